This design comes from an exercise in tuning for small area and a short achievable clock period on the open sky130 flow, not from production work. Where RTL was checked, it was by simulation tests only, not by an equivalence proof against the original. Runs are listed by start time; runs that overlapped did not see each other's results, and the first one shown may already differ from the original design. The series may have gaps, and a smaller design here may also do less where the tests do not look. Function not checked in runs 4 and 5: the RTL went through the layout flow alone. The flow treats the clock pin as an ideal source, which a real chip does not have. Power figures rest on the tool's default switching activity, not on a simulated workload.

--- flow/run.sh ---
#!/bin/bash
# synth_recipe.tcl (not shown) runs the flow's synth.tcl, then flattens the netlist and writes it again
# the make line also repeats each setting of config.mk as NAME=value (left out here)
make -C /OpenROAD-flow-scripts/flow DESIGN_CONFIG=/design/flow/config.mk WORK_HOME=/design/flow/orfs CLKGATE_MAP_FILE= SYNTH_SCRIPT=/design/flow/synth_recipe.tcl finish
--- flow/config.mk ---
export PLATFORM = sky130hd
export DESIGN_NAME = albert_periph
export DESIGN_NICKNAME = albert_periph
export VERILOG_FILES = /design/flow/design.v
export SDC_FILE = /design/flow/constraint.sdc
export NUM_CORES = 4
export LEC_CHECK = 0
export CAP_MARGIN = 20
export CORE_MARGIN = 2
export CORE_UTILIZATION = 40
export SLEW_MARGIN = 20
--- flow/constraint.sdc ---
create_clock -name core_clock -period 10.0 [get_ports {clk}]
set_input_delay 2.0000 -clock core_clock [delete_from_list [all_inputs] [get_ports {clk}]]
set_output_delay 2.0000 -clock core_clock [all_outputs]
set_load 0.01 [all_outputs]
--- flow/design.v ---
module albert_fifo #(
    parameter CAP = 16
) (
    input            clk,
    input            rst,
    input            clear,
    input            push_en,
    input      [7:0] push_data,
    input            pop_en,
    output     [7:0] pop_data,
    output reg [$clog2(CAP+1)-1:0] count
);
    localparam PW = (CAP > 1) ? $clog2(CAP) : 1;
    reg [7:0]    mem [0:CAP-1];
    reg [PW-1:0] wr_ptr;
    reg [PW-1:0] rd_ptr;
    function [PW-1:0] next_ptr(input [PW-1:0] p);
        next_ptr = (p == CAP - 1) ? {PW{1'b0}} : p + 1'b1;
    endfunction
    assign pop_data = (count == 0) ? push_data : mem[rd_ptr];
    always @(posedge clk) begin
        if (push_en)
            mem[wr_ptr] <= push_data;
    end
    always @(posedge clk) begin
        if (rst || clear) begin
            wr_ptr <= {PW{1'b0}};
            rd_ptr <= {PW{1'b0}};
            count  <= 0;
        end else begin
            if (push_en)
                wr_ptr <= next_ptr(wr_ptr);
            if (pop_en)
                rd_ptr <= next_ptr(rd_ptr);
            if (push_en && !pop_en)
                count <= count + 1'b1;
            else if (pop_en && !push_en)
                count <= count - 1'b1;
        end
    end
endmodule
module albert_serial #(
    parameter RX_CAP      = 16,
    parameter TX_CAP      = 16,
    parameter INGRESS_CAP = 10,
    parameter N_RX        = 1200,
    parameter N_TX        = 1200
) (
    input             clk,
    input             rst,
    input             soft_rst,
    input             host_valid,
    input      [7:0]  host_data,
    output            host_ready,
    output reg        tx_valid,
    output reg [7:0]  tx_data,
    output reg        rx_overrun,
    input             reg_rd,
    input             reg_wr,
    input      [3:0]  reg_sub,
    input      [7:0]  reg_wdata,
    output reg [15:0] reg_rdata,
    output            reg_warn,
    output            rx_half_full,
    output            rx_quarter_full
);
    localparam RXW = $clog2(RX_CAP + 1);
    localparam TXW = $clog2(TX_CAP + 1);
    localparam IGW = $clog2(INGRESS_CAP + 1);
    localparam CW  = $clog2(((N_RX > N_TX) ? N_RX : N_TX) + 1);
    localparam [15:0] SER_TRUE = 16'h0001;
    wire tick = !soft_rst;
    wire [IGW-1:0] ig_count;
    wire [7:0]     ig_head;
    wire           ig_push = host_valid && host_ready;
    wire           ig_pop;
    assign host_ready = !rst && (ig_count < INGRESS_CAP);
    albert_fifo #(.CAP(INGRESS_CAP)) u_ingress (
        .clk(clk), .rst(rst), .clear(1'b0),
        .push_en(ig_push), .push_data(host_data),
        .pop_en(ig_pop), .pop_data(ig_head), .count(ig_count)
    );
    reg  [CW-1:0] ticks_since_rx;
    wire [CW-1:0] ticks_inc = (ticks_since_rx < N_RX) ? ticks_since_rx + 1'b1 : ticks_since_rx;
    wire          ig_avail  = (ig_count != 0) || ig_push;
    assign ig_pop = tick && (ticks_inc == N_RX) && ig_avail;
    wire [RXW-1:0] rx_count;
    wire           rx_push = ig_pop && (rx_count < RX_CAP);
    wire [RXW-1:0] rx_count_mid = rx_count + rx_push;
    always @(posedge clk) begin
        if (rst) begin
            ticks_since_rx <= 0;
            rx_overrun     <= 1'b0;
        end else begin
            rx_overrun <= ig_pop && (rx_count == RX_CAP);
            if (tick)
                ticks_since_rx <= ig_pop ? {CW{1'b0}} : ticks_inc;
        end
    end
    reg           transmitting;
    reg  [CW-1:0] tx_countdown;
    wire [TXW-1:0] tx_count;
    wire [7:0]    tx_head;
    wire          tx_pop  = tick && !transmitting && (tx_count != 0);
    wire          tx_emit = tick && transmitting && (tx_countdown == 1);
    wire [TXW-1:0] tx_count_mid = tx_count - tx_pop;
    always @(posedge clk) begin
        if (rst) begin
            transmitting <= 1'b0;
            tx_countdown <= 0;
            tx_data      <= 8'h00;
            tx_valid     <= 1'b0;
        end else begin
            tx_valid <= tx_emit;
            if (soft_rst) begin
                transmitting <= 1'b0;
            end else if (transmitting) begin
                tx_countdown <= tx_countdown - 1'b1;
                if (tx_countdown == 1)
                    transmitting <= 1'b0;
            end else if (tx_count != 0) begin
                tx_data      <= tx_head;
                tx_countdown <= N_TX;
                transmitting <= 1'b1;
            end
        end
    end
    wire [7:0] rx_pop_data;
    wire data_rd = reg_rd && (reg_sub == 4'h0);
    wire data_wr = reg_wr && (reg_sub == 4'h0);
    wire rx_pop  = data_rd && (rx_count_mid != 0);
    wire tx_push = data_wr && (tx_count_mid < TX_CAP);
    assign reg_warn = (data_rd && (rx_count_mid == 0))
                   || (data_wr && (tx_count_mid == TX_CAP))
                   || (reg_wr && (reg_sub != 4'h0));
    albert_fifo #(.CAP(RX_CAP)) u_rx (
        .clk(clk), .rst(rst), .clear(soft_rst),
        .push_en(rx_push), .push_data(ig_head),
        .pop_en(rx_pop), .pop_data(rx_pop_data), .count(rx_count)
    );
    albert_fifo #(.CAP(TX_CAP)) u_tx (
        .clk(clk), .rst(rst), .clear(soft_rst),
        .push_en(tx_push), .push_data(reg_wdata),
        .pop_en(tx_pop), .pop_data(tx_head), .count(tx_count)
    );
    wire rx_empty  = (rx_count_mid == 0);
    wire rx_full   = (rx_count_mid == RX_CAP);
    wire tx_empty  = (tx_count_mid == 0);
    wire tx_full   = (tx_count_mid == TX_CAP);
    assign rx_half_full    = (rx_count_mid >= RX_CAP / 2);
    assign rx_quarter_full = (rx_count_mid >= RX_CAP / 4);
    always @(*) begin
        case (reg_sub)
            4'h0: reg_rdata = rx_pop ? {8'h00, rx_pop_data} : 16'h0000;
            4'h1: reg_rdata = {14'd0, !rx_empty, !tx_full};
            4'h2: reg_rdata = tx_empty ? SER_TRUE : 16'h0000;
            4'h3: reg_rdata = (tx_count_mid < TX_CAP / 2) ? SER_TRUE : 16'h0000;
            4'h4: reg_rdata = tx_full ? SER_TRUE : 16'h0000;
            4'h5: reg_rdata = tx_full ? SER_TRUE : 16'h0000;
            4'h6: reg_rdata = rx_empty ? SER_TRUE : 16'h0000;
            4'h7: reg_rdata = rx_half_full ? SER_TRUE : 16'h0000;
            4'h8: reg_rdata = rx_quarter_full ? SER_TRUE : 16'h0000;
            4'h9: reg_rdata = rx_full ? SER_TRUE : 16'h0000;
            4'hE: reg_rdata = {{(16-RXW){1'b0}}, rx_count_mid};
            4'hF: reg_rdata = {{(16-TXW){1'b0}}, tx_count_mid};
            default: reg_rdata = 16'h0000;
        endcase
    end
endmodule
module albert_counter (
    input             clk,
    input             rst,
    input             tick,
    output     [15:0] value_now,    
    output            is_zero       
);
    reg [2:0]  pre;
    reg [15:0] value;
    wire [2:0]  pre_next   = pre + 1'b1;
    wire [15:0] value_next = (pre_next == 3'd0) ? value + 1'b1 : value;
    assign value_now = tick ? value_next : value;
    assign is_zero   = (value_now == 16'h0000);
    always @(posedge clk) begin
        if (rst) begin
            pre   <= 3'd0;
            value <= 16'h0000;
        end else if (tick) begin
            pre   <= pre_next;
            value <= value_next;
        end
    end
endmodule
module albert_ic (
    input             clk,
    input             rst,
    input             tick,
    input      [15:0] src,           
    input             reg_rd,
    input             reg_wr,
    input      [3:0]  reg_sub,
    input      [15:0] reg_wdata,
    output reg [15:0] reg_rdata,
    output            reg_fault,     
    output            irq
);
    reg [15:0] status;
    reg [15:0] mask;
    wire [15:0] status_tick = tick ? (status | (mask & src)) : status;
    assign irq       = (status != 16'h0000);
    assign reg_fault = reg_wr && (reg_sub > 4'h2);
    always @(*) begin
        case (reg_sub)
            4'h0:    reg_rdata = status_tick;
            4'h1:    reg_rdata = mask;
            default: reg_rdata = 16'h0000;
        endcase
    end
    always @(posedge clk) begin
        if (rst) begin
            status <= 16'h0000;
            mask   <= 16'h0000;
        end else begin
            status <= status_tick;
            if (reg_wr && reg_sub == 4'h1)
                mask <= reg_wdata;
            if (reg_wr && reg_sub == 4'h2)
                status <= status_tick & ~reg_wdata;
        end
    end
endmodule
module albert_periph (
    input             clk,
    input             rst,
    input             soft_rst,
    input             bus_req,
    input             bus_we,
    input      [19:0] bus_addr,
    input      [15:0] bus_wdata,
    output reg [15:0] bus_rdata,
    output reg        bus_fault,
    output reg        bus_warn,
    input      [2:0]  host_valid,
    input      [23:0] host_data,
    output     [2:0]  host_ready,
    output     [2:0]  tx_valid,
    output     [23:0] tx_data,
    output     [2:0]  rx_overrun,
    input      [7:0]  ext_src,
    output            irq
);
    localparam NUM_SERIAL = 3;
    wire tick = !soft_rst;
    wire       acc      = bus_req && !soft_rst;
    wire       in_win   = (bus_addr[19:8] == 12'h0F0) && (bus_addr[7:4] <= 4'd13);
    wire [3:0] slot     = bus_addr[7:4];
    wire [3:0] sub      = bus_addr[3:0];
    wire       mmio     = acc && in_win;
    wire sel_ic  = mmio && (slot == 4'd1);
    wire sel_cnt = mmio && (slot == 4'd4);
    wire sel_unm = mmio && (slot >= 4'd5);
    reg  [NUM_SERIAL-1:0] sel_ser;
    always @(*) begin
        sel_ser[0] = mmio && (slot == 4'd0);
        sel_ser[1] = mmio && (slot == 4'd2);
        sel_ser[2] = mmio && (slot == 4'd3);
    end
    wire [15:0] cnt_value;
    wire        cnt_zero;
    albert_counter u_cnt (
        .clk(clk), .rst(rst), .tick(tick),
        .value_now(cnt_value), .is_zero(cnt_zero)
    );
    wire [15:0] ser_rdata [0:NUM_SERIAL-1];
    wire [NUM_SERIAL-1:0] ser_warn;
    wire [NUM_SERIAL-1:0] ser_half;
    wire [NUM_SERIAL-1:0] ser_quarter;
    genvar g;
    generate
        for (g = 0; g < NUM_SERIAL; g = g + 1) begin : ser
            albert_serial u_ser (
                .clk(clk), .rst(rst), .soft_rst(soft_rst),
                .host_valid(host_valid[g]), .host_data(host_data[8*g +: 8]),
                .host_ready(host_ready[g]),
                .tx_valid(tx_valid[g]), .tx_data(tx_data[8*g +: 8]),
                .rx_overrun(rx_overrun[g]),
                .reg_rd(sel_ser[g] && !bus_we), .reg_wr(sel_ser[g] && bus_we),
                .reg_sub(sub), .reg_wdata(bus_wdata[7:0]),
                .reg_rdata(ser_rdata[g]), .reg_warn(ser_warn[g]),
                .rx_half_full(ser_half[g]), .rx_quarter_full(ser_quarter[g])
            );
        end
    endgenerate
    wire [15:0] ic_src = {ext_src,
                          ser_quarter[2], ser_half[2],
                          ser_quarter[1], ser_half[1],
                          ser_quarter[0], ser_half[0],
                          cnt_zero, 1'b0};
    wire [15:0] ic_rdata;
    wire        ic_fault;
    albert_ic u_ic (
        .clk(clk), .rst(rst), .tick(tick), .src(ic_src),
        .reg_rd(sel_ic && !bus_we), .reg_wr(sel_ic && bus_we),
        .reg_sub(sub), .reg_wdata(bus_wdata),
        .reg_rdata(ic_rdata), .reg_fault(ic_fault), .irq(irq)
    );
    reg [15:0] rdata;
    always @(*) begin
        rdata = 16'h0000;
        if (sel_ser[0]) rdata = ser_rdata[0];
        if (sel_ser[1]) rdata = ser_rdata[1];
        if (sel_ser[2]) rdata = ser_rdata[2];
        if (sel_ic)     rdata = ic_rdata;
        if (sel_cnt)    rdata = cnt_value;
    end
    wire fault = sel_unm || (sel_cnt && bus_we) || ic_fault;
    always @(posedge clk) begin
        if (rst) begin
            bus_rdata <= 16'h0000;
            bus_fault <= 1'b0;
            bus_warn  <= 1'b0;
        end else begin
            bus_rdata <= (mmio && !bus_we) ? rdata : 16'h0000;
            bus_fault <= fault;
            bus_warn  <= |ser_warn;
        end
    end
endmodule
==> results of run 1 <==
## state kept, by name, summed over array words and instances, names as in the netlist, 15 cells and up, named ones only
name / flops
ser.u_ser.tx_countdown: 33
ser.u_ser.u_tx.count: 15
ser.u_ser.u_tx.mem: 384
ser.u_ser.u_rx.mem: 384
ser.u_ser.ticks_since_rx: 33
u_ic.status: 16
u_cnt.value: 16
u_ic.mask: 16
ser.u_ser.u_rx.count: 15
ser.u_ser.u_ingress.mem: 240
bus_rdata: 16
ser.u_ser.tx_data: 24
## area by class of cell
type,instances,share of cell area
antenna,1,0.0000395
clock buffer,189,0.0623
clock inverter,73,0.0114
inverter,61,0.00362
multi-input combinational,2154,0.282
sequential,1314,0.575
tap,1794,0.0355
timing repair buffer,210,0.0297
## per-stage QoR
| step | cells | power [W] | area (um2) | setup WS, ns |
|---|---|---|---|---|
| 2_1_floorplan | 3740 | 0.00633 | 55200 | 3.10 |
| 3_3_place_gp | 5530 | 0.00658 | 58500 | 2.50 |
| 3_5_place_dp | 5531 | 0.00659 | 58600 | 2.42 |
| 4_1_cts | 5793 | 0.0118 | 63200 | 3.26 |
| 5_1_grt | 5795 | 0.0121 | 63300 | 2.61 |
| 6_report | 5796 | 0.0117 | 63300 | 3.08 |
## power by group through the flow
stage / clock [W] / sequential (W) / combinational, W
finish: 0.00522 / 0.00601 / 0.000464
global route: 0.00555 / 0.00601 / 0.000512
CTS: 0.00534 / 0.00601 / 0.000467
detailed placement: 0 / 0.00612 / 0.000466
global placement: 0 / 0.00612 / 0.000453
floorplan: 0 / 0.00612 / 0.000219
## worst register-to-register path, stage by stage (launching register included)
cell and delay (ns):
dfxtp_1 0.46, ha_1 0.35, nand3_1 0.13, xnor2_1 0.15, o2111ai_1 0.13, a221oi_1 0.65, nand4_1 0.26, nor2_1 0.54
ha_1 0.31, ha_1 0.28, nor3b_1 0.08, mux2_2 0.28, o21ai_0 0.58, nand3b_1 0.54, ha_1 0.40, inv_1 0.15
ha_1 0.29, a21o_1 0.19, a21oi_1 0.18, xnor2_1 0.10, or3_1 0.30, a21oi_1 0.14
## logic make-up after synthesis
kind of cell | share of synthesized area
xor+xnor | 0.0200
mux | 0.132
compound gates | 0.0575
flops | 0.659
fa+ha+maj | 0.0228
buf+inv | 0.0195
simple gates | 0.0884
## layer usage
metal / track usage / up-vias / part of all wire
met5: 0 / - / 0.00031
met4: 0.0552 / 6 / 0.024
met3: 0.0358 / 219 / 0.062
met2: 0.284 / 1000 / 0.45
met1: 0.270 / 16200 / 0.46
li1: - / 14700 / -
## layout by cell type, fill, tap and decap left out, types with 78 or more instances in the layout
| master | instances |
|---|---|
| edfxtp_1 | 1008 |
| clkbuf_16 | 146 |
| mux4_2 | 280 |
| o21ai_0 | 86 |
| nand2_1 | 283 |
| clkdlybuf4s50_1 | 117 |
| nor2_1 | 328 |
| ha_1 | 86 |
| a21oi_1 | 222 |
| buf_4 | 83 |
| mux2i_1 | 78 |
| dfxtp_1 | 300 |
## worst max path at each step
stage                     cells past startpoint          start                          to  slack (ns)
after detailed placement                     22  host_valid[2]  ser[2].u_ser.u_rx.count[4]        2.42
final                                        22  host_valid[2]  ser[2].u_ser.u_rx.count[4]        3.08
after global routing                         18       soft_rst  ser[0].u_ser.u_rx.count[4]        2.61
after floorplan                              23       soft_rst  ser[2].u_ser.u_rx.count[4]        3.10
after global placement                       22  host_valid[2]  ser[2].u_ser.u_rx.count[4]        2.50
after CTS                                    22  host_valid[2]  ser[2].u_ser.u_rx.count[4]        3.26
==> results.sh, run 1 <==
export IMPL_grtUsageTotal=0.186
export IMPL_status="complete, no violations"
export IMPL_setup_tns_final_ns=0
export IMPL_ys_flop_type="edfxtp_1"
export IMPL_worstSetupStartpointType="primary input"
export IMPL_area_growth_syn_to_layout_pct=14.7
export IMPL_port_buffers=127
export IMPL_fin_crit_ns=6.92
export IMPL_yosysTopAreaCell="edfxtp_1"
export IMPL_hold_path_class="flop to flop"
export IMPL_p_seq_frac=0.514
export IMPL_final_nets=4054
export IMPL_numCtsBuffers=142
export IMPL_syn_num_nets=3911
export IMPL_die_area_mm2=0.141
export IMPL_clockRootBuffer="clkbuf_16"
export IMPL_netSwitchingPower_w=0.00255
export IMPL_cp_required_ns=10.70
export IMPL_antenna_found_initial=6
export IMPL_grt_max_degree=77
export IMPL_antenna_left=0
export IMPL_setup_viol=0
export IMPL_p_clk_frac=0.447
export IMPL_hold_viol=0
export IMPL_crit_fanout=11
export IMPL_ys_types=71
export IMPL_synth_common_cells="edfxtp_1 (1008), nor2_1 (328), dfxtp_1 (306)"
export IMPL_syn_cell_area_mm2=0.0552
export IMPL_first_pass_iters=7
export IMPL_nFillCells=11900
export IMPL_r2r_end="ser[0].u_ser.u_rx.count[4]"
export IMPL_seq_area_frac_synth=0.659
export IMPL_start_util=0.402
export IMPL_hold_depth=2
export IMPL_final_util=0.462
export IMPL_synth_seq_cells=1314
export IMPL_slew_violations=0
export IMPL_powerDensity_mw_per_mm2=185
export IMPL_cap_violations=0
export IMPL_clk_pin_slew_ns=0.06
export IMPL_p_int_w=0.00915
export IMPL_core_mm2=0.137
export IMPL_path_delay_family="simple AND/OR/NAND/NOR gates"
export IMPL_place_gp_congestion=0.905
export IMPL_hpwl_um=86000
export IMPL_overflow=0
export IMPL_num_rows=136
export IMPL_cts_setup_buffers=0
export IMPL_yosys_warnings=6
export IMPL_numClockSinks=1314
export IMPL_cp_cell_sequence="clkdlybuf4s50_1 -> a21oi_1 -> or3b_2 -> or4b_1 -> or4_1 -> inv_2 -> ha_1 -> ha_1 -> nor4_1 -> a31oi_1 -> nor3_1 -> nor3_1 -> buf_4 -> inv_1 -> ha_1 -> inv_1 -> ha_1 -> a21o_1 -> a21oi_1 -> xnor2_1 -> or3_1 -> a21oi_1"
export IMPL_drt_initial_drc_count=3100
export IMPL_fmax_mhz=144
export IMPL_via_per_inst=5.55
export IMPL_critPathKind="primary input to flop"
export IMPL_r2r_slack_ns=3.43
export IMPL_slowest_delay_ns=0.68
export IMPL_crit_top_cell="ha_1"
export IMPL_holdWs_ns=0.451
export IMPL_drive_above_1_share=0.165
export IMPL_grt_pass1_vias=31400
export IMPL_routed_wirelength_um=131000
export IMPL_synth_edf_count=1008
export IMPL_finClkSkew_ns=0.0206
export IMPL_synth_most_common_cell="edfxtp_1"
export IMPL_die_h_um=375
export IMPL_multi_input_area_mm2=0.0179
export IMPL_r2r_start="ser[0].u_ser.ticks_since_rx[0]"
export IMPL_vias=32200
export IMPL_boundaryPins=128
export IMPL_p_leak_nw=20.0
export IMPL_clock_latency_ns=0.78
export IMPL_async_flop_share=0
export IMPL_drcViolationCount=0
export IMPL_p_sw_frac=0.218
export IMPL_holdBufCountCts=0
export IMPL_cp_slowest_cell="or4_1"
export IMPL_wire_per_inst_um=22.7
export IMPL_synth_top_area_frac=0.548
export IMPL_synth_area_leaders="edfxtp_1 (55%), mux4_2 (11%), dfxtp_1 (11%)"
export IMPL_hp_start="u_ic.mask[0]"
export IMPL_min_to="u_ic.mask[0]"
export IMPL_combinationalPowerShare=0.040
export IMPL_reg2regPathDepth=21
export IMPL_grt_pass1_wl_um=199000
export IMPL_worst_slew_pin_slew_ns=1.11
export IMPL_cts_htree_levels=4
export IMPL_die_w_um=375
export IMPL_cp_end_kind="flop"
export IMPL_rsz0062_at_grt="false"
export IMPL_syn_avg_cell_area_um2=14.8
export IMPL_seqCellArea_mm2=0.0364
export IMPL_critPathBufInv=5
export IMPL_cts_buffer_depth=3
export IMPL_post_cts_resized=0
export IMPL_fin_crit_sh=0.692
export IMPL_cp_arrival_ns=7.62
export IMPL_peakVddDrop_uv=131
export IMPL_synthCells=3740
export IMPL_cts_tree="built"
export IMPL_slew_headroom=0.262
==> run 2: changes to the inputs <==
==> flow/design.v (replaced) <==
module albert_fifo #(
    parameter CAP = 16,
    parameter CW  = 5
) (
    input               clk,
    input               rst,
    input               clear,
    input               push,
    input      [7:0]    din,
    input               pop,
    output     [7:0]    head,        
    output reg [CW-1:0] count
);
    reg [7:0] mem [0:CAP-1];
    integer i;
    always @(posedge clk) begin
        if (push) begin
            mem[0] <= din;
            for (i = 1; i < CAP; i = i + 1)
                mem[i] <= mem[i-1];
        end
    end
    wire [CW-1:0] idx = count - 1'b1;
    assign head = mem[idx];
    always @(posedge clk) begin
        if (rst || clear)
            count <= {CW{1'b0}};
        else if (push && !pop)
            count <= count + 1'b1;
        else if (pop && !push)
            count <= count - 1'b1;
    end
endmodule
module albert_serial (
    input             clk,
    input             rst,
    input             soft_rst,
    input             host_valid,
    input      [7:0]  host_data,
    output            host_ready,
    output reg        tx_valid,
    output reg [7:0]  tx_data,
    output reg        rx_overrun,
    input      [3:0]  sub,
    input             data_rd,       
    input             data_wr,       
    input      [7:0]  wdata,
    output reg [7:0]  rdata,         
    output            rd_empty,      
    output            wr_full,       
    output            rx_half_full,
    output            rx_quarter_full
);
    localparam N_RX = 1200;
    localparam N_TX = 1200;
    wire tick = !soft_rst;
    wire [3:0] ig_count;
    wire [7:0] ig_mem_head;
    wire       ig_full  = (ig_count == 4'd10);
    wire       ig_empty = (ig_count == 4'd0);
    wire       ig_push  = host_valid && !ig_full;
    wire       ig_pop;
    wire [7:0] ig_head  = ig_empty ? host_data : ig_mem_head;
    assign host_ready = !rst && !ig_full;
    albert_fifo #(.CAP(10), .CW(4)) u_ingress (
        .clk(clk), .rst(rst), .clear(1'b0),
        .push(ig_push), .din(host_data),
        .pop(ig_pop), .head(ig_mem_head), .count(ig_count)
    );
    reg  [10:0] rx_wait;
    wire        rx_due = (rx_wait == N_RX - 1);
    assign ig_pop = tick && rx_due && (!ig_empty || host_valid);
    wire [4:0] rx_count;
    wire [7:0] rx_mem_head;
    wire       rx_full  = (rx_count == 5'd16);
    wire       rx_push  = ig_pop && !rx_full;
    wire [4:0] rx_mid   = rx_count + rx_push;
    wire       rx_mid_empty = (rx_count == 5'd0) && !rx_push;
    wire       rx_pop   = data_rd && !rx_mid_empty;
    wire [7:0] rx_out   = (rx_count == 5'd0) ? ig_head : rx_mem_head;
    always @(posedge clk) begin
        if (rst) begin
            rx_wait    <= 11'd0;
            rx_overrun <= 1'b0;
        end else begin
            rx_overrun <= ig_pop && rx_full;
            if (tick)
                rx_wait <= ig_pop ? 11'd0 : (rx_due ? rx_wait : rx_wait + 1'b1);
        end
    end
    albert_fifo #(.CAP(16), .CW(5)) u_rx (
        .clk(clk), .rst(rst), .clear(soft_rst),
        .push(rx_push), .din(ig_head),
        .pop(rx_pop), .head(rx_mem_head), .count(rx_count)
    );
    reg         transmitting;
    reg  [10:0] tx_countdown;
    wire [4:0]  tx_count;
    wire [7:0]  tx_head;
    wire        tx_last = (tx_countdown == 11'd1);
    wire        tx_pop  = tick && !transmitting && (tx_count != 5'd0);
    wire [4:0]  tx_mid  = tx_count - tx_pop;
    wire        tx_mid_full = (tx_count == 5'd16) && !tx_pop;
    wire        tx_push = data_wr && !tx_mid_full;
    always @(posedge clk) begin
        if (rst) begin
            transmitting <= 1'b0;
            tx_valid     <= 1'b0;
        end else begin
            tx_valid <= tick && transmitting && tx_last;
            if (soft_rst)
                transmitting <= 1'b0;
            else if (transmitting)
                transmitting <= !tx_last;
            else if (tx_count != 5'd0)
                transmitting <= 1'b1;
        end
    end
    always @(posedge clk) begin
        if (transmitting)
            tx_countdown <= tx_countdown - 1'b1;
        else
            tx_countdown <= N_TX;
        if (tx_pop)
            tx_data <= tx_head;
    end
    albert_fifo #(.CAP(16), .CW(5)) u_tx (
        .clk(clk), .rst(rst), .clear(soft_rst),
        .push(tx_push), .din(wdata),
        .pop(tx_pop), .head(tx_head), .count(tx_count)
    );
    assign rd_empty = rx_mid_empty;
    assign wr_full  = tx_mid_full;
    assign rx_half_full    = (rx_mid >= 5'd8);
    assign rx_quarter_full = (rx_mid >= 5'd4);
    always @(*) begin
        case (sub)
            4'h0:    rdata = rx_mid_empty ? 8'h00 : rx_out;
            4'h1:    rdata = {6'd0, !rx_mid_empty, !tx_mid_full};
            4'h2:    rdata = {7'd0, tx_mid == 5'd0};
            4'h3:    rdata = {7'd0, tx_mid < 5'd8};
            4'h4:    rdata = {7'd0, tx_mid_full};
            4'h5:    rdata = {7'd0, tx_mid_full};
            4'h6:    rdata = {7'd0, rx_mid_empty};
            4'h7:    rdata = {7'd0, rx_half_full};
            4'h8:    rdata = {7'd0, rx_quarter_full};
            4'h9:    rdata = {7'd0, rx_mid == 5'd16};
            4'hE:    rdata = {3'd0, rx_mid};
            4'hF:    rdata = {3'd0, tx_mid};
            default: rdata = 8'h00;
        endcase
    end
endmodule
module albert_counter (
    input             clk,
    input             rst,
    input             tick,
    output     [15:0] value_now,    
    output            is_zero       
);
    reg [2:0]  pre;
    reg [15:0] value;
    wire        step       = tick && (pre == 3'd7);
    wire [15:0] value_inc  = value + 1'b1;
    assign value_now = step ? value_inc : value;
    assign is_zero   = (value_now == 16'h0000);
    always @(posedge clk) begin
        if (rst) begin
            pre   <= 3'd0;
            value <= 16'h0000;
        end else if (tick) begin
            pre   <= pre + 1'b1;
            value <= value_now;
        end
    end
endmodule
module albert_ic (
    input             clk,
    input             rst,
    input             tick,
    input      [15:0] src,           
    input             wr_mask,
    input             wr_clear,
    input      [15:0] wdata,
    output     [15:0] status_now,    
    output reg [15:0] mask,
    output            irq
);
    reg [15:0] status;
    assign status_now = tick ? (status | (mask & src)) : status;
    assign irq        = (status != 16'h0000);
    always @(posedge clk) begin
        if (rst) begin
            status <= 16'h0000;
            mask   <= 16'h0000;
        end else begin
            status <= wr_clear ? (status_now & ~wdata) : status_now;
            if (wr_mask)
                mask <= wdata;
        end
    end
endmodule
module albert_periph (
    input             clk,
    input             rst,
    input             soft_rst,
    input             bus_req,
    input             bus_we,
    input      [19:0] bus_addr,
    input      [15:0] bus_wdata,
    output reg [15:0] bus_rdata,
    output reg        bus_fault,
    output reg        bus_warn,
    input      [2:0]  host_valid,
    input      [23:0] host_data,
    output     [2:0]  host_ready,
    output     [2:0]  tx_valid,
    output     [23:0] tx_data,
    output     [2:0]  rx_overrun,
    input      [7:0]  ext_src,
    output            irq
);
    wire tick = !soft_rst;
    wire [3:0] slot = bus_addr[7:4];
    wire [3:0] sub  = bus_addr[3:0];
    wire       mmio = bus_req && !soft_rst && (bus_addr[19:8] == 12'h0F0) && (slot <= 4'd13);
    wire       sel_ic  = mmio && (slot == 4'd1);
    wire       sel_cnt = mmio && (slot == 4'd4);
    wire       sel_unm = mmio && (slot >= 4'd5);
    wire [2:0] sel_ser = {mmio && (slot == 4'd3), mmio && (slot == 4'd2), mmio && (slot == 4'd0)};
    wire [15:0] cnt_value;
    wire        cnt_zero;
    albert_counter u_cnt (
        .clk(clk), .rst(rst), .tick(tick),
        .value_now(cnt_value), .is_zero(cnt_zero)
    );
    wire [7:0] ser_rdata [0:2];
    wire [2:0] ser_rd_empty, ser_wr_full, ser_half, ser_quarter;
    genvar g;
    generate
        for (g = 0; g < 3; g = g + 1) begin : ser
            albert_serial u_ser (
                .clk(clk), .rst(rst), .soft_rst(soft_rst),
                .host_valid(host_valid[g]), .host_data(host_data[8*g +: 8]),
                .host_ready(host_ready[g]),
                .tx_valid(tx_valid[g]), .tx_data(tx_data[8*g +: 8]),
                .rx_overrun(rx_overrun[g]),
                .sub(sub),
                .data_rd(sel_ser[g] && !bus_we && (sub == 4'h0)),
                .data_wr(sel_ser[g] && bus_we && (sub == 4'h0)),
                .wdata(bus_wdata[7:0]),
                .rdata(ser_rdata[g]),
                .rd_empty(ser_rd_empty[g]), .wr_full(ser_wr_full[g]),
                .rx_half_full(ser_half[g]), .rx_quarter_full(ser_quarter[g])
            );
        end
    endgenerate
    wire [15:0] ic_src = {ext_src,
                          ser_quarter[2], ser_half[2],
                          ser_quarter[1], ser_half[1],
                          ser_quarter[0], ser_half[0],
                          cnt_zero, 1'b0};
    wire [15:0] ic_status, ic_mask;
    albert_ic u_ic (
        .clk(clk), .rst(rst), .tick(tick), .src(ic_src),
        .wr_mask(sel_ic && bus_we && (sub == 4'h1)),
        .wr_clear(sel_ic && bus_we && (sub == 4'h2)),
        .wdata(bus_wdata),
        .status_now(ic_status), .mask(ic_mask), .irq(irq)
    );
    reg [15:0] rdata;
    always @(*) begin
        case (slot[2:0])
            3'd0:    rdata = {8'h00, ser_rdata[0]};
            3'd1:    rdata = sub[0] ? ic_mask : ic_status;
            3'd2:    rdata = {8'h00, ser_rdata[1]};
            3'd3:    rdata = {8'h00, ser_rdata[2]};
            default: rdata = cnt_value;
        endcase
    end
    wire fault = sel_unm || (sel_cnt && bus_we) || (sel_ic && bus_we && (sub > 4'h2));
    wire warn  = |(sel_ser & (bus_we ? ((sub != 4'h0) ? 3'b111 : ser_wr_full)
                                     : ((sub == 4'h0) ? ser_rd_empty : 3'b000)));
    always @(posedge clk) begin
        bus_rdata <= rdata;
        if (rst) begin
            bus_fault <= 1'b0;
            bus_warn  <= 1'b0;
        end else begin
            bus_fault <= fault;
            bus_warn  <= warn;
        end
    end
endmodule
==> run 2 against run 1 <==
Still clean on timing, DRC and antenna. Wire length grew 11%. Die area shrank 2.9%. First-iteration DRC count grew 62%. Core utilization shrank 0.31 points. Via count grew 17%. Sequential cell count shrank 96.
==> results.sh, run 2 <==
export IMPL_status="complete, no violations"
export IMPL_core_mm2=0.133
export IMPL_r2r_start="ser[0].u_ser.u_ingress.count[0]"
export IMPL_grtUsageTotal=0.208
export IMPL_cts_tree="built"
export IMPL_numCtsBuffers=135
export IMPL_synth_top_area_frac=0.578
export IMPL_path_delay_family="compound AO/OA/AOI/OAI gates"
export IMPL_grt_max_degree=87
export IMPL_synth_seq_cells=1218
export IMPL_worstSetupStartpointType="primary input"
export IMPL_cts_htree_levels=4
export IMPL_final_util=0.458
export IMPL_syn_avg_cell_area_um2=12.7
export IMPL_clockRootBuffer="clkbuf_16"
export IMPL_antenna_left=0
export IMPL_final_common_cell="edfxtp_1"
export IMPL_min_to="ser[0].u_ser.u_rx.mem[13][7]"
export IMPL_fmax_mhz=181
export IMPL_port_buffers=127
export IMPL_grt_pass1_wl_um=220000
export IMPL_stdcell_area_mm2=0.0611
export IMPL_cts_buffer_depth=3
export IMPL_hold_depth=0
export IMPL_cp_cell_sequence="clkdlybuf4s50_1 -> nor4b_1 -> or2_2 -> nor3b_4 -> buf_4 -> ha_1 -> ha_1 -> and2_1 -> a21oi_1 -> o31a_1 -> a31oi_1 -> a21oi_1 -> a2111oi_0 -> a32oi_1"
export IMPL_routed_wirelength_um=146000
export IMPL_dp_cells=5902
export IMPL_numClockSinks=1218
export IMPL_post_cts_resized=0
export IMPL_synth_edf_count=1032
export IMPL_synth_most_common_cell="edfxtp_1"
export IMPL_clk_pin_slew_ns=0.06
export IMPL_cp_required_ns=10.61
export IMPL_cts_setup_buffers=0
export IMPL_cp_end_kind="flop"
export IMPL_synth_common_cells="edfxtp_1 (1032), nand2_1 (263), nor2_1 (246)"
export IMPL_die_w_um=370
export IMPL_rsz0062_at_grt="false"
export IMPL_slew_headroom=0.236
export IMPL_ys_flop_type="edfxtp_1"
export IMPL_worst_slew_pin_slew_ns=1.14
export IMPL_boundaryPins=128
export IMPL_fin_crit_sh=0.553
export IMPL_syn_cell_area_mm2=0.0536
export IMPL_final_nets=4435
export IMPL_hold_viol=0
export IMPL_hpwl_um=93600
export IMPL_grt_pass1_vias=35200
export IMPL_crit_fanout=56
export IMPL_cp_arrival_ns=6.15
export IMPL_r2r_slack_ns=4.57
export IMPL_num_rows=134
export IMPL_die_area_mm2=0.137
export IMPL_cap_violations=0
export IMPL_slew_violations=0
export IMPL_hold_path_class="flop to flop"
export IMPL_async_flop_share=0
export IMPL_fin_crit_ns=5.53
export IMPL_vias=37500
export IMPL_start_util=0.402
export IMPL_cp_slowest_cell="buf_4"
export IMPL_synth_area_leaders="edfxtp_1 (58%), dfxtp_1 (6.9%), a22oi_1 (3.1%)"
export IMPL_final_cells=6152
export IMPL_overflow=0
export IMPL_die_h_um=370
export IMPL_yosys_warnings=8
export IMPL_wire_per_inst_um=23.7
export IMPL_antenna_found_initial=12
export IMPL_ys_types=86
export IMPL_first_pass_iters=9
export IMPL_peakVddDrop_uv=130
export IMPL_setup_viol=0
export IMPL_via_per_inst=6.09
export IMPL_yosysTopAreaCell="edfxtp_1"
export IMPL_clock_latency_ns=0.79
export IMPL_reg2regPathDepth=15
export IMPL_holdWs_ns=0.437
export IMPL_slowest_delay_ns=0.61
export IMPL_place_gp_congestion=0.916
export IMPL_r2r_end="bus_rdata[3]"
export IMPL_holdBufCountCts=0
export IMPL_p_leak_nw=20.0
export IMPL_hp_start="ser[0].u_ser.u_rx.mem[12][7]"
export IMPL_largestRegisters="ser.u_ser.u_rx.mem: 384 flops, ser.u_ser.u_tx.mem: 384 flops, ser.u_ser.u_ingress.mem: 240 flops"
export IMPL_finClkSkew_ns=0.0320
export IMPL_critPathBufInv=2
export IMPL_drive_above_1_share=0.0892
export IMPL_synthCells=4214
export IMPL_drt_initial_drc_count=5037
export IMPL_drcViolationCount=0
export IMPL_total_power_w=0.0113
export IMPL_syn_num_nets=4377
export IMPL_seq_area_frac_synth=0.648
export IMPL_area_growth_syn_to_layout_pct=14.0
export IMPL_place_area_mm2=0.0567
export IMPL_critPathKind="primary input to flop"
export IMPL_final_cell_mix="edfxtp_1 (1032), nand2_1 (263), nor2_1 (245)"
export IMPL_powerDensity_mw_per_mm2=185
[run 2: cell count changes after synthesis, moves of 45 or more]
cell,delta
a22oi_1,+200
nand3_1,+64
a22o_1,+45
nor2_1,-82
a221oi_1,+54
dfxtp_1,-120
a222oi_1,+67
clkbuf_1,+73
mux4_2,-278
[run 2: how the worst max path moves through the flow]
stage                   from                          to  cells after the start
5_1_grt        host_valid[0]                bus_rdata[2]                     15
3_5_place_dp   host_valid[0]                bus_rdata[2]                     15
6_report       host_valid[0]                bus_rdata[3]                     14
3_3_place_gp   host_valid[0]                bus_rdata[2]                     15
2_1_floorplan    bus_addr[1]  ser[1].u_ser.u_tx.count[2]                      8
4_1_cts        host_valid[0]                bus_rdata[2]                     15
[run 2: cell families (layout without fill, tap and decap cells)]
logic type | Yosys count | after routing | synth area share
DFF | 1218 | 1218 | 0.648
and+or+nand+nor | 1174 | 1174 | 0.112
AOI/OAI and AO/OA | 1151 | 1151 | 0.155
buffers and inverters | 377 | 544 | 0.0274
muxes | 107 | 107 | 0.0214
xor gates and xnor gates | 100 | 100 | 0.0163
adders and majority gates | 87 | 87 | 0.0203
other | 0 | 3 | 0
[run 2: layout make-up]
| type | count | area [um2] |
|---|---|---|
| inverters | 93 | 349 |
| multi-input cells | 2619 | 17500 |
| flip-flops and latches | 1218 | 34700 |
| fillers | 11900 | 72200 |
| clock inverters | 87 | 906 |
| clock buffers | 159 | 3530 |
| well taps | 1768 | 2210 |
| repair buffers | 205 | 1840 |
| diodes | 3 | 7.51 |
[run 2: per-stage QoR]
step / TNS [ns] / worst slack, ns
5_1_grt: 0 / 4.24
4_1_cts: 0 / 4.49
2_1_floorplan: -775.89 / -3.97
3_3_place_gp: 0 / 3.80
6_report: 0 / 4.47
3_5_place_dp: 0 / 3.68
[run 2: power breakdown]
group          total (W)  leakage (nW)  internal, W  switching (W)
clock            0.00502          2.18      0.00289        0.00213
sequential       0.00561          11.0      0.00555      0.0000666
combinational   0.000679          6.82     0.000229       0.000450
total             0.0113          20.0      0.00867        0.00264
[run 2: layer usage]
metal,GRT usage,wire [um],up-vias
li1,-,-,16800
met1,0.304,65100,18700
met2,0.303,63600,1698
met3,0.0435,12300,265
met4,0.0757,4630,6
met5,0,36,-
==> run 3: changes to the inputs <==
--- a/flow/config.mk
+++ b/flow/config.mk
@@ -6,6 +6,8 @@
 export NUM_CORES = 4
 export LEC_CHECK = 0
+export ABC_AREA = 1
 export CAP_MARGIN = 20
 export CORE_MARGIN = 2
 export CORE_UTILIZATION = 40
+export SETUP_SLACK_MARGIN = 4.5
 export SLEW_MARGIN = 20
==> run 3 against run 2 <==
Final cell count grew 9.0%. Global-route usage shrank 2.1 points. Total power shrank 3.5%. Combinational power shrank 23%.
==> results.sh, run 3 <==
export IMPL_status="complete, no violations"
export IMPL_numClockSinks=1218
export IMPL_drive_above_1_share=0.0738
export IMPL_cp_arrival_ns=3.19
export IMPL_synth_seq_cells=1218
export IMPL_crit_fanout=22
export IMPL_yosysTopAreaCell="edfxtp_1"
export IMPL_combinationalPowerShare=0.048
export IMPL_die_w_um=363
export IMPL_hold_viol=0
export IMPL_setup_tns_final_ns=0
export IMPL_cts_buffer_depth=3
export IMPL_synth_common_cells="nand2_1 (1312), edfxtp_1 (1032), nor2_1 (478)"
export IMPL_largestRegisters="ser.u_ser.u_rx.mem: 384 flops, ser.u_ser.u_tx.mem: 384 flops, ser.u_ser.u_ingress.mem: 240 flops"
export IMPL_antenna_left=0
export IMPL_p_int_w=0.00844
export IMPL_async_flop_share=0
export IMPL_die_h_um=363
export IMPL_netSwitchingPower_w=0.00248
export IMPL_routed_wirelength_um=124000
export IMPL_clk_pin_slew_ns=0.06
export IMPL_pre_cts_ws_ns=3.60
export IMPL_overflow=0
export IMPL_first_pass_iters=6
export IMPL_synth_top_area_frac=0.602
export IMPL_cp_required_ns=8.00
export IMPL_setup_viol=0
export IMPL_multi_input_area_mm2=0.0150
export IMPL_grt_pass1_vias=33100
export IMPL_area_growth_syn_to_layout_pct=14.9
export IMPL_synth_area_leaders="edfxtp_1 (60%), nand2_1 (9.6%), dfxtp_1 (7.2%)"
export IMPL_wire_per_inst_um=18.5
export IMPL_grt_pass1_wl_um=193000
export IMPL_hold_path_class="flop to flop"
export IMPL_worst_slew_pin_slew_ns=1.19
export IMPL_grtUsageTotal=0.187
export IMPL_finClkSkew_ns=0.0237
export IMPL_die_area_mm2=0.131
export IMPL_synthCells=4714
export IMPL_seqCellArea_mm2=0.0347
export IMPL_numCtsBuffers=134
export IMPL_place_area_mm2=0.0548
export IMPL_slew_violations=0
export IMPL_port_buffers=127
export IMPL_powerDensity_mw_per_mm2=185
export IMPL_cts_tree="built"
export IMPL_nFillCells=11600
export IMPL_vias=34500
export IMPL_worstSetupStartpointType="primary input"
export IMPL_boundaryPins=128
export IMPL_syn_cell_area_mm2=0.0514
export IMPL_final_cell_mix="nand2_1 (1307), edfxtp_1 (1032), nor2_1 (466)"
export IMPL_final_nets=5096
export IMPL_slew_headroom=0.200
export IMPL_fin_crit_ns=5.19
export IMPL_grt_max_degree=85
export IMPL_cts_htree_levels=4
export IMPL_seq_area_frac_synth=0.675
export IMPL_cap_violations=0
export IMPL_hpwl_um=84600
export IMPL_setup_ws_ns=4.81
export IMPL_rsz0062_at_grt="false"
export IMPL_final_common_cell="nand2_1"
export IMPL_via_per_inst=5.15
export IMPL_yosys_warnings=8
export IMPL_syn_avg_cell_area_um2=10.9
export IMPL_total_power_w=0.0109
export IMPL_peakVddDrop_uv=143
export IMPL_antenna_found_initial=11
export IMPL_clockRootBuffer="clkbuf_16"
export IMPL_critPathKind="primary input to primary output"
export IMPL_clock_latency_ns=0.77
export IMPL_syn_num_nets=4877
export IMPL_core_mm2=0.128
export IMPL_synth_edf_count=1032
export IMPL_fin_crit_sh=0.519
export IMPL_ys_flop_type="edfxtp_1"
export IMPL_fmax_mhz=193
export IMPL_num_rows=131
export IMPL_p_sw_frac=0.227
export IMPL_p_leak_nw=21.8
export IMPL_start_util=0.403
export IMPL_synth_most_common_cell="nand2_1"
export IMPL_p_seq_frac=0.513
export IMPL_ys_types=67
export IMPL_cp_end_kind="primary output"
export IMPL_place_gp_congestion=0.879
export IMPL_drt_initial_drc_count=3192
export IMPL_stdcell_area_mm2=0.0591
export IMPL_drcViolationCount=0
export IMPL_p_clk_frac=0.439
[run 3: cell types whose count changed after synthesis, moves of 40 or more]
cell / before / now
nand4_1: 64 / 124
nor2_1: 246 / 478
a222oi_1: 67 / 0
a22o_1: 48 / 6
a22oi_1: 220 / 19
nand2_1: 263 / 1312
inv_1: 87 / 385
mux2i_1: 63 / 1
nor2b_1: 66 / 0
mux2_2: 42 / 0
nand3_1: 140 / 281
clkbuf_1: 232 / 33
or3_1: 41 / 1
a21oi_1: 206 / 141
[run 3: critical path, cell delays in order]
cell	delay, ns
buf_2	0.49
nor2_1	0.16
clkdlybuf4s50_1	0.51
[run 3: logic make-up (layout without fill, tap and decap cells)]
logic type | after synthesis | after routing | synth area share
other | 0 | 2 | 0
adder cells (fa/ha/maj) | 87 | 87 | 0.0212
multiplexers | 1 | 1 | 0.000195
AO/OA/AOI/OAI | 460 | 460 | 0.0535
flip-flops | 1218 | 1218 | 0.675
AND/OR/NAND/NOR | 2404 | 2404 | 0.200
buffers and inverters | 483 | 809 | 0.0377
XOR/XNOR | 61 | 61 | 0.0126
[run 3: metrics by stage]
step	utilization	hold slack [ns]	instances
2_1_floorplan	-	0.411	4714
3_3_place_gp	0.430	0.425	6459
3_5_place_dp	0.430	0.431	6459
4_1_cts	0.463	0.419	6702
5_1_grt	0.463	0.437	6702
6_report	0.463	0.428	6704
[run 3: power by group through the flow]
stage | logic, W | registers, W | clock network [W]
after global placement | 0.000523 | 0.00570 | 0
after CTS | 0.000527 | 0.00560 | 0.00492
after global routing | 0.000579 | 0.00560 | 0.00510
final | 0.000523 | 0.00560 | 0.00480
after floorplan | 0.000335 | 0.00568 | 0
after detailed placement | 0.000525 | 0.00570 | 0
[run 3: cell type report]
type / instances / share of cell area
inverters: 415 / 0.0269
repair buffers: 151 / 0.0247
well taps: 1662 / 0.0352
multi-input cells: 3013 / 0.254
diodes: 2 / 0.0000847
clock inverters: 63 / 0.0104
flip-flops and latches: 1218 / 0.587
clock buffers: 180 / 0.0614
[run 3: metal layers]
metal | wire length, um | up-vias | global-route usage | part of all wire
li1 | - | 16800 | - | -
met1 | 57800 | 16500 | 0.268 | 0.47
met2 | 55100 | 1021 | 0.286 | 0.45
met3 | 7870 | 203 | 0.0382 | 0.064
met4 | 2930 | 8 | 0.0564 | 0.024
met5 | 55 | - | 0 | 0.00044
[run 3: timing repair]
item	4_1_cts	5_1_grt
endpoints found under the hold margin	0	0
hold buffers	0	0
resized for setup	3	3
setup endpoints to repair	227	236
setup buffers	0	0
gates cloned	0	0
[run 3: worst paths after layout]
path	startpoint	to	slack, ns	depth (start not counted)
worst max-delay path	rst	host_ready[0]	4.81	3
worst min-delay path	ser[2].u_ser.u_ingress.mem[0][5]	ser[2].u_ser.u_ingress.mem[1][5]	0.43	0
worst max register to register	ser[2].u_ser.u_ingress.count[1]	bus_rdata[0]	5.61	23
worst min register to register	ser[2].u_ser.u_ingress.mem[0][5]	ser[2].u_ser.u_ingress.mem[1][5]	0.43	0
==> run 4: changes to the inputs <==
--- a/flow/design.v
+++ b/flow/design.v
@@ -1,5 +1,6 @@
 module albert_fifo #(
     parameter CAP = 16,
-    parameter CW  = 5
+    parameter CW  = 5,
+    parameter PW  = 4
 ) (
     input               clk,
@@ -9,5 +10,5 @@
     input      [7:0]    din,
     input               pop,
-    output     [7:0]    head,        
+    output reg [7:0]    head,        
     output reg [CW-1:0] count
 );
@@ -21,6 +22,10 @@
         end
     end
-    wire [CW-1:0] idx = count - 1'b1;
-    assign head = mem[idx];
+    always @(*) begin
+        head = 8'h00;
+        for (i = 0; i < CAP; i = i + 1)
+            if (count[PW-1:0] == ((i + 1) % (1 << PW)))
+                head = head | mem[i];
+    end
     always @(posedge clk) begin
         if (rst || clear)
@@ -52,6 +57,8 @@
     output            rx_quarter_full
 );
-    localparam N_RX = 1200;
-    localparam N_TX = 1200;
+    localparam [10:0] LFSR_1199 = 11'd1103;
+    function [10:0] lfsr_step(input [10:0] s);
+        lfsr_step = {s[9:0], ~(s[10] ^ s[8])};
+    endfunction
     wire tick = !soft_rst;
     wire [3:0] ig_count;
@@ -63,5 +70,5 @@
     wire [7:0] ig_head  = ig_empty ? host_data : ig_mem_head;
     assign host_ready = !rst && !ig_full;
-    albert_fifo #(.CAP(10), .CW(4)) u_ingress (
+    albert_fifo #(.CAP(10), .CW(4), .PW(4)) u_ingress (
         .clk(clk), .rst(rst), .clear(1'b0),
         .push(ig_push), .din(host_data),
@@ -69,14 +76,15 @@
     );
     reg  [10:0] rx_wait;
-    wire        rx_due = (rx_wait == N_RX - 1);
+    wire        rx_due = (rx_wait == LFSR_1199);
     assign ig_pop = tick && rx_due && (!ig_empty || host_valid);
     wire [4:0] rx_count;
     wire [7:0] rx_mem_head;
+    wire       rx_empty = (rx_count == 5'd0);
     wire       rx_full  = (rx_count == 5'd16);
     wire       rx_push  = ig_pop && !rx_full;
     wire [4:0] rx_mid   = rx_count + rx_push;
-    wire       rx_mid_empty = (rx_count == 5'd0) && !rx_push;
+    wire       rx_mid_empty = rx_empty && !rx_push;
     wire       rx_pop   = data_rd && !rx_mid_empty;
-    wire [7:0] rx_out   = (rx_count == 5'd0) ? ig_head : rx_mem_head;
+    wire [7:0] rx_out   = rx_empty ? ig_head : rx_mem_head;
     always @(posedge clk) begin
         if (rst) begin
@@ -85,9 +93,11 @@
         end else begin
             rx_overrun <= ig_pop && rx_full;
-            if (tick)
-                rx_wait <= ig_pop ? 11'd0 : (rx_due ? rx_wait : rx_wait + 1'b1);
-        end
-    end
-    albert_fifo #(.CAP(16), .CW(5)) u_rx (
+            if (ig_pop)
+                rx_wait <= 11'd0;
+            else if (tick && !rx_due)
+                rx_wait <= lfsr_step(rx_wait);
+        end
+    end
+    albert_fifo #(.CAP(16), .CW(5), .PW(4)) u_rx (
         .clk(clk), .rst(rst), .clear(soft_rst),
         .push(rx_push), .din(ig_head),
@@ -95,8 +105,8 @@
     );
     reg         transmitting;
-    reg  [10:0] tx_countdown;
+    reg  [10:0] tx_wait;
     wire [4:0]  tx_count;
     wire [7:0]  tx_head;
-    wire        tx_last = (tx_countdown == 11'd1);
+    wire        tx_last = (tx_wait == LFSR_1199);
     wire        tx_pop  = tick && !transmitting && (tx_count != 5'd0);
     wire [4:0]  tx_mid  = tx_count - tx_pop;
@@ -118,12 +128,9 @@
     end
     always @(posedge clk) begin
-        if (transmitting)
-            tx_countdown <= tx_countdown - 1'b1;
-        else
-            tx_countdown <= N_TX;
+        tx_wait <= transmitting ? lfsr_step(tx_wait) : 11'd0;
         if (tx_pop)
             tx_data <= tx_head;
     end
-    albert_fifo #(.CAP(16), .CW(5)) u_tx (
+    albert_fifo #(.CAP(16), .CW(5), .PW(4)) u_tx (
         .clk(clk), .rst(rst), .clear(soft_rst),
         .push(tx_push), .din(wdata),
--- a/flow/config.mk
+++ b/flow/config.mk
@@ -9,5 +9,7 @@
 export CAP_MARGIN = 20
 export CORE_MARGIN = 2
-export CORE_UTILIZATION = 40
+export CORE_UTILIZATION = 60
+export CTS_BUF_LIST = sky130_fd_sc_hd__clkbuf_8
+export CTS_CLUSTER_SIZE = 20
 export SETUP_SLACK_MARGIN = 4.5
 export SLEW_MARGIN = 20
==> run 4 against run 3 <==
Still clean on timing, DRC and antenna. Critical path depth grew 4. First-iteration DRC count grew 9.7%. Sequential share of layout area grew 3.2 points. Clock-buffer cell count grew 31. Die area shrank 35%. Wire length shrank 7.6%. Final cell count shrank 14%. Clock power shrank 15%. Sequential power is essentially flat. Largest power group unchanged.
==> results.sh, run 4 <==
export IMPL_port_buffers=127
export IMPL_place_area_mm2=0.0523
export IMPL_ys_flop_type="edfxtp_1"
export IMPL_synth_common_cells="edfxtp_1 (1032), nand2_1 (952), inv_1 (410)"
export IMPL_fin_crit_sh=0.539
export IMPL_p_leak_nw=20.8
export IMPL_hp_start="ser[2].u_ser.tx_wait[6]"
export IMPL_numCtsBuffers=191
export IMPL_antenna_left=0
export IMPL_synthCells=4241
export IMPL_grt_pass1_wl_um=177000
export IMPL_hold_path_class="flop to flop"
export IMPL_r2r_slack_ns=5.65
export IMPL_synth_area_leaders="edfxtp_1 (63%), dfxtp_1 (7.5%), nand2_1 (7.2%)"
export IMPL_synth_seq_cells=1218
export IMPL_die_h_um=291
export IMPL_nFillCells=6152
export IMPL_clockRootBuffer="clkbuf_8"
export IMPL_antenna_found_initial=9
export IMPL_synth_edf_count=1032
export IMPL_largestRegisters="ser.u_ser.u_rx.mem: 384 flops, ser.u_ser.u_tx.mem: 384 flops, ser.u_ser.u_ingress.mem: 240 flops"
export IMPL_via_per_inst=5.68
export IMPL_cp_arrival_ns=3.39
export IMPL_die_w_um=291
export IMPL_cts_setup_buffers=0
export IMPL_grtUsageTotal=0.270
export IMPL_cap_violations=0
export IMPL_synth_most_common_cell="edfxtp_1"
export IMPL_total_power_w=0.0101
export IMPL_place_gp_congestion=0.907
export IMPL_reg2regPathDepth=20
export IMPL_grt_max_degree=91
export IMPL_setup_tns_final_ns=0
export IMPL_hold_viol=0
export IMPL_drt_initial_drc_count=3501
export IMPL_cp_end_kind="primary output"
export IMPL_powerDensity_mw_per_mm2=179
export IMPL_cts_buffer_depth=3
export IMPL_syn_cell_area_mm2=0.0495
export IMPL_hpwl_um=77200
export IMPL_numClockSinks=1218
export IMPL_finClkSkew_ns=0.0202
export IMPL_min_to="ser[2].u_ser.tx_wait[7]"
export IMPL_syn_avg_cell_area_um2=11.7
export IMPL_r2r_start="ser[1].u_ser.u_ingress.count[0]"
export IMPL_peakVddDrop_uv=141
export IMPL_die_area_mm2=0.0849
export IMPL_clk_pin_slew_ns=0.06
export IMPL_fin_crit_ns=5.39
export IMPL_wire_per_inst_um=19.9
export IMPL_clock_latency_ns=0.84
export IMPL_cp_required_ns=8.00
export IMPL_grt_pass1_vias=31100
export IMPL_worst_slew_pin_slew_ns=1.09
export IMPL_final_cell_mix="edfxtp_1 (1032), nand2_1 (951), inv_1 (457)"
export IMPL_final_nets=4646
export IMPL_cts_tree="built"
export IMPL_seq_area_frac_synth=0.701
export IMPL_critPathKind="primary input to primary output"
export IMPL_synth_top_area_frac=0.626
export IMPL_area_growth_syn_to_layout_pct=13.2
export IMPL_routed_wirelength_um=114000
export IMPL_status="complete, no violations"
export IMPL_setup_viol=0
export IMPL_syn_num_nets=4380
export IMPL_overflow=0
export IMPL_slew_headroom=0.276
export IMPL_final_common_cell="edfxtp_1"
export IMPL_vias=32600
export IMPL_hold_depth=2
export IMPL_num_rows=105
export IMPL_ys_types=54
export IMPL_rsz0062_at_grt="false"
export IMPL_cts_htree_levels=4
export IMPL_yosysTopAreaCell="edfxtp_1"
export IMPL_crit_fanout=37
export IMPL_r2r_end="bus_rdata[5]"
export IMPL_drcViolationCount=0
export IMPL_worstSetupStartpointType="primary input"
export IMPL_drive_above_1_share=0.0947
export IMPL_final_util=0.685
export IMPL_core_mm2=0.0818
export IMPL_async_flop_share=0
export IMPL_boundaryPins=128
export IMPL_stdcell_area_mm2=0.0560
export IMPL_start_util=0.605
export IMPL_slew_violations=0
export IMPL_first_pass_iters=5
export IMPL_yosys_warnings=8
export IMPL_fmax_mhz=185
run 4: cell count changes in the layout (fill, tap and decap cells not counted), sizes merged, moves of 28 or more:
cell    change
inv        +79
clkinv     +28
clkbuf     +31
nand2     -376
nor3       -38
a22o       +37
ha         -30
nand3      +52
a211oi     +32
nor2      -157
run 4: area by class of cell:
| type | instances | area (um2) | share of cell area |
|---|---|---|---|
| inverters | 443 | 1670 | 0.0298 |
| clock inverters | 142 | 826 | 0.0147 |
| flip-flops and latches | 1218 | 34700 | 0.619 |
| diodes | 5 | 12.5 | 0.000223 |
| well taps | 1070 | 1340 | 0.0239 |
| multi-input cells | 2500 | 13100 | 0.233 |
| clock buffers | 211 | 2900 | 0.0518 |
| repair buffers | 153 | 1510 | 0.0269 |
run 4: metal layers:
metal,global-route usage,part of all wire,up-vias
met5,0,0.00039,-
met4,0.101,0.028,8
met3,0.0616,0.077,203
met2,0.404,0.45,1115
met1,0.389,0.44,15700
li1,-,-,15600
run 4: critical path, cell delays in order:
cell	delay, ns
buf_2	0.08
buf_6	0.31
inv_2	0.14
buf_12	0.20
nand2_1	0.09
inv_1	0.04
clkdlybuf4s50_1	0.47
run 4: report_power, final:
| group | total (W) | internal [W] | switching [W] |
|---|---|---|---|
| logic | 0.000380 | 0.000114 | 0.000266 |
| clock network | 0.00408 | 0.00217 | 0.00191 |
| registers | 0.00559 | 0.00554 | 0.0000474 |
run 4: what timing repair did:
action                     4_1_cts  5_1_grt
gates resized for setup          4       10
hold buffers                     0        0
setup endpoints to repair        3        7
gates cloned                     0        0
pin swaps                        0        0
run 4: logic make-up after synthesis:
logic type,after synthesis,share of synthesized area
flip-flops,1218,0.701
AND/OR/NAND/NOR,1844,0.163
buffers and inverters,523,0.0412
XOR/XNOR,42,0.00743
AO/OA/AOI/OAI,551,0.0709
adder cells (fa/ha/maj),63,0.0168
run 4: how the worst max path moves through the flow:
stage	from	endpoint	slack [ns]	depth (start not counted)
after global routing	soft_rst	ser[0].u_ser.u_tx.count[4]	4.50	20
after CTS	bus_addr[6]	ser[2].u_ser.u_tx.count[4]	4.53	17
after floorplan	bus_addr[0]	ser[2].u_ser.u_tx.count[4]	1.45	16
after global placement	bus_addr[6]	ser[1].u_ser.u_tx.count[4]	3.51	18
final	rst	host_ready[1]	4.61	7
after detailed placement	bus_addr[6]	ser[1].u_ser.u_tx.count[4]	3.49	18
run 4: per-stage QoR:
| stage | cells | worst slack (ns) | hold slack [ns] |
|---|---|---|---|
| floorplan | 4241 | 1.45 | 0.405 |
| global placement | 5384 | 3.51 | 0.413 |
| detailed placement | 5384 | 3.49 | 0.422 |
| CTS | 5737 | 4.53 | 0.408 |
| global route | 5739 | 4.50 | 0.436 |
| finish | 5742 | 4.61 | 0.416 |
==> run 5: changes to the inputs <==
--- a/flow/config.mk
+++ b/flow/config.mk
@@ -9,7 +9,5 @@
 export CAP_MARGIN = 20
 export CORE_MARGIN = 2
-export CORE_UTILIZATION = 60
-export CTS_BUF_LIST = sky130_fd_sc_hd__clkbuf_8
-export CTS_CLUSTER_SIZE = 20
+export CORE_UTILIZATION = 40
 export SETUP_SLACK_MARGIN = 4.5
 export SLEW_MARGIN = 20
==> run 5 against run 4 <==
Critical path type unchanged. Die area rose by 49%. Wire length increased by 2.6%. Fmax fell by 1.3%. Design area up 2.2%. Global-route usage decreased by 8.7 points. Synthesized area is the same. Via count shrank 0.91%. First-iteration DRC count decreased by 5.2%. Sequential power barely moved.
==> results.sh, run 5 <==
export IMPL_syn_avg_cell_area_um2=11.7
export IMPL_hold_depth=0
export IMPL_synth_area_leaders="edfxtp_1 (63%), dfxtp_1 (7.5%), nand2_1 (7.2%)"
export IMPL_worst_slew_pin_slew_ns=1.26
export IMPL_grt_pass1_vias=30900
export IMPL_num_rows=129
export IMPL_numClockSinks=1218
export IMPL_ys_types=54
export IMPL_rsz0062_at_grt="false"
export IMPL_overflow=0
export IMPL_cp_required_ns=8.00
export IMPL_drcViolationCount=0
export IMPL_cp_arrival_ns=3.46
export IMPL_grt_max_degree=92
export IMPL_hpwl_um=80000
export IMPL_grt_pass1_wl_um=181000
export IMPL_synth_top_area_frac=0.626
export IMPL_synthCells=4241
export IMPL_final_cells=6195
export IMPL_final_cell_mix="edfxtp_1 (1032), nand2_1 (951), inv_1 (400)"
export IMPL_r2r_start="ser[1].u_ser.u_ingress.count[0]"
export IMPL_synth_comb_area_leader="simple AND/OR/NAND/NOR gates"
export IMPL_boundaryPins=128
export IMPL_place_gp_congestion=0.870
export IMPL_hold_path_class="flop to flop"
export IMPL_async_flop_share=0
export IMPL_dp_cells=5952
export IMPL_synth_edf_count=1032
export IMPL_final_nets=4588
export IMPL_status="complete, no violations"
export IMPL_antenna_left=0
export IMPL_min_to="ser[2].u_ser.u_tx.mem[1][3]"
export IMPL_crit_fanout=37
export IMPL_largestRegisters="ser.u_ser.u_rx.mem: 384 flops, ser.u_ser.u_tx.mem: 384 flops, ser.u_ser.u_ingress.mem: 240 flops"
export IMPL_synth_seq_cells=1218
export IMPL_cp_end_kind="primary output"
export IMPL_setup_tns_final_ns=0
export IMPL_slew_headroom=0.150
export IMPL_r2r_slack_ns=5.72
export IMPL_fin_crit_ns=5.46
export IMPL_hold_viol=0
export IMPL_powerDensity_mw_per_mm2=188
export IMPL_synth_common_cells="edfxtp_1 (1032), nand2_1 (952), inv_1 (410)"
export IMPL_port_buffers=127
export IMPL_synth_most_common_cell="edfxtp_1"
export IMPL_syn_num_nets=4380
export IMPL_via_per_inst=5.21
export IMPL_setup_viol=0
export IMPL_area_growth_syn_to_layout_pct=15.7
export IMPL_critPathKind="primary input to primary output"
export IMPL_reg2regPathDepth=20
export IMPL_cts_htree_levels=4
export IMPL_yosys_area_share_simple=0.163
export IMPL_yosys_warnings=8
export IMPL_antenna_found_initial=4
export IMPL_routed_wirelength_um=117000
export IMPL_fmax_mhz=183
export IMPL_vias=32300
export IMPL_synthMuxAreaShare=0
export IMPL_slew_violations=0
export IMPL_syn_cell_area_mm2=0.0495
export IMPL_yosys_area_share_xor_xnor=0.00743
export IMPL_die_w_um=356
export IMPL_cts_buffer_depth=3
export IMPL_cts_setup_buffers=0
export IMPL_r2r_end="bus_rdata[5]"
export IMPL_wire_per_inst_um=19.0
export IMPL_clock_latency_ns=0.75
export IMPL_core_mm2=0.123
export IMPL_first_pass_iters=6
export IMPL_die_h_um=356
export IMPL_peakVddDrop_uv=159
export IMPL_cap_violations=0
export IMPL_seq_area_frac_synth=0.701
export IMPL_ys_flop_type="edfxtp_1"
export IMPL_met2_length_um=52000
export IMPL_routed_top_layer="met5"
export IMPL_yosysTopAreaCell="edfxtp_1"
export IMPL_drive_above_1_share=0.0819
export IMPL_cts_tree="built"
export IMPL_holdBufCountCts=0
export IMPL_wl_met3_um=7660
export IMPL_synthAdderAreaFrac=0.0168
export IMPL_hp_start="ser[2].u_ser.u_tx.mem[0][3]"
export IMPL_worstSetupStartpointType="primary input"
export IMPL_die_area_mm2=0.127
export IMPL_final_common_cell="edfxtp_1"
export IMPL_start_util=0.402
export IMPL_met1_length_um=55000
export IMPL_grtUsageTotal=0.183
export IMPL_finClkSkew_ns=0.0277
export IMPL_drt_initial_drc_count=3318
export IMPL_synth_compound_area_share=0.0709
export IMPL_clockRootBuffer="clkbuf_16"
export IMPL_clk_pin_slew_ns=0.06
export IMPL_fin_crit_sh=0.546
export IMPL_numCtsBuffers=132
export IMPL_p_leak_nw=20.8
[run 5: kinds of logic after synthesis]
group | Yosys count
simple gates | 1844
flops | 1218
compound gates | 551
buf+inv | 523
fa+ha+maj | 63
xor+xnor | 42
[run 5: critical path, stage by stage]
cell             delay (ns)
buf_2                  0.10
buf_12                 0.22
clkinvlp_4             0.19
buf_12                 0.20
nand2_1                0.15
inv_1                  0.05
clkdlybuf4s50_1        0.47
[run 5: where the power goes]
part | total, W | switching [W] | internal [W]
combinational | 0.000378 | 0.000263 | 0.000115
sequential | 0.00559 | 0.0000459 | 0.00554
clock | 0.00483 | 0.00198 | 0.00284
total | 0.0108 | 0.00229 | 0.00850
[run 5: how the worst max path moves through the flow]
stage | from | to | slack (ns)
global placement | bus_addr[6] | ser[1].u_ser.u_tx.count[4] | 3.64
detailed placement | bus_addr[6] | ser[1].u_ser.u_tx.count[4] | 3.54
CTS | rst | host_ready[2] | 4.46
global route | rst | host_ready[2] | 4.51
floorplan | bus_addr[0] | ser[2].u_ser.u_tx.count[4] | 1.45
finish | rst | host_ready[2] | 4.54
[run 5: what timing repair did]
action / CTS / global route
pin swaps: 0 / 0
cloned: 0 / 0
endpoints found under the hold margin: 0 / 0
setup endpoints to repair: 5 / 7
gates resized for setup: 6 / 6
[run 5: cell type report]
type                            count  area (um2)
Multi-Input combinational cell   2500       13100
Inverter                          443        1670
Clock inverter                     69         706
Tap cell                         1637        2050
Clock buffer                      173        3580
Antenna cell                        1        2.50
Fill cell                       11200       66000
Sequential cell                  1218       34700
Timing Repair Buffer              154        1510
[run 5: per-stage QoR]
step | worst slack [ns] | total power [W] | instance area, um2 | hold slack (ns) | utilization
finish | 4.54 | 0.0108 | 57300 | 0.428 | 0.465
global route | 4.51 | 0.0112 | 57300 | 0.439 | 0.465
CTS | 4.46 | 0.0109 | 57300 | 0.427 | 0.464
detailed placement | 3.54 | 0.00607 | 53000 | 0.418 | 0.430
global placement | 3.64 | 0.00607 | 53000 | 0.417 | 0.430
floorplan | 1.45 | 0.00590 | 49900 | 0.405 | -
[run 5: routing by layer]
metal	GRT usage	vias to the layer above
li1	-	15400
met1	0.266	15700
met2	0.277	946
met3	0.0357	176
met4	0.0594	4
met5	0	-
==> run 6: changes to the inputs <==
--- a/flow/design.v
+++ b/flow/design.v
@@ -28,11 +28,11 @@
                 head = head | mem[i];
     end
+    wire [CW-1:0] count_inc = count + 1'b1;
+    wire [CW-1:0] count_dec = count - 1'b1;
     always @(posedge clk) begin
         if (rst || clear)
             count <= {CW{1'b0}};
-        else if (push && !pop)
-            count <= count + 1'b1;
-        else if (pop && !push)
-            count <= count - 1'b1;
+        else if (push != pop)
+            count <= push ? count_inc : count_dec;
     end
 endmodule
@@ -81,8 +81,10 @@
     wire [7:0] rx_mem_head;
     wire       rx_empty = (rx_count == 5'd0);
-    wire       rx_full  = (rx_count == 5'd16);
-    wire       rx_push  = ig_pop && !rx_full;
-    wire [4:0] rx_mid   = rx_count + rx_push;
-    wire       rx_mid_empty = rx_empty && !rx_push;
+    wire       rx_full  = rx_count[4];
+    wire       rx_take  = rx_due && !rx_full && (!ig_empty || host_valid);
+    wire       rx_push  = tick && rx_take;
+    wire [4:0] rx_mid   = rx_take ? rx_count + 1'b1 : rx_count;
+    wire       rx_mid_empty = rx_empty && !rx_take;
+    wire       rx_mid_full  = rx_full || (rx_count == 5'd15 && rx_take);
     wire       rx_pop   = data_rd && !rx_mid_empty;
     wire [7:0] rx_out   = rx_empty ? ig_head : rx_mem_head;
@@ -110,6 +112,9 @@
     wire        tx_last = (tx_wait == LFSR_1199);
     wire        tx_pop  = tick && !transmitting && (tx_count != 5'd0);
-    wire [4:0]  tx_mid  = tx_count - tx_pop;
-    wire        tx_mid_full = (tx_count == 5'd16) && !tx_pop;
+    wire        tx_popped   = !transmitting && (tx_count != 5'd0);
+    wire [4:0]  tx_mid      = tx_popped ? tx_count - 1'b1 : tx_count;
+    wire        tx_mid_full = tx_count[4] && transmitting;
+    wire        tx_mid_empty = (tx_count == 5'd0) || (tx_count == 5'd1 && !transmitting);
+    wire        tx_mid_low   = !tx_count[4] && (!tx_count[3] || (tx_count[2:0] == 3'd0 && !transmitting));
     wire        tx_push = data_wr && !tx_mid_full;
     always @(posedge clk) begin
@@ -145,6 +150,6 @@
             4'h0:    rdata = rx_mid_empty ? 8'h00 : rx_out;
             4'h1:    rdata = {6'd0, !rx_mid_empty, !tx_mid_full};
-            4'h2:    rdata = {7'd0, tx_mid == 5'd0};
-            4'h3:    rdata = {7'd0, tx_mid < 5'd8};
+            4'h2:    rdata = {7'd0, tx_mid_empty};
+            4'h3:    rdata = {7'd0, tx_mid_low};
             4'h4:    rdata = {7'd0, tx_mid_full};
             4'h5:    rdata = {7'd0, tx_mid_full};
@@ -152,5 +157,5 @@
             4'h7:    rdata = {7'd0, rx_half_full};
             4'h8:    rdata = {7'd0, rx_quarter_full};
-            4'h9:    rdata = {7'd0, rx_mid == 5'd16};
+            4'h9:    rdata = {7'd0, rx_mid_full};
             4'hE:    rdata = {3'd0, rx_mid};
             4'hF:    rdata = {3'd0, tx_mid};
@@ -167,16 +172,15 @@
 );
     reg [2:0]  pre;
-    reg [15:0] value;
-    wire        step       = tick && (pre == 3'd7);
-    wire [15:0] value_inc  = value + 1'b1;
-    assign value_now = step ? value_inc : value;
-    assign is_zero   = (value_now == 16'h0000);
+    reg [15:0] ahead;
+    assign value_now = ahead;
+    assign is_zero   = (ahead == 16'h0000);
     always @(posedge clk) begin
         if (rst) begin
             pre   <= 3'd0;
-            value <= 16'h0000;
+            ahead <= 16'h0000;
         end else if (tick) begin
-            pre   <= pre + 1'b1;
-            value <= value_now;
+            pre <= pre + 1'b1;
+            if (pre == 3'd6)
+                ahead <= ahead + 1'b1;
         end
     end
@@ -231,9 +235,11 @@
     wire [3:0] slot = bus_addr[7:4];
     wire [3:0] sub  = bus_addr[3:0];
-    wire       mmio = bus_req && !soft_rst && (bus_addr[19:8] == 12'h0F0) && (slot <= 4'd13);
+    wire       hit  = bus_req && (bus_addr[19:8] == 12'h0F0);
+    wire       mmio = hit && tick && (slot <= 4'd13);
     wire       sel_ic  = mmio && (slot == 4'd1);
     wire       sel_cnt = mmio && (slot == 4'd4);
     wire       sel_unm = mmio && (slot >= 4'd5);
     wire [2:0] sel_ser = {mmio && (slot == 4'd3), mmio && (slot == 4'd2), mmio && (slot == 4'd0)};
+    wire [2:0] hit_ser = {hit && (slot == 4'd3), hit && (slot == 4'd2), hit && (slot == 4'd0)};
     wire [15:0] cnt_value;
     wire        cnt_zero;
@@ -254,6 +260,6 @@
                 .rx_overrun(rx_overrun[g]),
                 .sub(sub),
-                .data_rd(sel_ser[g] && !bus_we && (sub == 4'h0)),
-                .data_wr(sel_ser[g] && bus_we && (sub == 4'h0)),
+                .data_rd(hit_ser[g] && !bus_we && (sub == 4'h0)),
+                .data_wr(hit_ser[g] && bus_we && (sub == 4'h0)),
                 .wdata(bus_wdata[7:0]),
                 .rdata(ser_rdata[g]),
--- a/flow/config.mk
+++ b/flow/config.mk
@@ -9,5 +9,7 @@
 export CAP_MARGIN = 20
 export CORE_MARGIN = 2
-export CORE_UTILIZATION = 40
-export SETUP_SLACK_MARGIN = 4.5
+export CORE_UTILIZATION = 60
+export CTS_CLUSTER_DIAMETER = 100
+export CTS_CLUSTER_SIZE = 30
+export SETUP_SLACK_MARGIN = 4.8
 export SLEW_MARGIN = 20
==> run 6 against run 5 <==
Final cell count down 9.4%. Die area shrank 32%. Clock power decreased by about 50%. Global-route usage increased by 8.4 points. Design area fell by 6.1%. Non-clock buffer count decreased by 1. Sequential cell count unchanged. Critical path depth is 1 lower. Largest cell class unchanged.
==> results.sh, run 6 <==
export IMPL_status="complete, no violations"
export IMPL_critPathKind="primary input to primary output"
export IMPL_slew_headroom=0.264
export IMPL_cts_tree="built"
export IMPL_cp_end_kind="primary output"
export IMPL_die_area_mm2=0.0856
export IMPL_overflow=0
export IMPL_via_per_inst=5.78
export IMPL_drive_above_1_share=0.0512
export IMPL_clock_latency_ns=0.65
export IMPL_fin_crit_ns=5.16
export IMPL_seq_area_frac_synth=0.695
export IMPL_hpwl_um=79400
export IMPL_yosysTopAreaCell="edfxtp_1"
export IMPL_cp_cell_sequence="buf_12 -> inv_2 -> buf_12 -> nand2_1 -> inv_1 -> clkdlybuf4s50_1"
export IMPL_setup_viol=0
export IMPL_stdcell_area_mm2=0.0538
export IMPL_die_w_um=292
export IMPL_antenna_found_initial=4
export IMPL_largestRegisters="ser.u_ser.u_rx.mem: 384 flops, ser.u_ser.u_tx.mem: 384 flops, ser.u_ser.u_ingress.mem: 240 flops"
export IMPL_wire_per_inst_um=20.6
export IMPL_cp_required_ns=8.00
export IMPL_r2r_start="ser[1].u_ser.u_ingress.count[0]"
export IMPL_die_h_um=292
export IMPL_async_flop_share=0
export IMPL_port_buffers=127
export IMPL_routed_wirelength_um=116000
export IMPL_hold_viol=0
export IMPL_yosys_warnings=8
export IMPL_crit_start="rst"
export IMPL_cap_violations=0
export IMPL_fmax_mhz=194
export IMPL_clockRootBuffer="clkbuf_16"
export IMPL_area_growth_syn_to_layout_pct=7.77
export IMPL_setup_tns_final_ns=0
export IMPL_syn_cell_area_mm2=0.0499
export IMPL_cp_arrival_ns=3.16
export IMPL_rsz0062_at_grt="false"
export IMPL_numClockSinks=1218
export IMPL_drcViolationCount=0
export IMPL_vias=32400
export IMPL_cts_buffer_depth=3
export IMPL_place_area_mm2=0.0523
export IMPL_synth_area_leaders="edfxtp_1 (62%), nand2_1 (8.3%), dfxtp_1 (7.5%)"
export IMPL_core_mm2=0.0822
export IMPL_worst_slew_pin_slew_ns=1.10
export IMPL_cts_htree_levels=2
export IMPL_clk_pin_slew_ns=0.11
export IMPL_final_common_cell="nand2_1"
export IMPL_critPathBufInv=5
export IMPL_crit_fanout=38
export IMPL_final_cell_mix="nand2_1 (1103), edfxtp_1 (1032), inv_1 (402)"
export IMPL_crit_top_cell="buf_12"
export IMPL_start_util=0.607
export IMPL_numCtsBuffers=47
export IMPL_synth_most_common_cell="nand2_1"
export IMPL_synth_common_cells="nand2_1 (1104), edfxtp_1 (1032), inv_1 (408)"
export IMPL_slowest_delay_ns=0.52
export IMPL_place_gp_congestion=0.916
export IMPL_final_nets=4623
export IMPL_grt_max_degree=89
export IMPL_syn_avg_cell_area_um2=11.4
export IMPL_boundaryPins=128
export IMPL_ys_types=65
export IMPL_path_delay_family="buffers and inverters"
export IMPL_slew_violations=0
export IMPL_syn_num_nets=4498
export IMPL_synth_top_area_frac=0.621
export IMPL_synthCells=4373
export IMPL_ys_flop_type="edfxtp_1"
export IMPL_drt_initial_drc_count=3636
export IMPL_p_leak_nw=19.5
export IMPL_fin_crit_sh=0.516
export IMPL_grt_pass1_vias=30000
export IMPL_hold_path_class="flop to flop"
export IMPL_first_pass_iters=6
export IMPL_finClkSkew_ns=0.0422
export IMPL_hp_start="ser[0].u_ser.u_ingress.mem[3][6]"
export IMPL_num_rows=105
export IMPL_synth_edf_count=1032
export IMPL_peakVddDrop_uv=206
export IMPL_synth_seq_cells=1218
export IMPL_grtUsageTotal=0.267
export IMPL_powerDensity_mw_per_mm2=156
export IMPL_antenna_left=0
export IMPL_worstSetupStartpointType="primary input"
export IMPL_grt_pass1_wl_um=177000
export IMPL_cp_slowest_cell="clkdlybuf4s50_1"
==> run 6: worst paths after layout <==
path                                      endpoint  slack [ns]  cells after the start
setup / recovery                     host_ready[0]        4.84                      6
hold / removal    ser[0].u_ser.u_ingress.mem[4][6]        0.42                      0
setup reg to reg      ser[1].u_ser.u_rx.mem[15][3]        6.18                     11
hold reg to reg   ser[0].u_ser.u_ingress.mem[4][6]        0.42                      0
==> run 6: layout make-up <==
| cell class | instances | area, um2 |
|---|---|---|
| clock buffer | 81 | 1310 |
| sequential | 1218 | 34700 |
| antenna | 5 | 12.5 |
| tap | 1070 | 1340 |
| multi-input combinational | 2630 | 13200 |
| inverter | 448 | 1710 |
| fill | 6393 | 28400 |
| clock inverter | 5 | 56.3 |
| timing repair buffer | 153 | 1530 |
==> run 6: repair_timing <==
item	CTS	global route
resized for setup	8	5
setup endpoints to repair	8	68
hold endpoints to repair	0	0
setup buffers	0	2
hold buffers	0	0
cloned	1	0
==> run 6: power breakdown <==
group	switching [W]	leakage, nW	total [W]	internal [W]
clock	0.00149	0.647	0.00241	0.000921
combinational	0.000285	7.90	0.000417	0.000131
sequential	0.0000477	11.0	0.00558	0.00554
total	0.00182	19.5	0.00841	0.00659
==> run 6: per-stage QoR <==
stage | cells | utilization | power [W] | setup WS, ns | hold WS (ns)
after global placement | 5516 | 0.636 | 0.00611 | 4.05 | 0.409
after global routing | 5605 | 0.654 | 0.00868 | 4.80 | 0.416
after detailed placement | 5516 | 0.636 | 0.00611 | 3.97 | 0.423
final | 5610 | 0.654 | 0.00841 | 4.84 | 0.418
after floorplan | 4373 | - | 0.00593 | 4.62 | 0.405
after CTS | 5603 | 0.654 | 0.00847 | 4.77 | 0.414
==> run 6: cells by family (layout without fill, tap and decap cells) <==
logic type,Yosys count,in the layout,synth area share
AOI/OAI and AO/OA,524,524,0.0672
buffers and inverters,525,687,0.0425
and+or+nand+nor,2027,2027,0.177
DFF,1218,1218,0.695
adders and majority gates,49,49,0.0123
muxes,4,4,0.000902
other,0,5,0
xor gates and xnor gates,26,26,0.00456
==> run 6: layer usage <==
layer / part of all wire / track usage / wire, um
met4: 0.016 / 0.0508 / 1900
met5: 0.00023 / 0 / 27
met2: 0.44 / 0.403 / 51100
met1: 0.46 / 0.418 / 53600
met3: 0.077 / 0.0404 / 8940
==> run 7: changes to the inputs <==
--- a/flow/config.mk
+++ b/flow/config.mk
@@ -12,4 +12,4 @@
 export CTS_CLUSTER_DIAMETER = 100
 export CTS_CLUSTER_SIZE = 30
-export SETUP_SLACK_MARGIN = 4.8
+export SETUP_SLACK_MARGIN = 5
 export SLEW_MARGIN = 20
==> run 7 against run 6 <==
Worst setup slack improved by 0.31 ns. Clock power barely moved. Wire length rose by 0.83%. Non-clock buffer count rose by 1. First-iteration DRC count rose by 7.3%. Global-route usage rose by 0.14 points. Critical endpoint unchanged. Largest power group unchanged. Design area rose by 0.23%.
==> results.sh, run 7 <==
export IMPL_status="complete, no violations"
export IMPL_critPathBufInv=5
export IMPL_hold_path_class="flop to flop"
export IMPL_peakVddDrop_uv=201
export IMPL_grt_max_degree=96
export IMPL_grtUsageTotal=0.269
export IMPL_cp_required_ns=8.00
export IMPL_cp_end_kind="primary output"
export IMPL_routed_wirelength_um=117000
export IMPL_p_leak_nw=19.6
export IMPL_setup_viol=0
export IMPL_final_cell_mix="nand2_1 (1103), edfxtp_1 (1032), inv_1 (399)"
export IMPL_vias=32500
export IMPL_drt_initial_drc_count=3900
export IMPL_numClockSinks=1218
export IMPL_drcViolationCount=0
export IMPL_place_gp_congestion=0.908
export IMPL_finClkSkew_ns=0.0174
export IMPL_cp_arrival_ns=2.85
export IMPL_worstSetupStartpointType="primary input"
export IMPL_cp_slowest_cell="dlygate4sd2_1"
export IMPL_die_area_mm2=0.0856
export IMPL_slowest_delay_ns=0.27
export IMPL_synthCells=4373
export IMPL_ys_flop_type="edfxtp_1"
export IMPL_ys_types=65
export IMPL_setup_tns_final_ns=0
export IMPL_die_w_um=292
export IMPL_overflow=0
export IMPL_synth_edf_count=1032
export IMPL_port_buffers=127
export IMPL_antenna_left=0
export IMPL_fin_crit_sh=0.485
export IMPL_slew_headroom=0.272
export IMPL_fmax_mhz=206
export IMPL_first_pass_iters=6
export IMPL_start_util=0.607
export IMPL_syn_avg_cell_area_um2=11.4
export IMPL_via_per_inst=5.80
export IMPL_yosys_warnings=8
export IMPL_synth_seq_cells=1218
export IMPL_largestRegisters="ser.u_ser.u_rx.mem: 384 flops, ser.u_ser.u_tx.mem: 384 flops, ser.u_ser.u_ingress.mem: 240 flops"
export IMPL_holdWs_ns=0.436
export IMPL_final_common_cell="nand2_1"
export IMPL_r2r_slack_ns=6.65
export IMPL_syn_cell_area_mm2=0.0499
export IMPL_async_flop_share=0
export IMPL_antenna_found_initial=3
export IMPL_clockRootBuffer="clkbuf_16"
export IMPL_rsz0062_at_grt="false"
export IMPL_fin_crit_ns=4.85
export IMPL_hold_viol=0
export IMPL_numCtsBuffers=46
export IMPL_path_delay_family="buffers and inverters"
export IMPL_worst_slew_pin_slew_ns=1.09
export IMPL_final_nets=4623
export IMPL_clock_latency_ns=0.66
export IMPL_synth_area_leaders="edfxtp_1 (62%), nand2_1 (8.3%), dfxtp_1 (7.5%)"
export IMPL_synth_top_area_frac=0.621
export IMPL_clk_pin_slew_ns=0.11
export IMPL_cap_violations=0
export IMPL_crit_fanout=19
export IMPL_grt_pass1_wl_um=177000
export IMPL_boundaryPins=128
export IMPL_cp_cell_sequence="buf_16 -> clkinvlp_4 -> buf_12 -> nand2_1 -> inv_1 -> dlygate4sd2_1"
export IMPL_cts_tree="built"
export IMPL_synth_most_common_cell="nand2_1"
export IMPL_cts_htree_levels=2
export IMPL_seq_area_frac_synth=0.695
export IMPL_powerDensity_mw_per_mm2=156
export IMPL_grt_pass1_vias=30000
export IMPL_core_mm2=0.0822
export IMPL_area_growth_syn_to_layout_pct=8.02
export IMPL_synth_common_cells="nand2_1 (1104), edfxtp_1 (1032), inv_1 (408)"
export IMPL_place_area_mm2=0.0524
export IMPL_slew_violations=0
export IMPL_wire_per_inst_um=20.8
export IMPL_holdBufCountCts=0
export IMPL_yosysTopAreaCell="edfxtp_1"
export IMPL_die_h_um=292
export IMPL_syn_num_nets=4498
export IMPL_num_rows=105
export IMPL_hpwl_um=79100
export IMPL_cts_buffer_depth=3
export IMPL_nFillCells=6361
export IMPL_drive_above_1_share=0.0529
export IMPL_stdcell_area_mm2=0.0539
export IMPL_critPathKind="primary input to primary output"
-- run 7: cell count changes in the layout (fill, tap and decap cells not counted), moves of 3 or more --
cell / before / now
buf_4: 23 / 18
diode_2: 5 / 1
inv_1: 402 / 399
dlygate4sd2_1: 0 / 3
clkdlybuf4s50_1: 126 / 123
buf_6: 0 / 5
-- run 7: path summary, 6_finish.rpt --
check	start	endpoint	cells after the start
worst min register to register	ser[0].u_ser.tx_wait[6]	ser[0].u_ser.tx_wait[7]	2
worst max register to register	ser[0].u_ser.u_rx.count[0]	bus_rdata[6]	13
worst max-delay path	rst	host_ready[0]	6
worst min-delay path	ser[0].u_ser.tx_wait[6]	ser[0].u_ser.tx_wait[7]	2
-- run 7: where the power goes --
| group | total [W] | leakage (nW) | internal (W) | switching (W) |
|---|---|---|---|---|
| Sequential | 0.00558 | 11.0 | 0.00554 | 0.0000473 |
| Combinational | 0.000426 | 7.94 | 0.000134 | 0.000292 |
| Clock | 0.00243 | 0.660 | 0.000946 | 0.00148 |
-- run 7: through the flow --
| step | setup WS (ns) | total power (W) | util | cells |
|---|---|---|---|---|
| detailed placement | 4.22 | 0.00611 | 0.637 | 5514 |
| floorplan | 4.62 | 0.00594 | - | 4373 |
| global route | 5.09 | 0.00871 | 0.656 | 5607 |
| global placement | 4.22 | 0.00611 | 0.637 | 5514 |
| finish | 5.15 | 0.00844 | 0.656 | 5607 |
| CTS | 5.03 | 0.00850 | 0.655 | 5605 |
-- run 7: logic make-up (layout without fill, tap and decap cells) --
kind of cell	Yosys count	after routing	synth area share
multiplexers	4	4	0.000902
AND/OR/NAND/NOR	2027	2027	0.177
other	0	1	0
AO/OA/AOI/OAI	524	524	0.0672
buffers and inverters	525	688	0.0425
flip-flops	1218	1218	0.695
XOR/XNOR	26	26	0.00456
adder cells (fa/ha/maj)	49	49	0.0123
-- run 7: cell type report --
class / instances / area, um2 / area share
clock inverter: 2 / 12.5 / 0.000232
timing repair buffer: 154 / 1590 / 0.0295
inverter: 448 / 1740 / 0.0322
clock buffer: 84 / 1370 / 0.0254
sequential: 1218 / 34700 / 0.644
multi-input combinational: 2630 / 13200 / 0.244
antenna: 1 / 2.50 / 0.0000464
tap: 1070 / 1340 / 0.0248
-- run 7: tightest hold or removal path, cell delays in order, from the launching register on --
cell and delay [ns]:
dfxtp_1 0.32, nand2_1 0.05, inv_1 0.03
-- run 7: repair_timing --
action / 4_1_cts / 5_1_grt
setup buffers: 3 / 0
gates resized for setup: 12 / 4
cloned: 2 / 0
setup endpoints to repair: 3 / 54
-- run 7: per-layer routing --
metal  vias up  global-route usage  routed length, um
met5         -             0.00624                 92
met4         6              0.0767               3340
met3       155              0.0407               9030
met2      1189               0.396              50600
met1     15700               0.417              53500
li1      15500                   -                  -
==> run 8: changes to the inputs <==
==> flow/flow/run.sh (new file) <==
#!/bin/bash
# The standard layout (standard.sh, standard synthesis unchanged) with two
# changes to how the layout is made:
#  - the port buffers are sky130_fd_sc_hd__buf_1 instead of the default
#    delay buffer; every port still gets its own buffer.
# ORFS writes each step's full log under orfs/logs/; this script's own
# output goes to run.log.
set -euo pipefail
cd "$(dirname "$0")/.."
bash standard.sh SETUP_SLACK_MARGIN=5.6 "BUFFER_PORTS_ARGS=-buffer_cell sky130_fd_sc_hd__buf_1" finish > run.log 2>&1
==> flow/standard.sh (new file) <==
#!/bin/bash
# synth_recipe.tcl (not shown) runs the flow's synth.tcl, then flattens the netlist and writes it again
# the make line also repeats each setting of config.mk as NAME=value (left out here)
make -C /OpenROAD-flow-scripts/flow DESIGN_CONFIG=/design/flow/config.mk WORK_HOME=/design/flow/orfs CLKGATE_MAP_FILE= SYNTH_SCRIPT=/design/flow/synth_recipe.tcl "${@:-finish}"
--- a/flow/config.mk
+++ b/flow/config.mk
@@ -12,4 +12,3 @@
 export CTS_CLUSTER_DIAMETER = 100
 export CTS_CLUSTER_SIZE = 30
-export SETUP_SLACK_MARGIN = 5
 export SLEW_MARGIN = 20
removed: flow/run.sh
==> run 8 against run 7 <==
Sequential power is essentially flat. Final cell count rose by 0.16%. Still clean on timing, DRC and antenna. First-iteration DRC count decreased by 1.8%. Worst setup slack better by 0.13 ns. Non-clock buffer count grew 6. Highest routed layer unchanged. Sequential share of layout area rose by 0.82 points. Clock skew is 0.019 ns higher. Via count is 0.28% lower. Core utilization down 0.83 points. Global-route usage decreased by 0.19 points. Total power decreased by 0.42%. Combinational power fell by 5.2%.
==> results.sh, run 8 <==
export IMPL_setup_tns_final_ns=0
export IMPL_largestRegisters="ser.u_ser.u_rx.mem: 384 flops, ser.u_ser.u_tx.mem: 384 flops, ser.u_ser.u_ingress.mem: 240 flops"
export IMPL_synth_common_cells="nand2_1 (1104), edfxtp_1 (1032), inv_1 (408)"
export IMPL_via_per_inst=5.77
export IMPL_fin_crit_ns=4.72
export IMPL_drt_initial_drc_count=3828
export IMPL_finClkSkew_ns=0.0360
export IMPL_final_nets=4629
export IMPL_p_seq_frac=0.664
export IMPL_dp_cells=5517
export IMPL_grt_pass1_wl_um=176000
export IMPL_clock_latency_ns=0.65
export IMPL_die_h_um=292
export IMPL_combinationalPowerShare=0.048
export IMPL_grt_pass1_vias=29900
export IMPL_wire_per_inst_um=20.7
export IMPL_final_util=0.648
export IMPL_final_cell_mix="nand2_1 (1100), edfxtp_1 (1032), inv_1 (398)"
export IMPL_overflow=0
export IMPL_start_util=0.607
export IMPL_critPathKind="primary input to primary output"
export IMPL_cts_htree_levels=2
export IMPL_hold_path_class="flop to flop"
export IMPL_cp_slowest_cell="buf_12"
export IMPL_p_clk_frac=0.288
export IMPL_die_w_um=292
export IMPL_yosys_area_share_simple=0.177
export IMPL_syn_num_nets=4498
export IMPL_path_delay_family="buffers and inverters"
export IMPL_synthAdderAreaFrac=0.0123
export IMPL_yosys_warnings=8
export IMPL_final_common_cell="nand2_1"
export IMPL_async_flop_share=0
export IMPL_antenna_found_initial=9
export IMPL_cp_required_ns=8.00
export IMPL_hpwl_um=79300
export IMPL_slew_headroom=0.254
export IMPL_synth_comb_area_leader="simple AND/OR/NAND/NOR gates"
export IMPL_synth_edf_count=1032
export IMPL_netSwitchingPower_w=0.00182
export IMPL_area_growth_syn_to_layout_pct=6.66
export IMPL_place_gp_congestion=0.951
export IMPL_numCtsBuffers=46
export IMPL_boundaryPins=128
export IMPL_critPathBufInv=6
export IMPL_die_area_mm2=0.0856
export IMPL_syn_avg_cell_area_um2=11.4
export IMPL_clockRootBuffer="clkbuf_16"
export IMPL_routed_wirelength_um=116000
export IMPL_port_buffers=127
export IMPL_crit_fanout=3
export IMPL_powerDensity_mw_per_mm2=158
export IMPL_core_mm2=0.0822
export IMPL_cp_end_kind="primary output"
export IMPL_cp_arrival_ns=2.72
export IMPL_synth_most_common_cell="nand2_1"
export IMPL_crit_top_cell="buf_12"
export IMPL_status="complete, no violations"
export IMPL_setup_viol=0
export IMPL_synth_seq_cells=1218
export IMPL_ys_types=65
export IMPL_synthMuxAreaShare=0.000902
export IMPL_cap_violations=0
export IMPL_drive_above_1_share=0.0555
export IMPL_worstSetupStartpointType="primary input"
export IMPL_cts_tree="built"
export IMPL_synth_compound_area_share=0.0672
export IMPL_p_sw_frac=0.216
export IMPL_clk_pin_slew_ns=0.11
export IMPL_drcViolationCount=0
export IMPL_worst_slew_pin_slew_ns=1.11
export IMPL_hold_viol=0
export IMPL_vias=32400
export IMPL_num_rows=105
export IMPL_rsz0062_at_grt="true"
export IMPL_syn_cell_area_mm2=0.0499
export IMPL_grt_max_degree=89
export IMPL_holdBufCountCts=0
export IMPL_antenna_left=0
export IMPL_p_leak_nw=19.2
export IMPL_seq_area_frac_synth=0.695
export IMPL_cp_cell_sequence="clkbuf_16 -> buf_12 -> clkinvlp_4 -> buf_12 -> nand2_2 -> inv_1 -> buf_2"
export IMPL_cts_buffer_depth=3
export IMPL_numClockSinks=1218
export IMPL_synth_top_area_frac=0.621
export IMPL_yosys_area_share_xor_xnor=0.00456
export IMPL_grtUsageTotal=0.267
export IMPL_synthCells=4373
export IMPL_p_int_w=0.00658
export IMPL_yosysTopAreaCell="edfxtp_1"
export IMPL_fin_crit_sh=0.472
export IMPL_ys_flop_type="edfxtp_1"
export IMPL_final_cells=5616
export IMPL_slowest_delay_ns=0.16
export IMPL_slew_violations=0
export IMPL_synth_area_leaders="edfxtp_1 (62%), nand2_1 (8.3%), dfxtp_1 (7.5%)"
export IMPL_peakVddDrop_uv=144
export IMPL_first_pass_iters=6
export IMPL_fmax_mhz=212
run 8: cell count changes in the layout (fill, tap and decap cells not counted), moves of 3 or more:
cell,delta
buf_1,+123
buf_12,+3
buf_4,+5
clkdlybuf4s50_1,-123
diode_2,+4
dlygate4sd2_1,-3
nand2_1,-3
run 8: logic make-up after synthesis:
| logic type | after synthesis |
|---|---|
| flip-flops | 1218 |
| AO/OA/AOI/OAI | 524 |
| adder cells (fa/ha/maj) | 49 |
| multiplexers | 4 |
| AND/OR/NAND/NOR | 2027 |
| buffers and inverters | 525 |
| XOR/XNOR | 26 |
run 8: through the flow:
stage | area (um2) | hold WS [ns] | total power (W) | worst slack (ns)
3_5_place_dp | 51600 | 0.423 | 0.00609 | 4.44
4_1_cts | 53200 | 0.441 | 0.00846 | 5.29
5_1_grt | 53300 | 0.453 | 0.00867 | 5.26
6_report | 53300 | 0.434 | 0.00840 | 5.28
3_3_place_gp | 51600 | 0.409 | 0.00609 | 4.56
2_1_floorplan | 50100 | 0.405 | 0.00594 | 4.62
run 8: layout make-up:
class	instances	area [um2]
Tap cell	1070	1340
Clock inverter	3	47.5
Inverter	448	1750
Timing Repair Buffer	160	891
Fill cell	6517	29000
Antenna cell	5	12.5
Sequential cell	1218	34700
Clock buffer	82	1310
Multi-Input combinational cell	2630	13200
run 8: worst reg2reg max path: cells and delay by family (launching register included):
family	cells	cell delay, ns
fa+ha+maj	1	0.29
buf+inv	5	1.68
simple gates	5	0.72
flops	1	0.45
run 8: worst paths after layout:
| kind | from | endpoint | slack, ns | cells past startpoint |
|---|---|---|---|---|
| setup reg to reg | ser[0].u_ser.u_ingress.count[0] | ser[0].u_ser.u_rx.mem[6][7] | 6.43 | 11 |
| setup / recovery | rst | host_ready[2] | 5.28 | 7 |
| hold reg to reg | ser[0].u_ser.tx_wait[6] | ser[0].u_ser.tx_wait[7] | 0.43 | 2 |
| hold / removal | ser[0].u_ser.tx_wait[6] | ser[0].u_ser.tx_wait[7] | 0.43 | 2 |
run 8: power by group through the flow:
stage	Clock, W	Sequential [W]	Combinational (W)
after floorplan	0	0.00568	0.000257
after global placement	0	0.00570	0.000390
after detailed placement	0	0.00570	0.000392
after CTS	0.00248	0.00558	0.000403
after global routing	0.00263	0.00559	0.000446
final	0.00242	0.00558	0.000404
run 8: layer usage:
layer	track usage	part of all wire
met1	0.405	0.45
met2	0.399	0.44
met3	0.0560	0.089
met4	0.0612	0.022
met5	0	0.00053
run 8: what timing repair did:
item                                    in CTS  in global routing
setup buffers                                6                  0
resized for setup                           25                 11
endpoints found under the setup margin     248                 81
cloned                                       2                  0
==> run 9: changes to the inputs <==
--- a/flow/design.v
+++ b/flow/design.v
@@ -64,10 +64,16 @@
     wire [3:0] ig_count;
     wire [7:0] ig_mem_head;
-    wire       ig_full  = (ig_count == 4'd10);
+    reg        ig_full;
     wire       ig_empty = (ig_count == 4'd0);
     wire       ig_push  = host_valid && !ig_full;
     wire       ig_pop;
     wire [7:0] ig_head  = ig_empty ? host_data : ig_mem_head;
-    assign host_ready = !rst && !ig_full;
+    assign host_ready = !(rst || ig_full);
+    always @(posedge clk) begin
+        if (rst)
+            ig_full <= 1'b0;
+        else if (ig_push != ig_pop)
+            ig_full <= ig_push && (ig_count == 4'd9);
+    end
     albert_fifo #(.CAP(10), .CW(4), .PW(4)) u_ingress (
         .clk(clk), .rst(rst), .clear(1'b0),
--- a/flow/config.mk
+++ b/flow/config.mk
@@ -9,6 +9,6 @@
 export CAP_MARGIN = 20
 export CORE_MARGIN = 2
-export CORE_UTILIZATION = 60
-export CTS_CLUSTER_DIAMETER = 100
+export CORE_UTILIZATION = 50
+export CTS_CLUSTER_DIAMETER = 70
 export CTS_CLUSTER_SIZE = 30
 export SLEW_MARGIN = 20
==> run 9 against run 8 <==
Highest routed layer unchanged. Worst setup slack gained 0.27 ns. Clock skew grew 0.016 ns. Sequential share of layout area shrank 1.7 points. Critical path type unchanged. Final cell count grew 4.2%. Wire length grew 4.6%. Sequential power is essentially flat.
==> results.sh, run 9 <==
export IMPL_synth_area_leaders="edfxtp_1 (62%), nand2_1 (8.3%), dfxtp_1 (7.6%)"
export IMPL_port_buffers=127
export IMPL_drcViolationCount=0
export IMPL_netSwitchingPower_w=0.00218
export IMPL_setup_ws_ns=5.54
export IMPL_async_flop_share=0
export IMPL_reg2regPathDepth=9
export IMPL_fin_crit_sh=0.446
export IMPL_nFillCells=8423
export IMPL_yosysTopAreaCell="edfxtp_1"
export IMPL_holdBufCountCts=0
export IMPL_globalRoute_busiestLayer="met1"
export IMPL_via_per_inst=5.59
export IMPL_grtUsageTotal=0.233
export IMPL_overflow=0
export IMPL_drt_initial_drc_count=3824
export IMPL_r2r_slack_ns=6.45
export IMPL_synth_common_cells="nand2_1 (1109), edfxtp_1 (1032), inv_1 (329)"
export IMPL_synth_top_area_frac=0.621
export IMPL_hpwl_um=83100
export IMPL_place_gp_congestion=0.910
export IMPL_slew_headroom=0.274
export IMPL_start_util=0.506
export IMPL_cp_arrival_ns=2.46
export IMPL_die_h_um=320
export IMPL_ys_types=57
export IMPL_status="complete, no violations"
export IMPL_setup_viol=0
export IMPL_p_int_w=0.00717
export IMPL_die_area_mm2=0.102
export IMPL_holdWs_ns=0.433
export IMPL_final_cell_mix="nand2_1 (1105), edfxtp_1 (1032), inv_1 (324), nand3_1 (324), nor2_1 (311)"
export IMPL_hp_start="ser[0].u_ser.tx_wait[6]"
export IMPL_critPathKind="primary input to primary output"
export IMPL_syn_avg_cell_area_um2=11.5
export IMPL_crit_fanout=5
export IMPL_antenna_found_initial=3
export IMPL_synthCells=4356
export IMPL_antenna_left=0
export IMPL_worstSetupStartpointType="primary input"
export IMPL_first_pass_iters=6
export IMPL_min_to="ser[0].u_ser.tx_wait[7]"
export IMPL_grtUsageMet1=0.355
export IMPL_final_common_cell="nand2_1"
export IMPL_final_util=0.555
export IMPL_slew_violations=0
export IMPL_core_mm2=0.0987
export IMPL_r2r_start="ser[1].u_ser.u_ingress.count[3]"
export IMPL_synth_most_common_cell="nand2_1"
export IMPL_peakVddDrop_uv=138
export IMPL_clock_latency_ns=0.69
export IMPL_hold_path_class="flop to flop"
export IMPL_fmax_mhz=224
export IMPL_num_rows=115
export IMPL_p_sw_frac=0.233
export IMPL_clk_pin_slew_ns=0.10
export IMPL_fin_crit_ns=4.46
export IMPL_cp_required_ns=8.00
export IMPL_die_w_um=320
export IMPL_diodes=0
export IMPL_hold_depth=2
export IMPL_area_growth_syn_to_layout_pct=9.68
export IMPL_syn_cell_area_mm2=0.0499
export IMPL_cts_buffer_depth=3
export IMPL_cts_tree="built"
export IMPL_setup_tns_final_ns=0
export IMPL_seq_area_frac_synth=0.697
export IMPL_powerDensity_mw_per_mm2=171
export IMPL_wire_per_inst_um=20.7
export IMPL_boundaryPins=128
export IMPL_grt_max_degree=97
export IMPL_pre_cts_ws_ns=3.98
export IMPL_vias=32700
export IMPL_finClkSkew_ns=0.0518
export IMPL_rsz0062_at_grt="true"
export IMPL_largestRegisters="ser.u_ser.u_rx.mem: 384 flops, ser.u_ser.u_tx.mem: 384 flops, ser.u_ser.u_ingress.mem: 240 flops"
export IMPL_synth_seq_cells=1221
export IMPL_drive_above_1_share=0.0790
export IMPL_grtUsageMet3=0.0492
export IMPL_routed_wirelength_um=121000
export IMPL_cp_end_kind="primary output"
export IMPL_p_seq_frac=0.598
export IMPL_p_clk_frac=0.365
export IMPL_cts_htree_levels=3
export IMPL_yosys_warnings=8
export IMPL_r2r_end="bus_rdata[6]"
export IMPL_hold_viol=0
export IMPL_total_power_w=0.00935
export IMPL_syn_num_nets=4483
export IMPL_combinationalPowerShare=0.038
export IMPL_cap_violations=0
export IMPL_p_leak_nw=19.5
export IMPL_use_met2=0.343
export IMPL_worst_slew_pin_slew_ns=1.09
export IMPL_grt_pass1_vias=30400
export IMPL_ys_flop_type="edfxtp_1"
export IMPL_grt_pass1_wl_um=184000
export IMPL_final_nets=4638
export IMPL_clockRootBuffer="clkbuf_16"
export IMPL_numCtsBuffers=68
export IMPL_numClockSinks=1221
export IMPL_synth_edf_count=1032
==> run 9: cell types whose count changed in the layout (fill, tap and decap cells not counted), moves of 23 or more <==
cell,before,now
o21ai_0,123,89
nand3_1,296,324
clkbuf_1,35,4
clkbuf_16,48,71
inv_2,33,68
inv_1,398,324
nor2_1,348,311
==> run 9: critical path: stages <==
cell and delay, ns:
clkbuf_16 0.12, buf_12 0.14, nor2_4 0.08, buf_6 0.10
==> run 9: area by class of cell <==
class,count,area [um2],share of cell area
clock buffer,76,1790,0.0328
timing repair buffer,164,938,0.0171
timing repair inverter,2,10.0,0.000183
multi-input combinational,2649,13300,0.244
clock inverter,50,723,0.0132
inverter,405,1560,0.0285
tap,1287,1610,0.0294
sequential,1221,34800,0.635
==> run 9: metrics by stage <==
step                std cells  area, um2
floorplan                4356      50100
global placement         5714      51900
detailed placement       5715      51900
CTS                      5848      54600
global route             5854      54700
finish                   5854      54700
==> run 9: logic make-up (layout without fill, tap and decap cells) <==
group | count (synthesis) | after routing | share of synthesized area
AOI/OAI and AO/OA | 514 | 514 | 0.0665
buffers and inverters | 488 | 697 | 0.0385
muxes | 6 | 6 | 0.00135
and+or+nand+nor | 2051 | 2053 | 0.180
xor gates and xnor gates | 25 | 25 | 0.00439
DFF | 1221 | 1221 | 0.697
adders and majority gates | 51 | 51 | 0.0128
==> run 9: power groups by stage <==
stage / Combinational [W] / Sequential [W] / Clock, W
floorplan: 0.000204 / 0.00569 / 0
global placement: 0.000338 / 0.00570 / 0
detailed placement: 0.000340 / 0.00570 / 0
CTS: 0.000348 / 0.00559 / 0.00349
global route: 0.000385 / 0.00560 / 0.00366
finish: 0.000352 / 0.00559 / 0.00341
==> run 9: per-layer routing <==
layer	vias up	share of wire
met4	6	0.020
met3	131	0.081
li1	15600	-
met2	1124	0.43
met5	-	0.00031
met1	15800	0.47
==> run 9: timing repair <==
item,4_1_cts,5_1_grt
gates resized for setup,17,12
cloned,5,1
pin swaps,2,1
setup buffers,2,2
endpoints found under the setup margin,267,220
==> run 9: worst max path at each step <==
stage	from	to	slack (ns)	depth (start not counted)
after floorplan	bus_addr[19]	ser[0].u_ser.u_tx.count[4]	4.77	10
after global placement	bus_addr[6]	ser[0].u_ser.u_tx.mem[9][1]	4.13	7
after detailed placement	bus_addr[6]	ser[0].u_ser.u_tx.mem[11][0]	3.98	7
after CTS	rst	host_ready[1]	5.51	4
after global routing	rst	host_ready[2]	5.53	4
final	rst	host_ready[0]	5.54	4
==> run 10: changes to the inputs <==
--- a/flow/config.mk
+++ b/flow/config.mk
@@ -9,5 +9,5 @@
 export CAP_MARGIN = 20
 export CORE_MARGIN = 2
-export CORE_UTILIZATION = 50
+export CORE_UTILIZATION = 60
 export CTS_CLUSTER_DIAMETER = 70
 export CTS_CLUSTER_SIZE = 30
==> run 10 against run 9 <==
Clock power shrank 16%. Hold slack is essentially flat. Sequential cell count is the same. Largest power group unchanged. Clock-buffer cell count shrank 4. Die area shrank 16%.
==> results.sh, run 10 <==
export IMPL_hold_depth=2
export IMPL_drcViolationCount=0
export IMPL_grt_pass1_vias=30200
export IMPL_die_area_mm2=0.0855
export IMPL_setup_tns_final_ns=0
export IMPL_grtUsageTotal=0.270
export IMPL_seq_area_frac_synth=0.697
export IMPL_met1_length_um=53500
export IMPL_holdWs_ns=0.434
export IMPL_synthCells=4356
export IMPL_r2r_end="bus_rdata[6]"
export IMPL_hold_path_class="flop to flop"
export IMPL_hold_viol=0
export IMPL_area_growth_syn_to_layout_pct=7.72
export IMPL_vias=32600
export IMPL_setup_ws_ns=5.51
export IMPL_via_per_inst=5.81
export IMPL_drt_initial_drc_count=3643
export IMPL_grt_max_degree=131
export IMPL_wl_met3_um=7970
export IMPL_cap_violations=0
export IMPL_synth_area_leaders="edfxtp_1 (62%), nand2_1 (8.3%), dfxtp_1 (7.6%)"
export IMPL_numClockSinks=1221
export IMPL_status="complete, no violations"
export IMPL_fin_crit_ns=4.49
export IMPL_synth_top_area_frac=0.621
export IMPL_finClkSkew_ns=0.0322
export IMPL_reg2regPathDepth=9
export IMPL_port_buffers=127
export IMPL_hpwl_um=80600
export IMPL_antenna_found_initial=9
export IMPL_async_flop_share=0
export IMPL_min_to="ser[1].u_ser.tx_wait[1]"
export IMPL_overflow=0
export IMPL_setup_viol=0
export IMPL_peakVddDrop_uv=196
export IMPL_syn_num_nets=4483
export IMPL_core_mm2=0.0822
export IMPL_rsz0062_at_grt="true"
export IMPL_final_cell_mix="nand2_1 (1105), edfxtp_1 (1032), inv_1 (326)"
export IMPL_cts_tree="built"
export IMPL_die_h_um=292
export IMPL_routed_wirelength_um=117000
export IMPL_clock_latency_ns=0.67
export IMPL_seqCellArea_mm2=0.0348
export IMPL_met2_length_um=52900
export IMPL_crit_fanout=5
export IMPL_slew_violations=0
export IMPL_antenna_left=0
export IMPL_slew_headroom=0.207
export IMPL_routed_top_layer="met5"
export IMPL_syn_avg_cell_area_um2=11.5
export IMPL_fmax_mhz=223
export IMPL_r2r_slack_ns=6.38
export IMPL_synth_seq_cells=1221
export IMPL_synth_edf_count=1032
export IMPL_num_rows=105
export IMPL_r2r_start="ser[2].u_ser.u_ingress.count[3]"
export IMPL_critPathKind="primary input to primary output"
export IMPL_worstSetupStartpointType="primary input"
export IMPL_cp_required_ns=8.00
export IMPL_cts_buffer_depth=3
export IMPL_numCtsBuffers=55
export IMPL_boundaryPins=128
export IMPL_cp_arrival_ns=2.49
export IMPL_powerDensity_mw_per_mm2=164
export IMPL_clockRootBuffer="clkbuf_16"
export IMPL_hp_start="ser[1].u_ser.tx_wait[0]"
export IMPL_cp_end_kind="primary output"
export IMPL_yosysTopAreaCell="edfxtp_1"
export IMPL_yosys_warnings=8
export IMPL_start_util=0.607
export IMPL_wire_per_inst_um=20.9
export IMPL_drive_above_1_share=0.0702
export IMPL_largestRegisters="ser.u_ser.u_rx.mem: 384 flops, ser.u_ser.u_tx.mem: 384 flops, ser.u_ser.u_ingress.mem: 240 flops"
export IMPL_total_power_w=0.00881
export IMPL_syn_cell_area_mm2=0.0499
export IMPL_final_nets=4611
export IMPL_ys_types=57
export IMPL_worst_slew_pin_slew_ns=1.18
export IMPL_place_gp_congestion=0.936
export IMPL_nFillCells=6448
export IMPL_multi_input_area_mm2=0.0133
export IMPL_synth_most_common_cell="nand2_1"
export IMPL_grt_pass1_wl_um=178000
export IMPL_synth_common_cells="nand2_1 (1109), edfxtp_1 (1032), inv_1 (329)"
export IMPL_die_w_um=292
export IMPL_final_common_cell="nand2_1"
export IMPL_ys_flop_type="edfxtp_1"
export IMPL_clk_pin_slew_ns=0.11
export IMPL_fin_crit_sh=0.449
export IMPL_cts_htree_levels=2
export IMPL_p_leak_nw=19.2
export IMPL_first_pass_iters=6
export IMPL_pre_cts_ws_ns=4.48
run 10: cell counts after synthesis:
Identical to the previous run, type by type.
run 10: stage by stage:
| stage | instance area [um2] | std cells | util |
|---|---|---|---|
| 2_1_floorplan | 50100 | 4356 | - |
| 5_1_grt | 53800 | 5602 | 0.654 |
| 4_1_cts | 53700 | 5599 | 0.653 |
| 6_report | 53800 | 5604 | 0.654 |
| 3_5_place_dp | 51600 | 5491 | 0.628 |
| 3_3_place_gp | 51600 | 5491 | 0.628 |
run 10: worst max path at each step:
stage	start	to	slack, ns	cells after the start
3_3_place_gp	bus_addr[6]	ser[0].u_ser.u_tx.count[3]	4.62	11
6_report	rst	host_ready[2]	5.51	4
2_1_floorplan	bus_addr[19]	ser[0].u_ser.u_tx.count[4]	4.77	10
4_1_cts	rst	host_ready[2]	5.51	4
5_1_grt	rst	host_ready[2]	5.50	4
3_5_place_dp	bus_addr[6]	ser[0].u_ser.u_tx.count[3]	4.48	11
run 10: cells by family after synthesis:
group | synth area share
DFF | 0.697
muxes | 0.00135
xor gates and xnor gates | 0.00439
and+or+nand+nor | 0.180
AOI/OAI and AO/OA | 0.0665
buffers and inverters | 0.0385
adders and majority gates | 0.0128
run 10: where the power goes:
part | switching [W] | total (W) | internal (W)
registers | 0.0000433 | 0.00559 | 0.00554
clock network | 0.00166 | 0.00288 | 0.00122
logic | 0.000253 | 0.000344 | 0.0000904
total | 0.00195 | 0.00881 | 0.00686
run 10: what timing repair did:
| item | in CTS | in global routing |
|---|---|---|
| endpoints found under the hold margin | 0 | 0 |
| cloned | 3 | 0 |
| hold buffers | 0 | 0 |
| gates resized for setup | 20 | 7 |
| endpoints found under the setup margin | 225 | 174 |
| pin swaps | 1 | 1 |
| setup buffers | 3 | 0 |
run 10: per-layer routing:
layer	GRT usage	vias up
met2	0.414	1096
met5	0	-
met4	0.0735	6
met3	0.0376	168
met1	0.409	15700
li1	-	15600
run 10: critical path, cell delays in order:
cell and delay, ns:
clkbuf_16 0.12, buf_12 0.14, nor2_4 0.11, buf_6 0.11
run 10: cell type report:
type                    instances  area share
multi-input cells            2647       0.248
diodes                          5    0.000233
clock buffers                  72      0.0295
flip-flops and latches       1221       0.647
clock inverters                30     0.00666
repair buffers                153      0.0150
inverters                     405      0.0290
repair inverters                1    0.000140
well taps                    1070      0.0249
==> run 11: changes to the inputs <==
--- a/flow/config.mk
+++ b/flow/config.mk
@@ -9,5 +9,5 @@
 export CAP_MARGIN = 20
 export CORE_MARGIN = 2
-export CORE_UTILIZATION = 60
+export CORE_UTILIZATION = 70
 export CTS_CLUSTER_DIAMETER = 70
 export CTS_CLUSTER_SIZE = 30
==> run 11 against run 10 <==
Via count increased by 2.7%. Sequential power about the same. Highest routed layer unchanged. Die area decreased by 14%. Sequential cell count unchanged. Critical path type unchanged. Clock-buffer cell count increased by 2. Sequential share of layout area increased by 0.38 points. Final cell count decreased by 2.2%. Wire length decreased by 1.0%. Fmax decreased by 0.12%. First-iteration DRC count increased by 20%.
==> results.sh, run 11 <==
export IMPL_yosysTopAreaCell="edfxtp_1"
export IMPL_p_sw_frac=0.216
export IMPL_holdBufCountCts=0
export IMPL_via_per_inst=6.10
export IMPL_multi_input_area_mm2=0.0133
export IMPL_drt_initial_drc_count=4370
export IMPL_status="complete, no violations"
export IMPL_core_mm2=0.0703
export IMPL_syn_cell_area_mm2=0.0499
export IMPL_port_buffers=127
export IMPL_hold_viol=0
export IMPL_synth_top_area_frac=0.621
export IMPL_p_seq_frac=0.654
export IMPL_ys_types=57
export IMPL_rsz0062_at_grt="true"
export IMPL_final_util=0.761
export IMPL_final_cell_mix="nand2_1 (1105), edfxtp_1 (1032), inv_1 (324)"
export IMPL_synth_common_cells="nand2_1 (1109), edfxtp_1 (1032), inv_1 (329)"
export IMPL_fin_crit_ns=4.49
export IMPL_p_int_w=0.00670
export IMPL_combinationalPowerShare=0.040
export IMPL_place_gp_congestion=0.945
export IMPL_fmax_mhz=222
export IMPL_first_pass_iters=5
export IMPL_seq_area_frac_synth=0.697
export IMPL_final_cells=5483
export IMPL_slew_violations=0
export IMPL_worstSetupStartpointType="primary input"
export IMPL_cp_required_ns=8.00
export IMPL_antenna_left=0
export IMPL_vias=33500
export IMPL_start_util=0.710
export IMPL_nFillCells=4626
export IMPL_dp_cells=5367
export IMPL_syn_num_nets=4483
export IMPL_num_rows=97
export IMPL_finClkSkew_ns=0.0430
export IMPL_critPathKind="primary input to primary output"
export IMPL_p_clk_frac=0.306
export IMPL_synth_most_common_cell="nand2_1"
export IMPL_async_flop_share=0
export IMPL_numCtsBuffers=51
export IMPL_synthCells=4356
export IMPL_synth_area_leaders="edfxtp_1 (62%), nand2_1 (8.3%), dfxtp_1 (7.6%)"
export IMPL_grt_max_degree=131
export IMPL_crit_fanout=4
export IMPL_yosys_warnings=8
export IMPL_grt_pass1_vias=31300
export IMPL_largestRegisters="ser.u_ser.u_rx.mem: 384 flops, ser.u_ser.u_tx.mem: 384 flops, ser.u_ser.u_ingress.mem: 240 flops"
export IMPL_p_leak_nw=19.1
export IMPL_cp_end_kind="primary output"
export IMPL_grt_pass1_wl_um=178000
export IMPL_drive_above_1_share=0.0703
export IMPL_peakVddDrop_uv=210
export IMPL_area_growth_syn_to_layout_pct=7.09
export IMPL_grtUsageTotal=0.312
export IMPL_fin_crit_sh=0.449
export IMPL_cts_buffer_depth=3
export IMPL_seqCellArea_mm2=0.0348
export IMPL_clock_latency_ns=0.66
export IMPL_routed_wirelength_um=116000
export IMPL_clockRootBuffer="clkbuf_16"
export IMPL_die_h_um=271
export IMPL_place_area_mm2=0.0515
export IMPL_synth_edf_count=1032
export IMPL_cts_htree_levels=2
export IMPL_setup_viol=0
export IMPL_drcViolationCount=0
export IMPL_total_power_w=0.00855
export IMPL_stdcell_area_mm2=0.0535
export IMPL_final_nets=4622
export IMPL_clk_pin_slew_ns=0.10
export IMPL_syn_avg_cell_area_um2=11.5
export IMPL_final_common_cell="nand2_1"
export IMPL_worst_slew_pin_slew_ns=1.02
export IMPL_wire_per_inst_um=21.2
export IMPL_cap_violations=0
export IMPL_ys_flop_type="edfxtp_1"
export IMPL_die_w_um=271
export IMPL_setup_tns_final_ns=0
export IMPL_synth_seq_cells=1221
export IMPL_die_area_mm2=0.0735
export IMPL_cp_arrival_ns=2.49
export IMPL_overflow=0
export IMPL_hpwl_um=78800
export IMPL_antenna_found_initial=11
export IMPL_netSwitchingPower_w=0.00185
export IMPL_hold_path_class="flop to flop"
export IMPL_numClockSinks=1221
export IMPL_cts_tree="built"
export IMPL_boundaryPins=128
export IMPL_slew_headroom=0.319
export IMPL_powerDensity_mw_per_mm2=160
==> run 11: cell types whose count changed in the layout (fill, tap and decap cells not counted), sizes merged <==
| cell | delta |
|---|---|
| buf | +11 |
| clkinv | -5 |
| inv | -5 |
| clkbuf | +4 |
| clkinvlp | +2 |
| diode | +1 |
| nor2 | +1 |
==> run 11: final timing paths <==
kind	start	endpoint	slack, ns	cells past startpoint
min reg2reg	ser[1].u_ser.tx_wait[6]	ser[1].u_ser.tx_wait[7]	0.43	2
min	ser[1].u_ser.tx_wait[6]	ser[1].u_ser.tx_wait[7]	0.43	2
max	rst	host_ready[2]	5.51	4
max reg2reg	ser[2].u_ser.u_ingress.count[0]	ser[2].u_ser.u_rx.mem[14][4]	6.42	7
==> run 11: per-layer routing <==
layer	GRT usage	wire, um	vias up
met2	0.479	52600	1532
li1	-	-	15600
met4	0.0984	3620	8
met5	0	36	-
met1	0.460	49400	16100
met3	0.0589	10500	203
==> run 11: critical path: stages <==
cell	delay, ns
clkbuf_16	0.12
buf_12	0.14
nor2_4	0.11
buf_6	0.12
==> run 11: final cells by class <==
type	instances	share of cell area
timing repair inverter	2	0.000234
antenna	6	0.000281
tap	940	0.0220
sequential	1221	0.651
multi-input combinational	2648	0.249
clock inverter	21	0.00391
inverter	405	0.0292
timing repair buffer	166	0.0176
clock buffer	74	0.0269
==> run 11: timing repair <==
action                                 4_1_cts  5_1_grt
setup buffers                                2        6
gates cloned                                 3        3
setup endpoints to repair                  230      206
pin swaps                                    2        3
endpoints found under the hold margin        0        0
gates resized for setup                     18       10
==> run 11: cells by family after synthesis <==
group | share of synthesized area
mux | 0.00135
fa+ha+maj | 0.0128
compound gates | 0.0665
buf+inv | 0.0385
simple gates | 0.180
xor+xnor | 0.00439
flops | 0.697
==> run 11: power by group through the flow <==
stage / Clock, W / Sequential, W / Combinational (W)
2_1_floorplan: 0 / 0.00569 / 0.000204
3_3_place_gp: 0 / 0.00570 / 0.000319
3_5_place_dp: 0 / 0.00570 / 0.000325
4_1_cts: 0.00265 / 0.00559 / 0.000334
5_1_grt: 0.00282 / 0.00560 / 0.000369
6_report: 0.00262 / 0.00559 / 0.000341
==> run 11: per-stage QoR <==
step	hold slack (ns)	worst slack [ns]
5_1_grt	0.448	5.50
3_5_place_dp	0.425	4.37
3_3_place_gp	0.413	4.54
6_report	0.433	5.51
4_1_cts	0.440	5.49
2_1_floorplan	0.405	4.77
==> run 12: changes to the inputs <==
--- a/flow/design.v
+++ b/flow/design.v
@@ -37,4 +37,43 @@
     end
 endmodule
+module albert_rx_ring (
+    input            clk,
+    input            rst,
+    input            clear,
+    input            push,
+    input      [7:0] din,
+    input            pop,
+    output     [7:0] head,        
+    output reg [4:0] count
+);
+    reg [7:0] ring [0:15];
+    reg [7:0] pend;
+    reg       pending;
+    reg [3:0] head_pos;
+    wire place = pending && (head_pos + count[3:0] == 4'd0);
+    integer i;
+    always @(posedge clk) begin
+        ring[0] <= place ? pend : ring[15];
+        for (i = 1; i < 16; i = i + 1)
+            ring[i] <= ring[i-1];
+        if (push)
+            pend <= din;
+    end
+    assign head = (pending && count == 5'd1) ? pend : ring[head_pos];
+    wire [4:0] count_inc = count + 1'b1;
+    wire [4:0] count_dec = count - 1'b1;
+    always @(posedge clk) begin
+        if (rst || clear) begin
+            count    <= 5'd0;
+            pending  <= 1'b0;
+            head_pos <= 4'd0;
+        end else begin
+            if (push != pop)
+                count <= push ? count_inc : count_dec;
+            pending  <= push || (pending && !place && !(pop && count == 5'd1));
+            head_pos <= head_pos + 1'b1 + pop;
+        end
+    end
+endmodule
 module albert_serial (
     input             clk,
@@ -107,5 +146,5 @@
         end
     end
-    albert_fifo #(.CAP(16), .CW(5), .PW(4)) u_rx (
+    albert_rx_ring u_rx (
         .clk(clk), .rst(rst), .clear(soft_rst),
         .push(rx_push), .din(ig_head),
--- a/flow/config.mk
+++ b/flow/config.mk
@@ -9,5 +9,5 @@
 export CAP_MARGIN = 20
 export CORE_MARGIN = 2
-export CORE_UTILIZATION = 70
+export CORE_UTILIZATION = 65
 export CTS_CLUSTER_DIAMETER = 70
 export CTS_CLUSTER_SIZE = 30
==> run 12 against run 11 <==
Fmax up 0.39%. Non-clock buffer count down 9. Register-to-register slack better by 0.46 ns. Die area up 5.4%. Final cell count up 7.6%. Hold slack worse by 0.093 ns. Sequential power down 0.7%. Worst setup slack better by 0.017 ns. First-iteration DRC count down 17%. Wire length down 1.4%. Critical path type unchanged.
==> results.sh, run 12 <==
export IMPL_status="complete, no violations"
export IMPL_synth_seq_cells=1260
export IMPL_die_area_mm2=0.0774
export IMPL_routed_wirelength_um=115000
export IMPL_hold_viol=0
export IMPL_clk_pin_slew_ns=0.11
export IMPL_hold_depth=0
export IMPL_drt_initial_drc_count=3622
export IMPL_port_buffers=127
export IMPL_holdWs_ns=0.340
export IMPL_async_flop_share=0
export IMPL_numCtsBuffers=53
export IMPL_ys_flop_type="edfxtp_1"
export IMPL_r2r_end="bus_rdata[7]"
export IMPL_vias=34000
export IMPL_cts_htree_levels=2
export IMPL_final_util=0.702
export IMPL_reg2regPathDepth=11
export IMPL_antenna_found_initial=9
export IMPL_peakVddDrop_uv=197
export IMPL_fin_crit_ns=4.48
export IMPL_finClkSkew_ns=0.0346
export IMPL_ys_types=67
export IMPL_grtUsageTotal=0.293
export IMPL_syn_avg_cell_area_um2=10.3
export IMPL_antenna_left=0
export IMPL_synthCells=4766
export IMPL_numClockSinks=1260
export IMPL_r2r_start="ser[2].u_ser.u_ingress.count[0]"
export IMPL_overflow=0
export IMPL_place_gp_congestion=0.945
export IMPL_cp_arrival_ns=2.48
export IMPL_largestRegisters="ser.u_ser.u_rx.ring: 384 flops, ser.u_ser.u_tx.mem: 384 flops, ser.u_ser.u_ingress.mem: 240 flops"
export IMPL_cap_violations=0
export IMPL_synth_edf_count=672
export IMPL_clock_latency_ns=0.67
export IMPL_worst_slew_pin_slew_ns=1.05
export IMPL_die_w_um=278
export IMPL_yosysTopAreaCell="edfxtp_1"
export IMPL_synth_top_area_frac=0.413
export IMPL_min_to="ser[1].u_ser.u_rx.ring[15][5]"
export IMPL_boundaryPins=128
export IMPL_syn_num_nets=4905
export IMPL_grt_max_degree=85
export IMPL_critPathKind="primary input to primary output"
export IMPL_cts_tree="built"
export IMPL_wire_per_inst_um=19.4
export IMPL_worstSetupStartpointType="primary input"
export IMPL_pre_cts_ws_ns=4.46
export IMPL_first_pass_iters=6
export IMPL_final_cell_mix="nand2_1 (1272), edfxtp_1 (672), dfxtp_1 (588)"
export IMPL_clockRootBuffer="clkbuf_16"
export IMPL_final_common_cell="nand2_1"
export IMPL_setup_ws_ns=5.52
export IMPL_hp_start="ser[1].u_ser.u_rx.ring[14][5]"
export IMPL_cp_required_ns=8.00
export IMPL_slew_violations=0
export IMPL_cts_buffer_depth=3
export IMPL_core_mm2=0.0744
export IMPL_drive_above_1_share=0.0617
export IMPL_synth_area_leaders="edfxtp_1 (41%), dfxtp_1 (24%), nand2_1 (9.8%)"
export IMPL_crit_fanout=6
export IMPL_num_rows=100
export IMPL_rsz0062_at_grt="true"
export IMPL_syn_cell_area_mm2=0.0489
export IMPL_grt_pass1_wl_um=178000
export IMPL_drcViolationCount=0
export IMPL_yosys_warnings=10
export IMPL_fin_crit_sh=0.448
export IMPL_setup_tns_final_ns=0
export IMPL_area_growth_syn_to_layout_pct=6.97
export IMPL_setup_viol=0
export IMPL_fmax_mhz=223
export IMPL_die_h_um=278
export IMPL_p_leak_nw=20.6
export IMPL_seq_area_frac_synth=0.654
export IMPL_holdBufCountCts=0
export IMPL_final_nets=5023
export IMPL_slew_headroom=0.299
export IMPL_synth_common_cells="nand2_1 (1272), edfxtp_1 (672), dfxtp_1 (588)"
export IMPL_cp_end_kind="primary output"
export IMPL_powerDensity_mw_per_mm2=166
export IMPL_r2r_slack_ns=6.88
export IMPL_grt_pass1_vias=31600
export IMPL_total_power_w=0.00867
export IMPL_via_per_inst=5.76
export IMPL_hpwl_um=80100
export IMPL_synth_most_common_cell="nand2_1"
export IMPL_hold_path_class="flop to flop"
export IMPL_start_util=0.656
-- run 12: cell count changes after synthesis, moves of 44 or more --
cell	previous run	this run
nand2_1	1109	1272
dfxtp_1	189	588
inv_1	329	433
inv_2	69	25
nor2_1	319	406
edfxtp_1	1032	672
o21ai_0	90	162
nand3_1	326	264
-- run 12: critical path, stage by stage --
cell and delay (ns):
clkbuf_16 0.12, buf_12 0.15, nor2_4 0.08, buf_6 0.12
-- run 12: repair_timing --
action	CTS	global route
hold endpoints to repair	0	0
endpoints found under the setup margin	210	210
setup buffers	3	0
gates cloned	2	0
pin swaps	1	1
resized for setup	22	8
-- run 12: kinds of logic after synthesis --
kind of cell / count (synthesis) / share of synthesized area
XOR/XNOR: 38 / 0.00681
adder cells (fa/ha/maj): 63 / 0.0166
AO/OA/AOI/OAI: 593 / 0.0757
AND/OR/NAND/NOR: 2236 / 0.198
flip-flops: 1260 / 0.654
multiplexers: 17 / 0.00389
buffers and inverters: 559 / 0.0454
-- run 12: worst max path at each step --
stage	slack [ns]	end	from	cells past startpoint
floorplan	2.66	ser[2].u_ser.u_tx.count[2]	bus_addr[1]	12
finish	5.52	host_ready[1]	rst	4
global route	5.51	host_ready[1]	rst	4
detailed placement	4.46	ser[1].u_ser.u_tx.mem[13][4]	bus_addr[0]	10
CTS	5.50	host_ready[0]	rst	4
global placement	4.54	ser[1].u_ser.u_tx.mem[11][4]	bus_addr[0]	10
-- run 12: final cells by class --
cell class	instances	area, um2
Tap cell	969	1210
Timing Repair inverter	1	7.51
Fill cell	5610	22200
Antenna cell	1	2.50
Clock buffer	75	1510
Timing Repair Buffer	157	813
Sequential cell	1260	32000
Clock inverter	24	241
Multi-Input combinational cell	2947	14800
Inverter	464	1760
-- run 12: per-layer routing --
metal  vias to the layer above  track usage  routed length [um]
met5                         -            0                  19
met4                         4       0.0687                2550
met3                       151       0.0453                9150
met2                      1252        0.454               51000
met1                     16200        0.440               51800
li1                      16300            -                   -
-- run 12: where the power goes --
| part | internal [W] | switching, W |
|---|---|---|
| sequential | 0.00550 | 0.0000437 |
| combinational | 0.000104 | 0.000282 |
| clock | 0.00114 | 0.00160 |
-- run 12: per-stage QoR --
stage,std cells,area (um2)
after floorplan,4766,48900
after global placement,5793,50300
after detailed placement,5793,50300
after CTS,5897,52200
after global routing,5898,52300
final,5898,52300
==> run 13: changes to the inputs <==
--- a/flow/design.v
+++ b/flow/design.v
@@ -60,5 +60,12 @@
             pend <= din;
     end
-    assign head = (pending && count == 5'd1) ? pend : ring[head_pos];
+    reg [7:0] ring_head;
+    always @(*) begin
+        ring_head = 8'h00;
+        for (i = 0; i < 16; i = i + 1)
+            if (head_pos == i)
+                ring_head = ring_head | ring[i];
+    end
+    assign head = (pending && count == 5'd1) ? pend : ring_head;
     wire [4:0] count_inc = count + 1'b1;
     wire [4:0] count_dec = count - 1'b1;
==> flow/flow/run.sh (replaced) <==
#!/bin/bash
# The standard layout (standard.sh, standard synthesis unchanged) with three
# changes to how the layout is made:
#  - the port buffers are sky130_fd_sc_hd__buf_1 instead of the default
#    delay buffer; every port still gets its own buffer;
#  - after clock tree synthesis, hr.tcl connects the host_ready gates' reset
#    input straight to the rst port buffer's net, skipping the non-inverting
#    buffers that fan rst out to the rest of the design.
# ORFS writes each step's full log under orfs/logs/; the make output goes to
# run_cts.log and run_finish.log and the edit's to hr.log.
set -euo pipefail
cd "$(dirname "$0")/.."
VARS=(SETUP_SLACK_MARGIN=5.6 "BUFFER_PORTS_ARGS=-buffer_cell sky130_fd_sc_hd__buf_1")
bash standard.sh "${VARS[@]}" cts > run_cts.log 2>&1
RES=$PWD/orfs/results/$FLOW_PLATFORM/albert_periph/base
cat > hr_run.tcl <<TCL
read_db $RES/4_cts.odb
source $PWD/flow/hr.tcl
write_db $RES/4_cts.odb
TCL
openroad -no_init -exit hr_run.tcl > hr.log 2>&1
bash standard.sh "${VARS[@]}" finish > run_finish.log 2>&1
==> flow/flow/hr.tcl (new file) <==
# Connect the host_ready gates' reset input straight to the net the rst
# port buffer drives, skipping the buffers that fan rst out to the rest of
# the design. Only non-inverting buffers are skipped, so the logic is the
# same.
proc driver_iterm {net} {
  foreach it [$net getITerms] {
    if {[$it isOutputSignal]} { return $it }
  }
  return ""
}
proc is_buffer {inst} {
  set m [[$inst getMaster] getName]
  return [regexp {^sky130_fd_sc_hd__(buf|clkbuf)_[0-9]+$} $m]
}
set block [ord::get_db_block]
set rst_net [[$block findBTerm rst] getNet]
set root ""
foreach it [$rst_net getITerms] {
  if {[$it isInputSignal] && [is_buffer [$it getInst]]} { set root [[[$it getInst] findITerm X] getNet] }
}
if {$root eq ""} { puts "HR: no rst port buffer"; return }
puts "HR: rst root net [$root getName]"
foreach p {0 1 2} {
  set n [[$block findBTerm "host_ready\[$p\]"] getNet]
  set d [driver_iterm $n]
  if {$d eq "" || ![is_buffer [$d getInst]]} { puts "HR: host_ready\[$p\] not buffered"; continue }
  set gnet [[[$d getInst] findITerm A] getNet]
  set g [driver_iterm $gnet]
  if {$g eq ""} { continue }
  set gate [$g getInst]
  foreach it [$gate getITerms] {
    if {![$it isInputSignal]} { continue }
    set net [$it getNet]
    if {$net eq "NULL" || $net eq ""} { continue }
    set hops 0
    set cur $net
    while {[$cur getId] != [$root getId] && $hops < 6} {
      set di [driver_iterm $cur]
      if {$di eq "" || ![is_buffer [$di getInst]]} { set hops 99; break }
      set cur [[[$di getInst] findITerm A] getNet]
      incr hops
    }
    if {$hops > 0 && $hops < 99 && [$cur getId] == [$root getId]} {
      puts "HR: [$gate getName]/[[$it getMTerm] getName] moved from [$net getName] to [$root getName] ($hops buffers skipped)"
      $it disconnect
      $it connect $root
    }
  }
}
--- a/flow/config.mk
+++ b/flow/config.mk
@@ -9,5 +9,5 @@
 export CAP_MARGIN = 20
 export CORE_MARGIN = 2
-export CORE_UTILIZATION = 65
+export CORE_UTILIZATION = 70
 export CTS_CLUSTER_DIAMETER = 70
 export CTS_CLUSTER_SIZE = 30
==> run 13 against run 12 <==
Die area is 7.7% lower. Synthesized area decreased by 0.68%. Via count rose by 1.5%. Largest power group unchanged.
==> results.sh, run 13 <==
export IMPL_r2r_end="bus_rdata[3]"
export IMPL_die_area_mm2=0.0715
export IMPL_synth_top_area_frac=0.416
export IMPL_r2r_start="ser[1].u_ser.u_ingress.count[3]"
export IMPL_stdcell_area_mm2=0.0520
export IMPL_slew_violations=0
export IMPL_via_per_inst=5.88
export IMPL_worstSetupStartpointType="primary input"
export IMPL_antenna_left=0
export IMPL_cp_arrival_ns=2.42
export IMPL_largestRegisters="ser.u_ser.u_rx.ring: 384 flops, ser.u_ser.u_tx.mem: 384 flops, ser.u_ser.u_ingress.mem: 240 flops"
export IMPL_fmax_mhz=226
export IMPL_drive_above_1_share=0.0524
export IMPL_grt_max_degree=97
export IMPL_combinationalPowerShare=0.049
export IMPL_hold_depth=0
export IMPL_final_util=0.759
export IMPL_synth_area_leaders="edfxtp_1 (42%), dfxtp_1 (24%), nand2_1 (11%)"
export IMPL_crit_fanout=5
export IMPL_synth_edf_count=672
export IMPL_holdBufCountCts=0
export IMPL_boundaryPins=128
export IMPL_yosysTopAreaCell="edfxtp_1"
export IMPL_start_util=0.708
export IMPL_powerDensity_mw_per_mm2=170
export IMPL_p_clk_frac=0.323
export IMPL_min_to="ser[1].u_ser.u_rx.ring[14][1]"
export IMPL_setup_tns_final_ns=0
export IMPL_finClkSkew_ns=0.0410
export IMPL_cts_tree="built"
export IMPL_total_power_w=0.00885
export IMPL_worst_slew_pin_slew_ns=1.20
export IMPL_cts_htree_levels=2
export IMPL_fin_crit_ns=4.42
export IMPL_ys_flop_type="edfxtp_1"
export IMPL_cp_required_ns=8.00
export IMPL_final_common_cell="nand2_1"
export IMPL_p_int_w=0.00684
export IMPL_final_nets=5022
export IMPL_num_rows=96
export IMPL_hpwl_um=79200
export IMPL_slew_headroom=0.193
export IMPL_drcViolationCount=0
export IMPL_ys_types=53
export IMPL_synthCells=4771
export IMPL_first_pass_iters=8
export IMPL_port_buffers=127
export IMPL_antenna_found_initial=12
export IMPL_area_growth_syn_to_layout_pct=7.19
export IMPL_syn_num_nets=4910
export IMPL_grtUsageTotal=0.326
export IMPL_netSwitchingPower_w=0.00201
export IMPL_clk_pin_slew_ns=0.12
export IMPL_status="complete, no violations"
export IMPL_wire_per_inst_um=19.9
export IMPL_syn_cell_area_mm2=0.0485
export IMPL_peakVddDrop_uv=183
export IMPL_routed_wirelength_um=117000
export IMPL_rsz0062_at_grt="true"
export IMPL_clockRootBuffer="clkbuf_16"
export IMPL_cap_violations=0
export IMPL_numClockSinks=1260
export IMPL_drt_initial_drc_count=3759
export IMPL_core_mm2=0.0686
export IMPL_grt_pass1_vias=32300
export IMPL_syn_avg_cell_area_um2=10.2
export IMPL_r2r_slack_ns=6.74
export IMPL_synth_common_cells="nand2_1 (1361), edfxtp_1 (672), dfxtp_1 (588)"
export IMPL_cts_buffer_depth=3
export IMPL_vias=34500
export IMPL_nFillCells=4778
export IMPL_hold_path_class="flop to flop"
export IMPL_cp_end_kind="primary output"
export IMPL_place_area_mm2=0.0500
export IMPL_holdWs_ns=0.342
export IMPL_place_gp_congestion=0.937
export IMPL_p_leak_nw=20.4
export IMPL_synth_seq_cells=1260
export IMPL_grt_pass1_wl_um=180000
export IMPL_setup_viol=0
export IMPL_clock_latency_ns=0.69
export IMPL_seq_area_frac_synth=0.658
export IMPL_final_cell_mix="nand2_1 (1359), edfxtp_1 (672), dfxtp_1 (588)"
export IMPL_crit_start="rst"
export IMPL_synth_most_common_cell="nand2_1"
export IMPL_p_sw_frac=0.227
export IMPL_die_w_um=267
export IMPL_yosys_warnings=10
export IMPL_critPathKind="primary input to primary output"
export IMPL_fin_crit_sh=0.442
export IMPL_hold_viol=0
export IMPL_p_seq_frac=0.629
export IMPL_reg2regPathDepth=11
export IMPL_hp_start="ser[1].u_ser.u_rx.ring[13][1]"
export IMPL_die_h_um=267
export IMPL_numCtsBuffers=54
export IMPL_overflow=0
export IMPL_async_flop_share=0
[run 13: power groups by stage]
stage | combinational, W | sequential, W | clock (W)
global placement | 0.000406 | 0.00567 | 0
CTS | 0.000422 | 0.00556 | 0.00289
finish | 0.000429 | 0.00556 | 0.00286
global route | 0.000470 | 0.00557 | 0.00305
detailed placement | 0.000412 | 0.00568 | 0
floorplan | 0.000276 | 0.00566 | 0
[run 13: how the worst max path moves through the flow]
stage                            endpoint  slack, ns
2_1_floorplan  ser[0].u_ser.u_tx.count[3]       4.82
3_3_place_gp   ser[0].u_ser.u_tx.count[3]       4.67
3_5_place_dp   ser[0].u_ser.u_tx.count[3]       4.57
4_1_cts                     host_ready[2]       5.49
5_1_grt                     host_ready[1]       5.60
6_report                    host_ready[1]       5.58
[run 13: repair_timing]
action                                  CTS  global route
endpoints found under the hold margin     0             0
endpoints found under the setup margin   43           120
setup buffers                             2             0
resized for setup                        15            11
pin swaps                                 1             1
gates cloned                              2             0
[run 13: kinds of logic (layout without fill, tap and decap cells)]
| kind of cell | after synthesis | count (layout) | synth area share |
|---|---|---|---|
| multiplexers | 17 | 17 | 0.00394 |
| AO/OA/AOI/OAI | 523 | 523 | 0.0660 |
| adder cells (fa/ha/maj) | 63 | 63 | 0.0167 |
| buffers and inverters | 508 | 665 | 0.0419 |
| flip-flops | 1260 | 1260 | 0.658 |
| XOR/XNOR | 35 | 35 | 0.00632 |
| AND/OR/NAND/NOR | 2365 | 2365 | 0.207 |
| other | 0 | 3 | 0 |
[run 13: per-stage QoR]
| step | std cells | setup slack (ns) |
|---|---|---|
| finish | 5862 | 5.58 |
| global route | 5859 | 5.60 |
| detailed placement | 5754 | 4.57 |
| floorplan | 4771 | 4.82 |
| global placement | 5754 | 4.67 |
| CTS | 5859 | 5.49 |
[run 13: worst max-delay path, stage by stage]
cell       delay [ns]
clkbuf_16        0.15
nor2_2           0.11
buf_2            0.16
[run 13: layout make-up]
type	instances	area [um2]	share of cell area
flip-flops and latches	1260	32000	0.614
well taps	931	1160	0.0224
clock inverters	21	267	0.00512
repair buffers	161	857	0.0165
diodes	3	7.51	0.000144
clock buffers	80	1630	0.0313
multi-input cells	3003	14600	0.281
inverters	403	1520	0.0292
[run 13: layer usage]
metal	routed length (um)	global-route usage	share of wire
met1	51100	0.483	0.44
met2	51900	0.497	0.44
met3	10700	0.0574	0.091
met4	3070	0.0967	0.026
met5	90	0	0.00077
==> run 14: changes to the inputs <==
--- a/flow/design.v
+++ b/flow/design.v
@@ -60,12 +60,5 @@
             pend <= din;
     end
-    reg [7:0] ring_head;
-    always @(*) begin
-        ring_head = 8'h00;
-        for (i = 0; i < 16; i = i + 1)
-            if (head_pos == i)
-                ring_head = ring_head | ring[i];
-    end
-    assign head = (pending && count == 5'd1) ? pend : ring_head;
+    assign head = (pending && count == 5'd1) ? pend : ring[head_pos];
     wire [4:0] count_inc = count + 1'b1;
     wire [4:0] count_dec = count - 1'b1;
--- a/flow/config.mk
+++ b/flow/config.mk
@@ -9,5 +9,5 @@
 export CAP_MARGIN = 20
 export CORE_MARGIN = 2
-export CORE_UTILIZATION = 70
+export CORE_UTILIZATION = 65
 export CTS_CLUSTER_DIAMETER = 70
 export CTS_CLUSTER_SIZE = 30
==> run 14 against run 13 <==
Still clean on timing, DRC and antenna. Design area increased by 0.49%. Sequential cell count unchanged. Clock-buffer cell count decreased by 5. Final cell count increased by 0.61%. Largest cell class unchanged.
==> results.sh, run 14 <==
export IMPL_core_mm2=0.0744
export IMPL_setup_viol=0
export IMPL_async_flop_share=0
export IMPL_hold_path_class="flop to flop"
export IMPL_cp_depth=3
export IMPL_slew_headroom=0.299
export IMPL_finClkSkew_ns=0.0367
export IMPL_crit_fanout=5
export IMPL_clock_latency_ns=0.67
export IMPL_first_pass_iters=6
export IMPL_ys_flop_type="edfxtp_1"
export IMPL_vias=34000
export IMPL_routed_wirelength_um=115000
export IMPL_synth_top_area_frac=0.413
export IMPL_clockRootBuffer="clkbuf_16"
export IMPL_status="complete, no violations"
export IMPL_combinationalPowerShare=0.045
export IMPL_powerDensity_mw_per_mm2=166
export IMPL_fin_crit_sh=0.438
export IMPL_overflow=0
export IMPL_synth_most_common_cell="nand2_1"
export IMPL_antenna_left=0
export IMPL_final_common_cell="nand2_1"
export IMPL_cp_slowest_cell="clkbuf_16"
export IMPL_numClockSinks=1260
export IMPL_cp_arrival_ns=2.38
export IMPL_clk_pin_slew_ns=0.11
export IMPL_path_delay_family="buffers and inverters"
export IMPL_netSwitchingPower_w=0.00193
export IMPL_place_area_mm2=0.0503
export IMPL_p_int_w=0.00674
export IMPL_p_clk_frac=0.316
export IMPL_boundaryPins=128
export IMPL_die_area_mm2=0.0774
export IMPL_port_buffers=127
export IMPL_slew_violations=0
export IMPL_slowest_delay_ns=0.16
export IMPL_syn_cell_area_mm2=0.0489
export IMPL_peakVddDrop_uv=198
export IMPL_cts_tree="built"
export IMPL_final_cell_mix="nand2_1 (1272), edfxtp_1 (672), dfxtp_1 (588)"
export IMPL_drcViolationCount=0
export IMPL_synth_edf_count=672
export IMPL_cp_end_kind="primary output"
export IMPL_drive_above_1_share=0.0617
export IMPL_synth_common_cells="nand2_1 (1272), edfxtp_1 (672), dfxtp_1 (588)"
export IMPL_holdBufCountCts=0
export IMPL_critPathBufInv=2
export IMPL_wire_per_inst_um=19.5
export IMPL_critPathKind="primary input to primary output"
export IMPL_p_leak_nw=20.6
export IMPL_cts_htree_levels=2
export IMPL_grt_max_degree=85
export IMPL_num_rows=100
export IMPL_via_per_inst=5.76
export IMPL_setup_tns_final_ns=0
export IMPL_start_util=0.656
export IMPL_grt_pass1_wl_um=178000
export IMPL_final_nets=5023
export IMPL_area_growth_syn_to_layout_pct=6.98
export IMPL_die_h_um=278
export IMPL_ys_types=67
export IMPL_worst_slew_pin_slew_ns=1.05
export IMPL_syn_num_nets=4905
export IMPL_largestRegisters="ser.u_ser.u_rx.ring: 384 flops, ser.u_ser.u_tx.mem: 384 flops, ser.u_ser.u_ingress.mem: 240 flops"
export IMPL_grtUsageTotal=0.294
export IMPL_synth_area_leaders="edfxtp_1 (41%), dfxtp_1 (24%), nand2_1 (9.8%)"
export IMPL_cp_required_ns=8.00
export IMPL_p_seq_frac=0.640
export IMPL_seq_area_frac_synth=0.654
export IMPL_die_w_um=278
export IMPL_total_power_w=0.00867
export IMPL_p_sw_frac=0.222
export IMPL_cp_cell_sequence="clkbuf_16 -> nor2_4 -> buf_6"
export IMPL_rsz0062_at_grt="false"
export IMPL_cap_violations=0
export IMPL_numCtsBuffers=53
export IMPL_yosys_warnings=10
export IMPL_yosysTopAreaCell="edfxtp_1"
export IMPL_worstSetupStartpointType="primary input"
export IMPL_fin_crit_ns=4.38
export IMPL_fmax_mhz=228
export IMPL_hold_viol=0
export IMPL_reg2regPathDepth=11
export IMPL_synthCells=4766
export IMPL_grt_pass1_vias=31600
export IMPL_drt_initial_drc_count=3656
export IMPL_syn_avg_cell_area_um2=10.3
export IMPL_cts_buffer_depth=3
export IMPL_stdcell_area_mm2=0.0523
export IMPL_antenna_found_initial=8
export IMPL_place_gp_congestion=0.945
export IMPL_hpwl_um=80100
export IMPL_hold_depth=0
export IMPL_synth_seq_cells=1260
[run 14: layout make-up]
class | count | area, um2
Inverter | 464 | 1760
Clock inverter | 24 | 241
Timing Repair inverter | 1 | 7.51
Fill cell | 5610 | 22200
Multi-Input combinational cell | 2947 | 14800
Sequential cell | 1260 | 32000
Tap cell | 969 | 1210
Antenna cell | 1 | 2.50
Timing Repair Buffer | 157 | 818
Clock buffer | 75 | 1510
[run 14: cells by family (layout without fill, tap and decap cells)]
kind of cell    after synthesis  in the layout  share of synthesized area
simple gates               2236           2236                      0.198
xor+xnor                     38             38                    0.00681
flops                      1260           1260                      0.654
buf+inv                     559            721                     0.0454
other cells                   0              1                          0
mux                          17             17                    0.00389
compound gates              593            593                     0.0757
fa+ha+maj                    63             63                     0.0166
[run 14: repair_timing]
item / CTS / global route
setup buffers: 3 / 0
pin swaps: 1 / 1
gates cloned: 2 / 0
gates resized for setup: 22 / 9
endpoints found under the hold margin: 0 / 0
endpoints found under the setup margin: 210 / 208
[run 14: path summary, 6_finish.rpt]
kind / startpoint / end / slack, ns
worst max-delay path: rst / host_ready[2] / 5.62
worst min-delay path: ser[1].u_ser.u_rx.ring[14][5] / ser[1].u_ser.u_rx.ring[15][5] / 0.34
worst max register to register: ser[2].u_ser.u_ingress.count[0] / bus_rdata[7] / 6.90
worst min register to register: ser[1].u_ser.u_rx.ring[14][5] / ser[1].u_ser.u_rx.ring[15][5] / 0.34
[run 14: power groups by stage]
stage	Combinational, W	Sequential (W)	Clock [W]
2_1_floorplan	0.000243	0.00565	0
3_3_place_gp	0.000371	0.00566	0
3_5_place_dp	0.000374	0.00566	0
4_1_cts	0.000381	0.00554	0.00279
5_1_grt	0.000424	0.00556	0.00295
6_report	0.000387	0.00555	0.00274
[run 14: routing by layer]
layer	routed length, um	vias up	track usage
met3	8710	153	0.0474
met2	51200	1239	0.454
met4	2610	4	0.0705
met1	52400	16200	0.440
li1	-	16300	-
met5	19	-	0
[run 14: metrics by stage]
step           hold slack [ns]  setup WS [ns]  instances   util
2_1_floorplan            0.324           2.66       4766      -
3_3_place_gp             0.328           4.54       5793  0.676
3_5_place_dp             0.333           4.46       5793  0.676
4_1_cts                  0.344           5.50       5897  0.702
5_1_grt                  0.353           5.61       5898  0.702
6_report                 0.343           5.62       5898  0.702
==> run 15: changes to the inputs <==
--- a/flow/design.v
+++ b/flow/design.v
@@ -60,5 +60,12 @@
             pend <= din;
     end
-    assign head = (pending && count == 5'd1) ? pend : ring[head_pos];
+    reg [7:0] ring_head;
+    always @(*) begin
+        ring_head = 8'h00;
+        for (i = 0; i < 16; i = i + 1)
+            if (head_pos == i)
+                ring_head = ring_head | ring[i];
+    end
+    assign head = (pending && count == 5'd1) ? pend : ring_head;
     wire [4:0] count_inc = count + 1'b1;
     wire [4:0] count_dec = count - 1'b1;
==> flow/flow/run.sh (replaced) <==
#!/bin/bash
# The standard layout (standard.sh, standard synthesis unchanged) with three
# changes to how the layout is made:
#  - the port buffers are sky130_fd_sc_hd__buf_1 instead of the default
#    delay buffer; every port still gets its own buffer;
#  - after placement, hr.tcl connects the host_ready gates' reset input
#    straight to the rst port buffer's net, skipping the non-inverting
#    buffers that fan rst out to the rest of the design; clock tree
#    synthesis and the later repair steps then size that path.
# ORFS writes each step's full log under orfs/logs/; the make output goes to
# run_place.log and run_finish.log and the edit's to hr.log.
set -euo pipefail
cd "$(dirname "$0")/.."
VARS=(SETUP_SLACK_MARGIN=5.6 "BUFFER_PORTS_ARGS=-buffer_cell sky130_fd_sc_hd__buf_1")
bash standard.sh "${VARS[@]}" place > run_place.log 2>&1
RES=$PWD/orfs/results/$FLOW_PLATFORM/albert_periph/base
cat > hr_run.tcl <<TCL
read_db $RES/3_place.odb
source $PWD/flow/hr.tcl
write_db $RES/3_place.odb
TCL
openroad -no_init -exit hr_run.tcl > hr.log 2>&1
bash standard.sh "${VARS[@]}" finish > run_finish.log 2>&1
--- a/flow/config.mk
+++ b/flow/config.mk
@@ -9,5 +9,5 @@
 export CAP_MARGIN = 20
 export CORE_MARGIN = 2
-export CORE_UTILIZATION = 65
+export CORE_UTILIZATION = 70
 export CTS_CLUSTER_DIAMETER = 70
 export CTS_CLUSTER_SIZE = 30
==> run 15 against run 14 <==
Wire length rose by 1.2%. Synthesized cell count up 0.10%. Sequential share of layout area rose by 0.42 points. Sequential cell count stayed put. Via count up 1.9%. Synthesized area shrank 0.68%. Register-to-register slack got worse by 0.14 ns. Fmax is 0.72% lower. Die area shrank 7.7%. Final cell count down 0.70%. Total power grew 2.0%. Critical path type unchanged. Highest routed layer unchanged.
==> results.sh, run 15 <==
export IMPL_status="complete, no violations"
export IMPL_combinationalPowerShare=0.048
export IMPL_synthCells=4771
export IMPL_worstSetupStartpointType="primary input"
export IMPL_fin_crit_sh=0.441
export IMPL_antenna_found_initial=15
export IMPL_synth_area_leaders="edfxtp_1 (42%), dfxtp_1 (24%), nand2_1 (11%)"
export IMPL_grtUsageMet3=0.0555
export IMPL_grtUsageTotal=0.324
export IMPL_grt_max_degree=97
export IMPL_area_growth_syn_to_layout_pct=6.97
export IMPL_cap_violations=0
export IMPL_fmax_mhz=227
export IMPL_syn_avg_cell_area_um2=10.2
export IMPL_ys_types=53
export IMPL_cts_tree="built"
export IMPL_syn_cell_area_mm2=0.0485
export IMPL_drive_above_1_share=0.0516
export IMPL_path_delay_family="buffers and inverters"
export IMPL_dp_cells=5754
export IMPL_hpwl_um=79200
export IMPL_seq_area_frac_synth=0.658
export IMPL_rsz0062_at_grt="true"
export IMPL_p_leak_nw=20.4
export IMPL_synth_most_common_cell="nand2_1"
export IMPL_drcViolationCount=0
export IMPL_slowest_delay_ns=0.15
export IMPL_critPathKind="primary input to primary output"
export IMPL_ys_flop_type="edfxtp_1"
export IMPL_peakVddDrop_uv=183
export IMPL_vias=34600
export IMPL_syn_num_nets=4910
export IMPL_place_gp_congestion=0.937
export IMPL_synth_edf_count=672
export IMPL_cp_end_kind="primary output"
export IMPL_die_w_um=267
export IMPL_yosysTopAreaCell="edfxtp_1"
export IMPL_cp_arrival_ns=2.41
export IMPL_worst_slew_pin_slew_ns=1.16
export IMPL_setup_tns_final_ns=0
export IMPL_slew_headroom=0.218
export IMPL_r2r_slack_ns=6.76
export IMPL_slew_violations=0
export IMPL_synth_top_area_frac=0.416
export IMPL_port_buffers=127
export IMPL_die_h_um=267
export IMPL_final_common_cell="nand2_1"
export IMPL_fin_crit_ns=4.41
export IMPL_grt_pass1_vias=32200
export IMPL_synth_seq_cells=1260
export IMPL_grt_pass1_wl_um=179000
export IMPL_final_nets=5018
export IMPL_cp_slowest_cell="clkbuf_8"
export IMPL_setup_ws_ns=5.59
export IMPL_antenna_left=0
export IMPL_wire_per_inst_um=19.9
export IMPL_synth_common_cells="nand2_1 (1361), edfxtp_1 (672), dfxtp_1 (588)"
export IMPL_clk_pin_slew_ns=0.12
export IMPL_start_util=0.708
export IMPL_cts_setup_buffers=0
export IMPL_powerDensity_mw_per_mm2=170
export IMPL_hold_viol=0
export IMPL_p_clk_frac=0.323
export IMPL_crit_fanout=4
export IMPL_total_power_w=0.00884
export IMPL_overflow=0
export IMPL_use_met2=0.495
export IMPL_critPathBufInv=2
export IMPL_cp_required_ns=8.00
export IMPL_boundaryPins=128
export IMPL_routed_wirelength_um=116000
export IMPL_clock_latency_ns=0.69
export IMPL_final_cells=5857
export IMPL_drt_initial_drc_count=3938
export IMPL_async_flop_share=0
export IMPL_hold_path_class="flop to flop"
export IMPL_yosys_warnings=10
export IMPL_cp_cell_sequence="clkbuf_8 -> nor2_2 -> buf_2"
export IMPL_p_int_w=0.00684
export IMPL_numClockSinks=1260
export IMPL_p_sw_frac=0.227
export IMPL_via_per_inst=5.91
export IMPL_setup_viol=0
export IMPL_cts_htree_levels=2
export IMPL_largestRegisters="ser.u_ser.u_rx.ring: 384 flops, ser.u_ser.u_tx.mem: 384 flops, ser.u_ser.u_ingress.mem: 240 flops"
export IMPL_clockRootBuffer="clkbuf_16"
export IMPL_p_seq_frac=0.629
export IMPL_pre_cts_ws_ns=4.57
export IMPL_finClkSkew_ns=0.0478
export IMPL_final_cell_mix="nand2_1 (1359), edfxtp_1 (672), dfxtp_1 (588)"
export IMPL_grtUsageMet1=0.483
export IMPL_holdWs_ns=0.341
export IMPL_netSwitchingPower_w=0.00200
export IMPL_core_mm2=0.0686
export IMPL_num_rows=96
export IMPL_globalRoute_busiestLayer="met2"
export IMPL_die_area_mm2=0.0715
export IMPL_numCtsBuffers=54
export IMPL_first_pass_iters=8
export IMPL_cts_buffer_depth=3
==> run 15: changes by cell type after synthesis, sizes merged, moves of 7 or more <==
cell	previous run	this run
nand3	270	297
clkbuf	47	56
o2111ai	7	0
o21bai	10	0
a221oi	67	57
o21ai	167	144
o22ai	20	13
a211oi	32	39
nand2	1297	1382
inv	461	399
nor3	39	52
a21oi	196	185
==> run 15: per-stage QoR <==
step | util | instance area, um2
5_1_grt | 0.757 | 51900
3_5_place_dp | 0.728 | 50000
6_report | 0.757 | 51900
4_1_cts | 0.756 | 51900
2_1_floorplan | - | 48600
3_3_place_gp | 0.728 | 50000
==> run 15: power groups by stage <==
stage	clock network (W)	logic, W	registers [W]
after global routing	0.00305	0.000464	0.00557
after CTS	0.00289	0.000416	0.00556
final	0.00286	0.000424	0.00556
after floorplan	0	0.000276	0.00566
after detailed placement	0	0.000412	0.00568
after global placement	0	0.000406	0.00567
==> run 15: timing repair <==
action                     CTS  global route
resized for setup           11            11
setup endpoints to repair   43           105
hold buffers                 0             0
==> run 15: logic make-up after synthesis <==
group | after synthesis | share of synthesized area
and+or+nand+nor | 2365 | 0.207
DFF | 1260 | 0.658
AOI/OAI and AO/OA | 523 | 0.0660
buffers and inverters | 508 | 0.0419
adders and majority gates | 63 | 0.0167
xor gates and xnor gates | 35 | 0.00632
muxes | 17 | 0.00394
==> run 15: per-layer routing <==
layer  wire [um]  up-vias  part of all wire
li1            -    16300                 -
met1       50900    16500              0.44
met2       51400     1503              0.44
met3       10700      214             0.092
met4        3160       20             0.027
met5         113        -           0.00097
==> run 15: worst register-to-register path, stage by stage (launching register included) <==
cell	delay, ns
dfxtp_1	0.58
nor2_4	0.57
nand2_1	0.56
or2_2	0.49
nand3_1	0.11
o21ai_0	0.33
nand2_1	0.19
nand2_1	0.06
nand2_1	0.05
nand2_1	0.05
nor2_1	0.08
nand2_1	0.05
==> run 15: path summary, 6_finish.rpt <==
| path | start | end | depth (start not counted) |
|---|---|---|---|
| setup reg to reg | ser[1].u_ser.u_ingress.count[3] | bus_rdata[3] | 11 |
| hold / removal | ser[1].u_ser.u_rx.ring[13][1] | ser[1].u_ser.u_rx.ring[14][1] | 0 |
| setup / recovery | rst | host_ready[1] | 3 |
| hold reg to reg | ser[1].u_ser.u_rx.ring[13][1] | ser[1].u_ser.u_rx.ring[14][1] | 0 |
==> run 15: cell type report <==
cell class / count / area, um2
fillers: 4797 / 16700
inverters: 403 / 1520
flip-flops and latches: 1260 / 32000
clock inverters: 21 / 267
clock buffers: 80 / 1630
repair buffers: 157 / 753
well taps: 931 / 1160
multi-input cells: 3003 / 14600
diodes: 2 / 5.00
==> run 16: changes to the inputs <==
==> flow/flow/run.sh (replaced) <==
#!/bin/bash
# The standard layout (standard.sh, standard synthesis unchanged) with three
# changes to how the layout is made:
#  - the port buffers are sky130_fd_sc_hd__buf_1 instead of the default
#    delay buffer; every port still gets its own buffer;
#  - after clock tree synthesis, hr.tcl connects the host_ready gates' reset
#    input straight to the rst port buffer's net, skipping the non-inverting
#    buffers that fan rst out to the rest of the design.
# ORFS writes each step's full log under orfs/logs/; the make output goes to
# run_cts.log and run_finish.log and the edit's to hr.log.
set -euo pipefail
cd "$(dirname "$0")/.."
VARS=(SETUP_SLACK_MARGIN=5.8 "BUFFER_PORTS_ARGS=-buffer_cell sky130_fd_sc_hd__buf_1")
bash standard.sh "${VARS[@]}" cts > run_cts.log 2>&1
RES=$PWD/orfs/results/$FLOW_PLATFORM/albert_periph/base
cat > hr_run.tcl <<TCL
read_db $RES/4_cts.odb
source $PWD/flow/hr.tcl
write_db $RES/4_cts.odb
TCL
openroad -no_init -exit hr_run.tcl > hr.log 2>&1
bash standard.sh "${VARS[@]}" finish > run_finish.log 2>&1
==> run 16 against run 15 <==
Still clean. Sequential cell count unchanged. Synthesized cell count unchanged. Wire length decreased by 0.44%. Total power decreased by 1.8%. Fmax increased by 0.82%. Critical path depth unchanged. Core utilization about the same. Sequential share of layout area about the same. Die area unchanged. Global-route usage decreased by 0.22 points. Combinational power increased by 2%. Non-clock buffer count increased by 9. Critical path type unchanged. Largest power group unchanged.
==> results.sh, run 16 <==
export IMPL_clk_pin_slew_ns=0.11
export IMPL_syn_num_nets=4910
export IMPL_die_w_um=267
export IMPL_drt_initial_drc_count=3967
export IMPL_largestRegisters="ser.u_ser.u_rx.ring: 384 flops, ser.u_ser.u_tx.mem: 384 flops, ser.u_ser.u_ingress.mem: 240 flops"
export IMPL_start_util=0.708
export IMPL_first_pass_iters=6
export IMPL_area_growth_syn_to_layout_pct=6.92
export IMPL_slew_violations=0
export IMPL_syn_cell_area_mm2=0.0485
export IMPL_routed_wirelength_um=116000
export IMPL_peakVddDrop_uv=184
export IMPL_grtUsageTotal=0.322
export IMPL_clockRootBuffer="clkbuf_16"
export IMPL_p_seq_frac=0.641
export IMPL_die_h_um=267
export IMPL_ys_types=53
export IMPL_combinationalPowerShare=0.050
export IMPL_vias=34400
export IMPL_critPathKind="primary input to primary output"
export IMPL_worst_slew_pin_slew_ns=1.12
export IMPL_fmax_mhz=229
export IMPL_hold_viol=0
export IMPL_drive_above_1_share=0.0518
export IMPL_wire_per_inst_um=19.7
export IMPL_cts_tree="built"
export IMPL_port_buffers=127
export IMPL_hpwl_um=78700
export IMPL_syn_avg_cell_area_um2=10.2
export IMPL_crit_fanout=5
export IMPL_finClkSkew_ns=0.0260
export IMPL_synth_top_area_frac=0.416
export IMPL_setup_viol=0
export IMPL_synth_common_cells="nand2_1 (1361), edfxtp_1 (672), dfxtp_1 (588)"
export IMPL_via_per_inst=5.87
export IMPL_fin_crit_ns=4.37
export IMPL_p_clk_frac=0.310
export IMPL_final_nets=5025
export IMPL_antenna_left=0
export IMPL_holdBufCountCts=0
export IMPL_yosys_warnings=10
export IMPL_r2r_end="bus_rdata[3]"
export IMPL_overflow=0
export IMPL_core_mm2=0.0686
export IMPL_status="complete, no violations"
export IMPL_synth_most_common_cell="nand2_1"
export IMPL_synth_seq_cells=1260
export IMPL_powerDensity_mw_per_mm2=167
export IMPL_num_rows=96
export IMPL_hold_path_class="flop to flop"
export IMPL_clock_latency_ns=0.66
export IMPL_antenna_found_initial=14
export IMPL_crit_start="rst"
export IMPL_rsz0062_at_grt="true"
export IMPL_netSwitchingPower_w=0.00194
export IMPL_ys_flop_type="edfxtp_1"
export IMPL_cp_end_kind="primary output"
export IMPL_numClockSinks=1260
export IMPL_cp_required_ns=8.00
export IMPL_numCtsBuffers=52
export IMPL_routed_top_layer="met5"
export IMPL_cts_htree_levels=2
export IMPL_r2r_start="ser[1].u_ser.u_ingress.count[3]"
export IMPL_final_cell_mix="nand2_1 (1359), edfxtp_1 (672), dfxtp_1 (588)"
export IMPL_r2r_slack_ns=6.70
export IMPL_reg2regPathDepth=11
export IMPL_grt_pass1_vias=31700
export IMPL_worstSetupStartpointType="primary input"
export IMPL_slew_headroom=0.253
export IMPL_wl_met3_um=10800
export IMPL_cp_arrival_ns=2.37
export IMPL_yosysTopAreaCell="edfxtp_1"
export IMPL_p_int_w=0.00674
export IMPL_cap_violations=0
export IMPL_seq_area_frac_synth=0.658
export IMPL_fin_crit_sh=0.437
export IMPL_boundaryPins=128
export IMPL_synth_area_leaders="edfxtp_1 (42%), dfxtp_1 (24%), nand2_1 (11%)"
export IMPL_cts_buffer_depth=3
export IMPL_met2_length_um=51500
export IMPL_p_sw_frac=0.224
export IMPL_synth_edf_count=672
export IMPL_grt_max_degree=132
export IMPL_die_area_mm2=0.0715
export IMPL_final_util=0.757
export IMPL_final_common_cell="nand2_1"
export IMPL_async_flop_share=0
export IMPL_p_leak_nw=20.4
export IMPL_met1_length_um=50400
export IMPL_crit_end="host_ready[0]"
export IMPL_place_gp_congestion=0.939
export IMPL_drcViolationCount=0
export IMPL_grt_pass1_wl_um=178000
export IMPL_setup_tns_final_ns=0
export IMPL_synthCells=4771
[run 16: worst min path at each step]
stage	from	to	cells past startpoint
final	ser[0].u_ser.u_rx.ring[14][1]	ser[0].u_ser.u_rx.ring[15][1]	0
after global routing	ser[0].u_ser.u_rx.ring[0][7]	ser[0].u_ser.u_rx.ring[1][7]	0
after global placement	ser[0].u_ser.u_rx.ring[14][1]	ser[0].u_ser.u_rx.ring[15][1]	0
after floorplan	ser[0].u_ser.u_rx.ring[14][1]	ser[0].u_ser.u_rx.ring[15][1]	0
after CTS	ser[1].u_ser.u_rx.ring[13][7]	ser[1].u_ser.u_rx.ring[14][7]	0
after detailed placement	ser[0].u_ser.u_rx.ring[14][1]	ser[0].u_ser.u_rx.ring[15][1]	0
[run 16: worst max-delay path, stage by stage]
cell and delay (ns):
clkbuf_16 0.15, nor2_4 0.12, buf_6 0.11
[run 16: cell type report]
cell class | instances | area (um2)
diodes | 4 | 10.0
clock buffers | 73 | 1450
clock inverters | 22 | 235
fillers | 4739 | 16700
inverters | 403 | 1530
multi-input cells | 3003 | 14600
flip-flops and latches | 1260 | 32000
well taps | 931 | 1160
repair buffers | 166 | 915
[run 16: what timing repair did]
| item | CTS | global route |
|---|---|---|
| pin swaps | 0 | 1 |
| resized for setup | 19 | 13 |
| setup buffers | 2 | 1 |
| setup endpoints to repair | 170 | 109 |
| gates cloned | 2 | 0 |
| hold endpoints to repair | 0 | 0 |
[run 16: cells by family after synthesis]
kind of cell	synth area share
AND/OR/NAND/NOR	0.207
flip-flops	0.658
AO/OA/AOI/OAI	0.0660
buffers and inverters	0.0419
adder cells (fa/ha/maj)	0.0167
XOR/XNOR	0.00632
multiplexers	0.00394
[run 16: stage by stage]
step | setup WS, ns | power (W) | instance area [um2] | hold slack (ns) | cells
after floorplan | 4.82 | 0.00593 | 48600 | 0.323 | 4771
after global placement | 4.75 | 0.00608 | 50000 | 0.329 | 5758
after detailed placement | 4.64 | 0.00609 | 50000 | 0.333 | 5758
after CTS | 5.54 | 0.00870 | 51800 | 0.343 | 5857
after global routing | 5.62 | 0.00893 | 51900 | 0.346 | 5858
final | 5.63 | 0.00868 | 51900 | 0.343 | 5862
[run 16: power by group through the flow]
| stage | clock (W) | sequential [W] | combinational, W |
|---|---|---|---|
| after CTS | 0.00272 | 0.00556 | 0.000423 |
| after global routing | 0.00288 | 0.00557 | 0.000472 |
| after floorplan | 0 | 0.00566 | 0.000276 |
| final | 0.00269 | 0.00556 | 0.000431 |
| after detailed placement | 0 | 0.00568 | 0.000413 |
| after global placement | 0 | 0.00567 | 0.000408 |
[run 16: layer usage]
metal | vias to the layer above | global-route usage
met2 | 1363 | 0.493
met1 | 16500 | 0.477
met4 | 22 | 0.0841
met5 | - | 0
li1 | 16300 | -
met3 | 197 | 0.0625
==> run 17: changes to the inputs <==
--- a/flow/config.mk
+++ b/flow/config.mk
@@ -9,5 +9,5 @@
 export CAP_MARGIN = 20
 export CORE_MARGIN = 2
-export CORE_UTILIZATION = 70
+export CORE_UTILIZATION = 76
 export CTS_CLUSTER_DIAMETER = 70
 export CTS_CLUSTER_SIZE = 30
==> run 17 against run 16 <==
Critical path depth unchanged. Via count up 2.8%. Non-clock buffer count shrank 4. Wire length grew 3.7%. Critical endpoint is now host_ready[1].
==> results.sh, run 17 <==
export IMPL_routed_top_layer="met5"
export IMPL_first_pass_iters=6
export IMPL_seqCellArea_mm2=0.0320
export IMPL_grt_max_degree=132
export IMPL_fin_crit_sh=0.436
export IMPL_r2r_slack_ns=6.78
export IMPL_status="complete, no violations"
export IMPL_place_area_mm2=0.0498
export IMPL_critPathBufInv=2
export IMPL_powerDensity_mw_per_mm2=168
export IMPL_worstSetupStartpointType="primary input"
export IMPL_core_mm2=0.0631
export IMPL_syn_num_nets=4910
export IMPL_synth_most_common_cell="nand2_1"
export IMPL_cp_required_ns=8.00
export IMPL_clock_latency_ns=0.66
export IMPL_yosys_warnings=10
export IMPL_numCtsBuffers=53
export IMPL_worst_slew_pin_slew_ns=1.06
export IMPL_min_to="ser[1].u_ser.u_rx.ring[12][5]"
export IMPL_crit_fanout=5
export IMPL_reg2regPathDepth=11
export IMPL_cp_depth=3
export IMPL_routed_wirelength_um=120000
export IMPL_wl_met3_um=13700
export IMPL_cp_end_kind="primary output"
export IMPL_ys_types=53
export IMPL_syn_cell_area_mm2=0.0485
export IMPL_cts_tree="built"
export IMPL_area_growth_syn_to_layout_pct=6.68
export IMPL_dp_cells=5669
export IMPL_antenna_left=0
export IMPL_wire_per_inst_um=20.8
export IMPL_final_cells=5775
export IMPL_numClockSinks=1260
export IMPL_final_common_cell="nand2_1"
export IMPL_clockRootBuffer="clkbuf_16"
export IMPL_fmax_mhz=229
export IMPL_met2_length_um=54700
export IMPL_fin_crit_ns=4.36
export IMPL_met1_length_um=47200
export IMPL_hold_path_class="flop to flop"
export IMPL_die_w_um=257
export IMPL_via_per_inst=6.12
export IMPL_stdcell_area_mm2=0.0518
export IMPL_r2r_start="ser[1].u_ser.u_ingress.count[3]"
export IMPL_async_flop_share=0
export IMPL_die_h_um=257
export IMPL_critPathKind="primary input to primary output"
export IMPL_overflow=0
export IMPL_clk_pin_slew_ns=0.11
export IMPL_slew_violations=0
export IMPL_grt_pass1_wl_um=184000
export IMPL_cp_arrival_ns=2.36
export IMPL_synth_top_area_frac=0.416
export IMPL_peakVddDrop_uv=189
export IMPL_drt_initial_drc_count=4439
export IMPL_vias=35300
export IMPL_synth_area_leaders="edfxtp_1 (42%), dfxtp_1 (24%), nand2_1 (11%)"
export IMPL_hold_depth=0
export IMPL_rsz0062_at_grt="true"
export IMPL_final_nets=5024
export IMPL_place_gp_congestion=0.947
export IMPL_r2r_end="bus_rdata[3]"
export IMPL_p_leak_nw=20.4
export IMPL_hp_start="ser[1].u_ser.u_rx.ring[11][5]"
export IMPL_cp_slowest_cell="clkbuf_16"
export IMPL_start_util=0.769
export IMPL_grtUsageTotal=0.359
export IMPL_nFillCells=3740
export IMPL_largestRegisters="ser.u_ser.u_rx.ring: 384 flops, ser.u_ser.u_tx.mem: 384 flops, ser.u_ser.u_ingress.mem: 240 flops"
export IMPL_slowest_delay_ns=0.15
export IMPL_cts_htree_levels=2
export IMPL_synth_common_cells="nand2_1 (1361), edfxtp_1 (672), dfxtp_1 (588)"
export IMPL_final_cell_mix="nand2_1 (1359), edfxtp_1 (672), dfxtp_1 (588)"
export IMPL_hpwl_um=80000
export IMPL_num_rows=92
export IMPL_finClkSkew_ns=0.0251
export IMPL_yosysTopAreaCell="edfxtp_1"
export IMPL_cts_buffer_depth=3
export IMPL_slew_headroom=0.288
export IMPL_synthCells=4771
export IMPL_multi_input_area_mm2=0.0147
export IMPL_setup_tns_final_ns=0
export IMPL_cp_cell_sequence="clkbuf_16 -> nor2_2 -> buf_2"
export IMPL_syn_avg_cell_area_um2=10.2
export IMPL_hold_viol=0
export IMPL_seq_area_frac_synth=0.658
export IMPL_drcViolationCount=0
export IMPL_cap_violations=0
export IMPL_synth_seq_cells=1260
export IMPL_holdWs_ns=0.348
export IMPL_grt_pass1_vias=33600
export IMPL_ys_flop_type="edfxtp_1"
export IMPL_port_buffers=127
export IMPL_boundaryPins=128
export IMPL_drive_above_1_share=0.0518
export IMPL_die_area_mm2=0.0659
export IMPL_path_delay_family="buffers and inverters"
export IMPL_antenna_found_initial=18
export IMPL_synth_edf_count=672
export IMPL_setup_viol=0
run 17: layer usage:
layer,vias to the layer above,GRT usage
met4,30,0.125
met5,-,0
met3,309,0.0803
met1,16700,0.501
li1,16300,-
met2,1944,0.561
run 17: layout make-up:
cell class | instances | share of cell area
Sequential cell | 1260 | 0.617
Multi-Input combinational cell | 3005 | 0.283
Inverter | 403 | 0.0295
Clock buffer | 73 | 0.0283
Tap cell | 846 | 0.0204
Timing Repair Buffer | 162 | 0.0167
Clock inverter | 22 | 0.00478
Antenna cell | 4 | 0.000193
run 17: power breakdown:
group / switching [W] / total, W / internal [W]
logic: 0.000314 / 0.000433 / 0.000119
registers: 0.0000529 / 0.00556 / 0.00551
clock network: 0.00160 / 0.00271 / 0.00110
total: 0.00197 / 0.00870 / 0.00673
run 17: cell families (layout without fill, tap and decap cells):
group	Yosys count	after routing	synth area share
DFF	1260	1260	0.658
buffers and inverters	508	660	0.0419
and+or+nand+nor	2365	2367	0.207
muxes	17	17	0.00394
adders and majority gates	63	63	0.0167
xor gates and xnor gates	35	35	0.00632
AOI/OAI and AO/OA	523	523	0.0660
other	0	4	0
run 17: timing repair:
item,CTS,global route
cloned,3,1
setup buffers,3,0
hold buffers,0,0
endpoints found under the setup margin,194,198
gates resized for setup,13,14
pin swaps,2,2
run 17: per-stage QoR:
stage	util	power, W	setup WS (ns)
floorplan	-	0.00593	4.82
global placement	0.790	0.00607	4.63
detailed placement	0.790	0.00609	4.51
CTS	0.820	0.00870	5.49
global route	0.821	0.00893	5.63
finish	0.821	0.00870	5.64
run 17: worst max path at each step:
stage / from / end / slack (ns)
3_3_place_gp: bus_addr[0] / ser[0].u_ser.u_tx.mem[7][7] / 4.63
4_1_cts: rst / host_ready[2] / 5.49
5_1_grt: rst / host_ready[1] / 5.63
3_5_place_dp: bus_addr[0] / ser[0].u_ser.u_tx.mem[7][7] / 4.51
6_report: rst / host_ready[1] / 5.64
2_1_floorplan: bus_addr[11] / ser[0].u_ser.u_tx.count[3] / 4.82
==> run 18: changes to the inputs <==
--- a/flow/config.mk
+++ b/flow/config.mk
@@ -9,5 +9,5 @@
 export CAP_MARGIN = 20
 export CORE_MARGIN = 2
-export CORE_UTILIZATION = 76
+export CORE_UTILIZATION = 80
 export CTS_CLUSTER_DIAMETER = 70
 export CTS_CLUSTER_SIZE = 30
==> run 18 against run 17 <==
Highest routed layer unchanged. Synthesized cell count unchanged. Die area decreased by 4.9%. Via count increased by 2.8%. Global-route usage increased by 3.4 points. Combinational power increased by 1%. Fmax decreased by 0.14%. Non-clock buffer count unchanged. Still clean on timing, DRC and antenna. Critical path depth unchanged.
==> results.sh, run 18 <==
export IMPL_finClkSkew_ns=0.0398
export IMPL_drcViolationCount=0
export IMPL_cp_required_ns=8.00
export IMPL_overflow=0
export IMPL_critPathBufInv=2
export IMPL_synth_area_leaders="edfxtp_1 (42%), dfxtp_1 (24%), nand2_1 (11%)"
export IMPL_area_growth_syn_to_layout_pct=6.65
export IMPL_syn_cell_area_mm2=0.0485
export IMPL_core_mm2=0.0601
export IMPL_setup_tns_final_ns=0
export IMPL_hpwl_um=81900
export IMPL_cp_cell_sequence="clkbuf_16 -> nor2_4 -> buf_6"
export IMPL_numCtsBuffers=53
export IMPL_slew_headroom=0.204
export IMPL_cp_slowest_cell="clkbuf_16"
export IMPL_holdBufCountCts=0
export IMPL_cp_arrival_ns=2.36
export IMPL_die_w_um=250
export IMPL_die_area_mm2=0.0627
export IMPL_yosysTopAreaCell="edfxtp_1"
export IMPL_boundaryPins=128
export IMPL_total_power_w=0.00879
export IMPL_nFillCells=3079
export IMPL_peakVddDrop_uv=224
export IMPL_antenna_found_initial=17
export IMPL_num_rows=90
export IMPL_yosys_warnings=10
export IMPL_grt_pass1_wl_um=191000
export IMPL_clock_latency_ns=0.66
export IMPL_synthMuxAreaShare=0.00394
export IMPL_multi_input_area_mm2=0.0146
export IMPL_final_cell_mix="nand2_1 (1359), edfxtp_1 (672), dfxtp_1 (588)"
export IMPL_synth_seq_cells=1260
export IMPL_cp_end_kind="primary output"
export IMPL_synth_edf_count=672
export IMPL_ys_flop_type="edfxtp_1"
export IMPL_vias=36300
export IMPL_synthCells=4771
export IMPL_seq_area_frac_synth=0.658
export IMPL_final_util=0.861
export IMPL_final_nets=5023
export IMPL_start_util=0.807
export IMPL_hold_viol=0
export IMPL_critPathKind="primary input to primary output"
export IMPL_status="complete, no violations"
export IMPL_synth_common_cells="nand2_1 (1361), edfxtp_1 (672), dfxtp_1 (588)"
export IMPL_yosys_area_share_xor_xnor=0.00632
export IMPL_async_flop_share=0
export IMPL_cap_violations=0
export IMPL_synth_compound_area_share=0.0660
export IMPL_cts_tree="built"
export IMPL_cts_htree_levels=2
export IMPL_synthAdderAreaFrac=0.0167
export IMPL_via_per_inst=6.35
export IMPL_rsz0062_at_grt="true"
export IMPL_r2r_slack_ns=6.69
export IMPL_fin_crit_ns=4.36
export IMPL_fmax_mhz=229
export IMPL_final_common_cell="nand2_1"
export IMPL_grtUsageTotal=0.393
export IMPL_antenna_left=0
export IMPL_wire_per_inst_um=21.8
export IMPL_grt_max_degree=132
export IMPL_synth_comb_area_leader="simple AND/OR/NAND/NOR gates"
export IMPL_numClockSinks=1260
export IMPL_largestRegisters="ser.u_ser.u_rx.ring: 384 flops, ser.u_ser.u_tx.mem: 384 flops, ser.u_ser.u_ingress.mem: 240 flops"
export IMPL_seqCellArea_mm2=0.0320
export IMPL_crit_fanout=5
export IMPL_synth_top_area_frac=0.416
export IMPL_worstSetupStartpointType="primary input"
export IMPL_p_leak_nw=20.4
export IMPL_drive_above_1_share=0.0508
export IMPL_worst_slew_pin_slew_ns=1.19
export IMPL_port_buffers=127
export IMPL_cts_buffer_depth=3
export IMPL_routed_wirelength_um=125000
export IMPL_setup_viol=0
export IMPL_yosys_area_share_simple=0.207
export IMPL_place_gp_congestion=0.964
export IMPL_first_pass_iters=8
export IMPL_die_h_um=250
export IMPL_clockRootBuffer="clkbuf_16"
export IMPL_grt_pass1_vias=34900
export IMPL_synth_most_common_cell="nand2_1"
export IMPL_clk_pin_slew_ns=0.11
export IMPL_powerDensity_mw_per_mm2=170
export IMPL_ys_types=53
export IMPL_drt_initial_drc_count=4586
export IMPL_slowest_delay_ns=0.15
export IMPL_slew_violations=0
export IMPL_hold_path_class="flop to flop"
export IMPL_syn_avg_cell_area_um2=10.2
export IMPL_syn_num_nets=4910
export IMPL_holdWs_ns=0.349
export IMPL_fin_crit_sh=0.436
export IMPL_path_delay_family="buffers and inverters"
==> run 18: cell count changes in the layout (fill, tap and decap cells not counted), moves of 2 or more <==
cell	previous run	this run
clkinvlp_4	1	3
buf_12	3	1
inv_16	0	2
clkbuf_16	56	59
bufinv_8	2	0
inv_12	3	1
inv_6	4	2
clkbuf_1	16	21
bufinv_16	0	2
inv_4	5	1
diode_2	4	12
clkinv_2	2	0
==> run 18: worst paths after layout <==
path,cells past startpoint,from,to
worst max register to register,11,ser[1].u_ser.u_ingress.count[3],bus_rdata[3]
worst min-delay path,0,ser[1].u_ser.u_rx.ring[12][6],ser[1].u_ser.u_rx.ring[13][6]
worst min register to register,0,ser[1].u_ser.u_rx.ring[12][6],ser[1].u_ser.u_rx.ring[13][6]
worst max-delay path,3,rst,host_ready[2]
==> run 18: per-layer routing <==
metal	global-route usage	vias to the layer above	wire, um
li1	-	16300	-
met5	0	-	134
met3	0.0879	476	14800
met4	0.186	22	6110
met1	0.525	17100	46100
met2	0.620	2415	57400
==> run 18: timing repair <==
action	CTS	global route
setup buffers	2	1
pin swaps	2	1
gates cloned	3	0
resized for setup	11	12
endpoints found under the setup margin	139	144
==> run 18: power breakdown <==
group          switching (W)  leakage, nW  internal, W  total [W]
combinational       0.000321         8.53     0.000118   0.000439
clock                0.00161        0.850      0.00117    0.00279
sequential         0.0000552         11.0      0.00551    0.00556
total                0.00199         20.4      0.00680    0.00879
==> run 18: through the flow <==
| step | cells | cell area (um2) | setup slack (ns) |
|---|---|---|---|
| final | 5719 | 51800 | 5.64 |
| after detailed placement | 5605 | 49800 | 4.83 |
| after global placement | 5605 | 49800 | 4.88 |
| after global routing | 5712 | 51800 | 5.63 |
| after floorplan | 4771 | 48600 | 4.82 |
| after CTS | 5706 | 51700 | 5.49 |
==> run 18: kinds of logic (layout without fill, tap and decap cells) <==
logic type	after synthesis	in the layout
AOI/OAI and AO/OA	523	523
xor gates and xnor gates	35	35
adders and majority gates	63	63
buffers and inverters	508	661
DFF	1260	1260
muxes	17	17
other	0	12
and+or+nand+nor	2365	2366
==> run 18: cell type report <==
| cell class | instances | share of cell area |
|---|---|---|
| tap | 782 | 0.0189 |
| inverter | 403 | 0.0295 |
| antenna | 12 | 0.000580 |
| multi-input combinational | 3004 | 0.283 |
| clock inverter | 16 | 0.00469 |
| sequential | 1260 | 0.617 |
| clock buffer | 80 | 0.0298 |
| timing repair buffer | 162 | 0.0164 |

-- static timing again, ports no longer ideal --
How much do the figures lean on ideal ports? The routed layouts below were timed once more, with nothing changed but the port constraints. Step 1: set_driving_cell puts a clkbuf_16 on clk and a buf_2 on each other input, an assumption about the parent block. Step 2 times the ports against the registers' clock, not the clock port: input delays grow and output delays shrink by t, the midpoint of the rising clock arrivals with the driver on. Slacks: no drivers / after step 1 / after step 2; pairs: no drivers / after step 1.
| run | t (ns) | setup WS [ns] | worst setup path at the end | worst data-port slew with drivers (ns) | cell pins on the clock port's net |
|---|---|---|---|---|---|
| run 1 | 0.843 | 3.078 / 3.128 / 2.286 | input to register | 0.16 | 1 |
| run 2 | 0.853 | 4.466 / 4.424 / 3.668 | input to register | 0.21 | 1 |
| run 3 | 0.838 | 4.812 / 4.788 / 4.011 | input to register | 0.17 | 1 |
| run 4 | 0.893 | 4.609 / 4.588 / 3.903 | input to register | 0.14 | 1 |
| run 5 | 0.814 | 4.539 / 4.520 / 4.014 | input to register | 0.19 | 1 |
| run 6 | 0.698 | 4.838 / 4.791 / 4.248 | input to register | 0.14 | 1 |
| run 7 | 0.718 | 5.152 / 4.957 / 4.570 | input to register | 0.20 | 1 |
| run 8 | 0.703 | 5.278 / 5.227 / 5.052 | input to register | 0.14 | 1 |
| run 9 | 0.730 | 5.544 / 5.499 / 5.083 | input to register | 0.15 | 1 |
| run 10 | 0.730 | 5.511 / 5.471 / 5.094 | input to register | 0.14 | 1 |
| run 11 | 0.709 | 5.505 / 5.465 / 5.064 | input to register | 0.15 | 1 |
| run 12 | 0.716 | 5.523 / 5.425 / 5.117 | input to register | 0.14 | 1 |
| run 13 | 0.734 | 5.584 / 5.542 / 5.123 | input to register | 0.12 | 1 |
| run 14 | 0.720 | 5.622 / 5.516 / 5.113 | input to register | 0.14 | 1 |
| run 15 | 0.738 | 5.590 / 5.555 / 5.145 | input to register | 0.12 | 1 |
| run 16 | 0.718 | 5.626 / 5.580 / 5.349 | input to register | 0.13 | 1 |
| run 17 | 0.713 | 5.642 / 5.597 / 5.331 | input to register | 0.12 | 1 |
| run 18 | 0.709 | 5.636 / 5.595 / 5.234 | input to register | 0.12 | 1 |
After both steps every run listed still meets setup and hold. For run 3, which loses most, drivers alone change the setup slack by -0.024 ns; drivers and shift together by -0.801 ns.
